What follows belongs to an exercise in optimizing a design on an open flow for small area; a production flow would make more cautious choices.
Only simulation tests tie the RTL to the original design; equivalence was not proved.
The runs stand in the order in which they began. Some may have run side by side, so a run need not build on the results above it, and the first need not be the original design.
The series may have gaps, and a smaller design here may also do less where the tests do not look.
No driver is modelled on the clock port, so clocking that relies on it looks cheaper here than on a real chip.
No activity file was given, so power comes from the tool's default toggle rates.

<file path="flow/design.v">
module as5x47_parity (
    input  wire [15:0] frame,
    output wire        p
);
    assign p = ~(^frame[14:0]);
endmodule
module as5x47_field_codec (
    input  wire [15:0] a,         
    input  wire [15:0] b,         
    input  wire [9:0]  c,         
    output wire        legal,     
    output wire [15:0] get_val,   
    output wire [15:0] set_val    
);
    wire [3:0] off = c[3:0];
    wire [4:0] wid = c[8:4];
    wire       bw8 = c[9];
    wire [5:0] width = bw8 ? 6'd8 : 6'd16;
    wire [5:0] top   = {2'b00, off} + {1'b0, wid};
    assign legal = (wid != 5'd0) && (top <= width);
    wire [15:0] raw = bw8 ? {8'h00, a[7:0]} : a;
    wire [15:0] mask = (wid >= 5'd16) ? 16'hFFFF : ((16'h0001 << wid) - 16'h0001);
    assign get_val = (raw >> off) & mask;
    assign set_val = (raw & ~(mask << off)) | ((b & mask) << off);
endmodule
module as5x47_core (
    input  wire        clk,
    input  wire        rst,           
    input  wire        req_valid,
    output wire        req_ready,
    input  wire [3:0]  req_op,
    input  wire [15:0] req_a,
    input  wire [15:0] req_b,
    input  wire [9:0]  req_c,
    output reg         rsp_valid,
    output reg  [15:0] rsp_frame,
    output reg  [19:0] rsp_val,
    output reg         rsp_pe,
    output reg         rsp_ef,
    output reg  [1:0]  rsp_err,
    output wire        xfer_req,
    output wire [3:0]  xfer_cs,
    output wire [15:0] xfer_tx,
    input  wire        xfer_ack,
    input  wire [15:0] xfer_rx,
    output wire        bus_own
);
    localparam [3:0] CS_ID = 4'h5;
    localparam [3:0] OP_PAR_GEN = 4'h0;
    localparam [3:0] OP_PAR_CHK = 4'h1;
    localparam [3:0] OP_CMD_ENC = 4'h2;
    localparam [3:0] OP_DAT_ENC = 4'h3;
    localparam [3:0] OP_FRM_DEC = 4'h4;
    localparam [3:0] OP_FLD_GET = 4'h5;
    localparam [3:0] OP_FLD_SET = 4'h6;
    localparam [3:0] OP_ANG_SCL = 4'h7;
    localparam [3:0] OP_RD_REG  = 4'h8;
    localparam [3:0] OP_WR_REG  = 4'h9;
    localparam [1:0] ERR_OK        = 2'd0;
    localparam [1:0] ERR_RESERVED  = 2'd1;
    localparam [1:0] ERR_BAD_FIELD = 2'd2;
    localparam [2:0] S_IDLE = 3'd0;
    localparam [2:0] S_RD1  = 3'd1;
    localparam [2:0] S_RD2  = 3'd2;
    localparam [2:0] S_WR1  = 3'd3;
    localparam [2:0] S_WR2  = 3'd4;
    localparam [15:0] NOP_FRAME = 16'h4000;
    reg [2:0]  seq;
    reg [15:0] tx1;
    reg [15:0] tx2;
    assign req_ready = (seq == S_IDLE);
    assign bus_own   = (seq != S_IDLE);
    assign xfer_req  = (seq != S_IDLE);
    assign xfer_cs   = CS_ID;
    assign xfer_tx   = (seq == S_RD1 || seq == S_WR1) ? tx1 : tx2;
    wire accept   = req_valid && req_ready;
    wire xfer_end = xfer_req && xfer_ack;
    wire p_a;
    as5x47_parity u_par_a (.frame(req_a), .p(p_a));
    wire [15:0] cmd_lo = {1'b0, req_b[0], req_a[13:0]};
    wire        p_cmd;
    as5x47_parity u_par_cmd (.frame(cmd_lo), .p(p_cmd));
    wire [15:0] cmd_frame = {p_cmd, cmd_lo[14:0]};
    wire [15:0] dat_lo = {2'b00, req_a[13:0]};
    wire        p_dat;
    as5x47_parity u_par_dat (.frame(dat_lo), .p(p_dat));
    wire [15:0] dat_frame = {p_dat, dat_lo[14:0]};
    wire [15:0] rd_lo = {2'b01, req_a[13:0]};
    wire        p_rd;
    as5x47_parity u_par_rd (.frame(rd_lo), .p(p_rd));
    wire [15:0] rd_frame = {p_rd, rd_lo[14:0]};
    wire [15:0] wr_lo = {2'b00, req_a[13:0]};
    wire        p_wr;
    as5x47_parity u_par_wr (.frame(wr_lo), .p(p_wr));
    wire [15:0] wr_frame = {p_wr, wr_lo[14:0]};
    wire [15:0] wd_lo = {2'b00, req_b[13:0]};
    wire        p_wd;
    as5x47_parity u_par_wd (.frame(wd_lo), .p(p_wd));
    wire [15:0] wd_frame = {p_wd, wd_lo[14:0]};
    wire p_rx;
    as5x47_parity u_par_rx (.frame(xfer_rx), .p(p_rx));
    wire        fld_legal;
    wire [15:0] fld_get;
    wire [15:0] fld_set;
    as5x47_field_codec u_fld (
        .a(req_a), .b(req_b), .c(req_c),
        .legal(fld_legal), .get_val(fld_get), .set_val(fld_set)
    );
    wire [19:0] ang_val = req_a[13:0] * 20'd45;
    always @(posedge clk) begin
        if (rst) begin
            seq <= S_IDLE;
        end else begin
            case (seq)
                S_IDLE: if (accept) begin
                    if (req_op == OP_RD_REG)      seq <= S_RD1;
                    else if (req_op == OP_WR_REG) seq <= S_WR1;
                end
                S_RD1: if (xfer_end) seq <= S_RD2;
                S_RD2: if (xfer_end) seq <= S_IDLE;
                S_WR1: if (xfer_end) seq <= S_WR2;
                S_WR2: if (xfer_end) seq <= S_IDLE;
                default: seq <= S_IDLE;
            endcase
        end
    end
    always @(posedge clk) begin
        if (accept && req_op == OP_RD_REG) begin
            tx1 <= rd_frame;
            tx2 <= NOP_FRAME;
        end else if (accept && req_op == OP_WR_REG) begin
            tx1 <= wr_frame;
            tx2 <= wd_frame;
        end
    end
    always @(posedge clk) begin
        if (rst) begin
            rsp_valid <= 1'b0;
        end else begin
            rsp_valid <= (accept && req_op != OP_RD_REG && req_op != OP_WR_REG)
                      || ((seq == S_RD2 || seq == S_WR2) && xfer_end);
        end
    end
    always @(posedge clk) begin
        if (!rst) begin
            if (accept) begin
                case (req_op)
                    OP_PAR_GEN: begin
                        rsp_frame <= {p_a, req_a[14:0]};
                        rsp_val   <= {19'd0, p_a};
                        rsp_err   <= ERR_OK;
                    end
                    OP_PAR_CHK: begin
                        rsp_val   <= {19'd0, p_a};
                        rsp_pe    <= req_a[15] ^ p_a;
                        rsp_err   <= ERR_OK;
                    end
                    OP_CMD_ENC: begin
                        rsp_frame <= cmd_frame;
                        rsp_err   <= ERR_OK;
                    end
                    OP_DAT_ENC: begin
                        rsp_frame <= dat_frame;
                        rsp_err   <= ERR_OK;
                    end
                    OP_FRM_DEC: begin
                        rsp_frame <= req_a;
                        rsp_val   <= {6'd0, req_a[13:0]};
                        rsp_ef    <= req_a[14];
                        rsp_pe    <= req_a[15] ^ p_a;
                        rsp_err   <= ERR_OK;
                    end
                    OP_FLD_GET: begin
                        if (fld_legal) begin
                            rsp_val <= {4'd0, fld_get};
                            rsp_err <= ERR_OK;
                        end else begin
                            rsp_err <= ERR_BAD_FIELD;
                        end
                    end
                    OP_FLD_SET: begin
                        if (fld_legal) begin
                            rsp_frame <= fld_set;
                            rsp_err   <= ERR_OK;
                        end else begin
                            rsp_err   <= ERR_BAD_FIELD;
                        end
                    end
                    OP_ANG_SCL: begin
                        rsp_val <= ang_val;
                        rsp_err <= ERR_OK;
                    end
                    OP_RD_REG, OP_WR_REG: begin
                    end
                    default: begin
                        rsp_err <= ERR_RESERVED;
                    end
                endcase
            end else if (seq == S_RD2 && xfer_end) begin
                rsp_frame <= xfer_rx;
                rsp_val   <= {6'd0, xfer_rx[13:0]};
                rsp_ef    <= xfer_rx[14];
                rsp_pe    <= xfer_rx[15] ^ p_rx;
                rsp_err   <= ERR_OK;
            end else if (seq == S_WR2 && xfer_end) begin
                rsp_err   <= ERR_OK;
            end
        end
    end
endmodule
</file>
<file path="flow/run.sh">
#!/bin/bash
# synth_recipe.tcl (not shown) runs the flow's synth.tcl, then flattens the netlist and writes it again
# the make line also repeats each setting of config.mk as NAME=value (left out here)
make -C /OpenROAD-flow-scripts/flow DESIGN_CONFIG=/design/flow/config.mk WORK_HOME=/design/flow/orfs CLKGATE_MAP_FILE= SYNTH_SCRIPT=/design/flow/synth_recipe.tcl finish
</file>
<file path="flow/config.mk">
export PLATFORM = sky130hd
export DESIGN_NAME = as5x47_core
export DESIGN_NICKNAME = as5x47_core
export VERILOG_FILES = /design/flow/design.v
export SDC_FILE = /design/flow/constraint.sdc
export NUM_CORES = 4
export LEC_CHECK = 0
export CAP_MARGIN = 20
export CORE_MARGIN = 2
export CORE_UTILIZATION = 40
export SLEW_MARGIN = 20
</file>
<file path="flow/constraint.sdc">
create_clock -name core_clock -period 10.0 [get_ports {clk}]
set_input_delay 2.0000 -clock core_clock [delete_from_list [all_inputs] [get_ports {clk}]]
set_output_delay 2.0000 -clock core_clock [all_outputs]
set_load 0.01 [all_outputs]
</file>
==> out/metrics.yaml, run 1 <==
status: "complete, no violations"
fin_crit_ns: 6.28
post_cts_buffers: 0
ioPinCount: 130
area_growth_pct: 20.9
postSynthAreaPerCell_um2: 8.67
leakagePower_nw: 3.72
avgRoutedWirePerCell_um: 22.6
ys_warn_count: 1
start_util: 0.404
syn-cell-area_mm2: 0.00810
clockBufferDepth: 2
final_cell_count_no_fill: 1295
die_width_um: 146
dp_cells: 1279
dpl.hpwl_um: 22700
antenna_found_initial: 0
core-area_mm2: 0.0200
diodes: 0
vdd_ir_drop_max_mv: 0.0782
drive_gt1_frac: 0.0907
cp_max_fo: 9
synth_top_area_cell: "edfxtp_1"
dieArea_mm2: 0.0214
synth-edff-count: 55
period_share: 0.628
fin_area_mm2: 0.00979
drt_pass1_iterations: 6
gp_congestion: 1.02
yosysMostFrequentCell: "nor2_1"
cap_violations: 0
grt_util_met2: 0.430
finalSetupViolCount: 0
arrival_ns: 6.36
clkTransAtPathRegs_ns: 0.06
cts_made_buffers: 9
tns_ns: 0
critPathCaptureType: "register"
use_met3: 0.0359
netlist.area_leader.share: 0.204
syn-instance-count: 934
top_usage_layer: "met2"
final_nets: 1153
synth_flop_cell: "edfxtp_1"
grt_overflow: 0
via_count: 7693
postSynth.asyncResetShare: 0
fp.dieH_um: 146
cts_tree: "done"
synth.area.top_cells: "edfxtp_1 20%, ha_1 6.8%, fa_1 5.7%"
h-tree-depth: 3
grt_max_degree: 71
cts_sinks: 75
slew-limit-headroom: 0.304
viasPerCell: 5.94
synthTopCellsByCount: "73 x nor2_1, 67 x nand2_1, 60 x o21ai_0, 58 x a21oi_1, 55 x edfxtp_1"
root_buffer: "clkbuf_16"
grtUsageMet1: 0.371
synth-seq-cells: 75
fmax_ghz: 0.159
clock_latency_ns: 0.33
synth_cell_types: 89
required_ns: 10.08
drt_wl_total_um: 29300
hold_violations: 0
finalMaxSlewViolations: 0
hp-class: "reg -> reg"
first_iter_violations: 691
placed_area_mm2: 0.00948
detail-route-antenna-nets: 0
p_per_area_mw_per_mm2: 136
grt_setup_unrepaired: "no"
ctsHoldBuffers: 0
portBuffers: 125
fin_skew_ns: 0.00636
tightestPinTransition_ns: 1.02
track_usage: 0.272
grt_pass1_vias: 7498
grt_pass1_wl_um: 44900
drc: 0
rows: 52
startpoint_type: "input port"
ys_seq_area_frac: 0.253
cts_resized: 0
critPathKind: "in -> reg"
[layout by cell type (no fill, tap or decap), types with 8 or more instances in the layout]
master,netlist,layout
xor2_1,17,17
edfxtp_1,55,55
a221oi_1,10,10
and2_1,15,15
mux2_2,22,22
nor2_1,73,73
o21ai_1,8,8
clkdlybuf4s50_1,0,123
a21o_1,9,9
nand2b_1,14,14
xnor2_1,45,45
a22o_1,15,15
o21a_1,10,10
buf_4,10,19
a31oi_1,20,20
nand2_1,67,67
or3_1,8,8
clkbuf_16,0,9
dfxtp_1,20,20
nor3_1,18,18
a211oi_1,15,15
fa_1,23,23
a21oi_1,58,57
mux2i_1,25,25
o21ai_0,60,60
inv_1,41,41
ha_1,44,44
nand3_1,20,20
nor2b_1,16,16
and3_1,10,10
[flip-flops by register name (all words and copies together), names as in the netlist]
register,cells
rsp_valid,1
rsp_frame,16
tx2,16
rsp_pe,1
rsp_val,20
seq,3
rsp_ef,1
tx1,15
rsp_err,2
[critical path, stage by stage]
cell             delay [ns]
clkdlybuf4s50_1        0.79
ha_1                   0.37
ha_1                   0.28
inv_1                  0.05
fa_1                   0.54
inv_1                  0.05
ha_1                   0.22
fa_1                   0.44
a211oi_1               0.27
o21ai_0                0.16
a31oi_1                0.23
o21ai_0                0.14
o41ai_1                0.39
o21ai_0                0.20
xnor2_1                0.16
nor2_1                 0.05
[per-layer routing]
metal,up-vias,share of wire
met4,0,0.046
li1,3617,-
met5,-,0
met3,74,0.061
met1,3681,0.44
met2,321,0.46
[kinds of logic after synthesis]
group | synth area share
flops | 0.253
other cells | 0.000927
simple gates | 0.166
buf+inv | 0.0646
compound gates | 0.248
xor+xnor | 0.0710
mux | 0.0717
fa+ha+maj | 0.125
[final cells by class]
type	count	area (µm²)
Fill cell	1991	10200
Multi-Input combinational cell	746	5550
Sequential cell	75	2050
Timing Repair Buffer	144	1380
Tap cell	270	338
Clock buffer	11	233
Inverter	44	165
Clock inverter	5	77.6
[path summary, 6_finish.rpt]
| check | slack (ns) | cells after the start | startpoint | end |
|---|---|---|---|---|
| max reg2reg | 7.06 | 7 | seq[0] | tx1[6] |
| max | 3.72 | 16 | req_a[4] | rsp_val[18] |
| min | 0.47 | 1 | tx2[9] | tx2[9] |
| min reg2reg | 0.47 | 1 | tx2[9] | tx2[9] |
[where the power goes]
part	internal, mW	total (mW)	switching, mW
Sequential	0.360	0.370	0.00998
Combinational	0.273	0.617	0.344
Clock	0.218	0.345	0.127
Total	0.851	1.33	0.481
[per-stage QoR]
stage               hold slack [ns]  setup WS, ns  power, mW  utilization
CTS                           0.477          3.77       1.33        0.489
floorplan                     0.438          4.18      0.794            -
detailed placement            0.464          3.40      0.986        0.473
finish                        0.471          3.72       1.33        0.489
global route                  0.490          3.37       1.41        0.489
global placement              0.456          3.52      0.981        0.473
==> run 2, diff against run 1 <==
==> flow/design.v (replaced) <==
module as5x47_fa (
    input  wire a,
    input  wire b,
    input  wire ci,
    output wire s,
    output wire co
);
    assign s  = a ^ b ^ ci;
    assign co = (a & b) | (a & ci) | (b & ci);
endmodule
module as5x47_ha (
    input  wire a,
    input  wire b,
    output wire s,
    output wire co
);
    assign s  = a ^ b;
    assign co = a & b;
endmodule
module as5x47_ang (
    input  wire [13:0] a,
    output wire [19:0] y
);
    genvar i;
    wire [16:0] a5;
    wire [15:2] c1;
    assign a5[1:0] = a[1:0];
    as5x47_ha u_h2 (.a(a[2]), .b(a[0]), .s(a5[2]), .co(c1[2]));
    generate
        for (i = 3; i < 14; i = i + 1) begin : g_f1
            as5x47_fa u (.a(a[i]), .b(a[i-2]), .ci(c1[i-1]), .s(a5[i]), .co(c1[i]));
        end
        for (i = 14; i < 16; i = i + 1) begin : g_h1
            as5x47_ha u (.a(a[i-2]), .b(c1[i-1]), .s(a5[i]), .co(c1[i]));
        end
    endgenerate
    assign a5[16] = c1[15];
    wire [18:3] c2;
    assign y[2:0] = a5[2:0];
    as5x47_ha u_h3 (.a(a5[3]), .b(a5[0]), .s(y[3]), .co(c2[3]));
    generate
        for (i = 4; i < 17; i = i + 1) begin : g_f2
            as5x47_fa u (.a(a5[i]), .b(a5[i-3]), .ci(c2[i-1]), .s(y[i]), .co(c2[i]));
        end
        for (i = 17; i < 19; i = i + 1) begin : g_h2
            as5x47_ha u (.a(a5[i-3]), .b(c2[i-1]), .s(y[i]), .co(c2[i]));
        end
    endgenerate
    assign y[19] = a5[16] ^ c2[18];
endmodule
module as5x47_core (
    input  wire        clk,
    input  wire        rst,           
    input  wire        req_valid,
    output wire        req_ready,
    input  wire [3:0]  req_op,
    input  wire [15:0] req_a,
    input  wire [15:0] req_b,
    input  wire [9:0]  req_c,
    output reg         rsp_valid,
    output reg  [15:0] rsp_frame,
    output reg  [19:0] rsp_val,
    output reg         rsp_pe,
    output reg         rsp_ef,
    output reg  [1:0]  rsp_err,
    output wire        xfer_req,
    output wire [3:0]  xfer_cs,
    output wire [15:0] xfer_tx,
    input  wire        xfer_ack,
    input  wire [15:0] xfer_rx,
    output wire        bus_own
);
    genvar i;
    reg        busy;
    reg        ph2;
    reg [15:0] tx;
    reg [13:0] nx;
    assign req_ready = ~busy;
    assign bus_own   = busy;
    assign xfer_req  = busy;
    assign xfer_cs   = 4'h5;
    assign xfer_tx   = tx;
    wire [3:0] op  = req_op;
    wire op_rw  = op[3] & ~op[2] & ~op[1];      
    wire op_res = op[3] & (op[2] | op[1]);      
    wire op_0   = (op == 4'd0);
    wire op_1   = (op == 4'd1);
    wire op_2   = (op == 4'd2);
    wire op_3   = (op == 4'd3);
    wire op_4   = (op == 4'd4);
    wire op_5   = (op == 4'd5);
    wire op_6   = (op == 4'd6);
    wire op_7   = (op == 4'd7);
    wire acc    = req_valid & ~busy;
    wire x_end  = busy & xfer_ack;
    wire done   = x_end & ph2;
    wire rd     = tx[14];                       
    wire [3:0] off = req_c[3:0];
    wire [4:0] wid = req_c[8:4];
    wire       bw8 = req_c[9];
    wire [5:0] top = {2'b00, off} + {1'b0, wid};
    wire fld_legal = (wid != 5'd0) && (bw8 ? (top <= 6'd8) : (top <= 6'd16));
    wire [15:0] m;
    generate
        for (i = 0; i < 16; i = i + 1) begin : g_m
            assign m[i] = (off <= i) && (top[4] || (top[3:0] > i));
        end
    endgenerate
    wire [15:0] sh_in;
    generate
        for (i = 0; i < 16; i = i + 1) begin : g_in
            assign sh_in[i] = op[1] ? req_b[15 - i] : (req_a[i] & m[i]);
        end
    endgenerate
    wire [15:0] sh_out = sh_in >> off;
    wire [15:0] fset;
    generate
        for (i = 0; i < 16; i = i + 1) begin : g_set
            if (i < 8)
                assign fset[i] = (op_6 & m[i]) ? sh_out[15 - i] : req_a[i];
            else
                assign fset[i] = (op_6 & m[i]) ? sh_out[15 - i] : (req_a[i] & ~(op_6 & bw8));
        end
    endgenerate
    reg f14;
    always @(*) begin
        case (op)
            4'd2:       f14 = req_b[0];
            4'd3:       f14 = 1'b0;
            4'd8, 4'd9: f14 = ~op[0];
            default:    f14 = fset[14];
        endcase
    end
    wire [15:0] w  = busy ? xfer_rx : req_a;
    wire        pw = ~(^{busy ? xfer_rx[14] : f14, w[13:0]});
    wire [15:0] frame_new;
    assign frame_new[13:0] = fset[13:0];
    assign frame_new[14]   = f14;
    assign frame_new[15]   = (op_6 | op_4) ? fset[15] : pw;
    wire [19:0] ang_val;
    as5x47_ang u_ang (.a(req_a[13:0]), .y(ang_val));
    always @(posedge clk) begin
        if (rst) begin
            busy <= 1'b0;
        end else if (busy) begin
            if (done) busy <= 1'b0;
        end else if (req_valid && op_rw) begin
            busy <= 1'b1;
        end
    end
    always @(posedge clk) begin
        ph2 <= busy & (ph2 | xfer_ack);
    end
    always @(posedge clk) begin
        if (rst) rsp_valid <= 1'b0;
        else     rsp_valid <= (acc & ~op_rw) | done;
    end
    always @(posedge clk) begin
        if (!busy) begin
            tx <= frame_new;
            nx <= req_b[13:0];
        end else if (x_end && !ph2) begin
            tx <= {~(^nx) & ~rd, rd, nx & {14{~rd}}};
        end
    end
    wire rd_done = done & rd;
    always @(posedge clk) begin
        if (rd_done || (acc && (op_0 || op_2 || op_3 || op_4 || (op_6 && fld_legal))))
            rsp_frame <= busy ? w : frame_new;
    end
    always @(posedge clk) begin
        if (rd_done || (acc && op_4))
            rsp_val <= {6'd0, w[13:0]};
        else if (acc && (op_0 || op_1))
            rsp_val <= {19'd0, pw};
        else if (acc && op_5 && fld_legal)
            rsp_val <= {4'd0, sh_out};
        else if (acc && op_7)
            rsp_val <= ang_val;
    end
    always @(posedge clk) begin
        if (rd_done || (acc && (op_1 || op_4)))
            rsp_pe <= w[15] ^ pw;
    end
    always @(posedge clk) begin
        if (rd_done || (acc && op_4))
            rsp_ef <= w[14];
    end
    always @(posedge clk) begin
        if (done)
            rsp_err <= 2'd0;
        else if (acc && !op_rw)
            rsp_err <= {(op_5 | op_6) & ~fld_legal, op_res};
    end
endmodule
--- a/flow/config.mk
+++ b/flow/config.mk
@@ -6,4 +6,5 @@
 export NUM_CORES = 4
 export LEC_CHECK = 0
+export ABC_AREA = 1
 export CAP_MARGIN = 20
 export CORE_MARGIN = 2
==> run 2 against run 1 <==
Hold slack lost 0.0055 ns. Die area fell by 26%. Non-clock buffer count decreased by 13. First-iteration DRC count up 3.6%. Setup slack worse by 2.4 ns. Critical path type unchanged. Critical endpoint is now rsp_val[18]. Highest routed layer unchanged.
==> out/metrics.yaml, run 2 <==
synth_cell_types: 49  # -45%
diodes: 0  # unchanged
final_nets: 995  # -14%
track_usage: 0.285  # +0.0131
p_per_area_mw_per_mm2: 153  # +13%
cts_resized: 0  # unchanged
cts_sinks: 73  # -2.7%
dp_cells: 1071  # -16%
ys_seq_area_frac: 0.349  # +0.0956
fin_crit_ns: 8.65  # +2.37 ns
final_cell_count_no_fill: 1087  # -16%
clock_latency_ns: 0.35  # +0.02 ns
grt_max_degree: 43  # -39%
hold_ws_ns: 0.465  # -0.00550 ns
tightestPinTransition_ns: 0.897  # -0.120 ns
viasPerCell: 5.55  # -6.5%
finalSetupViolCount: 0  # unchanged
grt_pass1_wl_um: 34300  # -24%
cts_made_buffers: 9  # unchanged
critPathKind: "in -> reg"
synth-seq-cells: 73  # -2.7%
regMostFlops: "rsp_val"
portBuffers: 125  # unchanged
drc: 0  # unchanged
netlist.area_leader.share: 0.312  # +0.108
avgRoutedWirePerCell_um: 20.4  # -9.6%
synth_flop_cell: "edfxtp_1"
start_util: 0.411  # +0.00636
slowest_stage: "clkdlybuf4s50_1"
final_core_util: 0.524  # +0.0356
dpl.hpwl_um: 18100  # -20%
syn-cell-area_mm2: 0.00597  # -26%
synth_top_area_cell: "edfxtp_1"
synth-edff-count: 62  # +13%
cp_max_fo: 4  # -5
drive_gt1_frac: 0.0753  # -0.0154
fin_area_mm2: 0.00762  # -22%
reg_top3: "rsp_val: 20 flops, rsp_frame: 16 flops, tx: 16 flops"
postSynth.asyncResetShare: 0  # unchanged
slew-limit-headroom: 0.400  # +0.0954
mostFrequentLayoutCells: "221 x nand2_1, 125 x clkdlybuf4s50_1, 96 x inv_1"
dieArea_mm2: 0.0159  # -26%
via_count: 6037  # -22%
startpoint_type: "input port"
grt_overflow: 0  # unchanged
period_share: 0.865  # +0.237
clkTransAtPathRegs_ns: 0.06  # about the same
hp-class: "reg -> reg"
ctsHoldBuffers: 0  # unchanged
arrival_ns: 8.93  # +2.57 ns
largest_reg_flops: 20  # unchanged
gp_congestion: 0.983  # -3.4%
final_common_cell: "nand2_1"
ys_warn_count: 1  # unchanged
cp_common_cell: "fa_1"
timing.final.ws_setup_ns: 1.35  # -2.37 ns
p_total_mw: 1.17  # -12%
detail-route-antenna-nets: 0  # unchanged
post_cts_buffers: 0  # unchanged
required_ns: 10.29  # +0.21 ns
clockBufferDepth: 2  # unchanged
synthTopCellsByCount: "221 x nand2_1, 96 x inv_1, 84 x nand3_1, 62 x edfxtp_1, 40 x o21ai_0"
drt_wl_total_um: 22200  # -24%
grt_setup_unrepaired: "no"
critical_path.top_delay_family: "adder cells"
syn-instance-count: 784  # -16%
area_growth_pct: 27.7
root_buffer: "clkbuf_16"
post-place-ws_ns: 1.03  # -2.37 ns
grt_pass1_vias: 5793  # -23%
fp.dieH_um: 126  # -14%
finalMaxSlewViolations: 0  # unchanged
tns_ns: 0  # unchanged
crit_path_max_incr_delay_ns: 0.56  # -0.23 ns
cap_violations: 0  # unchanged
vdd_ir_drop_max_mv: 0.0764  # -2.3%
ioPinCount: 130  # unchanged
hold_violations: 0  # unchanged
cts_tree: "done"
first_iter_violations: 716  # +3.6%
critPathCaptureType: "register"
rows: 44  # -15%
antenna_found_initial: 0  # unchanged
postSynthAreaPerCell_um2: 7.61  # -12%
synth.area.top_cells: "edfxtp_1 31%, nand2_1 14%, nand3_1 7.0%"
status: "complete, no violations"
die_width_um: 126  # -14%
fmax_ghz: 0.116  # -27%
drt_pass1_iterations: 5  # -1
path_buf_inv: 4  # +1
placed_area_mm2: 0.00732  # -23%
leakagePower_nw: 3.29  # -11%
core-area_mm2: 0.0145  # -27%
h-tree-depth: 3  # unchanged
yosysMostFrequentCell: "nand2_1"
fin_skew_ns: 0.00897  # +0.00261 ns
[run 2: cell types whose count changed in the layout (fill, tap and decap cells not counted), sizes merged, moves of 16 or more]
cell,delta
nand2,+170
nand3,+74
inv,+58
a21oi,-31
nor2,-28
ha,-27
mux2i,-25
o21ai,-24
mux2,-23
xnor2,-23
a211oi,-18
a31oi,-16
nor2b,-16
[run 2: kinds of logic after synthesis]
logic type	Yosys count	share of synthesized area
other	2	0.00126
xor gates and xnor gates	37	0.0543
AOI/OAI and AO/OA	109	0.111
and+or+nand+nor	402	0.308
DFF	73	0.349
buffers and inverters	130	0.0937
adders and majority gates	31	0.0826
[run 2: where the power goes]
| group | total (mW) | internal (mW) | switching (mW) | leakage, nW |
|---|---|---|---|---|
| clock network | 0.328 | 0.194 | 0.134 | 0.139 |
| logic | 0.457 | 0.189 | 0.268 | 2.45 |
| registers | 0.382 | 0.372 | 0.0106 | 0.702 |
[run 2: worst paths after layout]
path	startpoint	to	slack [ns]	depth (start not counted)
worst min-delay path	rsp_val[19]	rsp_val[19]	0.47	2
worst max register to register	busy	rsp_val[13]	6.74	11
worst min register to register	rsp_val[19]	rsp_val[19]	0.47	2
worst max-delay path	req_a[0]	rsp_val[18]	1.35	25
[run 2: tightest hold or removal path: stages, from the launching register on]
cell and delay, ns:
dfxtp_1 0.31, nand2_1 0.06, a21oi_1 0.05
[run 2: metal layers]
metal  part of all wire  global-route usage
met1               0.44               0.400
met5                  0                   0
met3              0.080              0.0506
met4              0.036               0.107
met2               0.45               0.439
[run 2: cell type report]
| cell class | instances | area [µm²] |
|---|---|---|
| repair buffers | 131 | 1300 |
| clock buffers | 10 | 229 |
| well taps | 184 | 230 |
| clock inverters | 6 | 67.6 |
| multi-input cells | 583 | 3340 |
| flip-flops and latches | 73 | 2080 |
| fillers | 1454 | 6910 |
| inverters | 100 | 375 |
==> run 3, diff against run 2 <==
--- a/flow/config.mk
+++ b/flow/config.mk
@@ -11,2 +11,3 @@
 export CORE_UTILIZATION = 40
 export SLEW_MARGIN = 20
+export SYNTH_HIERARCHICAL = 1
==> run 3 against run 2 <==
Die area shrank 0.35%. Setup slack worse by 0.57 ns. Synthesized area down 0.36%. Non-clock buffer count unchanged. Core utilization shrank 0.22 points. Critical endpoint is now rsp_val[19]. Global-route usage down 0.68 points. Largest power group unchanged. Critical path type unchanged. Final cell count fell by 4.8%. Final area fell by 0.41%. Critical path depth down 1.
==> out/metrics.yaml, run 3 <==
status: "complete, no violations"
crit_path_max_incr_delay_ns: 0.53  # -0.03 ns
cts_resized: 0  # unchanged
via_count: 5638  # -6.6%
finalSetupViolCount: 0  # unchanged
num-fill-cells: 1408  # -3.2%
tns_ns: 0  # unchanged
dieArea_mm2: 0.0159  # -0.35%
cap_violations: 0  # unchanged
synthAdderAreaFrac: 0.105  # +0.0226
post_cts_buffers: 0  # unchanged
antenna_found_initial: 0  # unchanged
synth_compound_area_frac: 0.102  # -0.00907
synth_cell_types: 47  # -4.1%
clock_latency_ns: 0.35  # about the same
hp-class: "reg -> reg"
fin_area_mm2: 0.00759  # -0.41%
grt_overflow: 0  # unchanged
final_common_cell: "nand2_1"
synth-edff-count: 62  # unchanged
synth_flop_cell: "edfxtp_1"
period_share: 0.921  # +0.0569
detail-route-antenna-nets: 0  # unchanged
drive_gt1_frac: 0.0999  # +0.0246
clkTransAtPathRegs_ns: 0.07  # about the same
syn-instance-count: 737  # -6.0%
clockBufferDepth: 2  # unchanged
synth-xor-area-share: 0.0410  # -0.0133
drt_wl_total_um: 21900  # -1.5%
first_iter_violations: 592  # -17%
ctsHoldBuffers: 0  # unchanged
dpl.hpwl_um: 17800  # -1.9%
synthTopCellsByCount: "202 x nand2_1, 70 x inv_1, 64 x nand3_1, 62 x edfxtp_1, 45 x nor2_1"
postSynthAreaPerCell_um2: 8.07  # +6.0%
regMostFlops: "rsp_val"
leakagePower_nw: 3.15  # -4.2%
synth-seq-cells: 73  # unchanged
fp.dieH_um: 126  # -0.17%
gp_congestion: 0.993  # +1.1%
arrival_ns: 9.50  # +0.57 ns
viasPerCell: 5.45  # -1.9%
critPathCaptureType: "register"
avgRoutedWirePerCell_um: 21.1  # +3.4%
synth_top_area_cell: "edfxtp_1"
synth.area.top_cells: "edfxtp_1 31%, nand2_1 13%, fa_1 8.4%"
startpoint_type: "input port"
yosysMostFrequentCell: "nand2_1"
crit_chain: "clkdlybuf4s50_1 -> ha_1 -> fa_1 -> fa_1 -> fa_1 -> fa_1 -> fa_1 -> fa_1 -> fa_1 -> fa_1 -> fa_1 -> fa_1 -> fa_1 -> fa_1 -> fa_1 -> fa_1 -> fa_1 -> ha_1 -> ha_1 -> inv_1 -> nand2_1 -> nand2_1 -> nand2b_1 -> a21oi_1"
cts_tree: "done"
grt_pass1_vias: 5661  # -2.3%
root_buffer: "clkbuf_16"
fmax_ghz: 0.109  # -6.2%
p_per_area_mw_per_mm2: 152  # -0.71%
tightestPinTransition_ns: 0.952  # +0.0549 ns
cts_sinks: 73  # unchanged
ioPinCount: 130  # unchanged
track_usage: 0.278  # -0.00684
cp_common_cell: "fa_1"
rows: 44  # unchanged
fin_skew_ns: 0.0137  # +0.00472 ns
drt_pass1_iterations: 7  # +2
slew-limit-headroom: 0.363  # -0.0368
cts_made_buffers: 9  # unchanged
grt_max_degree: 42  # -2.3%
die_width_um: 126  # -0.17%
reg_top3: "rsp_val: 20 flops, rsp_frame: 16 flops, tx: 16 flops"
final_nets: 947  # -4.8%
largest_reg_flops: 20  # unchanged
postSynth.asyncResetShare: 0  # unchanged
cp_max_fo: 5  # +1
placed_area_mm2: 0.00727  # -0.77%
area_growth_pct: 27.6  # about the same
syn-cell-area_mm2: 0.00595  # -0.36%
muxShareOfSynthArea: 0  # unchanged
post-place-ws_ns: 0.405  # -0.626 ns
netlist.area_leader.share: 0.313  # +0.00112
fin_crit_ns: 9.21  # +0.569 ns
h-tree-depth: 3  # unchanged
synth_comb_area_leader: "simple AND/OR/NAND/NOR gates"
critPathKind: "in -> reg"
finalMaxSlewViolations: 0  # unchanged
required_ns: 10.28  # about the same
ys_seq_area_frac: 0.350  # +0.00125
grt_setup_unrepaired: "no"
grt_pass1_wl_um: 33200  # -3.1%
vdd_ir_drop_max_mv: 0.0843  # +10%
start_util: 0.409  # -0.00146
diodes: 0  # unchanged
timing.final.ws_setup_ns: 0.786  # -0.569 ns
ys_warn_count: 7  # +6
drc: 0  # unchanged
core-area_mm2: 0.0145  # unchanged
mostFrequentLayoutCells: "202 x nand2_1, 125 x clkdlybuf4s50_1, 70 x inv_1"
hold_violations: 0  # unchanged
synthSimpleGateAreaFrac: 0.315  # +0.00636
portBuffers: 125  # unchanged
slowest_stage: "fa_1"
## run 3: path summary, 6_finish.rpt
kind	start	endpoint	slack, ns	cells past startpoint
min reg2reg	rsp_val[19]	rsp_val[19]	0.47	2
max	req_a[0]	rsp_val[19]	0.79	24
min	rsp_val[19]	rsp_val[19]	0.47	2
max reg2reg	busy	rsp_val[7]	6.51	10
## run 3: routing by layer
metal	GRT usage	routed length (µm)
met1	0.380	9530
met2	0.438	9940
met3	0.0412	1400
met4	0.124	1010
met5	0	0
## run 3: modules after synthesis (local to each module, per instance)
module	times used	cells inside
as5x47_core	1	699
as5x47_ang	1	8
as5x47_fa	24	1
as5x47_ha	6	1
## run 3: worst max-delay path, delay by kind of cell
family,cells,cell delay (ns)
AO/OA/AOI/OAI,1,0.13
AND/OR/NAND/NOR,3,0.14
buffers and inverters,2,0.55
adder cells (fa/ha/maj),18,6.68
## run 3: layout make-up
| cell class | instances | area, µm² | area share |
|---|---|---|---|
| inverter | 78 | 298 | 0.0392 |
| tap | 184 | 230 | 0.0303 |
| multi-input combinational | 553 | 3360 | 0.443 |
| clock inverter | 6 | 92.6 | 0.0122 |
| timing repair buffer | 131 | 1300 | 0.171 |
| sequential | 73 | 2080 | 0.274 |
| clock buffer | 10 | 229 | 0.0302 |
## run 3: kinds of logic (layout without fill, tap and decap cells)
logic type                 Yosys count  after routing
adders and majority gates           35             35
AOI/OAI and AO/OA                  102            102
other                                2              4
buffers and inverters              113            225
xor gates and xnor gates            27             27
DFF                                 73             73
and+or+nand+nor                    385            385
## run 3: power by group
part / total (mW) / internal [mW] / switching (mW) / leakage [nW]
registers: 0.383 / 0.371 / 0.0120 / 0.702
logic: 0.414 / 0.171 / 0.243 / 2.30
clock network: 0.357 / 0.220 / 0.137 / 0.149
## run 3: per-stage QoR
step	hold WS [ns]	power, mW	instances	util
after floorplan	0.448	0.643	739	-
after global placement	0.451	0.797	1019	0.500
after detailed placement	0.460	0.801	1019	0.500
after CTS	0.470	1.16	1035	0.522
after global routing	0.499	1.22	1035	0.522
final	0.472	1.15	1035	0.522
==> run 4, diff against run 3 <==
==> flow/flow/run.sh (new file) <==
#!/bin/bash
# Standard layout, with plain buf_1 cells as the port buffers.
set -euo pipefail
bash standard.sh "BUFFER_PORTS_ARGS=-buffer_cell sky130_fd_sc_hd__buf_1" finish > standard_flow.log 2>&1
==> flow/standard.sh (new file) <==
#!/bin/bash
# synth_recipe.tcl (not shown) runs the flow's synth.tcl, then flattens the netlist and writes it again
# the make line also repeats each setting of config.mk as NAME=value (left out here)
make -C /OpenROAD-flow-scripts/flow DESIGN_CONFIG=/design/flow/config.mk WORK_HOME=/design/flow/orfs CLKGATE_MAP_FILE= SYNTH_SCRIPT=/design/flow/synth_recipe.tcl "${@:-finish}"
removed: flow/run.sh
==> run 4 against run 3 <==
Maximum frequency up 4.9%. Highest routed layer unchanged. Hold slack worse by 0.0066 ns. Global-route usage down 4.1 points. Setup slack improved by 0.43 ns. Register-to-register slack improved by 0.12 ns. Sequential cell count stayed put. Synthesized area stayed put. Largest power group is now registers. Synthesized cell count unchanged. Total power fell by 6.0%. Die area unchanged. Combinational power is 12% lower. Clock-buffer cell count down 1. Largest cell class unchanged.
==> out/metrics.yaml, run 4 <==
status: "complete, no violations"
grtUsageMet1: 0.328  # -0.0522
syn-cell-area_mm2: 0.00595  # unchanged
clkTransAtPathRegs_ns: 0.06  # about the same
p_comb_frac: 0.335  # -0.023
cts_sinks: 73  # unchanged
ctsHoldBuffers: 0  # unchanged
swShare: 0.341  # +0.00200
slowest_stage: "fa_1"
final_common_cell: "nand2_1"
die_width_um: 126  # unchanged
ys_seq_area_frac: 0.350  # unchanged
regMostFlops: "rsp_val"
synth-edff-count: 62  # unchanged
finalMaxSlewViolations: 0  # unchanged
vdd_ir_drop_max_mv: 0.0795  # -5.7%
cap_violations: 0  # unchanged
syn-instance-count: 737  # unchanged
rows: 44  # unchanged
drt_pass1_iterations: 8  # +1
ys_warn_count: 7  # unchanged
largest_reg_flops: 20  # unchanged
grt_pass1_wl_um: 28500  # -14%
root_buffer: "clkbuf_16"
start_util: 0.409  # unchanged
diodes: 0  # unchanged
fp.dieH_um: 126  # unchanged
gp_congestion: 0.967  # -2.6%
fin_skew_ns: 0.00670  # -0.00699 ns
cp_common_cell: "fa_1"
synth_flop_cell: "edfxtp_1"
postSynthAreaPerCell_um2: 8.07  # unchanged
track_usage: 0.237  # -0.0412
drc: 0  # unchanged
synth_cell_types: 47  # unchanged
hp-class: "reg -> reg"
arrival_ns: 9.07  # -0.43 ns
p_seq_frac: 0.352  # +0.020
finalSetupViolCount: 0  # unchanged
tightestPinTransition_ns: 0.988  # +0.0357 ns
crit_chain: "buf_1 -> ha_1 -> fa_1 -> fa_1 -> fa_1 -> fa_1 -> fa_1 -> fa_1 -> fa_1 -> fa_1 -> fa_1 -> fa_1 -> fa_1 -> fa_1 -> fa_1 -> fa_1 -> fa_1 -> ha_1 -> ha_1 -> inv_1 -> nand2_1 -> nand2_1 -> nand2b_1 -> a21oi_1"
num-fill-cells: 1489  # +5.8%
crit_path_max_incr_delay_ns: 0.52  # about the same
cts_resized: 0  # unchanged
detail-route-antenna-nets: 0  # unchanged
cts_tree: "done"
mostFrequentLayoutCells: "202 x nand2_1, 125 x buf_1, 70 x inv_1"
use_met3: 0.0348  # -0.00637
grt_max_degree: 42  # unchanged
portBuffers: 125  # unchanged
final_nets: 947  # unchanged
netlist.area_leader.share: 0.313  # unchanged
clock_power_share: 0.313  # +0.003
p_per_area_mw_per_mm2: 160  # +5.0%
postSynth.asyncResetShare: 0  # unchanged
clock_latency_ns: 0.35  # about the same
grt_pass1_vias: 5145  # -9.1%
area_growth_pct: 14.3
startpoint_type: "input port"
ioPinCount: 130  # unchanged
synthTopCellsByCount: "202 x nand2_1, 70 x inv_1, 64 x nand3_1, 62 x edfxtp_1, 45 x nor2_1"
h-tree-depth: 3  # unchanged
p_int_mw: 0.715  # -6.3%
grt_setup_unrepaired: "no"
leakagePower_nw: 2.81  # -11%
grt_overflow: 0  # unchanged
core-area_mm2: 0.0145  # unchanged
period_share: 0.878  # -0.0429
slew-limit-headroom: 0.341  # -0.0214
switchingPower_mw: 0.371  # -5.5%
critPathKind: "in -> reg"
p_total_mw: 1.09  # -6.0%
dieArea_mm2: 0.0159  # unchanged
first_iter_violations: 601  # +1.5%
tns_ns: 0  # unchanged
yosysMostFrequentCell: "nand2_1"
post_cts_buffers: 0  # unchanged
grt_util_met2: 0.374  # -0.0636
top_usage_layer: "met2"
synth-seq-cells: 73  # unchanged
via_count: 5564  # -1.3%
antenna_found_initial: 0  # unchanged
hold_violations: 0  # unchanged
clockBufferDepth: 2  # unchanged
critPathCaptureType: "register"
cts_made_buffers: 9  # unchanged
fin_crit_ns: 8.78  # -0.429 ns
reg_top3: "rsp_val: 20 flops, rsp_frame: 16 flops, tx: 16 flops"
drive_gt1_frac: 0.0976  # -0.00224
avgRoutedWirePerCell_um: 18.2  # -14%
drt_wl_total_um: 18800  # -14%
dpl.hpwl_um: 15400  # -13%
synth_top_area_cell: "edfxtp_1"
cp_max_fo: 5  # unchanged
synth.area.top_cells: "edfxtp_1 31%, nand2_1 13%, fa_1 8.4%"
required_ns: 10.28  # about the same
fmax_ghz: 0.114  # +4.9%
viasPerCell: 5.38  # -1.2%
-- run 4: cell counts after synthesis --
Identical to the previous run, type by type.
-- run 4: worst paths after layout --
| kind | startpoint | end | slack, ns | cells after the start |
|---|---|---|---|---|
| setup / recovery | req_a[0] | rsp_val[19] | 1.22 | 24 |
| hold / removal | rsp_val[18] | rsp_val[18] | 0.47 | 2 |
| setup reg to reg | busy | rsp_val[2] | 6.63 | 10 |
| hold reg to reg | rsp_val[18] | rsp_val[18] | 0.47 | 2 |
-- run 4: critical path, delay by kind of cell --
family | cells | cell delay, ns
compound gates | 1 | 0.13
fa+ha+maj | 18 | 6.57
buf+inv | 2 | 0.19
simple gates | 3 | 0.14
-- run 4: kinds of logic (layout without fill, tap and decap cells) --
family | after synthesis | count (layout) | share of synthesized area
fa+ha+maj | 35 | 35 | 0.105
other cells | 2 | 4 | 0.00126
buf+inv | 113 | 224 | 0.0858
flops | 73 | 73 | 0.350
simple gates | 385 | 385 | 0.315
xor+xnor | 27 | 27 | 0.0410
compound gates | 102 | 102 | 0.102
-- run 4: routing by layer --
layer | vias up | wire length (µm)
li1 | 2676 | -
met1 | 2577 | 8050
met4 | 0 | 646
met3 | 37 | 1510
met2 | 274 | 8580
met5 | - | 0
-- run 4: per-module statistics from Yosys (local to each module, per instance) --
module / cell area (µm²) / copies in the design / cells inside
as5x47_core: 5350 / 1 / 699
as5x47_fa: 20.0 / 24 / 1
as5x47_ha: 12.5 / 6 / 1
as5x47_ang: 41.3 / 1 / 8
-- run 4: final cells by class --
type	instances	area, µm²	area share
timing repair buffer	131	514	0.0757
inverter	78	298	0.0438
sequential	73	2080	0.306
clock buffer	9	225	0.0331
clock inverter	6	83.8	0.0123
multi-input combinational	553	3360	0.495
tap	184	230	0.0339
-- run 4: stage by stage --
stage               area (µm²)  hold WS, ns  utilization  std cells  worst slack, ns
finish                    6800        0.466        0.468       1034             1.22
global route              6800        0.497        0.468       1034            0.914
CTS                       6800        0.467        0.468       1034             1.20
detailed placement        6490        0.457        0.446       1019            0.818
global placement          6490        0.453        0.446       1019            0.961
floorplan                 5950        0.448            -        739             1.23
-- run 4: power by group through the flow --
stage	sequential (mW)	combinational, mW	clock (mW)
5_1_grt	0.385	0.403	0.358
6_report	0.382	0.364	0.339
3_5_place_dp	0.389	0.359	0
3_3_place_gp	0.389	0.357	0
4_1_cts	0.383	0.363	0.345
2_1_floorplan	0.399	0.244	0
==> run 5, diff against run 4 <==
==> flow/flow/run.sh (replaced) <==
#!/bin/bash
# Standard layout with two changes: the final ABC mapping of synthesis uses an
# area-oriented script, and the port buffers are plain buf_1 cells.
set -euo pipefail
here=$(pwd)
export FLOW_ABC_SCRIPT=$here/flow/abc_area.script
bash standard.sh "SYNTH_SCRIPT=$here/flow/synth.tcl" \
  "BUFFER_PORTS_ARGS=-buffer_cell sky130_fd_sc_hd__buf_1" finish > standard_flow.log 2>&1
==> flow/flow/abc_area.script (new file) <==
strash
balance
rewrite
refactor
balance
rewrite
rewrite -z
balance
refactor -z
rewrite -z
balance
dch -f
amap
topo
==> flow/flow/synth.tcl (new file) <==
# The standard flow's synthesis script (synth_recipe.tcl), with the final ABC mapping
# run with an area-oriented script (flow/abc_area.script).
proc synth {args} { yosys synth -nofsm -noshare {*}$args }
proc abc {args} {
  set i [lsearch -exact $args -script]
  if {$i >= 0} { lset args [expr {$i + 1}] $::env(FLOW_ABC_SCRIPT) }
  yosys abc {*}$args
}
source $::env(SCRIPTS_DIR)/synth.tcl
# left out here: clear keep_hierarchy, flatten, clean up, hide names made inside functions, write 1_2_yosys.v
--- a/flow/config.mk
+++ b/flow/config.mk
@@ -6,5 +6,4 @@
 export NUM_CORES = 4
 export LEC_CHECK = 0
-export ABC_AREA = 1
 export CAP_MARGIN = 20
 export CORE_MARGIN = 2
==> run 5 against run 4 <==
Still clean on timing, DRC and antenna. Via count shrank 5.7%. Final cell count fell by 14%. Non-clock buffer count increased by 4. Hold slack better by 0.024 ns. Sequential share of layout area rose by 2.9 points. Final area down 8.7%.
==> out/metrics.yaml, run 5 <==
p_int_mw: 0.702  # -1.8%
dieArea_mm2: 0.0138  # -13%
ctsHoldBuffers: 0  # unchanged
fmax_ghz: 0.111  # -2.8%
post_cts_buffers: 0  # unchanged
ys_warn_count: 7  # unchanged
synth_top_area_cell: "edfxtp_1"
reg_top3: "rsp_val: 20 flops, rsp_frame: 16 flops, tx: 16 flops"
synth_compound_area_frac: 0.273  # +0.171
synth_cell_types: 37  # -21%
startpoint_type: "input port"
muxShareOfSynthArea: 0  # unchanged
grt_pass1_vias: 5026  # -2.3%
final_common_cell: "buf_1"
gp_congestion: 1.01  # +4.3%
finalMaxSlewViolations: 0  # unchanged
clkTransAtPathRegs_ns: 0.06  # about the same
regMostFlops: "rsp_val"
fin_crit_ns: 9.04  # +0.257 ns
cp_max_fo: 5  # unchanged
slew-limit-headroom: 0.260  # -0.0817
hold_violations: 0  # unchanged
track_usage: 0.281  # +0.0440
swShare: 0.329  # -0.0126
final_cell_count_no_fill: 893  # -14%
first_iter_violations: 573  # -4.7%
postSynthAreaPerCell_um2: 8.95  # +11%
area_growth_pct: 20.0
critical_path.top_delay_family: "adder cells"
avgRoutedWirePerCell_um: 21.7  # +19%
critPathCaptureType: "register"
finalSetupViolCount: 0  # unchanged
fp.dieH_um: 118  # -6.6%
dp_cells: 877  # -14%
dpl.hpwl_um: 15600  # +1.3%
vdd_ir_drop_max_mv: 0.0643  # -19%
hold_ws_ns: 0.489  # +0.0237 ns
cts_resized: 0  # unchanged
drive_gt1_frac: 0.0374  # -0.0602
portBuffers: 125  # unchanged
syn-instance-count: 577  # -22%
largest_reg_flops: 20  # unchanged
arrival_ns: 9.28  # +0.21 ns
synth_comb_area_leader: "compound AO/OA/AOI/OAI gates"
clockBufferDepth: 2  # unchanged
via_count: 5249  # -5.7%
start_util: 0.409  # about the same
synthAdderAreaFrac: 0.121  # +0.0159
p_comb_frac: 0.310  # -0.025
netlist.area_leader.share: 0.360  # +0.0473
synth.area.top_cells: "edfxtp_1 36%, fa_1 9.7%, clkinv_1 6.4%"
root_buffer: "clkbuf_16"
path_buf_inv: 1  # -1
synth-edff-count: 62  # unchanged
syn-cell-area_mm2: 0.00517  # -13%
hp-class: "reg -> reg"
tns_ns: 0  # unchanged
drt_pass1_iterations: 5  # -3
final_nets: 817  # -14%
critPathKind: "in -> reg"
antenna_found_initial: 0  # unchanged
cts_sinks: 73  # unchanged
timing.final.ws_setup_ns: 0.958  # -0.257 ns
grt_overflow: 0  # unchanged
core-area_mm2: 0.0126  # -13%
cp_common_cell: "fa_1"
drc: 0  # unchanged
dr_wl_met2_um: 9310  # +8.4%
clock_power_share: 0.325  # +0.012
period_share: 0.904  # +0.0257
rows: 41  # -6.8%
p_per_area_mw_per_mm2: 169  # +5.6%
leakagePower_nw: 2.05  # -27%
synth-xor-area-share: 0.00509  # -0.0359
detail-route-antenna-nets: 0  # unchanged
ys_seq_area_frac: 0.403  # +0.0529
p_seq_frac: 0.365  # +0.013
synthSimpleGateAreaFrac: 0.120  # -0.195
required_ns: 10.24  # -0.04 ns
wl_met1_um: 8230  # +2.2%
viasPerCell: 5.88  # +9.2%
synthTopCellsByCount: "88 x clkinv_1, 75 x nor2_1, 62 x edfxtp_1, 61 x o21ai_0, 49 x a21oi_1"
grt_setup_unrepaired: "no"
status: "complete, no violations"
drt_wl_total_um: 19400  # +3.2%
fin_skew_ns: 0.0116  # +0.00487 ns
h-tree-depth: 3  # unchanged
post-place-ws_ns: 0.619  # -0.198 ns
postSynth.asyncResetShare: 0  # unchanged
slowest_stage: "fa_1"
synth_flop_cell: "edfxtp_1"
mostFrequentLayoutCells: "125 x buf_1, 87 x clkinv_1, 75 x nor2_1"
die_width_um: 118  # -6.6%
synth-seq-cells: 73  # unchanged
p_total_mw: 1.05  # -3.7%
cap_violations: 0  # unchanged
grt_max_degree: 66  # +57%
wl_met3_um: 1470  # -2.9%
tightestPinTransition_ns: 1.10  # +0.112 ns
yosysMostFrequentCell: "clkinv_1"
switchingPower_mw: 0.344  # -7.2%
diodes: 0  # unchanged
ioPinCount: 130  # unchanged
cts_made_buffers: 9  # unchanged
crit_chain: "buf_1 -> ha_1 -> fa_1 -> fa_1 -> fa_1 -> fa_1 -> fa_1 -> fa_1 -> fa_1 -> fa_1 -> fa_1 -> fa_1 -> fa_1 -> fa_1 -> fa_1 -> fa_1 -> fa_1 -> ha_1 -> ha_1 -> nor2_1 -> a21oi_1 -> o221a_1"
crit_path_max_incr_delay_ns: 0.53  # about the same
grt_pass1_wl_um: 29400  # +3.2%
cts_tree: "done"
clock_latency_ns: 0.35  # about the same
top_layer: "met4"
==> run 5: power by group through the flow <==
stage / sequential [mW] / clock, mW / combinational (mW)
final: 0.381 / 0.340 / 0.324
after detailed placement: 0.387 / 0 / 0.319
after CTS: 0.381 / 0.342 / 0.321
after floorplan: 0.398 / 0 / 0.188
after global placement: 0.387 / 0 / 0.319
after global routing: 0.384 / 0.350 / 0.359
==> run 5: Yosys stat by module, one instance, submodules excluded <==
module / times used / area (µm²)
as5x47_fa: 24 / 20.0
as5x47_ha: 6 / 12.5
as5x47_core: 1 / 4580
as5x47_ang: 1 / 31.3
==> run 5: per-layer routing <==
metal,GRT usage,vias to the layer above
met5,0,-
met4,0.0813,0
met3,0.0484,32
met2,0.456,271
met1,0.386,2523
li1,-,2423
==> run 5: area by class of cell <==
| cell class | instances | area (µm²) |
|---|---|---|
| fillers | 1281 | 6420 |
| multi-input cells | 409 | 2710 |
| flip-flops and latches | 73 | 2080 |
| repair buffers | 135 | 544 |
| inverters | 88 | 330 |
| clock buffers | 12 | 268 |
| well taps | 172 | 215 |
| clock inverters | 4 | 50.0 |
==> run 5: worst paths after layout <==
| kind | to | startpoint | depth (start not counted) | slack [ns] |
|---|---|---|---|---|
| worst max register to register | rsp_val[4] | busy | 7 | 6.17 |
| worst min register to register | rsp_err[1] | rsp_err[1] | 2 | 0.49 |
| worst min-delay path | rsp_err[1] | rsp_err[1] | 2 | 0.49 |
| worst max-delay path | rsp_val[19] | req_a[0] | 22 | 0.96 |
==> run 5: cell families after synthesis <==
group,count (synthesis)
adders and majority gates,35
DFF,73
AOI/OAI and AO/OA,218
xor gates and xnor gates,3
and+or+nand+nor,149
buffers and inverters,97
other,2
==> run 5: per-stage QoR <==
step                      instance area, µm²  utilization
final                                   6200        0.491
after global routing                    6200        0.491
after CTS                               6190        0.490
after detailed placement                5870        0.465
after global placement                  5870        0.465
after floorplan                         5170            -
==> run 5: tightest hold or removal path, cell delays in order, from the launching register on <==
cell	delay, ns
dfxtp_1	0.32
nand2_1	0.06
o21ai_0	0.06
==> run 6, diff against run 5 <==
--- a/flow/config.mk
+++ b/flow/config.mk
@@ -8,5 +8,6 @@
 export CAP_MARGIN = 20
 export CORE_MARGIN = 2
-export CORE_UTILIZATION = 40
+export CORE_UTILIZATION = 60
+export CTS_BUF_LIST = sky130_fd_sc_hd__clkbuf_8
 export SLEW_MARGIN = 20
 export SYNTH_HIERARCHICAL = 1
==> run 6 against run 5 <==
Clock-buffer cell count down 2. Still clean. Clock power shrank 34%. Register-to-register slack got worse by 0.32 ns. Die area shrank 32%.
==> out/metrics.yaml, run 6 <==
status: "complete, no violations"
startpoint_type: "input port"
dpl.hpwl_um: 15000  # -3.8%
synth_cell_types: 37  # unchanged
post_cts_buffers: 0  # unchanged
hp-class: "reg -> reg"
final_nets: 817  # unchanged
p_total_mw: 0.934  # -11%
netlist.area_leader.share: 0.360  # unchanged
clockBufferDepth: 2  # unchanged
drc: 0  # unchanged
diodes: 0  # unchanged
tightestPinTransition_ns: 1.00  # -0.0977 ns
critPathCaptureType: "register"
drt_wl_total_um: 19500  # +0.66%
via_count: 5703  # +8.6%
multi_input_area_mm2: 0.00271  # about the same
vdd_ir_drop_max_mv: 0.105  # +64%
yosysMostFrequentCell: "clkinv_1"
top_layer: "met4"
ys_seq_area_frac: 0.403  # unchanged
grt_pass1_vias: 5506  # +9.6%
min_path_cells: 2  # unchanged
critPathKind: "in -> reg"
final_core_util: 0.721  # +0.229
synthTopCellsByCount: "88 x clkinv_1, 75 x nor2_1, 62 x edfxtp_1, 61 x o21ai_0, 49 x a21oi_1"
required_ns: 10.26  # +0.02 ns
track_usage: 0.412  # +0.132
syn-cell-area_mm2: 0.00517  # unchanged
synth-seq-cells: 73  # unchanged
h-tree-depth: 3  # unchanged
largest_reg_flops: 20  # unchanged
root_buffer: "clkbuf_8"
reg2reg_depth: 9  # +2
cap_violations: 0  # unchanged
wl_met1_um: 6580  # -20%
hold_ws_ns: 0.504  # +0.0148 ns
dr_wl_met2_um: 8730  # -6.2%
fin_crit_ns: 9.06  # +0.0199 ns
ioPinCount: 130  # unchanged
cts_made_buffers: 9  # unchanged
dieArea_mm2: 0.00937  # -32%
antenna_found_initial: 0  # unchanged
rows: 33  # -20%
grt_pass1_wl_um: 29900  # +1.8%
synth_top_area_cell: "edfxtp_1"
reg_top3: "rsp_val: 20 flops, rsp_frame: 16 flops, tx: 16 flops"
grt_max_degree: 39  # -41%
postSynthAreaPerCell_um2: 8.95  # unchanged
area_growth_pct: 15.8
ys_warn_count: 7  # unchanged
die_width_um: 96.8  # -18%
core-area_mm2: 0.00830  # -34%
synth-edff-count: 62  # unchanged
portBuffers: 125  # unchanged
post-place-ws_ns: 0.621  # +0.00222 ns
grt_overflow: 0  # unchanged
ff_latch_area_mm2: 0.00208  # unchanged
avgRoutedWirePerCell_um: 23.6  # +8.8%
synth.area.top_cells: "edfxtp_1 36%, fa_1 9.7%, clkinv_1 6.4%"
slew-limit-headroom: 0.325  # +0.0658
postSynth.asyncResetShare: 0  # unchanged
grt_setup_unrepaired: "no"
timing.final.ws_setup_ns: 0.938  # -0.0199 ns
arrival_ns: 9.32  # +0.04 ns
drive_gt1_frac: 0.0388  # +0.00139
cp_max_fo: 5  # unchanged
ctsHoldBuffers: 0  # unchanged
cts_tree: "done"
detail-route-antenna-nets: 0  # unchanged
clkTransAtPathRegs_ns: 0.09  # +0.03 ns
period_share: 0.906  # +0.00199
cts_sinks: 73  # unchanged
regMostFlops: "rsp_val"
tns_ns: 0  # unchanged
cts_resized: 0  # unchanged
mostFrequentLayoutCells: "125 x buf_1, 88 x clkinv_1, 74 x nor2_1"
wl_met3_um: 2870  # +95%
hold_violations: 0  # unchanged
fmax_ghz: 0.110  # -0.22%
finalSetupViolCount: 0  # unchanged
gp_congestion: 0.999  # -0.96%
fp.dieH_um: 96.8  # -18%
synth_flop_cell: "edfxtp_1"
clock_latency_ns: 0.37  # +0.02 ns
p_per_area_mw_per_mm2: 156  # -7.3%
drt_pass1_iterations: 8  # +3
syn-instance-count: 577  # unchanged
viasPerCell: 6.90  # +17%
leakagePower_nw: 1.98  # -3.0%
first_iter_violations: 791  # +38%
finalMaxSlewViolations: 0  # unchanged
final_common_cell: "buf_1"
fin_skew_ns: 0.0173  # +0.00573 ns
num-fill-cells: 626  # -51%
start_util: 0.622  # +0.213
run 6: changes by cell type in the layout (fill, tap and decap cells not counted), sizes merged:
cell,previous run,this run
inv,1,3
clkbuf,12,10
clkinv,88,89
bufinv,1,0
run 6: final timing paths:
path | start | end | slack, ns
setup / recovery | req_a[0] | rsp_val[19] | 0.94
hold / removal | rsp_err[1] | rsp_err[1] | 0.50
setup reg to reg | busy | rsp_val[2] | 5.85
hold reg to reg | rsp_err[1] | rsp_err[1] | 0.50
run 6: layout make-up:
type | count | area share
flip-flops and latches | 73 | 0.348
clock inverters | 6 | 0.00690
repair buffers | 135 | 0.0910
inverters | 88 | 0.0552
well taps | 105 | 0.0220
clock buffers | 10 | 0.0230
multi-input cells | 409 | 0.454
run 6: metrics by stage:
stage,cell area (µm²),std cells
2_1_floorplan,5170,579
3_3_place_gp,5790,810
3_5_place_dp,5790,810
4_1_cts,5970,826
5_1_grt,5980,826
6_report,5980,826
run 6: Yosys stat by module, one instance, submodules excluded:
| module | cells | flops+latches |
|---|---|---|
| as5x47_core | 542 | 73 |
| as5x47_ang | 5 | 0 |
| as5x47_fa | 1 | 0 |
| as5x47_ha | 1 | 0 |
run 6: where the power goes:
| group | total, mW | switching, mW | leakage (nW) | internal, mW |
|---|---|---|---|---|
| Combinational | 0.327 | 0.210 | 1.19 | 0.117 |
| Sequential | 0.381 | 0.0114 | 0.703 | 0.370 |
| Clock | 0.226 | 0.129 | 0.0867 | 0.0975 |
run 6: worst max-delay path, cell delays in order:
cell	delay, ns
buf_1	0.17
ha_1	0.25
fa_1	0.39
fa_1	0.40
fa_1	0.39
fa_1	0.39
fa_1	0.42
fa_1	0.40
fa_1	0.40
fa_1	0.53
fa_1	0.47
fa_1	0.39
fa_1	0.40
fa_1	0.39
fa_1	0.39
fa_1	0.39
fa_1	0.37
ha_1	0.19
ha_1	0.19
nor2_1	0.11
a21oi_1	0.05
o221a_1	0.25
run 6: layer usage:
metal,vias to the layer above,global-route usage
li1,2417,-
met1,2567,0.527
met2,606,0.655
met3,113,0.0961
met4,0,0.216
met5,-,0
run 6: kinds of logic after synthesis:
logic type / after synthesis / share of synthesized area
DFF: 73 / 0.403
buffers and inverters: 97 / 0.0770
other: 2 / 0.00145
and+or+nand+nor: 149 / 0.120
adders and majority gates: 35 / 0.121
AOI/OAI and AO/OA: 218 / 0.273
xor gates and xnor gates: 3 / 0.00509
==> run 7, diff against run 6 <==
--- a/flow/design.v
+++ b/flow/design.v
@@ -102,7 +102,9 @@
     wire fld_legal = (wid != 5'd0) && (bw8 ? (top <= 6'd8) : (top <= 6'd16));
     wire [15:0] m;
+    wire [15:0] lt;
     generate
         for (i = 0; i < 16; i = i + 1) begin : g_m
-            assign m[i] = (off <= i) && (top[4] || (top[3:0] > i));
+            assign lt[i] = top[4] || (top[3:0] > i);
+            assign m[i] = (off <= i) && lt[i];
         end
     endgenerate
@@ -110,5 +112,5 @@
     generate
         for (i = 0; i < 16; i = i + 1) begin : g_in
-            assign sh_in[i] = op[1] ? req_b[15 - i] : (req_a[i] & m[i]);
+            assign sh_in[i] = op[1] ? req_b[15 - i] : (req_a[i] & lt[i]);
         end
     endgenerate
@@ -132,10 +134,9 @@
         endcase
     end
-    wire [15:0] w  = busy ? xfer_rx : req_a;
-    wire        pw = ~(^{busy ? xfer_rx[14] : f14, w[13:0]});
-    wire [15:0] frame_new;
-    assign frame_new[13:0] = fset[13:0];
-    assign frame_new[14]   = f14;
-    assign frame_new[15]   = (op_6 | op_4) ? fset[15] : pw;
+    wire [15:0] w;
+    assign w[14:0] = busy ? xfer_rx[14:0] : {f14, fset[13:0]};
+    wire        pw = ~(^w[14:0]);
+    assign w[15]   = busy ? xfer_rx[15] : ((op_6 | op_4) ? fset[15] : pw);
+    wire        w15 = busy ? xfer_rx[15] : req_a[15];
     wire [19:0] ang_val;
     as5x47_ang u_ang (.a(req_a[13:0]), .y(ang_val));
@@ -158,5 +159,5 @@
     always @(posedge clk) begin
         if (!busy) begin
-            tx <= frame_new;
+            tx <= w;
             nx <= req_b[13:0];
         end else if (x_end && !ph2) begin
@@ -167,5 +168,5 @@
     always @(posedge clk) begin
         if (rd_done || (acc && (op_0 || op_2 || op_3 || op_4 || (op_6 && fld_legal))))
-            rsp_frame <= busy ? w : frame_new;
+            rsp_frame <= w;
     end
     always @(posedge clk) begin
@@ -181,5 +182,5 @@
     always @(posedge clk) begin
         if (rd_done || (acc && (op_1 || op_4)))
-            rsp_pe <= w[15] ^ pw;
+            rsp_pe <= w15 ^ pw;
     end
     always @(posedge clk) begin
==> flow/flow/run.sh (replaced) <==
#!/bin/bash
# Standard layout with three changes: the final ABC mapping of synthesis uses
# an area-oriented script, the port buffers are plain buf_1 cells, and clock
# tree synthesis uses clkbuf_8 buffers without dummy balancing loads.
set -euo pipefail
here=$(pwd)
export FLOW_ABC_SCRIPT=$here/flow/abc_area.script
bash standard.sh "SYNTH_SCRIPT=$here/flow/synth.tcl" \
  "BUFFER_PORTS_ARGS=-buffer_cell sky130_fd_sc_hd__buf_1" \
  "CTS_ARGS=-sink_clustering_enable -repair_clock_nets -dont_use_dummy_load -buf_list sky130_fd_sc_hd__clkbuf_8" \
  finish > standard_flow.log 2>&1
--- a/flow/config.mk
+++ b/flow/config.mk
@@ -9,5 +9,4 @@
 export CORE_MARGIN = 2
 export CORE_UTILIZATION = 60
-export CTS_BUF_LIST = sky130_fd_sc_hd__clkbuf_8
 export SLEW_MARGIN = 20
 export SYNTH_HIERARCHICAL = 1
==> run 7 against run 6 <==
Synthesized area shrank 2.8%. Global-route usage shrank 3.0 points. Core utilization shrank 1.6 points. Die area shrank 2.7%. Sequential power is essentially flat. Largest power group unchanged.
==> out/metrics.yaml, run 7 <==
status: "complete, no violations"
synth_flop_cell: "edfxtp_1"
finalMaxSlewViolations: 0  # unchanged
synth_cell_types: 36  # -2.7%
dpl.hpwl_um: 13000  # -13%
synth-seq-cells: 73  # unchanged
first_iter_violations: 756  # -4.4%
r2r_setup_slack_ns: 5.85  # about the same
yosysMostFrequentCell: "clkinv_1"
clkTransAtPathRegs_ns: 0.07  # -0.02 ns
clock_power_share: 0.201  # -0.041
dieArea_mm2: 0.00912  # -2.7%
swShare: 0.356  # -0.0192
num-fill-cells: 639  # +2.1%
synth_top_area_cell: "edfxtp_1"
cp_max_fo: 4  # -1
synthTopCellsByCount: "79 x clkinv_1, 70 x nor2_1, 62 x edfxtp_1, 53 x nand2_1, 53 x o21ai_0"
fin_skew_ns: 0.0124  # -0.00488 ns
p_seq_frac: 0.432  # +0.024
fp.dieH_um: 95.5  # -1.3%
root_buffer: "clkbuf_8"
fin_crit_ns: 9.29  # +0.228 ns
fmax_ghz: 0.108  # -2.5%
arrival_ns: 9.52  # +0.20 ns
p_int_mw: 0.572  # -2.1%
h-tree-depth: 3  # unchanged
cts_tree: "done"
grt_overflow: 0  # unchanged
p_comb_frac: 0.367  # +0.017
postSynth.asyncResetShare: 0  # unchanged
reg2reg_depth: 14  # +5
mostFrequentLayoutCells: "125 x buf_1, 79 x clkinv_1, 70 x nor2_1"
cts_sinks: 73  # unchanged
tightestPinTransition_ns: 1.01  # +0.00309 ns
p_per_area_mw_per_mm2: 154  # -1.3%
grt_pass1_wl_um: 25300  # -15%
avgRoutedWirePerCell_um: 21.4  # -9.6%
leakagePower_nw: 1.97  # -0.50%
synth.area.top_cells: "edfxtp_1 37%, fa_1 10%, clkinv_1 5.9%"
drive_gt1_frac: 0.0277  # -0.0111
portBuffers: 125  # unchanged
ctsHoldBuffers: 0  # unchanged
ys_warn_count: 7  # unchanged
cts_resized: 0  # unchanged
cts_made_buffers: 9  # unchanged
ioPinCount: 130  # unchanged
syn-instance-count: 549  # -4.9%
critPathKind: "in -> reg"
postSynthAreaPerCell_um2: 9.15  # +2.2%
via_count: 5140  # -9.9%
final_nets: 788  # -3.5%
cap_violations: 0  # unchanged
finalSetupViolCount: 0  # unchanged
reg_top3: "rsp_val: 20 flops, rsp_frame: 16 flops, tx: 16 flops"
netlist.area_leader.share: 0.371  # +0.0103
vdd_ir_drop_max_mv: 0.0746  # -29%
diodes: 0  # unchanged
rr_startpoint: "busy"
gp_congestion: 1.11  # +11%
tns_ns: 0  # unchanged
min_path_cells: 2  # unchanged
drt_pass1_iterations: 6  # -2
clockBufferDepth: 2  # unchanged
start_util: 0.614  # -0.00817
drt_wl_total_um: 16900  # -13%
critPathCaptureType: "register"
core-area_mm2: 0.00818  # -1.5%
synth-edff-count: 62  # unchanged
grt_pass1_vias: 4710  # -14%
startpoint_type: "input port"
multi_input_area_mm2: 0.00259  # -4.7%
final_common_cell: "buf_1"
syn-cell-area_mm2: 0.00502  # -2.8%
grt_setup_unrepaired: "no"
hp-class: "reg -> reg"
track_usage: 0.382  # -0.0301
antenna_found_initial: 0  # unchanged
slew-limit-headroom: 0.322  # -0.00298
ys_seq_area_frac: 0.415  # +0.0115
hold_violations: 0  # unchanged
largest_reg_flops: 20  # unchanged
die_width_um: 95.5  # -1.3%
post_cts_buffers: 0  # unchanged
rows: 33  # unchanged
required_ns: 10.23  # -0.03 ns
p_total_mw: 0.888  # -5.0%
ff_latch_area_mm2: 0.00208  # unchanged
switchingPower_mw: 0.316  # -9.9%
detail-route-antenna-nets: 0  # unchanged
regMostFlops: "rsp_val"
viasPerCell: 6.51  # -5.8%
min_from: "rsp_err[1]"
clock_latency_ns: 0.34  # -0.03 ns
period_share: 0.929  # +0.0228
hold_end: "rsp_err[1]"
drc: 0  # unchanged
r2r-end: "tx[15]"
area_growth_pct: 14.6
grt_max_degree: 39  # unchanged
run 7: changes by cell type in the layout (fill, tap and decap cells not counted), moves of 5 or more:
cell	before	now
a21oi_1	49	30
a222oi_1	7	2
a31oi_1	2	8
a32o_1	1	9
clkinv_1	88	79
nand2_1	38	53
nor3_1	22	12
o211ai_1	12	7
o21ai_0	60	52
run 7: stage by stage:
stage | setup WS (ns) | cells | cell area (µm²) | utilization | hold WS (ns)
final | 0.710 | 790 | 5760 | 0.704 | 0.466
after global routing | 0.574 | 790 | 5760 | 0.704 | 0.487
after CTS | 0.849 | 790 | 5750 | 0.704 | 0.469
after detailed placement | 0.480 | 781 | 5630 | 0.689 | 0.456
after global placement | 0.800 | 781 | 5630 | 0.689 | 0.437
after floorplan | 1.09 | 551 | 5030 | - | 0.441
run 7: cell families after synthesis:
group | Yosys count | synth area share
buffers and inverters | 88 | 0.0725
DFF | 73 | 0.415
xor gates and xnor gates | 3 | 0.00523
and+or+nand+nor | 150 | 0.121
AOI/OAI and AO/OA | 198 | 0.261
adders and majority gates | 35 | 0.125
other | 2 | 0.00150
run 7: routing by layer:
layer,part of all wire,vias to the layer above,track usage
met5,0,-,0
met4,0.044,0,0.165
met3,0.12,72,0.0814
met2,0.47,402,0.620
met1,0.36,2370,0.497
li1,-,2296,-
run 7: worst max path at each step:
stage | from | to | slack [ns]
6_report | req_a[2] | rsp_val[19] | 0.71
5_1_grt | req_c[1] | rsp_frame[15] | 0.57
4_1_cts | req_a[2] | rsp_val[19] | 0.85
3_5_place_dp | req_a[2] | rsp_val[19] | 0.48
3_3_place_gp | req_a[2] | rsp_val[19] | 0.80
2_1_floorplan | req_a[2] | rsp_val[19] | 1.09
run 7: power groups by stage:
| stage | combinational [mW] | sequential [mW] | clock (mW) |
|---|---|---|---|
| CTS | 0.317 | 0.384 | 0.179 |
| global route | 0.358 | 0.386 | 0.191 |
| global placement | 0.302 | 0.388 | 0 |
| floorplan | 0.195 | 0.402 | 0 |
| detailed placement | 0.315 | 0.389 | 0 |
| finish | 0.326 | 0.383 | 0.179 |
run 7: worst max-delay path: stages:
cell	delay, ns
buf_1	0.19
ha_1	0.28
fa_1	0.38
fa_1	0.53
fa_1	0.46
fa_1	0.41
fa_1	0.42
fa_1	0.40
fa_1	0.39
fa_1	0.41
fa_1	0.43
fa_1	0.40
fa_1	0.40
fa_1	0.39
fa_1	0.39
fa_1	0.41
fa_1	0.38
ha_1	0.19
ha_1	0.21
nor2_1	0.13
a21oi_1	0.07
o221a_1	0.26
run 7: final cells by class:
class / instances / area share
Multi-Input combinational cell: 390 / 0.449
Sequential cell: 73 / 0.362
Timing Repair Buffer: 134 / 0.0932
Inverter: 79 / 0.0515
Tap cell: 105 / 0.0228
Clock buffer: 9 / 0.0215
run 7: per-module statistics from Yosys (local to each module, per instance):
module	cells	cell area, µm²	flops+latches
as5x47_ha	1	12.5	0
as5x47_core	514	4440	73
as5x47_ang	5	31.3	0
as5x47_fa	1	20.0	0
==> run 8, diff against run 7 <==
--- a/flow/config.mk
+++ b/flow/config.mk
@@ -6,7 +6,8 @@
 export NUM_CORES = 4
 export LEC_CHECK = 0
-export CAP_MARGIN = 20
+export CAP_MARGIN = 5
 export CORE_MARGIN = 2
 export CORE_UTILIZATION = 60
-export SLEW_MARGIN = 20
+export GPL_TIMING_DRIVEN = 0
+export SLEW_MARGIN = 5
 export SYNTH_HIERARCHICAL = 1
==> run 8 against run 7 <==
Still clean on timing, DRC and antenna. Via count grew 5.1%. Hold slack gained 0.012 ns. Sequential power is essentially flat. Synthesized area is the same. Clock skew grew 0.021 ns. Critical path depth is the same. Largest cell class unchanged.
==> out/metrics.yaml, run 8 <==
swShare: 0.364  # +0.00826
synth-edff-count: 62  # unchanged
fin_area_mm2: 0.00581  # +0.83%
syn-cell-area_mm2: 0.00502  # unchanged
first_iter_violations: 909  # +20%
switchingPower_mw: 0.329  # +4.1%
area_growth_pct: 15.6
die_width_um: 95.5  # unchanged
start_util: 0.614  # unchanged
postSynth.asyncResetShare: 0  # unchanged
postSynthAreaPerCell_um2: 9.15  # unchanged
synth_cell_types: 36  # unchanged
r2r-end: "rsp_val[0]"
rr_startpoint: "busy"
critPathKind: "in -> reg"
clockBufferDepth: 2  # unchanged
viasPerCell: 6.82  # +4.8%
critPathCaptureType: "register"
finalMaxSlewViolations: 0  # unchanged
dieArea_mm2: 0.00912  # unchanged
reg_top3: "rsp_val: 20 flops, rsp_frame: 16 flops, tx: 16 flops"
ctsHoldBuffers: 0  # unchanged
period_share: 0.929  # about the same
synthTopCellsByCount: "79 x clkinv_1, 70 x nor2_1, 62 x edfxtp_1, 53 x nand2_1, 53 x o21ai_0"
hp-class: "reg -> reg"
avgRoutedWirePerCell_um: 22.9  # +7.2%
drc: 0  # unchanged
required_ns: 10.24  # about the same
p_int_mw: 0.574  # +0.42%
synth_top_area_cell: "edfxtp_1"
num-fill-cells: 620  # -3.0%
clock_latency_ns: 0.35  # about the same
ys_seq_area_frac: 0.415  # unchanged
vdd_ir_drop_max_mv: 0.0909  # +22%
synth.area.top_cells: "edfxtp_1 37%, fa_1 10%, clkinv_1 5.9%"
mostFrequentLayoutCells: "125 x buf_1, 79 x clkinv_1, 70 x nor2_1"
cts_made_buffers: 9  # unchanged
clock_power_share: 0.204  # +0.003
dp_cells: 782  # +0.13%
leakagePower_nw: 1.99  # +1.0%
cts_tree: "done"
hold_ws_ns: 0.478  # +0.0124 ns
via_count: 5400  # +5.1%
yosysMostFrequentCell: "clkinv_1"
detail-route-antenna-nets: 0  # unchanged
cts_resized: 0  # unchanged
reg2reg_depth: 7  # -7
p_seq_frac: 0.428  # -0.004
synth-seq-cells: 73  # unchanged
ioPinCount: 130  # unchanged
regMostFlops: "rsp_val"
rows: 33  # unchanged
h-tree-depth: 3  # unchanged
dpl.hpwl_um: 14100  # +8.3%
cap_violations: 0  # unchanged
gp_congestion: 1.06  # -4.1%
fp.dieH_um: 95.5  # unchanged
startpoint_type: "input port"
clkTransAtPathRegs_ns: 0.07  # about the same
grt_overflow: 0  # unchanged
post-place-ws_ns: 0.477  # -0.00316 ns
synth_flop_cell: "edfxtp_1"
final_common_cell: "buf_1"
portBuffers: 125  # unchanged
final_cell_count_no_fill: 792  # +0.25%
placed_area_mm2: 0.00565  # +0.36%
netlist.area_leader.share: 0.371  # unchanged
final_core_util: 0.710  # +0.00582
tns_ns: 0  # unchanged
grt_setup_unrepaired: "no"
hold_violations: 0  # unchanged
root_buffer: "clkbuf_8"
antenna_found_initial: 0  # unchanged
drt_pass1_iterations: 6  # unchanged
cp_max_fo: 4  # unchanged
finalSetupViolCount: 0  # unchanged
cts_sinks: 73  # unchanged
tightestPinTransition_ns: 1.27  # +0.265 ns
grt_max_degree: 43  # +10%
grt_pass1_vias: 4981  # +5.8%
core-area_mm2: 0.00818  # unchanged
slew-limit-headroom: 0.146  # -0.176
diodes: 0  # unchanged
largest_reg_flops: 20  # unchanged
grt_pass1_wl_um: 26900  # +6.2%
timing.final.ws_setup_ns: 0.713  # +0.00289 ns
fin_crit_ns: 9.29  # -0.00289 ns
crit_end: "rsp_val[19]"
track_usage: 0.405  # +0.0224
final_nets: 790  # +0.25%
drt_wl_total_um: 18100  # +7.5%
arrival_ns: 9.52  # about the same
p_total_mw: 0.903  # +1.7%
drive_gt1_frac: 0.0335  # +0.00574
post_cts_buffers: 0  # unchanged
r2r_setup_slack_ns: 4.31  # -1.54 ns
p_per_area_mw_per_mm2: 156  # +0.89%
fmax_ghz: 0.108  # about the same
status: "complete, no violations"
ys_warn_count: 7  # unchanged
crit_start: "req_a[2]"
syn-instance-count: 549  # unchanged
fin_skew_ns: 0.0339  # +0.0214 ns
p_comb_frac: 0.369  # +0.002
[run 8: cell counts after synthesis]
Identical to the previous run, type by type.
[run 8: how the worst min path moves through the flow]
stage,from,endpoint,depth (start not counted)
3_3_place_gp,rsp_err[1],rsp_err[1],2
2_1_floorplan,ph2,ph2,2
3_5_place_dp,rsp_err[1],rsp_err[1],2
6_report,rsp_err[1],rsp_err[1],2
5_1_grt,rsp_err[1],rsp_err[1],2
4_1_cts,rsp_err[1],rsp_err[1],2
[run 8: cell families (layout without fill, tap and decap cells)]
family                     Yosys count  in the layout  synth area share
AOI/OAI and AO/OA                  198            198             0.261
and+or+nand+nor                    150            150             0.121
buffers and inverters               88            224            0.0725
DFF                                 73             73             0.415
adders and majority gates           35             35             0.125
xor gates and xnor gates             3              3           0.00523
other                                2              4           0.00150
[run 8: area by class of cell]
class | instances | area, µm² | area share
well taps | 105 | 131 | 0.0226
inverters | 79 | 297 | 0.0511
plain buffers | 9 | 67.6 | 0.0116
flip-flops and latches | 73 | 2080 | 0.359
clock buffers | 9 | 124 | 0.0213
multi-input cells | 390 | 2600 | 0.448
repair buffers | 127 | 504 | 0.0869
[run 8: per-layer routing]
layer	up-vias	GRT usage	part of all wire
met3	131	0.0972	0.13
met2	556	0.654	0.46
met1	2411	0.510	0.34
met4	0	0.199	0.064
li1	2302	-	-
met5	-	0	0
[run 8: modules after synthesis (local to each module, per instance)]
module	area [µm²]	times used
as5x47_core	4440	1
as5x47_ang	31.3	1
as5x47_fa	20.0	24
as5x47_ha	12.5	6
[run 8: worst max-delay path: stages]
cell and delay, ns:
buf_1 0.17, ha_1 0.26, fa_1 0.38, fa_1 0.40, fa_1 0.41, fa_1 0.42
fa_1 0.42, fa_1 0.43, fa_1 0.53, fa_1 0.48, fa_1 0.40, fa_1 0.42
fa_1 0.40, fa_1 0.39, fa_1 0.39, fa_1 0.39, fa_1 0.38, ha_1 0.20
ha_1 0.21, nor2_1 0.11, a21oi_1 0.05, o221a_1 0.26
[run 8: power by group through the flow]
stage | logic, mW | clock network [mW] | registers (mW)
6_report | 0.333 | 0.184 | 0.386
2_1_floorplan | 0.195 | 0 | 0.402
3_3_place_gp | 0.300 | 0 | 0.389
4_1_cts | 0.319 | 0.178 | 0.385
3_5_place_dp | 0.318 | 0 | 0.392
5_1_grt | 0.363 | 0.195 | 0.388
==> run 9, diff against run 8 <==
--- a/flow/design.v
+++ b/flow/design.v
@@ -135,7 +135,10 @@
     end
     wire [15:0] w;
-    assign w[14:0] = busy ? xfer_rx[14:0] : {f14, fset[13:0]};
+    assign w[14:0] = !busy ? {f14, fset[13:0]} :
+                     ph2   ? xfer_rx[14:0] :
+                             {rd, nx & {14{~rd}}};
     wire        pw = ~(^w[14:0]);
-    assign w[15]   = busy ? xfer_rx[15] : ((op_6 | op_4) ? fset[15] : pw);
+    assign w[15]   = !busy ? ((op_6 | op_4) ? fset[15] : pw) :
+                     ph2   ? xfer_rx[15] : pw;
     wire        w15 = busy ? xfer_rx[15] : req_a[15];
     wire [19:0] ang_val;
@@ -151,17 +154,14 @@
     end
     always @(posedge clk) begin
-        ph2 <= busy & (ph2 | xfer_ack);
+        if (rst)       ph2 <= 1'b0;
+        else if (busy) ph2 <= ph2 | xfer_ack;
+        else           ph2 <= req_valid & ~op_rw;
     end
+    always @(*) rsp_valid = ph2 & ~busy;
     always @(posedge clk) begin
-        if (rst) rsp_valid <= 1'b0;
-        else     rsp_valid <= (acc & ~op_rw) | done;
-    end
-    always @(posedge clk) begin
-        if (!busy) begin
+        if (!busy || (xfer_ack && !ph2))
             tx <= w;
+        if (!busy)
             nx <= req_b[13:0];
-        end else if (x_end && !ph2) begin
-            tx <= {~(^nx) & ~rd, rd, nx & {14{~rd}}};
-        end
     end
     wire rd_done = done & rd;
--- a/flow/config.mk
+++ b/flow/config.mk
@@ -6,8 +6,7 @@
 export NUM_CORES = 4
 export LEC_CHECK = 0
-export CAP_MARGIN = 5
+export CAP_MARGIN = 20
 export CORE_MARGIN = 2
-export CORE_UTILIZATION = 60
-export GPL_TIMING_DRIVEN = 0
-export SLEW_MARGIN = 5
+export CORE_UTILIZATION = 40
+export SLEW_MARGIN = 20
 export SYNTH_HIERARCHICAL = 1
==> run 9 against run 8 <==
Die area grew 42%. Largest cell class unchanged. Clock-buffer cell count unchanged. Combinational power fell by 7.5%.
==> out/metrics.yaml, run 9 <==
startpoint_type: "input port"
dieArea_mm2: 0.0130  # +42%
final_common_cell: "buf_1"
diodes: 0  # unchanged
regMostFlops: "rsp_val"
cts_resized: 0  # unchanged
syn-cell-area_mm2: 0.00482  # -3.9%
clock_latency_ns: 0.36  # about the same
cts_sinks: 72  # -1.4%
drive_gt1_frac: 0.0343  # +0.000789
crit_start: "req_a[2]"
slew-limit-headroom: 0.380  # +0.234
ys_warn_count: 7  # unchanged
synth_flop_cell: "edfxtp_1"
rows: 40  # +21%
first_iter_violations: 534  # -41%
cts_made_buffers: 9  # unchanged
p_comb_frac: 0.357  # -0.012
arrival_ns: 9.22  # -0.30 ns
tns_ns: 0  # unchanged
grt_pass1_vias: 4494  # -9.8%
critPathCaptureType: "register"
area_growth_pct: 16.9
grt_setup_unrepaired: "no"
grt_overflow: 0  # unchanged
tightestPinTransition_ns: 0.930  # -0.342 ns
drt_pass1_iterations: 6  # unchanged
cap_violations: 0  # unchanged
viasPerCell: 6.04  # -11%
drt_wl_total_um: 16200  # -11%
p_int_mw: 0.564  # -1.7%
postSynth.asyncResetShare: 0  # unchanged
portBuffers: 125  # unchanged
gp_congestion: 0.930  # -12%
status: "complete, no violations"
ff_latch_area_mm2: 0.00206  # -0.96%
dpl.hpwl_um: 12700  # -9.9%
ioPinCount: 130  # unchanged
switchingPower_mw: 0.298  # -9.2%
fp.dieH_um: 114  # +19%
reg_top3: "rsp_val: 20 flops, rsp_frame: 16 flops, tx: 16 flops"
cp_max_fo: 4  # unchanged
vdd_ir_drop_max_mv: 0.0509  # -44%
mostFrequentLayoutCells: "125 x buf_1, 83 x nor2_1, 62 x edfxtp_1"
critPathKind: "in -> reg"
synth-edff-count: 62  # unchanged
post_cts_buffers: 0  # unchanged
start_util: 0.405  # -0.209
synth-seq-cells: 72  # -1.4%
fin_crit_ns: 8.98  # -0.302 ns
syn-instance-count: 502  # -8.6%
ctsHoldBuffers: 0  # unchanged
synth.area.top_cells: "edfxtp_1 39%, fa_1 10%, nor2_1 6.5%"
die_width_um: 114  # +19%
finalMaxSlewViolations: 0  # unchanged
root_buffer: "clkbuf_8"
swShare: 0.346  # -0.0183
detail-route-antenna-nets: 0  # unchanged
synthTopCellsByCount: "83 x nor2_1, 62 x edfxtp_1, 49 x nand2_1, 43 x clkinv_1, 39 x a21oi_1"
hp-class: "reg -> reg"
min_from: "busy"
rr_startpoint: "ph2"
grt_pass1_wl_um: 24800  # -7.8%
fin_skew_ns: 0.0201  # -0.0138 ns
leakagePower_nw: 1.90  # -4.6%
clkTransAtPathRegs_ns: 0.08  # about the same
min_path_cells: 1  # -1
synth_top_area_cell: "edfxtp_1"
clockBufferDepth: 2  # unchanged
reg2reg_depth: 12  # +5
yosysMostFrequentCell: "nor2_1"
antenna_found_initial: 0  # unchanged
period_share: 0.898  # -0.0302
final_core_util: 0.473  # -0.237
netlist.area_leader.share: 0.386  # +0.0152
final_nets: 745  # -5.7%
track_usage: 0.253  # -0.152
multi_input_area_mm2: 0.00254  # -2.3%
required_ns: 10.23  # about the same
num-fill-cells: 1196  # +93%
postSynthAreaPerCell_um2: 9.61  # +5.1%
drc: 0  # unchanged
p_per_area_mw_per_mm2: 153  # -1.6%
largest_reg_flops: 20  # unchanged
via_count: 4765  # -12%
hold_violations: 0  # unchanged
fmax_ghz: 0.111  # +3.4%
cts_tree: "done"
ys_seq_area_frac: 0.427  # +0.0128
avgRoutedWirePerCell_um: 20.5  # -10%
h-tree-depth: 3  # unchanged
p_seq_frac: 0.439  # +0.011
synth_cell_types: 38  # +5.6%
clock_power_share: 0.204  # about the same
grt_max_degree: 33  # -23%
core-area_mm2: 0.0119  # +46%
finalSetupViolCount: 0  # unchanged
-- run 9: cell types whose count changed after synthesis, moves of 9 or more --
cell      change
o221ai_1     -11
nor2_1       +13
o22ai_1      -11
a21oi_1       +9
o21ai_0      -30
clkinv_1     -36
-- run 9: cells by family after synthesis --
family / count (synthesis) / synth area share
AOI/OAI and AO/OA: 176 / 0.254
xor gates and xnor gates: 1 / 0.00182
adders and majority gates: 35 / 0.130
buffers and inverters: 52 / 0.0475
DFF: 72 / 0.427
other: 2 / 0.00156
and+or+nand+nor: 164 / 0.138
-- run 9: critical path, cell delays in order --
cell,delay [ns]
buf_1,0.14
ha_1,0.23
fa_1,0.38
fa_1,0.39
fa_1,0.40
fa_1,0.52
fa_1,0.46
fa_1,0.42
fa_1,0.40
fa_1,0.39
fa_1,0.39
fa_1,0.39
fa_1,0.39
fa_1,0.39
fa_1,0.40
fa_1,0.39
fa_1,0.38
ha_1,0.19
ha_1,0.20
nor2_1,0.11
a21oi_1,0.05
o22ai_1,0.16
nor2_1,0.05
-- run 9: per-layer routing --
| layer | up-vias | wire [µm] | global-route usage |
|---|---|---|---|
| met2 | 255 | 7500 | 0.404 |
| li1 | 2183 | - | - |
| met5 | - | 0 | 0 |
| met4 | 0 | 541 | 0.104 |
| met1 | 2286 | 6960 | 0.346 |
| met3 | 41 | 1180 | 0.0404 |
-- run 9: layout make-up --
class                   count  area share
clock buffers               9      0.0220
inverters                  43      0.0286
multi-input cells         380       0.451
flip-flops and latches     72       0.366
well taps                 147      0.0326
repair buffers            138       0.101
-- run 9: path summary, 6_finish.rpt --
check	to	slack, ns
min reg2reg	nx[1]	0.51
min	nx[1]	0.51
max	rsp_val[19]	1.02
max reg2reg	rsp_val[0]	6.39
-- run 9: per-module statistics from Yosys (local to each module, per instance) --
module | cells | cell area (µm²) | flops+latches
as5x47_ang | 5 | 31.3 | 0
as5x47_fa | 1 | 20.0 | 0
as5x47_core | 467 | 4240 | 72
as5x47_ha | 1 | 12.5 | 0
-- run 9: metrics by stage --
stage / std cells / hold WS [ns] / worst slack (ns) / cell area (µm²) / total power, mW
global route: 789 / 0.530 / 0.733 / 5640 / 0.918
CTS: 789 / 0.515 / 1.09 / 5640 / 0.868
finish: 789 / 0.510 / 1.02 / 5640 / 0.863
global placement: 780 / 0.488 / 0.836 / 5520 / 0.688
detailed placement: 780 / 0.500 / 0.711 / 5520 / 0.690
floorplan: 504 / 0.510 / 1.14 / 4830 / 0.585
-- run 9: power by group through the flow --
stage	Sequential [mW]	Clock (mW)	Combinational, mW
global route	0.382	0.191	0.345
finish	0.379	0.176	0.308
detailed placement	0.386	0	0.305
floorplan	0.397	0	0.188
global placement	0.385	0	0.302
CTS	0.379	0.183	0.306
==> run 10, diff against run 9 <==
--- a/flow/config.mk
+++ b/flow/config.mk
@@ -8,5 +8,5 @@
 export CAP_MARGIN = 20
 export CORE_MARGIN = 2
-export CORE_UTILIZATION = 40
+export CORE_UTILIZATION = 60
 export SLEW_MARGIN = 20
 export SYNTH_HIERARCHICAL = 1
==> run 10 against run 9 <==
Still clean. Final cell count fell by 6.0%. Hold slack worse by 0.011 ns. Clock-buffer cell count is the same. Final area down 1.3%. Die area decreased by 32%. Non-clock buffer count down 2. Critical path type unchanged. Largest cell class unchanged. Highest routed layer unchanged.
==> out/metrics.yaml, run 10 <==
regMostFlops: "rsp_val"
track_usage: 0.386  # +0.133
r2r_setup_slack_ns: 6.16  # -0.23 ns
synth-seq-cells: 72  # unchanged
synth_top_area_cell: "edfxtp_1"
drc: 0  # unchanged
largest_reg_flops: 20  # unchanged
dieArea_mm2: 0.00877  # -32%
rows: 32  # -20%
clock_power_share: 0.202  # -0.002
tightestPinTransition_ns: 1.08  # +0.153 ns
die_width_um: 93.7  # -18%
grt_overflow: 0  # unchanged
final_core_util: 0.717  # +0.243
syn-instance-count: 502  # unchanged
finalMaxSlewViolations: 0  # unchanged
grt_pass1_vias: 4697  # +4.5%
final_nets: 743  # -0.27%
postSynth.asyncResetShare: 0  # unchanged
critPathKind: "in -> reg"
postSynthAreaPerCell_um2: 9.61  # unchanged
cts_resized: 0  # unchanged
cts_sinks: 72  # unchanged
fp.dieH_um: 93.7  # -18%
ioPinCount: 130  # unchanged
fin_skew_ns: 0.0152  # -0.00482 ns
critPathCaptureType: "register"
synth_cell_types: 38  # unchanged
period_share: 0.917  # +0.0190
startpoint_type: "input port"
clockBufferDepth: 2  # unchanged
cts_tree: "done"
p_comb_frac: 0.367  # +0.010
swShare: 0.358  # +0.0123
post_cts_buffers: 0  # unchanged
avgRoutedWirePerCell_um: 22.5  # +9.6%
diodes: 0  # unchanged
synthSimpleGateAreaFrac: 0.138  # unchanged
grt_setup_unrepaired: "no"
p_per_area_mw_per_mm2: 158  # +3.5%
portBuffers: 125  # unchanged
core-area_mm2: 0.00777  # -35%
clkTransAtPathRegs_ns: 0.07  # about the same
cp_max_fo: 4  # unchanged
ys_warn_count: 7  # unchanged
synth_compound_area_frac: 0.254  # unchanged
arrival_ns: 9.41  # +0.19 ns
synth-xor-area-share: 0.00182  # unchanged
r2r-end: "rsp_val[0]"
first_iter_violations: 531  # -0.56%
synthAdderAreaFrac: 0.130  # unchanged
syn-cell-area_mm2: 0.00482  # unchanged
reg_top3: "rsp_val: 20 flops, rsp_frame: 16 flops, tx: 16 flops"
hold_end: "rsp_err[1]"
num-fill-cells: 582  # -51%
grt_pass1_wl_um: 25200  # +1.6%
muxShareOfSynthArea: 0  # unchanged
netlist.area_leader.share: 0.386  # unchanged
vdd_ir_drop_max_mv: 0.0709  # +39%
hold_violations: 0  # unchanged
fin_crit_ns: 9.17  # +0.190 ns
synth_flop_cell: "edfxtp_1"
h-tree-depth: 3  # unchanged
min_from: "rsp_err[1]"
clock_latency_ns: 0.35  # about the same
p_seq_frac: 0.431  # -0.008
tns_ns: 0  # unchanged
status: "complete, no violations"
synth-edff-count: 62  # unchanged
p_int_mw: 0.566  # +0.31%
start_util: 0.621  # +0.216
drt_wl_total_um: 16700  # +3.1%
fmax_ghz: 0.109  # -2.1%
required_ns: 10.24  # about the same
ys_seq_area_frac: 0.427  # unchanged
slew-limit-headroom: 0.279  # -0.102
final_common_cell: "buf_1"
gp_congestion: 1.01  # +8.3%
switchingPower_mw: 0.316  # +5.8%
drive_gt1_frac: 0.0313  # -0.00302
mostFrequentLayoutCells: "125 x buf_1, 83 x nor2_1, 62 x edfxtp_1"
synthTopCellsByCount: "83 x nor2_1, 62 x edfxtp_1, 49 x nand2_1, 43 x clkinv_1, 39 x a21oi_1"
min_path_cells: 2  # +1
leakagePower_nw: 1.89  # -0.48%
drt_pass1_iterations: 6  # unchanged
synth_comb_area_leader: "compound AO/OA/AOI/OAI gates"
dpl.hpwl_um: 12700  # about the same
hp-class: "reg -> reg"
ctsHoldBuffers: 0  # unchanged
finalSetupViolCount: 0  # unchanged
via_count: 5066  # +6.3%
cts_made_buffers: 9  # unchanged
synth.area.top_cells: "edfxtp_1 39%, fa_1 10%, nor2_1 6.5%"
cap_violations: 0  # unchanged
detail-route-antenna-nets: 0  # unchanged
grt_max_degree: 34  # +3.0%
rr_startpoint: "ph2"
yosysMostFrequentCell: "nor2_1"
area_growth_pct: 15.4
reg2reg_depth: 13  # +1
viasPerCell: 6.83  # +13%
root_buffer: "clkbuf_8"
antenna_found_initial: 0  # unchanged
-- run 10: logic make-up (layout without fill, tap and decap cells) --
kind of cell,count (synthesis),after routing
simple gates,164,164
xor+xnor,1,1
flops,72,72
other cells,2,4
compound gates,176,176
fa+ha+maj,35,35
buf+inv,52,188
-- run 10: how the worst max path moves through the flow --
stage / end / startpoint / slack, ns / cells past startpoint
after detailed placement: rsp_val[19] / req_a[2] / 0.59 / 23
after floorplan: rsp_val[19] / req_a[2] / 1.14 / 22
after global placement: rsp_val[19] / req_a[2] / 0.87 / 23
after CTS: rsp_val[19] / req_a[2] / 0.94 / 23
after global routing: rsp_val[19] / req_a[2] / 0.62 / 23
final: rsp_val[19] / req_a[2] / 0.83 / 23
-- run 10: power groups by stage --
stage / registers [mW] / logic, mW / clock network, mW
4_1_cts: 0.380 / 0.311 / 0.176
6_report: 0.381 / 0.323 / 0.178
3_5_place_dp: 0.387 / 0.308 / 0
5_1_grt: 0.382 / 0.347 / 0.188
3_3_place_gp: 0.385 / 0.297 / 0
2_1_floorplan: 0.397 / 0.188 / 0
-- run 10: per-layer routing --
metal / up-vias / share of wire / track usage
li1: 2176 / - / -
met1: 2326 / 0.34 / 0.494
met2: 464 / 0.46 / 0.619
met3: 100 / 0.14 / 0.0947
met4: 0 / 0.057 / 0.190
met5: - / 0 / 0
-- run 10: cell type report --
type | instances | area, µm² | share of cell area
well taps | 102 | 128 | 0.0229
repair buffers | 136 | 552 | 0.0991
multi-input cells | 380 | 2540 | 0.456
flip-flops and latches | 72 | 2060 | 0.370
inverters | 43 | 161 | 0.0290
clock buffers | 9 | 124 | 0.0222
-- run 10: stage by stage --
step / setup slack (ns) / power [mW] / hold WS [ns] / std cells / instance area, µm²
finish: 0.825 / 0.882 / 0.499 / 742 / 5570
global route: 0.619 / 0.917 / 0.501 / 742 / 5570
detailed placement: 0.586 / 0.695 / 0.481 / 733 / 5440
CTS: 0.939 / 0.868 / 0.492 / 742 / 5570
floorplan: 1.14 / 0.585 / 0.510 / 504 / 4830
global placement: 0.872 / 0.682 / 0.486 / 733 / 5440
-- run 10: Yosys stat by module, one instance, submodules excluded --
module	times used	cells	cell area [µm²]
as5x47_ang	1	5	31.3
as5x47_fa	24	1	20.0
as5x47_core	1	467	4240
as5x47_ha	6	1	12.5
-- run 10: worst max-delay path: stages --
cell,delay (ns)
buf_1,0.16
ha_1,0.25
fa_1,0.41
fa_1,0.57
fa_1,0.47
fa_1,0.42
fa_1,0.41
fa_1,0.40
fa_1,0.39
fa_1,0.38
fa_1,0.40
fa_1,0.41
fa_1,0.41
fa_1,0.39
fa_1,0.39
fa_1,0.40
fa_1,0.38
ha_1,0.19
ha_1,0.19
nor2_1,0.10
a21oi_1,0.05
o22ai_1,0.17
nor2_1,0.05
==> run 11, diff against run 10 <==
==> flow/flow/abc_area.script (replaced) <==
strash
dch -f
amap -F 3 -A 10
topo
==> run 11 against run 10 <==
Sequential share of layout area up 0.43 points. Highest routed layer unchanged. Via count down 0.30%. Setup slack better by 0.051 ns. Largest cell class unchanged. Critical endpoint unchanged. Synthesized cell count down 2.8%. Final cell count down 2.3%. Critical path depth unchanged. Sequential power about the same. Total power about the same. Sequential cell count unchanged. Hold slack better by 0.032 ns. Clock power about the same.
==> out/metrics.yaml, run 11 <==
slew-limit-headroom: 0.245  # -0.0334
post_cts_buffers: 0  # unchanged
rows: 32  # unchanged
post-place-ws_ns: 0.570  # -0.0155 ns
hp-class: "reg -> reg"
ff_latch_area_mm2: 0.00206  # unchanged
regMostFlops: "rsp_val"
tightestPinTransition_ns: 1.13  # +0.0459 ns
dp_cells: 715  # -2.5%
crit_chain: "buf_1 -> ha_1 -> fa_1 -> fa_1 -> fa_1 -> fa_1 -> fa_1 -> fa_1 -> fa_1 -> fa_1 -> fa_1 -> fa_1 -> fa_1 -> fa_1 -> fa_1 -> fa_1 -> fa_1 -> ha_1 -> ha_1 -> nor2_1 -> a21oi_1 -> a22oi_1 -> nor2_1"
ys_seq_area_frac: 0.431  # +0.00324
synth-seq-cells: 72  # unchanged
final_core_util: 0.712  # -0.00454
avgRoutedWirePerCell_um: 23.0  # +2.5%
arrival_ns: 9.37  # -0.04 ns
period_share: 0.912  # -0.00514
ioPinCount: 130  # unchanged
area_growth_pct: 14.9
cp_common_cell: "fa_1"
drc: 0  # unchanged
ctsHoldBuffers: 0  # unchanged
fin_area_mm2: 0.00550  # -1.1%
cts_tree: "done"
p_total_mw: 0.882  # about the same
clkTransAtPathRegs_ns: 0.07  # about the same
status: "complete, no violations"
placed_area_mm2: 0.00538  # -1.2%
largest_reg_flops: 20  # unchanged
syn-cell-area_mm2: 0.00479  # -0.75%
final_common_cell: "buf_1"
root_buffer: "clkbuf_8"
grt_overflow: 0  # unchanged
reg_top3: "rsp_val: 20 flops, rsp_frame: 16 flops, tx: 16 flops"
slowest_stage: "fa_1"
final_nets: 725  # -2.4%
gp_congestion: 1.08  # +7.0%
start_util: 0.620  # -0.00148
hold_ws_ns: 0.531  # +0.0316 ns
fin_skew_ns: 0.0230  # +0.00780 ns
drt_pass1_iterations: 6  # unchanged
portBuffers: 125  # unchanged
critical_path.top_delay_family: "adder cells"
antenna_found_initial: 1  # +1
hold_violations: 0  # unchanged
leakagePower_nw: 1.83  # -3.3%
cap_violations: 0  # unchanged
grt_pass1_wl_um: 25200  # +0.14%
multi_input_area_mm2: 0.00249  # -1.9%
clockBufferDepth: 2  # unchanged
finalMaxSlewViolations: 0  # unchanged
fmax_ghz: 0.110  # +0.56%
cts_made_buffers: 9  # unchanged
required_ns: 10.24  # about the same
via_count: 5051  # -0.30%
core-area_mm2: 0.00773  # -0.52%
synth.area.top_cells: "edfxtp_1 39%, fa_1 10%, o21ai_0 5.5%"
die_width_um: 93.3  # -0.36%
grt_setup_unrepaired: "no"
h-tree-depth: 3  # unchanged
synth-edff-count: 62  # unchanged
first_iter_violations: 789  # +49%
cts_resized: 0  # unchanged
synth_flop_cell: "edfxtp_1"
grt_pass1_vias: 4744  # +1.0%
detail-route-antenna-nets: 0  # unchanged
cp_max_fo: 4  # unchanged
viasPerCell: 6.97  # +2.0%
dpl.hpwl_um: 13000  # +2.2%
mostFrequentLayoutCells: "125 x buf_1, 62 x nor2_1, 62 x edfxtp_1"
dieArea_mm2: 0.00871  # -0.71%
track_usage: 0.388  # +0.00186
final_cell_count_no_fill: 725  # -2.3%
critPathKind: "in -> reg"
p_per_area_mw_per_mm2: 160  # +1.2%
clock_latency_ns: 0.35  # about the same
timing.final.ws_setup_ns: 0.877  # +0.0514 ns
tns_ns: 0  # unchanged
vdd_ir_drop_max_mv: 0.0801  # +13%
synth_top_area_cell: "edfxtp_1"
cts_sinks: 72  # unchanged
crit_path_max_incr_delay_ns: 0.53  # -0.04 ns
path_buf_inv: 1  # unchanged
postSynthAreaPerCell_um2: 9.81  # +2.1%
syn-instance-count: 488  # -2.8%
drive_gt1_frac: 0.0257  # -0.00553
num-fill-cells: 593  # +1.9%
drt_wl_total_um: 16700  # +0.13%
startpoint_type: "input port"
grt_max_degree: 29  # -15%
ys_warn_count: 7  # unchanged
fp.dieH_um: 93.3  # -0.36%
netlist.area_leader.share: 0.389  # +0.00292
critPathCaptureType: "register"
finalSetupViolCount: 0  # unchanged
fin_crit_ns: 9.12  # -0.0514 ns
synthTopCellsByCount: "62 x edfxtp_1, 62 x nor2_1, 53 x o21ai_0, 46 x clkinv_1, 37 x nand2_1"
postSynth.asyncResetShare: 0  # unchanged
synth_cell_types: 34  # -11%
==> run 11: report_power, final <==
group          internal (mW)  total [mW]  switching [mW]
combinational          0.117       0.328           0.211
sequential             0.367       0.378          0.0115
clock                 0.0803       0.177          0.0965
total                  0.564       0.882           0.319
==> run 11: metal layers <==
metal / track usage / up-vias / wire length, µm
met1: 0.487 / 2251 / 5590
met4: 0.210 / 0 / 1210
met3: 0.116 / 128 / 2440
met5: 0 / - / 0
li1: - / 2146 / -
met2: 0.605 / 526 / 7470
==> run 11: worst paths after layout <==
kind	start	end	slack, ns	depth (start not counted)
hold reg to reg	rsp_val[16]	rsp_val[16]	0.53	2
hold / removal	rsp_val[16]	rsp_val[16]	0.53	2
setup reg to reg	busy	rsp_frame[15]	5.39	14
setup / recovery	req_a[2]	rsp_val[19]	0.88	23
==> run 11: layout make-up <==
cell class | count | area share
antenna | 1 | 0.000455
multi-input combinational | 363 | 0.453
timing repair buffer | 132 | 0.0948
tap | 102 | 0.0232
sequential | 72 | 0.375
clock buffer | 9 | 0.0225
inverter | 46 | 0.0314
==> run 11: cell families after synthesis <==
group                      count (synthesis)  synth area share
AOI/OAI and AO/OA                        200             0.279
and+or+nand+nor                          121             0.103
DFF                                       72             0.431
buffers and inverters                     55            0.0502
adders and majority gates                 35             0.131
xor gates and xnor gates                   3           0.00549
other                                      2           0.00157
==> run 11: per-module statistics from Yosys, one instance, submodules excluded <==
module       copies in the design  cells inside
as5x47_fa                      24             1
as5x47_core                     1           453
as5x47_ha                       6             1
as5x47_ang                      1             5
==> run 11: worst min-delay path, stage by stage (launching register included) <==
cell,delay [ns]
dfxtp_1,0.34
a22oi_1,0.08
nor2_1,0.08
==> run 12, diff against run 11 <==
--- a/flow/config.mk
+++ b/flow/config.mk
@@ -6,7 +6,7 @@
 export NUM_CORES = 4
 export LEC_CHECK = 0
-export CAP_MARGIN = 20
+export CAP_MARGIN = 0
 export CORE_MARGIN = 2
 export CORE_UTILIZATION = 60
-export SLEW_MARGIN = 20
+export SLEW_MARGIN = 0
 export SYNTH_HIERARCHICAL = 1
==> run 12 against run 11 <==
Routed wire length stayed put. Critical path depth stayed put. Total power stayed put. Final area stayed put. Synthesized area stayed put. Largest power group unchanged.
==> out/metrics.yaml, run 12 <==
slew-limit-headroom: 0.245  # unchanged
dieArea_mm2: 0.00871  # unchanged
cp_max_fo: 4  # unchanged
drive_gt1_frac: 0.0257  # unchanged
ys_seq_area_frac: 0.431  # unchanged
swShare: 0.361  # unchanged
mostFrequentLayoutCells: "125 x buf_1, 62 x nor2_1, 62 x edfxtp_1"
required_ns: 10.24  # about the same
dpl.hpwl_um: 13000  # unchanged
hold_ws_ns: 0.531  # unchanged
grt_pass1_wl_um: 25200  # unchanged
postSynthAreaPerCell_um2: 9.81  # unchanged
arrival_ns: 9.37  # about the same
synthTopCellsByCount: "62 x edfxtp_1, 62 x nor2_1, 53 x o21ai_0, 46 x clkinv_1, 37 x nand2_1"
netlist.area_leader.share: 0.389  # unchanged
fmax_ghz: 0.110  # unchanged
clock_latency_ns: 0.35  # about the same
fp.dieH_um: 93.3  # unchanged
avgRoutedWirePerCell_um: 23.0  # unchanged
vdd_ir_drop_max_mv: 0.0801  # unchanged
crit_end: "rsp_val[19]"
crit_start: "req_a[2]"
rows: 32  # unchanged
synth_top_area_cell: "edfxtp_1"
track_usage: 0.388  # unchanged
viasPerCell: 6.97  # unchanged
h-tree-depth: 3  # unchanged
synth_flop_cell: "edfxtp_1"
synth_cell_types: 34  # unchanged
regMostFlops: "rsp_val"
syn-instance-count: 488  # unchanged
gp_congestion: 1.08  # unchanged
core-area_mm2: 0.00773  # unchanged
period_share: 0.912  # unchanged
timing.final.ws_setup_ns: 0.877  # unchanged
grt_pass1_vias: 4744  # unchanged
cap_violations: 0  # unchanged
synth-seq-cells: 72  # unchanged
p_comb_frac: 0.371  # about the same
p_int_mw: 0.564  # unchanged
clkTransAtPathRegs_ns: 0.07  # about the same
finalMaxSlewViolations: 0  # unchanged
switchingPower_mw: 0.319  # unchanged
postSynth.asyncResetShare: 0  # unchanged
fin_area_mm2: 0.00550  # unchanged
ys_warn_count: 7  # unchanged
final_common_cell: "buf_1"
clock_power_share: 0.200  # about the same
detail-route-antenna-nets: 0  # unchanged
drt_pass1_iterations: 6  # unchanged
largest_reg_flops: 20  # unchanged
leakagePower_nw: 1.83  # unchanged
fin_skew_ns: 0.0230  # unchanged
first_iter_violations: 789  # unchanged
critPathCaptureType: "register"
final_nets: 725  # unchanged
r2r_setup_slack_ns: 5.39  # about the same
grt_setup_unrepaired: "no"
syn-cell-area_mm2: 0.00479  # unchanged
synth-edff-count: 62  # unchanged
drc: 0  # unchanged
die_width_um: 93.3  # unchanged
hold_violations: 0  # unchanged
post_cts_buffers: 0  # unchanged
area_growth_pct: 14.9  # unchanged
ctsHoldBuffers: 0  # unchanged
finalSetupViolCount: 0  # unchanged
tightestPinTransition_ns: 1.13  # unchanged
cts_sinks: 72  # unchanged
drt_wl_total_um: 16700  # unchanged
reg_top3: "rsp_val: 20 flops, rsp_frame: 16 flops, tx: 16 flops"
ioPinCount: 130  # unchanged
cts_made_buffers: 9  # unchanged
p_seq_frac: 0.429  # about the same
reg2reg_depth: 14  # unchanged
antenna_found_initial: 1  # unchanged
synth.area.top_cells: "edfxtp_1 39%, fa_1 10%, o21ai_0 5.5%"
hp-class: "reg -> reg"
startpoint_type: "input port"
grt_overflow: 0  # unchanged
tns_ns: 0  # unchanged
status: "complete, no violations"
grt_max_degree: 29  # unchanged
rr_startpoint: "busy"
cts_resized: 0  # unchanged
r2r-end: "rsp_frame[15]"
p_per_area_mw_per_mm2: 160  # unchanged
placed_area_mm2: 0.00538  # unchanged
start_util: 0.620  # unchanged
critPathKind: "in -> reg"
fin_crit_ns: 9.12  # unchanged
root_buffer: "clkbuf_8"
portBuffers: 125  # unchanged
via_count: 5051  # unchanged
post-place-ws_ns: 0.570  # unchanged
clockBufferDepth: 2  # unchanged
cts_tree: "done"
==> run 12: final cells by class <==
type / count / area [µm²]
Tap cell: 102 / 128
Sequential cell: 72 / 2060
Inverter: 46 / 173
Antenna cell: 1 / 2.50
Timing Repair Buffer: 132 / 522
Fill cell: 593 / 2220
Multi-Input combinational cell: 363 / 2490
Clock buffer: 9 / 124
==> run 12: logic make-up (layout without fill, tap and decap cells) <==
| family | after synthesis | after routing | share of synthesized area |
|---|---|---|---|
| and+or+nand+nor | 121 | 121 | 0.103 |
| AOI/OAI and AO/OA | 200 | 200 | 0.279 |
| xor gates and xnor gates | 3 | 3 | 0.00549 |
| buffers and inverters | 55 | 187 | 0.0502 |
| adders and majority gates | 35 | 35 | 0.131 |
| DFF | 72 | 72 | 0.431 |
| other | 2 | 5 | 0.00157 |
==> run 12: how the worst min path moves through the flow <==
stage | startpoint | end | slack [ns] | cells after the start
after floorplan | rsp_val[15] | rsp_val[15] | 0.52 | 2
after global placement | rsp_val[18] | rsp_val[18] | 0.50 | 2
after detailed placement | rsp_val[16] | rsp_val[16] | 0.51 | 2
after CTS | rsp_val[16] | rsp_val[16] | 0.53 | 2
after global routing | rsp_val[16] | rsp_val[16] | 0.56 | 2
final | rsp_val[16] | rsp_val[16] | 0.53 | 2
==> run 12: worst max-delay path, cell delays in order <==
cell	delay, ns
buf_1	0.15
ha_1	0.26
fa_1	0.40
fa_1	0.39
fa_1	0.53
fa_1	0.46
fa_1	0.39
fa_1	0.40
fa_1	0.42
fa_1	0.41
fa_1	0.40
fa_1	0.42
fa_1	0.41
fa_1	0.39
fa_1	0.40
fa_1	0.40
fa_1	0.38
ha_1	0.20
ha_1	0.20
nor2_1	0.11
a21oi_1	0.05
a22oi_1	0.14
nor2_1	0.05
==> run 12: stage by stage <==
stage          power (mW)  utilization  instances
2_1_floorplan       0.580            -        490
3_3_place_gp        0.686        0.696        715
3_5_place_dp        0.695        0.696        715
4_1_cts             0.866        0.712        724
5_1_grt             0.919        0.712        725
6_report            0.882        0.712        725
==> run 12: layer usage <==
| layer | vias up | track usage | wire [µm] |
|---|---|---|---|
| li1 | 2146 | - | - |
| met5 | - | 0 | 0 |
| met4 | 0 | 0.210 | 1210 |
| met2 | 526 | 0.605 | 7470 |
| met3 | 128 | 0.116 | 2440 |
| met1 | 2251 | 0.487 | 5590 |
==> run 12: power by group through the flow <==
stage	Clock [mW]	Combinational [mW]	Sequential [mW]
2_1_floorplan	0	0.185	0.395
3_3_place_gp	0	0.303	0.382
3_5_place_dp	0	0.311	0.384
4_1_cts	0.173	0.315	0.378
5_1_grt	0.186	0.353	0.380
6_report	0.177	0.328	0.378
==> run 12: modules after synthesis, one instance, submodules excluded <==
| module | cells | times used | flops+latches | cell area [µm²] |
|---|---|---|---|---|
| as5x47_core | 453 | 1 | 72 | 4200 |
| as5x47_fa | 1 | 24 | 0 | 20.0 |
| as5x47_ang | 5 | 1 | 0 | 31.3 |
| as5x47_ha | 1 | 6 | 0 | 12.5 |
==> run 13, diff against run 12 <==
--- a/flow/config.mk
+++ b/flow/config.mk
@@ -6,7 +6,7 @@
 export NUM_CORES = 4
 export LEC_CHECK = 0
-export CAP_MARGIN = 0
+export CAP_MARGIN = 20
 export CORE_MARGIN = 2
-export CORE_UTILIZATION = 60
-export SLEW_MARGIN = 0
+export CORE_UTILIZATION = 50
+export SLEW_MARGIN = 20
 export SYNTH_HIERARCHICAL = 1
==> run 13 against run 12 <==
Clock power barely moved. Register-to-register slack got worse by 0.34 ns. Critical path depth did not move. Setup slack lost 0.041 ns. Via count is 6.5% lower. Sequential share of layout area decreased by 0.16 points.
==> out/metrics.yaml, run 13 <==
status: "complete, no violations"
die_width_um: 102  # +9.1%
viasPerCell: 6.30  # -9.6%
grt_setup_unrepaired: "no"
clkTransAtPathRegs_ns: 0.06  # about the same
fp.dieH_um: 102  # +9.1%
synth-seq-cells: 72  # unchanged
postSynth.asyncResetShare: 0  # unchanged
required_ns: 10.22  # -0.02 ns
hold_ws_ns: 0.522  # -0.00838 ns
synth_flop_cell: "edfxtp_1"
drt_pass1_iterations: 7  # +1
finalSetupViolCount: 0  # unchanged
dieArea_mm2: 0.0104  # +19%
reg_top3: "rsp_val: 20 flops, rsp_frame: 16 flops, tx: 16 flops"
area_growth_pct: 15.4
period_share: 0.916  # +0.00415
grt_pass1_wl_um: 24600  # -2.5%
cp_max_fo: 5  # +1
h-tree-depth: 3  # unchanged
cap_violations: 0  # unchanged
startpoint_type: "input port"
timing.final.ws_setup_ns: 0.835  # -0.0415 ns
num-fill-cells: 840  # +42%
largest_reg_flops: 20  # unchanged
p_total_mw: 0.875  # -0.83%
ioPinCount: 130  # unchanged
postSynthAreaPerCell_um2: 9.81  # unchanged
post-place-ws_ns: 0.534  # -0.0364 ns
synth-edff-count: 62  # unchanged
hp-class: "reg -> reg"
tightestPinTransition_ns: 1.04  # -0.0905 ns
root_buffer: "clkbuf_8"
diodes: 0  # -1
arrival_ns: 9.39  # +0.02 ns
finalMaxSlewViolations: 0  # unchanged
final_common_cell: "buf_1"
drive_gt1_frac: 0.0242  # -0.00157
grt_pass1_vias: 4371  # -7.9%
final_core_util: 0.595  # -0.117
synth_cell_types: 34  # unchanged
critPathCaptureType: "register"
ys_warn_count: 7  # unchanged
ys_seq_area_frac: 0.431  # unchanged
path_buf_inv: 1  # unchanged
ctsHoldBuffers: 0  # unchanged
slew-limit-headroom: 0.306  # +0.0606
final_nets: 724  # -0.14%
post_cts_buffers: 0  # unchanged
grt_overflow: 0  # unchanged
clockBufferDepth: 2  # unchanged
drt_wl_total_um: 16500  # -1.1%
tns_ns: 0  # unchanged
first_iter_violations: 446  # -43%
crit_chain: "buf_1 -> ha_1 -> fa_1 -> fa_1 -> fa_1 -> fa_1 -> fa_1 -> fa_1 -> fa_1 -> fa_1 -> fa_1 -> fa_1 -> fa_1 -> fa_1 -> fa_1 -> fa_1 -> fa_1 -> ha_1 -> ha_1 -> nor2_1 -> a21oi_1 -> a22oi_1 -> nor2_1"
gp_congestion: 1.00  # -7.0%
clock_latency_ns: 0.34  # about the same
synth.area.top_cells: "edfxtp_1 39%, fa_1 10%, o21ai_0 5.5%"
hold_violations: 0  # unchanged
antenna_found_initial: 0  # -1
avgRoutedWirePerCell_um: 22.0  # -4.4%
dpl.hpwl_um: 13100  # +0.51%
slowest_stage: "fa_1"
critical_path.top_delay_family: "adder cells"
fin_skew_ns: 0.0175  # -0.00557 ns
fin_crit_ns: 9.16  # +0.0415 ns
cts_made_buffers: 9  # unchanged
leakagePower_nw: 1.83  # -0.23%
drc: 0  # unchanged
detail-route-antenna-nets: 0  # unchanged
cts_sinks: 72  # unchanged
cts_tree: "done"
start_util: 0.516  # -0.104
mostFrequentLayoutCells: "125 x buf_1, 62 x nor2_1, 62 x edfxtp_1"
synth_top_area_cell: "edfxtp_1"
via_count: 4722  # -6.5%
regMostFlops: "rsp_val"
grt_max_degree: 36  # +24%
rows: 35  # +9.4%
netlist.area_leader.share: 0.389  # unchanged
synthTopCellsByCount: "62 x edfxtp_1, 62 x nor2_1, 53 x o21ai_0, 46 x clkinv_1, 37 x nand2_1"
vdd_ir_drop_max_mv: 0.0748  # -6.6%
syn-instance-count: 488  # unchanged
cp_common_cell: "fa_1"
portBuffers: 125  # unchanged
track_usage: 0.319  # -0.0689
syn-cell-area_mm2: 0.00479  # unchanged
p_per_area_mw_per_mm2: 158  # -1.3%
crit_path_max_incr_delay_ns: 0.51  # -0.02 ns
fmax_ghz: 0.109  # -0.45%
critPathKind: "in -> reg"
cts_resized: 0  # unchanged
core-area_mm2: 0.00928  # +20%
[run 13: cell counts after synthesis]
Identical to the previous run, type by type.
[run 13: area by class of cell]
cell class,instances,area (µm²),share of cell area
tap,129,161,0.0292
inverter,46,173,0.0312
clock buffer,9,124,0.0224
timing repair buffer,131,514,0.0930
sequential,72,2060,0.373
multi-input combinational,363,2490,0.451
[run 13: worst paths after layout]
path | start | endpoint | slack, ns | cells past startpoint
max | req_a[0] | rsp_val[19] | 0.84 | 23
min | rsp_val[16] | rsp_val[16] | 0.52 | 2
max reg2reg | busy | rsp_frame[15] | 5.05 | 11
min reg2reg | rsp_val[16] | rsp_val[16] | 0.52 | 2
[run 13: Yosys stat by module, one instance, submodules excluded]
module	area, µm²	copies in the design	flops+latches
as5x47_ha	12.5	6	0
as5x47_fa	20.0	24	0
as5x47_core	4200	1	72
as5x47_ang	31.3	1	0
[run 13: power breakdown]
| group | switching (mW) | internal (mW) | total [mW] |
|---|---|---|---|
| clock network | 0.0972 | 0.0804 | 0.178 |
| registers | 0.0113 | 0.367 | 0.378 |
| logic | 0.203 | 0.116 | 0.319 |
| total | 0.312 | 0.563 | 0.875 |
[run 13: metal layers]
metal,GRT usage,wire length (µm)
met2,0.520,7790
met3,0.0547,1500
met4,0.114,530
met5,0,0
met1,0.434,6700
[run 13: worst min-delay path, delay by kind of cell, from the launching register on]
kind	cells	cell delay, ns
flip-flops	1	0.33
AO/OA/AOI/OAI	1	0.08
AND/OR/NAND/NOR	1	0.07
[run 13: through the flow]
stage                     std cells  instance area [µm²]
after CTS                       750                 5530
after detailed placement        741                 5400
after global placement          741                 5400
final                           750                 5530
after global routing            750                 5530
after floorplan                 490                 4800
[run 13: cell families after synthesis]
logic type	synth area share
other	0.00157
AND/OR/NAND/NOR	0.103
XOR/XNOR	0.00549
buffers and inverters	0.0502
flip-flops	0.431
adder cells (fa/ha/maj)	0.131
AO/OA/AOI/OAI	0.279
==> run 14, diff against run 13 <==
==> flow/flow/run.sh (replaced) <==
#!/bin/bash
# Standard layout with these changes: the final ABC mapping of synthesis uses
# an area-oriented script, the port buffers are plain buf_1 cells, clock tree
# synthesis uses clkbuf_8 buffers without dummy balancing loads, and after it
# each clock buffer whose flip-flops keep a low clock slew is downsized to
# clkbuf_4 (flow/clkdown.tcl).
set -euo pipefail
here=$(pwd)
export FLOW_ABC_SCRIPT=$here/flow/abc_area.script
args=("SYNTH_SCRIPT=$here/flow/synth.tcl"
  "BUFFER_PORTS_ARGS=-buffer_cell sky130_fd_sc_hd__buf_1"
  "CTS_ARGS=-sink_clustering_enable -repair_clock_nets -dont_use_dummy_load -buf_list sky130_fd_sc_hd__clkbuf_8")
bash standard.sh "${args[@]}" cts > standard_flow.log 2>&1
export RES_DIR=$here/orfs/results/sky130hd/as5x47_core/base
openroad -no_init -exit flow/clkdown.tcl > clkdown.log 2>&1
bash standard.sh "${args[@]}" finish > standard_flow_finish.log 2>&1
==> flow/flow/clkdown.tcl (new file) <==
set plat $::env(FLOW_HOME)/platforms/sky130hd
set res $::env(RES_DIR)
read_liberty $plat/lib/sky130_fd_sc_hd__tt_025C_1v80.lib
read_db $res/4_cts.odb
read_sdc $res/4_cts.sdc
source $plat/setRC.tcl
set_propagated_clock [all_clocks]
estimate_parasitics -placement
proc maxslew {} {
  set ms 0
  foreach p [get_pins -hierarchical */CLK] {
    set s [get_property $p slew_max]
    if {$s > $ms} { set ms $s }
  }
  return $ms
}
puts "clock slew before: [maxslew]"
foreach inst [get_cells clkbuf_*] {
  set n [get_property $inst name]
  if {[get_property $inst ref_name] ne "sky130_fd_sc_hd__clkbuf_8"} { continue }
  replace_cell $inst sky130_fd_sc_hd__clkbuf_4
  estimate_parasitics -placement
  set s [maxslew]
  if {$s > 0.095} {
    replace_cell $inst sky130_fd_sc_hd__clkbuf_8
    estimate_parasitics -placement
    puts "keep clkbuf_8 $n ($s)"
  } else {
    puts "clkbuf_4 $n ($s)"
  }
}
puts "clock slew after: [maxslew]"
detailed_placement
check_placement
report_worst_slack -max
report_worst_slack -min
write_db $res/4_cts.odb
==> run 14 against run 13 <==
Still clean. Total power is 2.2% lower. Synthesized area stayed put. Routed wire length is 0.30% lower. Hold slack better by 0.0047 ns. Clock-buffer cell count stayed put. Critical path depth stayed put. Combinational power hardly changed. Clock skew is 0.016 ns higher. Clock power is 11% lower. Final cell count stayed put. Critical path type unchanged. Critical endpoint unchanged. Highest routed layer unchanged.
==> out/metrics.yaml, run 14 <==
tightestPinTransition_ns: 1.05  # +0.00787 ns
ioPinCount: 130  # unchanged
grt_max_degree: 36  # unchanged
fmax_ghz: 0.110  # +1.2%
drt_wl_total_um: 16500  # -0.30%
fin_skew_ns: 0.0334  # +0.0159 ns
cts_resized: 0  # unchanged
crit_path_max_incr_delay_ns: 0.51  # about the same
cts_made_buffers: 9  # unchanged
drc: 0  # unchanged
core-area_mm2: 0.00928  # unchanged
ys_seq_area_frac: 0.431  # unchanged
p_total_mw: 0.856  # -2.2%
area_growth_pct: 14.9
period_share: 0.906  # -0.0108
netlist.area_leader.share: 0.389  # unchanged
via_count: 4722  # unchanged
track_usage: 0.320  # about the same
largest_reg_flops: 20  # unchanged
mostFrequentLayoutCells: "125 x buf_1, 62 x nor2_1, 62 x edfxtp_1"
fin_area_mm2: 0.00550  # -0.45%
grt_pass1_wl_um: 24600  # about the same
synth.area.top_cells: "edfxtp_1 39%, fa_1 10%, o21ai_0 5.5%"
grt_overflow: 0  # unchanged
grt_setup_unrepaired: "no"
synth-seq-cells: 72  # unchanged
path_buf_inv: 1  # unchanged
clock_latency_ns: 0.42  # +0.08 ns
avgRoutedWirePerCell_um: 22.0  # -0.30%
first_iter_violations: 485  # +8.7%
viasPerCell: 6.30  # unchanged
clkTransAtPathRegs_ns: 0.09  # +0.03 ns
slowest_stage: "fa_1"
critPathKind: "in -> reg"
ctsHoldBuffers: 0  # unchanged
dieArea_mm2: 0.0104  # unchanged
finalMaxSlewViolations: 0  # unchanged
die_width_um: 102  # unchanged
critPathCaptureType: "register"
vdd_ir_drop_max_mv: 0.0754  # +0.82%
postSynthAreaPerCell_um2: 9.81  # unchanged
postSynth.asyncResetShare: 0  # unchanged
placed_area_mm2: 0.00540  # unchanged
fp.dieH_um: 102  # unchanged
cp_common_cell: "fa_1"
drt_pass1_iterations: 5  # -2
slew-limit-headroom: 0.300  # -0.00527
arrival_ns: 9.37  # -0.02 ns
hp-class: "reg -> reg"
finalSetupViolCount: 0  # unchanged
clockBufferDepth: 2  # unchanged
detail-route-antenna-nets: 0  # unchanged
p_per_area_mw_per_mm2: 156  # -1.7%
fin_crit_ns: 9.06  # -0.108 ns
drive_gt1_frac: 0.0242  # unchanged
final_cell_count_no_fill: 750  # unchanged
leakagePower_nw: 1.82  # -0.57%
num-fill-cells: 846  # +0.71%
reg_top3: "rsp_val: 20 flops, rsp_frame: 16 flops, tx: 16 flops"
final_common_cell: "buf_1"
synth_flop_cell: "edfxtp_1"
startpoint_type: "input port"
portBuffers: 125  # unchanged
final_nets: 724  # unchanged
status: "complete, no violations"
syn-instance-count: 488  # unchanged
post_cts_buffers: 0  # unchanged
cts_tree: "done"
required_ns: 10.31  # +0.09 ns
syn-cell-area_mm2: 0.00479  # unchanged
cap_violations: 0  # unchanged
h-tree-depth: 3  # unchanged
synth_cell_types: 34  # unchanged
critical_path.top_delay_family: "adder cells"
diodes: 0  # unchanged
root_buffer: "clkbuf_8"
cts_sinks: 72  # unchanged
tns_ns: 0  # unchanged
hold_violations: 0  # unchanged
antenna_found_initial: 0  # unchanged
synthTopCellsByCount: "62 x edfxtp_1, 62 x nor2_1, 53 x o21ai_0, 46 x clkinv_1, 37 x nand2_1"
rows: 35  # unchanged
ys_warn_count: 7  # unchanged
start_util: 0.516  # unchanged
synth-edff-count: 62  # unchanged
dpl.hpwl_um: 13100  # unchanged
dp_cells: 741  # unchanged
synth_top_area_cell: "edfxtp_1"
regMostFlops: "rsp_val"
grt_pass1_vias: 4376  # +0.11%
final_core_util: 0.593  # -0.00270
gp_congestion: 1.00  # unchanged
crit_chain: "buf_1 -> ha_1 -> fa_1 -> fa_1 -> fa_1 -> fa_1 -> fa_1 -> fa_1 -> fa_1 -> fa_1 -> fa_1 -> fa_1 -> fa_1 -> fa_1 -> fa_1 -> fa_1 -> fa_1 -> ha_1 -> ha_1 -> nor2_1 -> a21oi_1 -> a22oi_1 -> nor2_1"
cp_max_fo: 5  # unchanged
-- run 14: cell counts after synthesis --
No cell type changed its count.
-- run 14: logic make-up (layout without fill, tap and decap cells) --
family          after synthesis  in the layout  share of synthesized area
buf+inv                      55            186                     0.0502
simple gates                121            121                      0.103
flops                        72             72                      0.431
fa+ha+maj                    35             35                      0.131
compound gates              200            200                      0.279
other cells                   2              4                    0.00157
xor+xnor                      3              3                    0.00549
-- run 14: per-module statistics from Yosys, one instance, submodules excluded --
module / area [µm²] / cells inside / flip-flops and latches
as5x47_core: 4200 / 453 / 72
as5x47_ang: 31.3 / 5 / 0
as5x47_ha: 12.5 / 1 / 0
as5x47_fa: 20.0 / 1 / 0
-- run 14: layout make-up --
type	instances	area, µm²	area share
tap	129	161	0.0293
timing repair buffer	131	514	0.0935
sequential	72	2060	0.375
inverter	46	173	0.0314
multi-input combinational	363	2490	0.453
clock buffer	9	98.8	0.0180
-- run 14: routing by layer --
| metal | GRT usage | share of wire |
|---|---|---|
| met3 | 0.0554 | 0.081 |
| met4 | 0.114 | 0.028 |
| met1 | 0.434 | 0.42 |
| met2 | 0.520 | 0.48 |
| met5 | 0 | 0 |
-- run 14: tightest hold or removal path, cell delays in order, from the launching register on --
cell and delay (ns):
dfxtp_1 0.34, a22oi_1 0.08, nor2_1 0.07
-- run 14: final timing paths --
path | start | to | slack (ns) | cells after the start
min | rsp_val[16] | rsp_val[16] | 0.53 | 2
max | req_a[0] | rsp_val[19] | 0.94 | 23
max reg2reg | busy | rsp_frame[15] | 5.03 | 11
min reg2reg | rsp_val[16] | rsp_val[16] | 0.53 | 2
-- run 14: report_power, final --
| group | total, mW | switching, mW | leakage, nW | internal [mW] |
|---|---|---|---|---|
| logic | 0.320 | 0.204 | 1.07 | 0.116 |
| registers | 0.378 | 0.0112 | 0.693 | 0.367 |
| clock network | 0.159 | 0.0956 | 0.0544 | 0.0629 |
-- run 14: through the flow --
step	hold slack (ns)	setup slack (ns)
global route	0.550	0.664
finish	0.527	0.944
CTS	0.524	0.869
floorplan	0.522	1.16
detailed placement	0.510	0.534
global placement	0.493	0.877
==> run 15, diff against run 14 <==
--- a/flow/config.mk
+++ b/flow/config.mk
@@ -8,5 +8,5 @@
 export CAP_MARGIN = 20
 export CORE_MARGIN = 2
-export CORE_UTILIZATION = 50
+export CORE_UTILIZATION = 60
 export SLEW_MARGIN = 20
 export SYNTH_HIERARCHICAL = 1
==> run 15 against run 14 <==
Still clean. Final cell count down 3.3%. Total power down 0.44%. Register-to-register slack better by 0.34 ns. Combinational power up 2%. Maximum frequency about the same. Routed wire length up 1.7%.
==> out/metrics.yaml, run 15 <==
status: "complete, no violations"
gp_congestion: 1.08  # +7.5%
crit_chain: "buf_1 -> ha_1 -> fa_1 -> fa_1 -> fa_1 -> fa_1 -> fa_1 -> fa_1 -> fa_1 -> fa_1 -> fa_1 -> fa_1 -> fa_1 -> fa_1 -> fa_1 -> fa_1 -> fa_1 -> ha_1 -> ha_1 -> nor2_1 -> a21oi_1 -> a22oi_1 -> nor2_1"
viasPerCell: 7.02  # +12%
p_seq_frac: 0.443  # +0.002
finalSetupViolCount: 0  # unchanged
synth-seq-cells: 72  # unchanged
r2r-end: "tx[15]"
postSynthAreaPerCell_um2: 9.81  # unchanged
period_share: 0.906  # about the same
antenna_found_initial: 1  # +1
largest_reg_flops: 20  # unchanged
post_cts_buffers: 0  # unchanged
required_ns: 10.30  # about the same
ys_warn_count: 7  # unchanged
track_usage: 0.389  # +0.0689
startpoint_type: "input port"
hp-class: "reg -> reg"
hold_end: "rsp_val[16]"
first_iter_violations: 913  # +88%
core-area_mm2: 0.00773  # -17%
fin_skew_ns: 0.0157  # -0.0177 ns
arrival_ns: 9.35  # -0.02 ns
ioPinCount: 130  # unchanged
tns_ns: 0  # unchanged
grt_pass1_wl_um: 25300  # +2.6%
synth-edff-count: 62  # unchanged
synth.area.top_cells: "edfxtp_1 39%, fa_1 10%, o21ai_0 5.5%"
drc: 0  # unchanged
mostFrequentLayoutCells: "125 x buf_1, 62 x nor2_1, 62 x edfxtp_1"
synth_flop_cell: "edfxtp_1"
fp.dieH_um: 93.3  # -8.4%
via_count: 5092  # +7.8%
ctsHoldBuffers: 0  # unchanged
slew-limit-headroom: 0.252  # -0.0489
syn-instance-count: 488  # unchanged
portBuffers: 125  # unchanged
detail-route-antenna-nets: 0  # unchanged
drt_pass1_iterations: 10  # +5
cts_tree: "done"
hold_violations: 0  # unchanged
root_buffer: "clkbuf_8"
switchingPower_mw: 0.315  # +1.4%
rows: 32  # -8.6%
leakagePower_nw: 1.81  # about the same
grt_overflow: 0  # unchanged
postSynth.asyncResetShare: 0  # unchanged
clockBufferDepth: 2  # unchanged
critPathKind: "in -> reg"
synthTopCellsByCount: "62 x edfxtp_1, 62 x nor2_1, 53 x o21ai_0, 46 x clkinv_1, 37 x nand2_1"
grt_pass1_vias: 4751  # +8.6%
critPathCaptureType: "register"
final_common_cell: "buf_1"
p_comb_frac: 0.384  # +0.010
min_path_cells: 2  # unchanged
synth_cell_types: 34  # unchanged
clkTransAtPathRegs_ns: 0.07  # -0.02 ns
grt_setup_unrepaired: "no"
grt_max_degree: 29  # -19%
final_cell_count_no_fill: 725  # -3.3%
crit_path_max_incr_delay_ns: 0.53  # +0.02 ns
die_width_um: 93.3  # -8.4%
cts_resized: 0  # unchanged
drt_wl_total_um: 16800  # +1.7%
cts_made_buffers: 9  # unchanged
p_total_mw: 0.852  # -0.44%
regMostFlops: "rsp_val"
fin_area_mm2: 0.00547  # -0.66%
min_from: "rsp_val[16]"
cp_max_fo: 4  # -1
cts_sinks: 72  # unchanged
slowest_stage: "fa_1"
fmax_ghz: 0.110  # about the same
vdd_ir_drop_max_mv: 0.0799  # +5.9%
placed_area_mm2: 0.00538  # -0.49%
reg_top3: "rsp_val: 20 flops, rsp_frame: 16 flops, tx: 16 flops"
tightestPinTransition_ns: 1.12  # +0.0731 ns
area_growth_pct: 14.2
clock_power_share: 0.173  # -0.012
cap_violations: 0  # unchanged
dpl.hpwl_um: 13000  # -0.51%
final_nets: 725  # +0.14%
drive_gt1_frac: 0.0257  # +0.00157
reg2reg_depth: 14  # +3
p_int_mw: 0.537  # -1.5%
netlist.area_leader.share: 0.389  # unchanged
dieArea_mm2: 0.00871  # -16%
rr_startpoint: "busy"
ys_seq_area_frac: 0.431  # unchanged
swShare: 0.369  # +0.00669
cp_common_cell: "fa_1"
start_util: 0.620  # +0.104
syn-cell-area_mm2: 0.00479  # unchanged
finalMaxSlewViolations: 0  # unchanged
final_core_util: 0.707  # +0.115
r2r_setup_slack_ns: 5.37  # +0.34 ns
clock_latency_ns: 0.42  # about the same
fin_crit_ns: 9.06  # +0.000250 ns
avgRoutedWirePerCell_um: 23.1  # +5.2%
synth_top_area_cell: "edfxtp_1"
dp_cells: 715  # -3.5%
h-tree-depth: 3  # unchanged
p_per_area_mw_per_mm2: 156  # +0.22%
-- run 15: cell families (layout without fill, tap and decap cells) --
logic type,Yosys count,count (layout),synth area share
adder cells (fa/ha/maj),35,35,0.131
buffers and inverters,55,187,0.0502
XOR/XNOR,3,3,0.00549
other,2,5,0.00157
AO/OA/AOI/OAI,200,200,0.279
flip-flops,72,72,0.431
AND/OR/NAND/NOR,121,121,0.103
-- run 15: cell type report --
class                           count  area, µm²
Timing Repair Buffer              132        522
Sequential cell                    72       2060
Multi-Input combinational cell    363       2490
Antenna cell                        1       2.50
Fill cell                         600       2260
Clock buffer                        9       86.3
Tap cell                          102        128
Inverter                           46        173
-- run 15: worst max-delay path by stage --
stage                   from     endpoint  cells past startpoint
finish              req_a[2]  rsp_val[19]                     23
global route        req_a[2]  rsp_val[19]                     23
CTS                 req_a[2]  rsp_val[19]                     23
detailed placement  req_a[2]  rsp_val[19]                     23
global placement    req_a[2]  rsp_val[19]                     23
floorplan           req_a[2]  rsp_val[19]                     22
-- run 15: worst max-delay path: cells and delay by family --
kind,cells,cell delay [ns]
buf+inv,1,0.15
fa+ha+maj,18,6.85
compound gates,2,0.19
simple gates,2,0.16
-- run 15: metal layers --
metal  global-route usage  vias to the layer above  share of wire
met1                0.487                     2277           0.34
met4                0.210                        0          0.067
li1                     -                     2154              -
met5                    0                        -              0
met2                0.606                      540           0.45
met3                0.116                      121           0.14
-- run 15: power by group through the flow --
stage | Combinational [mW] | Sequential [mW] | Clock [mW]
2_1_floorplan | 0.185 | 0.395 | 0
3_3_place_gp | 0.303 | 0.382 | 0
3_5_place_dp | 0.311 | 0.384 | 0
4_1_cts | 0.315 | 0.378 | 0.173
5_1_grt | 0.353 | 0.380 | 0.158
6_report | 0.327 | 0.378 | 0.147
-- run 15: per-module statistics from Yosys, one instance, submodules excluded --
module       copies in the design  cells
as5x47_ang                      1      5
as5x47_core                     1    453
as5x47_fa                      24      1
as5x47_ha                       6      1
-- run 15: through the flow --
step / hold slack [ns] / worst slack (ns)
after floorplan: 0.522 / 1.16
after global routing: 0.561 / 0.782
after global placement: 0.495 / 0.908
final: 0.527 / 0.943
after detailed placement: 0.506 / 0.570
after CTS: 0.527 / 0.943
==> run 16, diff against run 15 <==
--- a/flow/flow/run.sh
+++ b/flow/flow/run.sh
@@ -4,5 +4,6 @@
 # synthesis uses clkbuf_8 buffers without dummy balancing loads, and after it
 # each clock buffer whose flip-flops keep a low clock slew is downsized to
-# clkbuf_4 (flow/clkdown.tcl).
+# clkbuf_4, and the repair buffers placement added are downsized where the
+# slew and load limits allow (flow/clkdown.tcl).
 set -euo pipefail
 here=$(pwd)
--- a/flow/flow/clkdown.tcl
+++ b/flow/flow/clkdown.tcl
@@ -31,4 +31,35 @@
 }
 puts "clock slew after: [maxslew]"
+
+# Then the buffers that placement's repair added (place*): try buf_1, then
+# buf_2, keeping a smaller cell only where every max-slew and max-capacitance
+# check keeps at least the margin it had (20% of the limit at most) and setup
+# slack stays comfortable.
+proc margins {} {
+  return [list [sta::max_slew_check_slack_limit] [sta::max_capacitance_check_slack_limit]]
+}
+lassign [margins] s0 c0
+set smin [expr {min(0.2, $s0)}]
+set cmin [expr {min(0.2, $c0)}]
+puts "slew margin $s0, capacitance margin $c0, setup slack [sta::worst_slack_cmd max]"
+foreach inst [get_cells place*] {
+  set n [get_property $inst name]
+  set orig [get_property $inst ref_name]
+  if {![string match sky130_fd_sc_hd__buf_* $orig]} { continue }
+  set kept $orig
+  foreach c {sky130_fd_sc_hd__buf_1 sky130_fd_sc_hd__buf_2} {
+    if {$c eq $orig} { break }
+    replace_cell $inst $c
+    estimate_parasitics -placement
+    lassign [margins] s1 c1
+    set ws [sta::worst_slack_cmd max]
+    if {$s1 >= $smin && $c1 >= $cmin && $ws > 0.4e-9} { set kept $c; break }
+    replace_cell $inst $orig
+    estimate_parasitics -placement
+  }
+  puts "$n: $orig -> $kept"
+}
+lassign [margins] s1 c1
+puts "slew margin $s1, capacitance margin $c1, setup slack [sta::worst_slack_cmd max]"
 detailed_placement
 check_placement
==> run 16 against run 15 <==
Still clean on timing, DRC and antenna. Sequential share of layout area increased by 0.17 points. Routed wire length barely moved. Non-clock buffer count is the same. Clock skew up 0.0019 ns. Combinational power about the same. Sequential power is essentially flat. Setup slack improved by 0.0053 ns. Die area stayed put.
==> out/metrics.yaml, run 16 <==
status: "complete, no violations"
grt_pass1_wl_um: 25300  # unchanged
avgRoutedWirePerCell_um: 23.1  # about the same
arrival_ns: 9.35  # about the same
postSynthAreaPerCell_um2: 9.81  # unchanged
p_total_mw: 0.851  # -0.16%
grt_max_degree: 29  # unchanged
tns_ns: 0  # unchanged
netlist.area_leader.share: 0.389  # unchanged
start_util: 0.620  # unchanged
placed_area_mm2: 0.00538  # unchanged
clockBufferDepth: 2  # unchanged
synth-edff-count: 62  # unchanged
reg_top3: "rsp_val: 20 flops, rsp_frame: 16 flops, tx: 16 flops"
root_buffer: "clkbuf_8"
post_cts_buffers: 0  # unchanged
viasPerCell: 7.03  # about the same
largest_reg_flops: 20  # unchanged
synthTopCellsByCount: "62 x edfxtp_1, 62 x nor2_1, 53 x o21ai_0, 46 x clkinv_1, 37 x nand2_1"
tightestPinTransition_ns: 1.12  # +0.00602 ns
fin_skew_ns: 0.0176  # +0.00191 ns
p_int_mw: 0.537  # -0.13%
grt_pass1_vias: 4751  # unchanged
hold_violations: 0  # unchanged
synth_top_area_cell: "edfxtp_1"
drt_pass1_iterations: 7  # -3
cts_tree: "done"
critPathKind: "in -> reg"
regMostFlops: "rsp_val"
first_iter_violations: 776  # -15%
gp_congestion: 1.08  # unchanged
cp_max_fo: 4  # unchanged
drt_wl_total_um: 16800  # about the same
slew-limit-headroom: 0.248  # -0.00403
synth_flop_cell: "edfxtp_1"
h-tree-depth: 3  # unchanged
ys_warn_count: 7  # unchanged
core-area_mm2: 0.00773  # unchanged
fmax_ghz: 0.110  # about the same
syn-cell-area_mm2: 0.00479  # unchanged
syn-instance-count: 488  # unchanged
grt_overflow: 0  # unchanged
fin_area_mm2: 0.00544  # -0.46%
postSynth.asyncResetShare: 0  # unchanged
fp.dieH_um: 93.3  # unchanged
synth_cell_types: 34  # unchanged
final_common_cell: "buf_1"
drc: 0  # unchanged
clock_power_share: 0.172  # about the same
startpoint_type: "input port"
portBuffers: 125  # unchanged
clkTransAtPathRegs_ns: 0.07  # about the same
p_seq_frac: 0.444  # about the same
vdd_ir_drop_max_mv: 0.0800  # +0.12%
die_width_um: 93.3  # unchanged
critPathCaptureType: "register"
synth-seq-cells: 72  # unchanged
mostFrequentLayoutCells: "131 x buf_1, 62 x nor2_1, 62 x edfxtp_1"
grt_setup_unrepaired: "no"
clock_latency_ns: 0.42  # about the same
ctsHoldBuffers: 0  # unchanged
rows: 32  # unchanged
p_per_area_mw_per_mm2: 156  # +0.30%
via_count: 5096  # +0.079%
synth.area.top_cells: "edfxtp_1 39%, fa_1 10%, o21ai_0 5.5%"
finalSetupViolCount: 0  # unchanged
switchingPower_mw: 0.314  # -0.21%
dpl.hpwl_um: 13000  # unchanged
ys_seq_area_frac: 0.431  # unchanged
cts_made_buffers: 9  # unchanged
drive_gt1_frac: 0.0161  # -0.00965
track_usage: 0.389  # unchanged
cts_sinks: 72  # unchanged
antenna_found_initial: 1  # unchanged
final_nets: 725  # unchanged
p_comb_frac: 0.384  # about the same
required_ns: 10.29  # about the same
period_share: 0.905  # about the same
dieArea_mm2: 0.00871  # unchanged
finalMaxSlewViolations: 0  # unchanged
swShare: 0.369  # about the same
detail-route-antenna-nets: 0  # unchanged
fin_crit_ns: 9.05  # -0.00534 ns
cts_resized: 0  # unchanged
ioPinCount: 130  # unchanged
leakagePower_nw: 1.79  # -1.3%
cap_violations: 0  # unchanged
area_growth_pct: 13.6
hp-class: "reg -> reg"
[run 16: cell counts after synthesis]
Identical to the previous run, type by type.
[run 16: final timing paths]
kind,start,end,slack [ns],cells past startpoint
max,req_a[2],rsp_val[19],0.95,23
max reg2reg,busy,tx[15],5.32,14
min reg2reg,rsp_val[16],rsp_val[16],0.53,2
min,rsp_val[16],rsp_val[16],0.53,2
[run 16: metrics by stage]
stage          hold slack, ns  cells  utilization  worst slack, ns
2_1_floorplan           0.522    490            -             1.16
3_3_place_gp            0.495    715        0.696            0.908
3_5_place_dp            0.506    715        0.696            0.570
4_1_cts                 0.527    724        0.712            0.943
5_1_grt                 0.561    725        0.704            0.782
6_report                0.527    725        0.704            0.949
[run 16: per-module statistics from Yosys (local to each module, per instance)]
module       area [µm²]  copies in the design
as5x47_ha          12.5                     6
as5x47_fa          20.0                    24
as5x47_ang         31.3                     1
as5x47_core        4200                     1
[run 16: routing by layer]
metal / part of all wire / vias up / global-route usage
li1: - / 2144 / -
met1: 0.33 / 2268 / 0.487
met2: 0.45 / 548 / 0.606
met3: 0.15 / 136 / 0.116
met4: 0.070 / 0 / 0.210
met5: 0 / - / 0
[run 16: power by group through the flow]
stage | sequential (mW) | clock, mW | combinational, mW
final | 0.378 | 0.147 | 0.326
after global routing | 0.380 | 0.158 | 0.352
after floorplan | 0.395 | 0 | 0.185
after detailed placement | 0.384 | 0 | 0.311
after CTS | 0.378 | 0.173 | 0.315
after global placement | 0.382 | 0 | 0.303
[run 16: logic make-up after synthesis]
group           after synthesis  share of synthesized area
compound gates              200                      0.279
xor+xnor                      3                    0.00549
fa+ha+maj                    35                      0.131
buf+inv                      55                     0.0502
flops                        72                      0.431
other cells                   2                    0.00157
simple gates                121                      0.103
[run 16: layout make-up]
type                       instances  area (µm²)
antenna                            1        2.50
sequential                        72        2060
timing repair buffer             132         497
tap                              102         128
clock buffer                       9        86.3
inverter                          46         173
fill                             611        2290
multi-input combinational        363        2490
[run 16: critical path: stages]
cell	delay, ns
buf_1	0.15
ha_1	0.26
fa_1	0.40
fa_1	0.39
fa_1	0.40
fa_1	0.53
fa_1	0.46
fa_1	0.40
fa_1	0.41
fa_1	0.40
fa_1	0.39
fa_1	0.41
fa_1	0.42
fa_1	0.39
fa_1	0.40
fa_1	0.40
fa_1	0.38
ha_1	0.20
ha_1	0.20
nor2_1	0.11
a21oi_1	0.05
a22oi_1	0.14
nor2_1	0.05

[afterwards: timing with drivers on the ports]
How much do the figures lean on ideal ports? The routed layouts below were timed once more, with nothing changed but the port constraints. Step 1, drivers: a clkbuf_16 drives clk and a buf_2 each remaining input, both assumed. Step 2 also shifts input and output timing later by t, the mid clock arrival at the registers, as if the neighbouring blocks saw the same clock. Slacks: no drivers / after step 1 / after step 2; pairs: no drivers / after step 1.
run | t, ns | slack for setup (ns) | worst hold slack (ns) | worst slew at a driven data input, ns | cell pins on the clock port's net
run 1 | 0.371 | 3.722 / 3.739 / 3.368 | 0.471 / 0.471 / 0.471 | 0.05 | 1
run 2 | 0.387 | 1.355 / 1.360 / 0.973 | 0.465 / 0.465 / 0.465 | 0.05 | 1
run 3 | 0.384 | 0.786 / 0.803 / 0.419 | 0.472 / 0.472 / 0.472 | 0.04 | 1
run 4 | 0.385 | 1.215 / 1.235 / 0.851 | 0.466 / 0.466 / 0.466 | 0.04 | 1
run 5 | 0.381 | 0.958 / 0.966 / 0.586 | 0.489 / 0.489 / 0.489 | 0.05 | 1
run 6 | 0.398 | 0.938 / 0.945 / 0.548 | 0.504 / 0.504 / 0.504 | 0.06 | 1
run 7 | 0.371 | 0.710 / 0.723 / 0.352 | 0.466 / 0.466 / 0.466 | 0.04 | 1
run 8 | 0.373 | 0.713 / 0.720 / 0.347 | 0.478 / 0.478 / 0.478 | 0.04 | 1
run 9 | 0.383 | 1.015 / 1.012 / 0.629 | 0.510 / 0.510 / 0.510 | 0.05 | 1
run 10 | 0.378 | 0.825 / 0.814 / 0.436 | 0.499 / 0.499 / 0.499 | 0.05 | 1
run 11 | 0.376 | 0.877 / 0.889 / 0.514 | 0.531 / 0.531 / 0.531 | 0.05 | 1
run 12 | 0.376 | 0.877 / 0.889 / 0.514 | 0.531 / 0.531 / 0.531 | 0.05 | 1
run 13 | 0.370 | 0.835 / 0.844 / 0.473 | 0.522 / 0.522 / 0.522 | 0.04 | 1
run 14 | 0.436 | 0.944 / 0.950 / 0.514 | 0.527 / 0.527 / 0.527 | 0.04 | 1
run 15 | 0.438 | 0.943 / 0.954 / 0.516 | 0.527 / 0.527 / 0.527 | 0.06 | 1
run 16 | 0.438 | 0.949 / 0.960 / 0.523 | 0.527 / 0.527 / 0.527 | 0.06 | 1
After both steps every run listed still meets setup and hold. For run 14, which loses most, drivers alone change the setup slack by +0.006 ns; drivers and shift together by -0.430 ns.
